This is an optimization exercise on Yosys and OpenROAD, whose aim is small area, not a production implementation. Where RTL was checked, it was by simulation tests only, not by an equivalence proof against the original. Order is by start time. A run may have started before the one above it ended, and the first run may already hold edits. Not every run is shown, and edits may drop behaviour that the tests do not exercise. Function not checked in runs 8 and 9: the RTL went through the layout flow alone. Power and IR drop assume default switching activity. The flow treats the clock pin as an ideal source, which a real chip does not have.

### run.sh
#!/bin/bash
# synth_recipe.tcl (not shown) runs the flow's synth.tcl, then flattens the netlist and writes it again
# the make line also repeats each setting of config.mk as NAME=value (left out here)
make -C /OpenROAD-flow-scripts/flow DESIGN_CONFIG=/design/flow/config.mk WORK_HOME=/design/flow/orfs CLKGATE_MAP_FILE= SYNTH_SCRIPT=/design/flow/synth_recipe.tcl finish
### config.mk
export PLATFORM = sky130hd
export DESIGN_NAME = fht8v_timeslot
export DESIGN_NICKNAME = fht8v_timeslot
export VERILOG_FILES = /design/flow/design.v
export SDC_FILE = /design/flow/constraint.sdc
export NUM_CORES = 4
export LEC_CHECK = 0
export CAP_MARGIN = 20
export CORE_MARGIN = 2
export CORE_UTILIZATION = 40
export SLEW_MARGIN = 20
### constraint.sdc
create_clock -name core_clock -period 10.0 [get_ports {clk}]
set_input_delay 2.0000 -clock core_clock [delete_from_list [all_inputs] [get_ports {clk}]]
set_output_delay 2.0000 -clock core_clock [all_outputs]
set_load 0.01 [all_outputs]
### design.v
module fht8v_timeslot (
  input  wire        clk,
  input  wire        rst,
  input  wire        tick_valid,
  output wire        tick_ready,
  input  wire [15:0] tick_temp,       
  input  wire        tick_radio_ok,   
  input  wire        cmd_valid,
  output wire        cmd_ready,
  input  wire [2:0]  cmd_op,
  input  wire [3:0]  cmd_group,       
  input  wire [7:0]  cmd_a,
  input  wire [7:0]  cmd_b,
  input  wire [3:0]  cmd_opc,
  output reg         rsp_valid,
  input  wire        rsp_ready,
  output reg  [1:0]  rsp_code,
  output wire [47:0] rsp_msg,
  output wire [1:0]  rsp_mode,
  output wire [15:0] rsp_cnt,
  output wire [7:0]  rsp_sc,
  output wire [3:0]  rsp_count,
  output wire        rsp_panic,
  output wire [7:0]  rsp_freeze,
  output wire [15:0] rsp_last_temp,
  output wire [31:0] rsp_tick,
  output wire [31:0] rsp_last_enq,
  output reg         ev_valid,
  input  wire        ev_ready,
  output reg  [1:0]  ev_kind,         
  output wire [2:0]  ev_group,
  output wire [47:0] ev_msg,
  output wire [31:0] ev_tick
);
  localparam [15:0] TEMP_NA = 16'h8000;
  localparam [1:0] M_NORMAL = 2'd0, M_SYNC_COUNT = 2'd1, M_SYNC_FINAL = 2'd2, M_PAIR_START = 2'd3;
  localparam [2:0] OP_ENQUEUE = 3'd0, OP_SYNC = 3'd1, OP_PAIR = 3'd2, OP_SET_HC = 3'd3,
                   OP_COUNT = 3'd4, OP_IDLE = 3'd5, OP_INFO = 3'd6;
  localparam [1:0] R_OK = 2'd0, R_GROUP = 2'd1, R_RANGE = 2'd2, R_OP = 2'd3;
  localparam [1:0] EV_TX = 2'd0, EV_REQ = 2'd1, EV_READ = 2'd2;
  localparam [5:0] C_SYNC = 6'b011100, C_SYNC_SET = 6'b010000, C_PAIR = 6'b011111,
                   C_OPEN = 6'b010001;
  reg  [511:0] ring;
  wire [63:0]  hd = ring[511:448];
  reg  [2:0]   ph;               
  reg [3:0]  count;
  reg [31:0] tick;
  reg [9:0]  since;              
  reg        panic;
  reg [1:0]  freeze;
  reg [15:0] last_temp;
  reg        clr;                
  reg        cs;                 
  reg        ts;                 
  reg [2:0]  gi;                 
  reg        pnow;               
  reg        acc;                
  reg        radio_q;            
  reg [63:0] o;                  
  wire ev_free = !ev_valid || ev_ready;
  wire idle    = !clr && !cs && !ts && !ev_valid && !rsp_valid;
  wire [7:0]  h_hc1  = hd[63:56];
  wire [7:0]  h_hc2  = hd[55:48];
  wire [7:0]  h_addr = hd[47:40];
  wire [5:0]  h_cmd  = hd[39:34];
  wire [7:0]  h_ext  = hd[33:26];
  wire [1:0]  h_mode = hd[25:24];
  wire [15:0] h_cnt  = hd[23:8];
  wire [7:0]  h_sc   = hd[7:0];
  wire stepping = ts && (ph == gi);
  wire pm       = stepping && pnow;
  wire [7:0] p_addr = pm ? 8'd0 : h_addr;
  wire [5:0] p_cmd  = pm ? C_OPEN : h_cmd;
  wire [7:0] p_ext  = pm ? 8'd0 : h_ext;
  wire sodd = stepping && (h_mode == M_SYNC_COUNT) && h_sc[0];
  wire [5:0] q_cmd = sodd ? C_SYNC : p_cmd;
  wire [7:0] q_ext = sodd ? h_sc : p_ext;
  wire [63:0] r_pre = {h_hc1, h_hc2, p_addr, q_cmd, q_ext, h_mode, h_cnt, h_sc};
  wire        g0   = (ph == 3'd0);
  wire [15:0] c1   = h_cnt + 16'd1;
  wire [7:0]  tsl  = 8'd230 + {5'd0, h_hc2[2:0]};
  wire        chi  = (c1[15:8] == 8'd0);
  wire        hit4 = chi && (c1[7:0] == tsl - 8'd4);
  wire        hit2 = chi && (c1[7:0] == tsl - 8'd2);
  wire        hit0 = chi && (c1[7:0] == tsl);
  wire [7:0]  sc1  = h_sc - 8'd1;
  reg [1:0] f_new;
  always @(*) begin
    if (tick_temp == TEMP_NA)
      f_new = freeze;
    else if ($signed(tick_temp) < $signed(16'd50))
      f_new = 2'd3;
    else if (freeze != 2'd0)
      f_new = freeze - 2'd1;
    else
      f_new = 2'd0;
  end
  wire [1:0] fz = g0 ? f_new : freeze;
  wire radio = acc ? radio_q : tick_radio_ok;
  reg        n_ev;
  reg [1:0]  n_kind;
  reg [5:0]  n_cmd;
  reg [7:0]  n_ext;
  reg [1:0]  n_mode;
  reg [15:0] n_cnt;
  reg [7:0]  n_sc;
  reg        n_read;
  always @(*) begin
    n_ev   = 1'b0;
    n_kind = EV_TX;
    n_cmd  = q_cmd;
    n_ext  = q_ext;
    n_mode = h_mode;
    n_cnt  = h_cnt;
    n_sc   = h_sc;
    n_read = 1'b0;
    case (h_mode)
      M_NORMAL: begin
        n_cnt = c1;
        if (g0 && hit4) begin
          n_ev   = 1'b1;
          n_kind = EV_REQ;
        end
        if (hit2) begin
          if (g0) begin
            n_ev   = 1'b1;
            n_kind = EV_READ;
            n_read = 1'b1;
          end
          if (fz != 2'd0 && q_cmd[3:0] == 4'h6 && q_ext < 8'd40)
            n_ext = 8'd40;
        end
        if (hit0) begin
          n_ev     = radio;
          n_kind   = EV_TX;
          n_cmd[5] = q_cmd[5] | radio;
          n_cnt    = 16'd0;
        end
      end
      M_SYNC_COUNT: begin
        n_ev = h_sc[0] && radio;
        n_sc = sc1;
        if (sc1 == 8'd0) begin
          n_cmd  = C_SYNC_SET;
          n_ext  = 8'd0;
          n_mode = M_SYNC_FINAL;
        end
      end
      M_SYNC_FINAL: begin
        n_ev     = radio;
        n_cmd[5] = q_cmd[5] | radio;
        n_mode   = M_NORMAL;
        n_cnt    = 16'd0;
      end
      default: begin
        n_ev   = radio;
        n_cmd  = C_SYNC_SET;
        n_ext  = 8'd0;
        n_mode = M_SYNC_FINAL;
      end
    endcase
  end
  wire step_en  = stepping && ev_free;
  wire tick_end = step_en && ({1'b0, gi} == count - 4'd1);
  wire tick_acc = step_en && !acc && (n_ev || tick_end);
  assign tick_ready = tick_acc;
  wire       c_all    = cmd_group[3];
  wire [2:0] c_g      = cmd_group[2:0];
  wire       c_active = ({1'b0, c_g} < count);
  reg  [1:0] c_code;
  always @(*) begin
    c_code = R_OK;
    case (cmd_op)
      OP_ENQUEUE, OP_SYNC: if (!c_all && !c_active) c_code = R_GROUP;
      OP_PAIR, OP_SET_HC:  if (c_all || !c_active) c_code = R_GROUP;
      OP_COUNT:            if (cmd_a == 8'd0 || cmd_a > 8'd8) c_code = R_RANGE;
      OP_IDLE:             c_code = R_OK;
      OP_INFO:             if (c_all) c_code = R_GROUP;
      default:             c_code = R_OP;
    endcase
  end
  wire cmd_act  = cmd_valid && (cs || (idle && ph == 3'd0));
  wire cmd_end  = cmd_act && (ph == (c_all ? 3'd7 : c_g));
  assign cmd_ready = cmd_end;
  wire c_ok     = cmd_act && (c_code == R_OK);
  wire c_here   = c_all ? ({1'b0, ph} < count) : (ph == c_g);
  wire c_enq    = c_ok && c_here && (cmd_op == OP_ENQUEUE);
  wire c_sync   = c_ok && c_here && (cmd_op == OP_SYNC);
  wire c_pair   = c_ok && c_here && (cmd_op == OP_PAIR);
  wire c_sethc  = c_ok && c_here && (cmd_op == OP_SET_HC);
  wire c_touch  = cmd_end && (c_code == R_OK) &&
                  (cmd_op == OP_ENQUEUE || cmd_op == OP_SYNC || cmd_op == OP_PAIR || cmd_op == OP_IDLE);
  reg [63:0] nx;
  always @(*) begin
    nx = hd;
    if (step_en)
      nx = {h_hc1, h_hc2, p_addr, n_cmd, n_ext, n_mode, n_cnt, n_sc};
    if (c_enq)
      nx[47:26] = {cmd_a, 2'b01, cmd_opc, cmd_b};
    if (c_sync)
      nx = {h_hc1, h_hc2, 8'd0, C_SYNC, 8'd241, M_SYNC_COUNT, h_cnt, 8'd241};
    if (c_pair)
      nx = {h_hc1, h_hc2, cmd_a, C_PAIR, 8'd0, M_PAIR_START, h_cnt, h_sc};
    if (c_sethc)
      nx[63:48] = {cmd_a, cmd_b};
    if (rst || clr)
      nx = 64'd0;
  end
  wire o_load = (step_en && n_ev) || cmd_end;
  always @(posedge clk) begin
    ring <= {ring[447:0], nx};
    ph   <= ph + 3'd1;
    if (o_load)
      o <= r_pre;
    if (step_en && n_ev)
      ev_kind <= n_kind;
    if (cmd_end)
      rsp_code <= c_code;
    if (rst) begin
      ph        <= 3'd0;
      clr       <= 1'b1;
      cs        <= 1'b0;
      ts        <= 1'b0;
      count     <= 4'd1;
      tick      <= 32'd0;
      since     <= 10'd0;
      panic     <= 1'b0;
      freeze    <= 2'd0;
      last_temp <= TEMP_NA;
      ev_valid  <= 1'b0;
      rsp_valid <= 1'b0;
    end else begin
      if (clr && ph == 3'd7)
        clr <= 1'b0;
      if (ev_valid && ev_ready)
        ev_valid <= 1'b0;
      if (rsp_valid && rsp_ready)
        rsp_valid <= 1'b0;
      if (idle && tick_valid) begin
        ts   <= 1'b1;
        acc  <= 1'b0;
        gi   <= 3'd0;
        tick <= tick + 32'd1;
        if (since == 10'd699) begin
          since <= 10'd0;
          pnow  <= 1'b1;
          panic <= 1'b1;
        end else begin
          since <= since + 10'd1;
          pnow  <= 1'b0;
        end
      end
      if (step_en) begin
        gi <= gi + 3'd1;
        if (n_ev)
          ev_valid <= 1'b1;
        if (n_read) begin
          last_temp <= tick_temp;
          freeze    <= f_new;
        end
        if (tick_acc) begin
          acc     <= 1'b1;
          radio_q <= tick_radio_ok;
        end
        if (tick_end)
          ts <= 1'b0;
      end
      if (cmd_act)
        cs <= !cmd_end;
      if (cmd_end) begin
        rsp_valid <= 1'b1;
        if (c_touch) begin
          since <= 10'd0;
          panic <= 1'b0;
        end
        if (cmd_op == OP_COUNT && c_code == R_OK)
          count <= cmd_a[3:0];
      end
    end
  end
  wire [7:0] o_cmd = {o[39], 1'b0, o[38], 1'b0, o[37:34]};
  wire [7:0] o_csum = 8'h0C + o[63:56] + o[55:48] + o[47:40] + o_cmd + o[33:26];
  assign ev_msg        = {o[63:40], o_cmd, o[33:26], o_csum};
  assign rsp_msg       = ev_msg;
  assign rsp_mode      = o[25:24];
  assign rsp_cnt       = o[23:8];
  assign rsp_sc        = o[7:0];
  assign ev_group      = gi - 3'd1;
  assign ev_tick       = tick;
  assign rsp_tick      = tick;
  assign rsp_last_enq  = tick - {22'd0, since};
  assign rsp_count     = count;
  assign rsp_panic     = panic;
  assign rsp_freeze    = {6'd0, freeze};
  assign rsp_last_temp = last_temp;
endmodule
==> impl_metrics.json, run 1 <==
{
  "initial_core_util_pct": 40.6,
  "fin_nets": 2070,
  "rsz0062_at_grt": "no",
  "share_of_synthesized_registers_carrying_an_async_set_or_reset_pct": 0,
  "grt_start_max_net_pins": 65,
  "track_usage_pct": 17.1,
  "placeableCoreArea_um2": 51500,
  "die_w_um": 233,
  "count_of_fill_cells_added_during_filler_insertion": 4509,
  "detailedRoute.firstPassIterationCount": 5,
  "avg_cell_area_syn_um2": 12.1,
  "synthesis.yosys.warnings": 1,
  "clock_path_buffers": 3,
  "dpl.cell_count": 2576,
  "layout_worst_path_cycle_share_pct": 69.0,
  "post_cts_setup_repair_bufs": 0,
  "vias": 12700,
  "dieHeight_um": 233,
  "sw_share_pct": 19.5,
  "place_hpwl_um": 33000,
  "cts_tree": "built",
  "power.sequential.fraction_pct": 50.6,
  "max_freq_ghz": 0.145,
  "ports": 308,
  "cts.clk_slew.worst_paths_ps": 70,
  "tightestPinTransition_ps": 993,
  "run_status": "timing/DRC/antenna clean",
  "cts-buffers-inserted": 61,
  "synth_edf_count": 74,
  "grt_first_pass_wirelength_um": 71900,
  "worstSkewPairLatency_ps": 630,
  "synth_area_um2": 20900,
  "antenna_viol_nets_final": 0,
  "internal_w": 0.00425,
  "irDropWorstVdd_uv": 165,
  "max_slew_margin_pct": 33.8,
  "drt_iter0_markers": 579,
  "worst_clock_skew_ps": 31.6,
  "area_growth_pct": 25.7,
  "worstPathMaxFanout": 27,
  "avgRoutedWirePerCell_um": 17.2,
  "max_capacitance_violation_count": 0,
  "antenna_found_initial": 4,
  "finalCriticalPeriod_ps": 6900,
  "power.combinational.fraction_pct": 1.2,
  "route.detailed.drc": 0,
  "h-tree-depth": 2,
  "synth.distinct_cells": 80,
  "hold_viol_final": 0,
  "postSynthCellCount": 1724,
  "timing.critical_path.to_type": "primary output",
  "post_drt_via_cell_ratio": 4.72,
  "drive_gt1_share_pct": 7.26,
  "timing_max_transition_violations_final": 0,
  "portBuffers": 297,
  "std_cell_rows": 83,
  "detail_route.wirelength_um": 46400,
  "layoutNonFillerInstCount": 2693,
  "clkPwrFrac_pct": 48.2,
  "timing_worst_setup_path_type": "in2out",
  "cts_root_buf": "sky130_fd_sc_hd__clkbuf_16",
  "p_leak_nw": 9.94,
  "cp.arrival_ps": 4900,
  "gr_overflow_total": 0,
  "synth_top_cells_by_area": "sky130_fd_sc_hd__dfxtp_1 (56%), sky130_fd_sc_hd__edfxtp_1 (11%), sky130_fd_sc_hd__buf_4 (3.2%), sky130_fd_sc_hd__xnor2_1 (2.7%), sky130_fd_sc_hd__nor2_1 (2.6%)",
  "synth_area_leader_cell": "sky130_fd_sc_hd__dfxtp_1",
  "ys_ff_latch": 659,
  "grt_pass1_vias": 12600,
  "crit_path_start_kind": "input port",
  "synth_top_flop_cell": "sky130_fd_sc_hd__dfxtp_1",
  "gpl.final_weighted_congestion": 0.843,
  "power.density_cell_area_nw_per_um2": 201,
  "die_area_um2": 54200,
  "tns_ps": 0,
  "synth-seq-area-share_pct": 66.6,
  "cts-resized-gates": 0,
  "p_sw_w": 0.00103,
  "required_time_of_the_worst_setup_path_ps": 8000,
  "timing.hold.worst.class": "reg2reg",
  "synthDominantCellAreaShare_pct": 56.0,
  "sink_count": 659,
  "report.final.setup_viol": 0,
  "ctsHoldBuffers": 0
}
-- synthesized netlist by cell type (12+ instances only) --
cell / count
sky130_fd_sc_hd__inv_1: 77
sky130_fd_sc_hd__and3_1: 20
sky130_fd_sc_hd__o21ai_0: 37
sky130_fd_sc_hd__edfxtp_1: 74
sky130_fd_sc_hd__a22oi_1: 17
sky130_fd_sc_hd__nand2b_1: 17
sky130_fd_sc_hd__xnor2_1: 65
sky130_fd_sc_hd__a211oi_1: 12
sky130_fd_sc_hd__nor3_1: 26
sky130_fd_sc_hd__dfxtp_1: 585
sky130_fd_sc_hd__buf_2: 12
sky130_fd_sc_hd__buf_4: 89
sky130_fd_sc_hd__clkbuf_1: 40
sky130_fd_sc_hd__nor2_1: 146
sky130_fd_sc_hd__and2_1: 20
sky130_fd_sc_hd__nand3_1: 36
sky130_fd_sc_hd__nor4_1: 13
sky130_fd_sc_hd__xor2_1: 37
sky130_fd_sc_hd__or3_1: 13
sky130_fd_sc_hd__a21oi_1: 47
sky130_fd_sc_hd__a21o_1: 17
sky130_fd_sc_hd__ha_1: 41
sky130_fd_sc_hd__nand2_1: 83
sky130_fd_sc_hd__nand4_1: 18
sky130_fd_sc_hd__mux2i_1: 43
sky130_fd_sc_hd__fa_1: 20
-- critical path: stages --
cell                              delay [ps]
sky130_fd_sc_hd__clkdlybuf4s50_1         450
sky130_fd_sc_hd__nand2b_1                130
sky130_fd_sc_hd__nand2_1                 540
sky130_fd_sc_hd__or3_1                   590
sky130_fd_sc_hd__a311oi_1                370
sky130_fd_sc_hd__o31a_1                  210
sky130_fd_sc_hd__clkdlybuf4s50_1         610
-- area by class of cell --
type | instances | area, um^2 | area share (%)
clock buffer | 87 | 1870 | 7.12
tap | 680 | 851 | 3.24
antenna | 2 | 5.00 | 0.0190
sequential | 659 | 13900 | 53.0
clock inverter | 28 | 440 | 1.67
timing repair buffer | 306 | 3040 | 11.5
multi-input combinational | 854 | 5870 | 22.3
inverter | 77 | 289 | 1.10
-- cell usage in the layout (no fill, tap or decap), types with 13 or more instances in the layout --
cell / count
sky130_fd_sc_hd__fa_1: 20
sky130_fd_sc_hd__a21oi_1: 47
sky130_fd_sc_hd__nor2_1: 146
sky130_fd_sc_hd__ha_1: 41
sky130_fd_sc_hd__dfxtp_1: 585
sky130_fd_sc_hd__o21ai_0: 37
sky130_fd_sc_hd__and2_1: 20
sky130_fd_sc_hd__inv_1: 77
sky130_fd_sc_hd__clkdlybuf4s50_1: 296
sky130_fd_sc_hd__and3_1: 20
sky130_fd_sc_hd__nor4_1: 13
sky130_fd_sc_hd__edfxtp_1: 74
sky130_fd_sc_hd__nand4_1: 18
sky130_fd_sc_hd__xor2_1: 37
sky130_fd_sc_hd__a21o_1: 17
sky130_fd_sc_hd__nand2_1: 81
sky130_fd_sc_hd__nor3_1: 26
sky130_fd_sc_hd__nand2b_1: 17
sky130_fd_sc_hd__mux2i_1: 43
sky130_fd_sc_hd__clkbuf_16: 67
sky130_fd_sc_hd__a22oi_1: 17
sky130_fd_sc_hd__nand3_1: 36
sky130_fd_sc_hd__xnor2_1: 65
sky130_fd_sc_hd__or3_1: 13
-- sequential cells by signal, indices dropped and copies added (netlist names), 2 cells and up --
| signal | flops |
|---|---|
| last_temp | 16 |
| ev_kind | 2 |
| freeze | 2 |
| ring | 512 |
| tick | 32 |
| count | 4 |
| gi | 3 |
| since | 10 |
| o | 64 |
| rsp_code | 2 |
| ph | 3 |
-- cell families (layout without fill, tap and decap cells) --
kind of cell | after synthesis | after routing | share of synthesized area (%)
buffers and inverters | 220 | 498 | 5.65
muxes | 43 | 43 | 2.06
other | 1 | 12 | 0.0179
DFF | 659 | 659 | 66.6
xor gates and xnor gates | 103 | 103 | 4.38
AOI/OAI and AO/OA | 190 | 190 | 6.05
and+or+nand+nor | 447 | 447 | 10.9
adders and majority gates | 61 | 61 | 4.37
-- stage by stage --
stage / hold slack, ps / setup slack (ps) / utilization (%) / total power, W / area [um^2]
2_1_floorplan: 310 / 4590 / - / 0.00276 / 21000
3_3_place_gp: 310 / 3160 / 46.5 / 0.00279 / 24000
5_1_grt: 322 / 2960 / 51.1 / 0.00545 / 26300
6_report: 319 / 3100 / 51.1 / 0.00527 / 26300
3_5_place_dp: 312 / 3120 / 46.5 / 0.00279 / 24000
4_1_cts: 322 / 3100 / 51.0 / 0.00534 / 26300
-- power groups by stage --
stage	Clock [W]	Combinational, W	Sequential (W)
floorplan	0	0.0000295	0.00273
global placement	0	0.0000608	0.00273
detailed placement	0	0.0000621	0.00273
CTS	0.00261	0.0000625	0.00267
global route	0.00272	0.0000673	0.00267
finish	0.00254	0.0000618	0.00267
-- layer usage --
metal	global-route usage [%]	vias up	share of wire (%)
li1	-	6194	-
met4	5.43	6	2.3
met1	22.0	6075	44
met2	28.3	350	48
met5	0	-	0.080
met3	4.01	79	5.9
-- path summary, 6_finish.rpt --
| kind | startpoint | to | slack (ps) | cells after the start |
|---|---|---|---|---|
| min | ring[381] | ring[445] | 320 | 0 |
| min reg2reg | ring[381] | ring[445] | 320 | 0 |
| max reg2reg | ring[497] | o[11] | 5860 | 10 |
| max | ev_ready | tick_ready | 3100 | 7 |
==> run 2: changes to the inputs <==
--- a/config.mk
+++ b/config.mk
@@ -7,5 +7,6 @@
 export LEC_CHECK = 0
 export CAP_MARGIN = 20
 export CORE_MARGIN = 2
-export CORE_UTILIZATION = 40
+export CORE_UTILIZATION = 60
+export CTS_BUF_LIST = sky130_fd_sc_hd__clkbuf_4
 export SLEW_MARGIN = 20
==> run 2 against run 1 <==
Effect of this change:
- still clean
- area after synthesis did not move
- global-route usage rose by 8.7 points
- combinational power barely moved
- count of clock-buffer cells in the layout rose by 166
- total power fell by 5.0%
- die area fell by 33%
==> impl_metrics.json, run 2 <==
{
  "run_status": "timing/DRC/antenna clean",
  "area_growth_pct": 23.7,
  "ff2ff_setup_slack_ps": 5910,
  "postSynthCellCount": 1724,
  "timing_max_transition_violations_final": 0,
  "antenna_viol_nets_final": 0,
  "cts_root_buf": "sky130_fd_sc_hd__clkbuf_4",
  "post_cts_setup_repair_bufs": 0,
  "min_from": "ring[236]",
  "antenna_found_initial": 5,
  "detail_route.wirelength_um": 46200,
  "finalHoldWorstSlack_ps": 289,
  "synth_top_flop_cell": "sky130_fd_sc_hd__dfxtp_1",
  "finalCriticalPeriod_ps": 6880,
  "synth.distinct_cells": 80,
  "biggestRegsByFlops": "ring (512), o (64), tick (32)",
  "crit_path_start_kind": "input port",
  "grt_pass1_vias": 13900,
  "crit_slowest_cell": "sky130_fd_sc_hd__or3_1",
  "gpl.final_weighted_congestion": 0.858,
  "report.final.setup_viol": 0,
  "vias": 13500,
  "hold_viol_final": 0,
  "avg_cell_area_syn_um2": 12.1,
  "cts-buffers-inserted": 155,
  "max_freq_ghz": 0.145,
  "post_drt_via_cell_ratio": 5.13,
  "ys_ff_latch": 659,
  "p_leak_nw": 10.1,
  "crit_top_cell": "sky130_fd_sc_hd__clkdlybuf4s50_1",
  "clock_path_buffers": 3,
  "initial_core_util_pct": 60.7,
  "synth_area_leader_cell": "sky130_fd_sc_hd__dfxtp_1",
  "timing.critical_path.slowest_cell_delay_ps": 610,
  "max_capacitance_violation_count": 0,
  "die_w_um": 191,
  "sw_share_pct": 21.1,
  "worstHoldPathCells": 0,
  "power.combinational.fraction_pct": 1.2,
  "share_of_synthesized_registers_carrying_an_async_set_or_reset_pct": 0,
  "count_of_fill_cells_added_during_filler_insertion": 2339,
  "required_time_of_the_worst_setup_path_ps": 8000,
  "gr_overflow_total": 0,
  "place_hpwl_um": 31300,
  "cp.arrival_ps": 4880,
  "tightestPinTransition_ps": 1020,
  "worstPathMaxFanout": 27,
  "crit_family": "simple AND/OR/NAND/NOR gates",
  "synth-seq-area-share_pct": 66.6,
  "worstReg2RegEnd": "o[36]",
  "die_area_um2": 36400,
  "fin_nets": 2165,
  "critical_path.n_buffers_inverters": 2,
  "grt_first_pass_wirelength_um": 72300,
  "synthDominantCellAreaShare_pct": 56.0,
  "layoutNonFillerInstCount": 2639,
  "timing.hold.worst.class": "reg2reg",
  "irDropWorstVdd_uv": 160,
  "mostFrequentLayoutCell": "sky130_fd_sc_hd__dfxtp_1",
  "synth.top_cells.by_count": "sky130_fd_sc_hd__dfxtp_1 (585), sky130_fd_sc_hd__nor2_1 (146), sky130_fd_sc_hd__buf_4 (89)",
  "layout_worst_path_cycle_share_pct": 68.8,
  "synth_top_cells_by_area": "sky130_fd_sc_hd__dfxtp_1 (56%), sky130_fd_sc_hd__edfxtp_1 (11%), sky130_fd_sc_hd__buf_4 (3.2%), sky130_fd_sc_hd__xnor2_1 (2.7%), sky130_fd_sc_hd__nor2_1 (2.6%)",
  "power.density_cell_area_nw_per_um2": 194,
  "dieHeight_um": 191,
  "ctsHoldBuffers": 0,
  "drive_gt1_share_pct": 14.2,
  "synth_edf_count": 74,
  "worstSkewPairLatency_ps": 830,
  "ff2ff_path_depth": 10,
  "ports": 308,
  "power.sequential.fraction_pct": 53.3,
  "synth_most_common_cell": "sky130_fd_sc_hd__dfxtp_1",
  "clkPwrFrac_pct": 45.5,
  "rsz0062_at_grt": "no",
  "cts-resized-gates": 0,
  "detailedRoute.firstPassIterationCount": 5,
  "timing.critical_path.to_type": "primary output",
  "route.detailed.drc": 0,
  "mostFrequentLayoutCells": "sky130_fd_sc_hd__dfxtp_1 (585), sky130_fd_sc_hd__clkdlybuf4s50_1 (296), sky130_fd_sc_hd__clkbuf_4 (253)",
  "synth_area_um2": 20900,
  "worst_clock_skew_ps": 60.7,
  "h-tree-depth": 4,
  "synthesis.yosys.warnings": 1,
  "sink_count": 659,
  "timing_worst_setup_path_type": "in2out",
  "p_sw_w": 0.00106,
  "avgRoutedWirePerCell_um": 17.5,
  "cts.clk_slew.worst_paths_ps": 60,
  "cts_tree": "built",
  "register_name_with_the_most_flops": "ring",
  "portBuffers": 297,
  "path_cells": "clkdlybuf4s50_1, nand2b_1, nand2_1, or3_1, a311oi_1, o31a_1, clkdlybuf4s50_1",
  "dpl.cell_count": 2352,
  "worst_hold_path.endpoint": "ring[300]",
  "drt_iter0_markers": 719,
  "largest_register_ffs": 512,
  "internal_w": 0.00395,
  "max_slew_margin_pct": 31.9,
  "placeableCoreArea_um2": 34500,
  "crit-reg2reg-launch": "ring[497]",
  "grt_start_max_net_pins": 65,
  "track_usage_pct": 25.8,
  "tns_ps": 0,
  "std_cell_rows": 68
}
run 2: cell counts after synthesis:
No cell type changed its count.
run 2: routing by layer:
metal  share of wire, %  vias up  routed length (um)  global-route usage [%]
li1                   -     6485                   -                       -
met1                 42     6486               19500                    31.8
met2                 48      477               22400                    42.2
met3                6.6       93                3060                    7.66
met4                2.7        4                1250                    11.0
met5              0.058        -                  27                       0
run 2: logic make-up after synthesis:
logic type / count (synthesis) / share of synthesized area [%]
multiplexers: 43 / 2.06
XOR/XNOR: 103 / 4.38
flip-flops: 659 / 66.6
AO/OA/AOI/OAI: 190 / 6.05
other: 1 / 0.0179
AND/OR/NAND/NOR: 447 / 10.9
buffers and inverters: 220 / 5.65
adder cells (fa/ha/maj): 61 / 4.37
run 2: power by group through the flow:
stage	clock (W)	sequential, W	combinational [W]
2_1_floorplan	0	0.00273	0.0000295
3_3_place_gp	0	0.00273	0.0000600
3_5_place_dp	0	0.00273	0.0000612
4_1_cts	0.00234	0.00267	0.0000614
5_1_grt	0.00248	0.00267	0.0000666
6_report	0.00228	0.00267	0.0000617
run 2: layout make-up:
type,count,area [um^2],area share [%]
repair buffers,307,3040,11.8
diodes,3,7.51,0.0290
flip-flops and latches,659,13900,53.8
well taps,455,569,2.20
clock inverters,31,273,1.05
inverters,77,289,1.12
clock buffers,253,1900,7.34
multi-input cells,854,5860,22.7
run 2: worst max-delay path by stage:
| stage | start | endpoint | slack, ps | depth (start not counted) |
|---|---|---|---|---|
| final | ev_ready | tick_ready | 3120 | 7 |
| after floorplan | o[43] | rsp_msg[7] | 4590 | 12 |
| after detailed placement | ev_ready | tick_ready | 3130 | 7 |
| after global routing | o[43] | rsp_msg[7] | 2910 | 12 |
| after global placement | ev_ready | tick_ready | 3220 | 7 |
| after CTS | o[43] | ev_msg[7] | 3100 | 12 |
run 2: stage by stage:
stage | total power, W | setup slack (ps) | utilization [%] | instance area [um^2]
5_1_grt | 0.00521 | 2910 | 75.1 | 25900
3_3_place_gp | 0.00279 | 3220 | 68.8 | 23700
6_report | 0.00501 | 3120 | 75.1 | 25900
3_5_place_dp | 0.00279 | 3130 | 68.8 | 23700
2_1_floorplan | 0.00276 | 4590 | - | 21000
4_1_cts | 0.00507 | 3100 | 75.1 | 25900
==> run 3: changes to the inputs <==
--- a/config.mk
+++ b/config.mk
@@ -8,5 +8,6 @@
 export CAP_MARGIN = 20
 export CORE_MARGIN = 2
 export CORE_UTILIZATION = 60
-export CTS_BUF_LIST = sky130_fd_sc_hd__clkbuf_4
+export CTS_BUF_LIST = sky130_fd_sc_hd__clkbuf_2 sky130_fd_sc_hd__clkbuf_4 sky130_fd_sc_hd__clkbuf_8
+export CTS_CLUSTER_SIZE = 20
 export SLEW_MARGIN = 20
==> run 3 against run 2 <==
Effect of this change:
- still clean
- synthesized cell count did not move
- critical path depth unchanged
- register-to-register slack improved by 30 ps
- fmax shrank 0.16%
- via count shrank 3.2%
- non-clock buffer count unchanged
- critical endpoint unchanged
==> impl_metrics.json, run 3 <==
{
  "run_status": "timing/DRC/antenna clean",
  "regArea_um2": 13900,
  "synth_most_common_cell": "sky130_fd_sc_hd__dfxtp_1",
  "initial_core_util_pct": 60.7,
  "grt_first_pass_wirelength_um": 70800,
  "register_name_with_the_most_flops": "ring",
  "std_cell_rows": 68,
  "track_usage_pct": 25.2,
  "post_placement_setup_slack_ps": 3130,
  "multiInputGateArea_um2": 5860,
  "sw_share_pct": 20.7,
  "tightestPinTransition_ps": 1000,
  "clkPwrFrac_pct": 44.7,
  "irDropWorstVdd_uv": 192,
  "area_growth_pct": 23.1,
  "p_sw_w": 0.00102,
  "detail_route.wirelength_um": 45400,
  "synth_area_leader_cell": "sky130_fd_sc_hd__dfxtp_1",
  "sink_count": 659,
  "dieHeight_um": 191,
  "worstHoldPathCells": 0,
  "drive_gt1_share_pct": 10.2,
  "gr_overflow_total": 0,
  "p_leak_nw": 9.90,
  "internal_w": 0.00392,
  "worstSkewPairLatency_ps": 670,
  "finalCriticalPeriod_ps": 6890,
  "count_of_fill_cells_added_during_filler_insertion": 2315,
  "largest_register_ffs": 512,
  "h-tree-depth": 3,
  "cts-buffers-inserted": 94,
  "cts.clk_slew.worst_paths_ps": 60,
  "power.combinational.fraction_pct": 1.2,
  "postSynthCellCount": 1724,
  "antenna_viol_nets_final": 0,
  "final_critical_path_setup_slack_ps": 3110,
  "hold_viol_final": 0,
  "timing_max_transition_violations_final": 0,
  "timing.hold.worst.class": "reg2reg",
  "cts_tree": "built",
  "share_of_synthesized_registers_carrying_an_async_set_or_reset_pct": 0,
  "biggestRegsByFlops": "ring (512), o (64), tick (32)",
  "timing.critical_path.slowest_cell_delay_ps": 610,
  "layoutNonFillerInstCount": 2531,
  "gpl.final_weighted_congestion": 0.858,
  "place_hpwl_um": 31300,
  "die_w_um": 191,
  "ports": 308,
  "clock_path_buffers": 3,
  "synth.distinct_cells": 80,
  "synth-seq-area-share_pct": 66.6,
  "path_cells": "clkdlybuf4s50_1, nand2b_1, nand2_1, or3_1, a311oi_1, o31a_1, clkdlybuf4s50_1",
  "worst_hold_path.endpoint": "ring[349]",
  "worst_clock_skew_ps": 33.9,
  "rsz0062_at_grt": "no",
  "placeableCoreArea_um2": 34500,
  "portBuffers": 297,
  "synth_top_cells_by_area": "sky130_fd_sc_hd__dfxtp_1 (56%), sky130_fd_sc_hd__edfxtp_1 (11%), sky130_fd_sc_hd__buf_4 (3.2%), sky130_fd_sc_hd__xnor2_1 (2.7%), sky130_fd_sc_hd__nor2_1 (2.6%)",
  "dpl.cell_count": 2352,
  "ff2ff_path_depth": 10,
  "finalHoldWorstSlack_ps": 299,
  "cts_root_buf": "sky130_fd_sc_hd__clkbuf_8",
  "grt_pass1_vias": 13200,
  "synth_edf_count": 74,
  "post_drt_via_cell_ratio": 5.18,
  "crit-reg2reg-launch": "ring[497]",
  "avgRoutedWirePerCell_um": 17.9,
  "required_time_of_the_worst_setup_path_ps": 8000,
  "cp.arrival_ps": 4890,
  "tns_ps": 0,
  "timing.critical_path.to_type": "primary output",
  "ff2ff_setup_slack_ps": 5940,
  "avg_cell_area_syn_um2": 12.1,
  "timing_worst_setup_path_type": "in2out",
  "power.sequential.fraction_pct": 54.0,
  "min_from": "ring[285]",
  "antenna_found_initial": 3,
  "max_capacitance_violation_count": 0,
  "ctsHoldBuffers": 0,
  "max_slew_margin_pct": 33.1,
  "ys_ff_latch": 659,
  "route.detailed.drc": 0,
  "grt_start_max_net_pins": 65,
  "worstReg2RegEnd": "o[49]",
  "max_freq_ghz": 0.145,
  "die_area_um2": 36400,
  "synth_area_um2": 20900,
  "synth.top_cells.by_count": "sky130_fd_sc_hd__dfxtp_1 (585), sky130_fd_sc_hd__nor2_1 (146), sky130_fd_sc_hd__buf_4 (89)",
  "mostFrequentLayoutCells": "sky130_fd_sc_hd__dfxtp_1 (585), sky130_fd_sc_hd__clkdlybuf4s50_1 (296), sky130_fd_sc_hd__nor2_1 (145)",
  "cts-resized-gates": 0,
  "synthDominantCellAreaShare_pct": 56.0,
  "layout_worst_path_cycle_share_pct": 68.9,
  "power_w": 0.00494,
  "crit_path_start_kind": "input port",
  "report.final.setup_viol": 0,
  "power.density_cell_area_nw_per_um2": 192,
  "drt_iter0_markers": 714,
  "mostFrequentLayoutCell": "sky130_fd_sc_hd__dfxtp_1",
  "worstPathMaxFanout": 27,
  "synthesis.yosys.warnings": 1,
  "post_cts_setup_repair_bufs": 0,
  "fin_nets": 2104,
  "crit_slowest_cell": "sky130_fd_sc_hd__or3_1",
  "vias": 13100,
  "synth_top_flop_cell": "sky130_fd_sc_hd__dfxtp_1",
  "detailedRoute.firstPassIterationCount": 5,
  "crit_top_cell": "sky130_fd_sc_hd__clkdlybuf4s50_1"
}
run 3: how the worst max path moves through the flow:
stage | startpoint | to | slack [ps] | cells after the start
final | ev_ready | tick_ready | 3110 | 7
after global routing | ev_ready | tick_ready | 2970 | 7
after CTS | ev_ready | tick_ready | 3140 | 7
after detailed placement | ev_ready | tick_ready | 3130 | 7
after global placement | ev_ready | tick_ready | 3220 | 7
after floorplan | o[43] | rsp_msg[7] | 4590 | 12
run 3: layout make-up:
class,count,area share (%)
clock buffers,148,6.87
multi-input cells,854,22.8
inverters,77,1.12
well taps,455,2.21
flip-flops and latches,659,54.1
clock inverters,29,1.07
diodes,2,0.0194
repair buffers,307,11.8
run 3: cell families after synthesis:
group / after synthesis / share of synthesized area, %
and+or+nand+nor: 447 / 10.9
AOI/OAI and AO/OA: 190 / 6.05
adders and majority gates: 61 / 4.37
DFF: 659 / 66.6
buffers and inverters: 220 / 5.65
other: 1 / 0.0179
xor gates and xnor gates: 103 / 4.38
muxes: 43 / 2.06
run 3: per-layer routing:
layer	wire [um]	GRT usage, %	vias to the layer above	share of wire (%)
li1	-	-	6293	-
met1	19600	32.2	6311	43
met2	21800	41.1	419	48
met3	2700	6.48	91	5.9
met4	1260	9.84	2	2.8
met5	13	0	-	0.029
run 3: power by group through the flow:
stage / logic, W / clock network, W / registers [W]
after floorplan: 0.0000295 / 0 / 0.00273
after global placement: 0.0000600 / 0 / 0.00273
after detailed placement: 0.0000612 / 0 / 0.00273
after CTS: 0.0000615 / 0.00226 / 0.00267
after global routing: 0.0000667 / 0.00238 / 0.00267
final: 0.0000616 / 0.00221 / 0.00267
run 3: worst max-delay path, delay by kind of cell:
kind,cells,cell delay [ps]
buffers and inverters,2,1050
AND/OR/NAND/NOR,3,1280
AO/OA/AOI/OAI,2,570
run 3: through the flow:
step	area, um^2	util (%)
finish	25700	74.7
global route	25700	74.7
CTS	25700	74.7
detailed placement	23700	68.8
global placement	23700	68.8
floorplan	21000	-
==> run 4: changes to the inputs <==
==> flow/run.sh (new file) <==
#!/bin/bash
set -euo pipefail
export BUFFER_PORTS_ARGS="-buffer_cell sky130_fd_sc_hd__buf_1"
export CTS_ARGS="-sink_clustering_enable -repair_clock_nets -dont_use_dummy_load -buf_list {sky130_fd_sc_hd__clkbuf_8 sky130_fd_sc_hd__clkbuf_16} -sink_clustering_size 30 -sink_clustering_max_diameter 120"
bash standard.sh > standard.log 2>&1
==> standard.sh (new file) <==
#!/bin/bash
# synth_recipe.tcl (not shown) runs the flow's synth.tcl, then flattens the netlist and writes it again
# the make line also repeats each setting of config.mk as NAME=value (left out here)
make -C /OpenROAD-flow-scripts/flow DESIGN_CONFIG=/design/flow/config.mk WORK_HOME=/design/flow/orfs CLKGATE_MAP_FILE= SYNTH_SCRIPT=/design/flow/synth_recipe.tcl "${@:-finish}"
--- a/config.mk
+++ b/config.mk
@@ -8,6 +8,4 @@
 export CAP_MARGIN = 20
 export CORE_MARGIN = 2
 export CORE_UTILIZATION = 60
-export CTS_BUF_LIST = sky130_fd_sc_hd__clkbuf_2 sky130_fd_sc_hd__clkbuf_4 sky130_fd_sc_hd__clkbuf_8
-export CTS_CLUSTER_SIZE = 20
 export SLEW_MARGIN = 20
removed: run.sh
==> run 4 against run 3 <==
Effect of this change:
- clock skew increased by 15 ps
- total power down 21%
- non-clock buffer count did not move
- count of clock-buffer cells in the layout fell by 123
- core utilization fell by 9.5 points
- die area stayed put
- first-iteration DRC count down 7.0%
- register-to-register slack worse by 50 ps
- cell count decreased by 6.0%
- critical endpoint unchanged
- largest cell class unchanged
- largest power group unchanged
==> impl_metrics.json, run 4 <==
{
  "timing.hold.worst.class": "reg2reg",
  "worstPathMaxFanout": 27,
  "antenna_found_initial": 3,
  "ys_ff_latch": 659,
  "power.density_cell_area_nw_per_um2": 173,
  "clock_path_buffers": 3,
  "die_area_um2": 36400,
  "layout_worst_path_cycle_share_pct": 61.6,
  "worstSkewPairLatency_ps": 590,
  "synth_top_flop_cell": "sky130_fd_sc_hd__dfxtp_1",
  "sink_count": 659,
  "gpl.final_weighted_congestion": 0.875,
  "p_leak_nw": 8.33,
  "area_growth_pct": 7.42,
  "fin_nets": 2035,
  "grt_first_pass_wirelength_um": 64300,
  "final_critical_path_setup_slack_ps": 3840,
  "cts.clk_slew.worst_paths_ps": 120,
  "biggestRegsByFlops": "ring (512), o (64), tick (32)",
  "initial_core_util_pct": 60.7,
  "place_hpwl_um": 29800,
  "portBuffers": 297,
  "cts_tree": "built",
  "tns_ps": 0,
  "crit_slowest_cell": "sky130_fd_sc_hd__or3_1",
  "critical_path.n_buffers_inverters": 2,
  "synth.distinct_cells": 80,
  "synth_top_cells_by_area": "sky130_fd_sc_hd__dfxtp_1 (56%), sky130_fd_sc_hd__edfxtp_1 (11%), sky130_fd_sc_hd__buf_4 (3.2%), sky130_fd_sc_hd__xnor2_1 (2.7%), sky130_fd_sc_hd__nor2_1 (2.6%)",
  "crit_path_start_kind": "input port",
  "route.detailed.drc": 0,
  "synthesis.yosys.warnings": 1,
  "report.final.setup_viol": 0,
  "std_cell_rows": 68,
  "irDropWorstVdd_uv": 180,
  "synth_most_common_cell": "sky130_fd_sc_hd__dfxtp_1",
  "mostFrequentLayoutCell": "sky130_fd_sc_hd__dfxtp_1",
  "timing_worst_setup_path_type": "in2out",
  "cts-resized-gates": 0,
  "largest_register_ffs": 512,
  "finalCriticalPeriod_ps": 6160,
  "crit_family": "simple AND/OR/NAND/NOR gates",
  "synth_area_leader_cell": "sky130_fd_sc_hd__dfxtp_1",
  "timing.critical_path.to_type": "primary output",
  "max_freq_ghz": 0.162,
  "avg_cell_area_syn_um2": 12.1,
  "cp.arrival_ps": 4160,
  "worst_clock_skew_ps": 48.5,
  "synthDominantCellAreaShare_pct": 56.0,
  "ctsHoldBuffers": 0,
  "grt_pass1_vias": 11700,
  "synth.top_cells.by_count": "sky130_fd_sc_hd__dfxtp_1 (585), sky130_fd_sc_hd__nor2_1 (146), sky130_fd_sc_hd__buf_4 (89)",
  "h-tree-depth": 1,
  "avgRoutedWirePerCell_um": 17.8,
  "cts_root_buf": "sky130_fd_sc_hd__clkbuf_16",
  "fin_util_pct": 65.2,
  "run_status": "timing/DRC/antenna clean",
  "die_w_um": 191,
  "detail_route.wirelength_um": 42300,
  "count_of_fill_cells_added_during_filler_insertion": 2781,
  "post_placement_setup_slack_ps": 3890,
  "path_cells": "buf_1, nand2b_1, nand2_1, or3_1, a311oi_1, o31a_1, buf_1",
  "gr_overflow_total": 0,
  "timing.critical_path.slowest_cell_delay_ps": 600,
  "vias": 12500,
  "cts-buffers-inserted": 25,
  "hold_viol_final": 0,
  "required_time_of_the_worst_setup_path_ps": 8000,
  "finalHoldWorstSlack_ps": 299,
  "max_slew_margin_pct": 31.5,
  "detailedRoute.firstPassIterationCount": 5,
  "synth_area_um2": 20900,
  "synth_edf_count": 74,
  "tightestPinTransition_ps": 1030,
  "synth-seq-area-share_pct": 66.6,
  "ports": 308,
  "rsz0062_at_grt": "no",
  "post_cts_setup_repair_bufs": 0,
  "antenna_viol_nets_final": 0,
  "max_capacitance_violation_count": 0,
  "placeableCoreArea_um2": 34500,
  "timing_max_transition_violations_final": 0,
  "dieHeight_um": 191,
  "drive_gt1_share_pct": 3.38,
  "register_name_with_the_most_flops": "ring",
  "mostFrequentLayoutCells": "sky130_fd_sc_hd__dfxtp_1 (585), sky130_fd_sc_hd__buf_1 (296), sky130_fd_sc_hd__nor2_1 (146)",
  "post_drt_via_cell_ratio": 5.25,
  "track_usage_pct": 22.8,
  "postSynthCellCount": 1724,
  "crit_top_cell": "sky130_fd_sc_hd__buf_1",
  "grt_start_max_net_pins": 65,
  "share_of_synthesized_registers_carrying_an_async_set_or_reset_pct": 0,
  "drt_iter0_markers": 664
}
==> run 4: cell counts after synthesis <==
Identical to the previous run, type by type.
==> run 4: worst paths after layout <==
path / start / endpoint / slack, ps / cells past startpoint
worst min register to register: ring[178] / ring[242] / 300 / 0
worst min-delay path: ring[178] / ring[242] / 300 / 0
worst max register to register: ring[456] / o[11] / 5890 / 9
worst max-delay path: ev_ready / tick_ready / 3840 / 7
==> run 4: kinds of logic after synthesis <==
| kind of cell | Yosys count | synth area share (%) |
|---|---|---|
| buffers and inverters | 220 | 5.65 |
| DFF | 659 | 66.6 |
| xor gates and xnor gates | 103 | 4.38 |
| and+or+nand+nor | 447 | 10.9 |
| muxes | 43 | 2.06 |
| adders and majority gates | 61 | 4.37 |
| other | 1 | 0.0179 |
| AOI/OAI and AO/OA | 190 | 6.05 |
==> run 4: layout make-up <==
cell class | instances | area [um^2] | share of cell area, %
inverters | 77 | 289 | 1.29
well taps | 455 | 569 | 2.53
flip-flops and latches | 659 | 13900 | 62.0
multi-input cells | 854 | 5860 | 26.1
repair buffers | 307 | 1190 | 5.30
clock buffers | 25 | 626 | 2.78
diodes | 2 | 5.00 | 0.0223
==> run 4: power by group <==
part	total (W)	leakage (nW)	switching, W	internal (W)
combinational	0.0000479	2.74	0.0000321	0.0000158
sequential	0.00267	5.29	0.00000221	0.00267
clock	0.00118	0.308	0.000726	0.000451
==> run 4: per-layer routing <==
metal,vias to the layer above,part of all wire [%],global-route usage [%]
met5,-,0.038,0
met4,2,2.7,6.65
met2,347,47,37.8
met3,70,5.4,3.51
li1,6052,-,-
met1,6018,45,31.2
==> run 4: metrics by stage <==
step | area (um^2) | cells | total power, W
detailed placement | 21800 | 2352 | 0.00278
finish | 22500 | 2379 | 0.00389
global placement | 21800 | 2352 | 0.00278
floorplan | 21000 | 1733 | 0.00276
global route | 22500 | 2377 | 0.00402
CTS | 22500 | 2377 | 0.00393
==> run 5: changes to the inputs <==
==> flow/run.sh (replaced) <==
#!/bin/bash
set -euo pipefail
export BUFFER_PORTS_ARGS="-buffer_cell sky130_fd_sc_hd__buf_1"
export CTS_ARGS="-sink_clustering_enable -repair_clock_nets -dont_use_dummy_load"
bash standard.sh > standard.log 2>&1
==> run 5 against run 4 <==
Effect of this change:
- routed wire length grew 2.0%
- area after synthesis did not move
- via count grew 1.7%
==> impl_metrics.json, run 5 <==
{
  "h-tree-depth": 2,
  "timing_worst_setup_path_type": "reg2out",
  "mostFrequentLayoutCells": "sky130_fd_sc_hd__dfxtp_1 (585), sky130_fd_sc_hd__buf_1 (296), sky130_fd_sc_hd__nor2_1 (146)",
  "portBuffers": 297,
  "die_area_um2": 36400,
  "synth_area_um2": 20900,
  "worstPathMaxFanout": 3,
  "register_name_with_the_most_flops": "ring",
  "die_w_um": 191,
  "cts-buffers-inserted": 59,
  "tightestPinTransition_ps": 1030,
  "track_usage_pct": 23.6,
  "antenna_viol_nets_final": 0,
  "timing.critical_path.to_type": "primary output",
  "vias": 12700,
  "worstSkewPairLatency_ps": 610,
  "max_capacitance_violation_count": 0,
  "timing_max_transition_violations_final": 0,
  "drt_iter0_markers": 675,
  "grt_start_max_net_pins": 65,
  "placed_cell_area_um2": 21800,
  "route.detailed.drc": 0,
  "sink_count": 659,
  "postSynthCellCount": 1724,
  "cts-resized-gates": 0,
  "crit_slowest_cell": "sky130_fd_sc_hd__fa_1",
  "ys_ff_latch": 659,
  "min_from": "ring[50]",
  "worst_clock_skew_ps": 58.7,
  "tns_ps": 0,
  "fin_nets": 2069,
  "post_drt_via_cell_ratio": 5.26,
  "power.combinational.fraction_pct": 1.0,
  "synth-seq-area-share_pct": 66.6,
  "initial_core_util_pct": 60.7,
  "synth_top_flop_cell": "sky130_fd_sc_hd__dfxtp_1",
  "gpl.final_weighted_congestion": 0.875,
  "synth_most_common_cell": "sky130_fd_sc_hd__dfxtp_1",
  "synthesis.yosys.warnings": 1,
  "share_of_synthesized_registers_carrying_an_async_set_or_reset_pct": 0,
  "std_cell_rows": 68,
  "required_time_of_the_worst_setup_path_ps": 8000,
  "grt_first_pass_wirelength_um": 65800,
  "antenna_found_initial": 3,
  "crit-reg2reg-launch": "ring[456]",
  "biggestRegsByFlops": "ring (512), o (64), tick (32)",
  "grt_pass1_vias": 12100,
  "finalCriticalPeriod_ps": 6170,
  "gr_overflow_total": 0,
  "sw_share_pct": 19.2,
  "run_status": "timing/DRC/antenna clean",
  "power.density_cell_area_nw_per_um2": 197,
  "ctsHoldBuffers": 0,
  "layout_worst_path_cycle_share_pct": 61.7,
  "timing.hold.worst.class": "reg2reg",
  "irDropWorstVdd_uv": 180,
  "synth_area_leader_cell": "sky130_fd_sc_hd__dfxtp_1",
  "internal_w": 0.00371,
  "crit_top_cell": "sky130_fd_sc_hd__fa_1",
  "dieHeight_um": 191,
  "crit_path_start_kind": "flop",
  "cts.clk_slew.worst_paths_ps": 60,
  "area_growth_pct": 11.5,
  "cts_root_buf": "sky130_fd_sc_hd__clkbuf_16",
  "avg_cell_area_syn_um2": 12.1,
  "final_area_um2": 23300,
  "drive_gt1_share_pct": 5.06,
  "max_freq_ghz": 0.162,
  "mostFrequentLayoutCell": "sky130_fd_sc_hd__dfxtp_1",
  "clkPwrFrac_pct": 40.8,
  "cp.arrival_ps": 4170,
  "crit_path_start": "o[43]",
  "avgRoutedWirePerCell_um": 17.9,
  "post_cts_setup_repair_bufs": 0,
  "path_cells": "fa_1, inv_1, fa_1, fa_1, inv_1, ha_1, a21o_1, a21oi_1, o21bai_1, a21oi_1, xnor2_1, buf_1",
  "ports": 308,
  "rsz0062_at_grt": "no",
  "cts_tree": "built",
  "synth.top_cells.by_count": "sky130_fd_sc_hd__dfxtp_1 (585), sky130_fd_sc_hd__nor2_1 (146), sky130_fd_sc_hd__buf_4 (89)",
  "placeableCoreArea_um2": 34500,
  "synthDominantCellAreaShare_pct": 56.0,
  "hold_viol_final": 0,
  "max_slew_margin_pct": 31.3,
  "synth_edf_count": 74,
  "synth.distinct_cells": 80,
  "p_sw_w": 0.000882,
  "clock_path_buffers": 3,
  "synth_top_cells_by_area": "sky130_fd_sc_hd__dfxtp_1 (56%), sky130_fd_sc_hd__edfxtp_1 (11%), sky130_fd_sc_hd__buf_4 (3.2%), sky130_fd_sc_hd__xnor2_1 (2.7%), sky130_fd_sc_hd__nor2_1 (2.6%)",
  "p_leak_nw": 8.75,
  "power.sequential.fraction_pct": 58.1,
  "largest_register_ffs": 512,
  "timing.critical_path.slowest_cell_delay_ps": 600,
  "detail_route.wirelength_um": 43100,
  "report.final.setup_viol": 0,
  "detailedRoute.firstPassIterationCount": 7,
  "place_hpwl_um": 29800
}
run 5: layer usage:
layer | vias to the layer above | GRT usage (%) | wire, um | part of all wire [%]
met5 | - | 0 | 12 | 0.028
met4 | 2 | 8.74 | 1350 | 3.1
met3 | 92 | 5.72 | 2580 | 6.0
met2 | 373 | 38.0 | 20100 | 47
met1 | 6104 | 31.2 | 19100 | 44
li1 | 6125 | - | - | -
run 5: path summary, 6_finish.rpt:
kind         slack [ps]   endpoint  depth (start not counted)
max                3830  ev_msg[7]                         12
min                 280  ring[114]                          0
max reg2reg        5880      o[50]                          9
min reg2reg         280  ring[114]                          0
run 5: cells by family after synthesis:
| group | count (synthesis) | share of synthesized area (%) |
|---|---|---|
| simple gates | 447 | 10.9 |
| buf+inv | 220 | 5.65 |
| other cells | 1 | 0.0179 |
| compound gates | 190 | 6.05 |
| mux | 43 | 2.06 |
| fa+ha+maj | 61 | 4.37 |
| flops | 659 | 66.6 |
| xor+xnor | 103 | 4.38 |
run 5: worst max-delay path, delay by kind of cell (launching register included):
family | cells | cell delay (ps)
compound gates | 4 | 740
xor+xnor | 1 | 170
buf+inv | 3 | 280
flops | 1 | 450
fa+ha+maj | 4 | 1900
run 5: cell type report:
class | instances | area, um^2
repair buffers | 307 | 1190
fillers | 2669 | 11100
flip-flops and latches | 659 | 13900
multi-input cells | 854 | 5860
inverters | 77 | 289
diodes | 2 | 5.00
well taps | 455 | 569
clock buffers | 59 | 1480
run 5: power by group through the flow:
stage	registers, W	clock network [W]	logic (W)
2_1_floorplan	0.00273	0	0.0000295
3_3_place_gp	0.00273	0	0.0000467
3_5_place_dp	0.00273	0	0.0000478
4_1_cts	0.00267	0.00192	0.0000479
5_1_grt	0.00267	0.00202	0.0000529
6_report	0.00267	0.00188	0.0000479
run 5: through the flow:
step           std cells  setup slack (ps)  util [%]  power, W  hold WS, ps
2_1_floorplan       1733              4590         -   0.00276          310
3_3_place_gp        2352              3950      63.4   0.00278          310
3_5_place_dp        2352              3890      63.4   0.00278          312
4_1_cts             2411              3760      67.7   0.00464          268
5_1_grt             2411              3630      67.7   0.00474          279
6_report            2413              3830      67.7   0.00459          281
==> run 6: changes to the inputs <==
--- a/design.v
+++ b/design.v
@@ -45,7 +45,8 @@
   reg  [2:0]   ph;               
   reg [3:0]  count;
   reg [31:0] tick;
-  reg [9:0]  since;              
+  reg [9:0]  le_lo;
+  reg        le_wrap;
   reg        panic;
   reg [1:0]  freeze;
   reg [15:0] last_temp;
@@ -57,6 +58,36 @@
   reg        acc;                
   reg        radio_q;            
   reg [63:0] o;                  
+  function [15:0] inc16(input [15:0] x);
+    integer i; reg k;
+    begin k = 1'b1; for (i = 0; i < 16; i = i + 1) begin inc16[i] = x[i] ^ k; k = k & x[i]; end end
+  endfunction
+  function [32:0] inc32(input [31:0] x);    
+    integer i; reg k;
+    begin
+      k = 1'b1; inc32[32] = 1'b0;
+      for (i = 0; i < 32; i = i + 1) begin
+        inc32[i] = x[i] ^ k; k = k & x[i];
+        if (i == 9) inc32[32] = k;
+      end
+    end
+  endfunction
+  function [21:0] dec22(input [21:0] x, input b);
+    integer i; reg k;
+    begin k = b; for (i = 0; i < 22; i = i + 1) begin dec22[i] = x[i] ^ k; k = k & ~x[i]; end end
+  endfunction
+  function [7:0] dec8(input [7:0] x);
+    integer i; reg k;
+    begin k = 1'b1; for (i = 0; i < 8; i = i + 1) begin dec8[i] = x[i] ^ k; k = k & ~x[i]; end end
+  endfunction
+  function [9:0] add10(input [9:0] x, input [9:0] z);
+    integer i; reg k;
+    begin k = 1'b0; for (i = 0; i < 10; i = i + 1) begin add10[i] = x[i] ^ z[i] ^ k; k = (x[i] & z[i]) | (k & (x[i] ^ z[i])); end end
+  endfunction
+  function [7:0] add8(input [7:0] x, input [7:0] z);
+    integer i; reg k;
+    begin k = 1'b0; for (i = 0; i < 8; i = i + 1) begin add8[i] = x[i] ^ z[i] ^ k; k = (x[i] & z[i]) | (k & (x[i] ^ z[i])); end end
+  endfunction
   wire ev_free = !ev_valid || ev_ready;
   wire idle    = !clr && !cs && !ts && !ev_valid && !rsp_valid;
   wire [7:0]  h_hc1  = hd[63:56];
@@ -77,18 +108,17 @@
   wire [7:0] q_ext = sodd ? h_sc : p_ext;
   wire [63:0] r_pre = {h_hc1, h_hc2, p_addr, q_cmd, q_ext, h_mode, h_cnt, h_sc};
   wire        g0   = (ph == 3'd0);
-  wire [15:0] c1   = h_cnt + 16'd1;
-  wire [7:0]  tsl  = 8'd230 + {5'd0, h_hc2[2:0]};
-  wire        chi  = (c1[15:8] == 8'd0);
-  wire        hit4 = chi && (c1[7:0] == tsl - 8'd4);
-  wire        hit2 = chi && (c1[7:0] == tsl - 8'd2);
-  wire        hit0 = chi && (c1[7:0] == tsl);
-  wire [7:0]  sc1  = h_sc - 8'd1;
+  wire [15:0] c1   = inc16(h_cnt);
+  wire        chi  = (h_cnt[15:8] == 8'd0);
+  wire        hit4 = chi && (h_cnt[7:0] == add8(8'd225, {5'd0, h_hc2[2:0]}));
+  wire        hit2 = chi && (h_cnt[7:0] == add8(8'd227, {5'd0, h_hc2[2:0]}));
+  wire        hit0 = chi && (h_cnt[7:0] == add8(8'd229, {5'd0, h_hc2[2:0]}));
+  wire [7:0]  sc1  = dec8(h_sc);
   reg [1:0] f_new;
   always @(*) begin
     if (tick_temp == TEMP_NA)
       f_new = freeze;
-    else if ($signed(tick_temp) < $signed(16'd50))
+    else if (tick_temp[15] || (tick_temp[14:6] == 9'd0 && tick_temp[5:0] < 6'd50))
       f_new = 2'd3;
     else if (freeze != 2'd0)
       f_new = freeze - 2'd1;
@@ -207,6 +237,8 @@
       nx = 64'd0;
   end
   wire o_load = (step_en && n_ev) || cmd_end;
+  wire [32:0] tick1   = inc32(tick);
+  wire        panic_due = (tick[9:0] == add10(le_lo, 10'd699));
   always @(posedge clk) begin
     ring <= {ring[447:0], nx};
     ph   <= ph + 3'd1;
@@ -223,7 +255,8 @@
       ts        <= 1'b0;
       count     <= 4'd1;
       tick      <= 32'd0;
-      since     <= 10'd0;
+      le_lo     <= 10'd0;
+      le_wrap   <= 1'b0;
       panic     <= 1'b0;
       freeze    <= 2'd0;
       last_temp <= TEMP_NA;
@@ -240,14 +273,14 @@
         ts   <= 1'b1;
         acc  <= 1'b0;
         gi   <= 3'd0;
-        tick <= tick + 32'd1;
-        if (since == 10'd699) begin
-          since <= 10'd0;
-          pnow  <= 1'b1;
-          panic <= 1'b1;
-        end else begin
-          since <= since + 10'd1;
-          pnow  <= 1'b0;
+        tick <= tick1[31:0];
+        pnow <= panic_due;
+        if (panic_due) begin
+          le_lo   <= tick1[9:0];
+          le_wrap <= 1'b0;
+          panic   <= 1'b1;
+        end else if (tick1[32]) begin
+          le_wrap <= 1'b1;
         end
       end
       if (step_en) begin
@@ -270,8 +303,9 @@
       if (cmd_end) begin
         rsp_valid <= 1'b1;
         if (c_touch) begin
-          since <= 10'd0;
-          panic <= 1'b0;
+          le_lo   <= tick[9:0];
+          le_wrap <= 1'b0;
+          panic   <= 1'b0;
         end
         if (cmd_op == OP_COUNT && c_code == R_OK)
           count <= cmd_a[3:0];
@@ -279,7 +313,7 @@
     end
   end
   wire [7:0] o_cmd = {o[39], 1'b0, o[38], 1'b0, o[37:34]};
-  wire [7:0] o_csum = 8'h0C + o[63:56] + o[55:48] + o[47:40] + o_cmd + o[33:26];
+  wire [7:0] o_csum = add8(add8(add8(add8(add8(o[63:56], o[55:48]), o[47:40]), o_cmd), o[33:26]), 8'h0C);
   assign ev_msg        = {o[63:40], o_cmd, o[33:26], o_csum};
   assign rsp_msg       = ev_msg;
   assign rsp_mode      = o[25:24];
@@ -288,7 +322,7 @@
   assign ev_group      = gi - 3'd1;
   assign ev_tick       = tick;
   assign rsp_tick      = tick;
-  assign rsp_last_enq  = tick - {22'd0, since};
+  assign rsp_last_enq  = {dec22(tick[31:10], le_wrap), le_lo};
   assign rsp_count     = count;
   assign rsp_panic     = panic;
   assign rsp_freeze    = {6'd0, freeze};
==> flow/run.sh (replaced) <==
#!/bin/bash
# The standard layout (standard.sh), with two changes:
#  - the port buffers are made from the smallest buffer cell, buf_1;
#  - the clock tree uses clkbuf_16 over clusters of up to 24 registers and no
#    dummy loads.
# The full output of the layout goes to standard.log; ORFS keeps each step's
# own log under orfs/logs.
set -euo pipefail
export BUFFER_PORTS_ARGS="-buffer_cell sky130_fd_sc_hd__buf_1"
export CTS_ARGS="-sink_clustering_enable -repair_clock_nets -dont_use_dummy_load -buf_list {sky130_fd_sc_hd__clkbuf_16} -sink_clustering_size 24 -sink_clustering_max_diameter 100"
bash standard.sh > standard.log 2>&1
==> run 6 against run 5 <==
Effect of this change:
- area after synthesis down 0.67%
- design area down 3.5%
- synthesized cell count down 3.2%
- register-to-register slack got worse by 2200 ps
- sequential share of layout area is 2.2 points higher
- fmax fell by 26%
- first-iteration DRC count decreased by 0.59%
- via count down 5.1%
- global-route usage decreased by 0.81 points
- critical path depth is 8 higher
- sequential power is essentially flat
- critical path type unchanged
- highest routed layer unchanged
==> impl_metrics.json, run 6 <==
{
  "path_cells": "ha_1, fa_1, inv_1, fa_1, fa_1, inv_1, fa_1, fa_1, fa_1, fa_1, fa_1, inv_1, fa_1, inv_1, ha_1, xnor2_1, xnor2_1, xnor2_1, xnor2_1, buf_1",
  "dieHeight_um": 190,
  "timing_max_transition_violations_final": 0,
  "biggestRegsByFlops": "ring (512), o (64), tick (32)",
  "sw_share_pct": 19.6,
  "synth.top_cells.by_count": "sky130_fd_sc_hd__dfxtp_1 (586), sky130_fd_sc_hd__nand2_1 (130), sky130_fd_sc_hd__inv_1 (127)",
  "area_growth_pct": 8.34,
  "internal_w": 0.00323,
  "mostFrequentLayoutCell": "sky130_fd_sc_hd__dfxtp_1",
  "placeableCoreArea_um2": 34300,
  "synthesis.yosys.warnings": 1,
  "antenna_viol_nets_final": 0,
  "post_drt_via_cell_ratio": 5.16,
  "run_status": "timing/DRC/antenna clean",
  "min_from": "ring[294]",
  "synth_top_cells_by_area": "sky130_fd_sc_hd__dfxtp_1 (56%), sky130_fd_sc_hd__edfxtp_1 (11%), sky130_fd_sc_hd__ha_1 (6.4%), sky130_fd_sc_hd__buf_4 (3.3%), sky130_fd_sc_hd__a21oi_1 (2.4%)",
  "synth_most_common_cell": "sky130_fd_sc_hd__dfxtp_1",
  "synth_top_flop_cell": "sky130_fd_sc_hd__dfxtp_1",
  "ff2ff_setup_slack_ps": 3650,
  "cts_tree": "built",
  "max_capacitance_violation_count": 0,
  "h-tree-depth": 1,
  "crit_slowest_cell": "sky130_fd_sc_hd__fa_1",
  "worst_hold_path.endpoint": "ring[358]",
  "proportion_of_synthesized_area_in_mux_cells_pct": 2.08,
  "ff2ff_path_depth": 33,
  "share_of_synthesized_registers_carrying_an_async_set_or_reset_pct": 0,
  "power.combinational.fraction_pct": 1.4,
  "multiInputGateArea_um2": 5540,
  "synth_edf_count": 74,
  "die_w_um": 190,
  "vias": 12000,
  "finalCriticalPeriod_ps": 8370,
  "synth_adder_area_share_pct": 8.50,
  "cts-resized-gates": 0,
  "irDropWorstVdd_uv": 140,
  "count_of_fill_cells_added_during_filler_insertion": 2737,
  "mostFrequentLayoutCells": "sky130_fd_sc_hd__dfxtp_1 (586), sky130_fd_sc_hd__buf_1 (296), sky130_fd_sc_hd__nand2_1 (128)",
  "crit_top_cell": "sky130_fd_sc_hd__fa_1",
  "worstReg2RegEnd": "tick[31]",
  "ports": 308,
  "grt_first_pass_wirelength_um": 63200,
  "timing.critical_path.to_type": "primary output",
  "cts-buffers-inserted": 31,
  "route.detailed.drc": 0,
  "portBuffers": 297,
  "timing_worst_setup_path_type": "reg2out",
  "largest_register_ffs": 512,
  "synth_compound_gate_area_share_pct": 7.13,
  "synth_area_um2": 20800,
  "cp.arrival_ps": 6370,
  "antenna_found_initial": 2,
  "ys_ff_latch": 660,
  "placed_cell_area_um2": 21700,
  "tns_ps": 0,
  "register_name_with_the_most_flops": "ring",
  "drt_iter0_markers": 671,
  "gpl.final_weighted_congestion": 0.872,
  "regArea_um2": 14000,
  "synth_area_leader_cell": "sky130_fd_sc_hd__dfxtp_1",
  "clock_path_buffers": 3,
  "gr_overflow_total": 0,
  "clkPwrFrac_pct": 32.3,
  "max_freq_ghz": 0.119,
  "p_sw_w": 0.000790,
  "crit-reg2reg-launch": "tick[0]",
  "worst_clock_skew_ps": 40.6,
  "std_cell_rows": 68,
  "grt_start_max_net_pins": 75,
  "rsz0062_at_grt": "no",
  "synth.distinct_cells": 70,
  "grt_pass1_vias": 11100,
  "timing.critical_path.slowest_cell_delay_ps": 520,
  "ctsHoldBuffers": 0,
  "place_hpwl_um": 30600,
  "drive_gt1_share_pct": 3.46,
  "layout_worst_path_cycle_share_pct": 83.7,
  "cts_root_buf": "sky130_fd_sc_hd__clkbuf_16",
  "required_time_of_the_worst_setup_path_ps": 8000,
  "track_usage_pct": 22.8,
  "avgRoutedWirePerCell_um": 18.0,
  "sink_count": 660,
  "worstSkewPairLatency_ps": 610,
  "final_area_um2": 22500,
  "report.final.setup_viol": 0,
  "avg_cell_area_syn_um2": 12.5,
  "p_leak_nw": 9.07,
  "power.density_cell_area_nw_per_um2": 179,
  "synth-seq-area-share_pct": 67.1,
  "detail_route.wirelength_um": 42000,
  "worstHoldPathCells": 0,
  "crit_path_start_kind": "flop",
  "max_slew_margin_pct": 26.6,
  "fin_nets": 2060,
  "power_w": 0.00403,
  "power.sequential.fraction_pct": 66.4,
  "worstPathMaxFanout": 3,
  "die_area_um2": 36100,
  "synth_xor_xnor_area_share_pct": 1.84,
  "initial_core_util_pct": 60.6,
  "synth_simple_gate_area_share_pct": 6.86,
  "synthDominantCellAreaShare_pct": 56.4,
  "dominant_combinational_cell_family_by_area_after_synthesis": "adder cells",
  "detailedRoute.firstPassIterationCount": 5,
  "timing.hold.worst.class": "reg2reg",
  "hold_viol_final": 0,
  "cts.clk_slew.worst_paths_ps": 90,
  "tightestPinTransition_ps": 1100,
  "post_cts_setup_repair_bufs": 0,
  "postSynthCellCount": 1668
}
## run 6: cell count changes in the layout (fill, tap and decap cells not counted), sizes merged, moves of 40 or more
cell   change
ha        +65
xnor2     -40
a21oi     +52
nor2      -93
nand2     +47
inv       +50
## run 6: logic make-up after synthesis
kind of cell,after synthesis
AO/OA/AOI/OAI,229
XOR/XNOR,42
adder cells (fa/ha/maj),128
buffers and inverters,264
flip-flops,660
multiplexers,42
other,1
AND/OR/NAND/NOR,302
## run 6: metal layers
metal | vias up | share of wire (%) | track usage, %
met3 | 72 | 6.8 | 4.45
met1 | 5731 | 45 | 31.2
met4 | 2 | 2.3 | 5.90
li1 | 5871 | - | -
met5 | - | 0.026 | 0
met2 | 367 | 46 | 37.5
## run 6: worst max-delay path by stage
| stage | from | to | slack [ps] | cells past startpoint |
|---|---|---|---|---|
| floorplan | o[48] | rsp_msg[7] | 2390 | 20 |
| global placement | o[48] | ev_msg[7] | 2280 | 20 |
| detailed placement | o[48] | rsp_msg[7] | 2270 | 20 |
| CTS | o[48] | rsp_msg[7] | 1540 | 20 |
| global route | o[48] | rsp_msg[7] | 1280 | 20 |
| finish | o[48] | rsp_msg[7] | 1630 | 20 |
## run 6: per-stage QoR
stage / worst slack (ps) / cells / hold slack, ps / utilization (%)
6_report: 1630 / 2336 / 309 / 65.7
5_1_grt: 1280 / 2335 / 315 / 65.7
4_1_cts: 1540 / 2335 / 314 / 65.7
3_5_place_dp: 2270 / 2304 / 312 / 63.4
3_3_place_gp: 2280 / 2304 / 310 / 63.4
2_1_floorplan: 2390 / 1677 / 310 / -
## run 6: area by class of cell
cell class / instances / share of cell area, %
Sequential cell: 660 / 62.0
Timing Repair Buffer: 308 / 5.32
Tap cell: 455 / 2.53
Multi-Input combinational cell: 753 / 24.6
Clock buffer: 31 / 3.45
Inverter: 128 / 2.13
Antenna cell: 1 / 0.0111
## run 6: power groups by stage
stage / logic (W) / registers (W) / clock network [W]
2_1_floorplan: 0.0000346 / 0.00273 / 0
3_3_place_gp: 0.0000544 / 0.00273 / 0
3_5_place_dp: 0.0000551 / 0.00273 / 0
4_1_cts: 0.0000554 / 0.00267 / 0.00133
5_1_grt: 0.0000612 / 0.00267 / 0.00142
6_report: 0.0000557 / 0.00267 / 0.00130
## run 6: critical path, delay by kind of cell, from the launching register on
family / cells / cell delay [ps]
buffers and inverters: 5 / 440
adder cells (fa/ha/maj): 11 / 4170
flip-flops: 1 / 430
XOR/XNOR: 4 / 720
==> run 7: changes to the inputs <==
==> flow/run.sh (replaced) <==
#!/bin/bash
# The standard layout (standard.sh), with these changes:
#  - synthesis: synth_recipe.tcl as it is, but with the logic mapped by an
#    area-oriented abc script and without the adder-extraction step
#    (ADDER_MAP_FILE empty); the registers come out as in the standard synthesis;
#  - the port buffers are made from the smallest buffer cell, buf_1;
#  - the clock tree uses clkbuf_16 over clusters of up to 24 registers and no
#    dummy loads.
# The full output of the layout goes to standard.log; ORFS keeps each step's
# own log under orfs/logs.
set -euo pipefail
here=$(pwd)
export AREA_ABC_SCRIPT="$here/flow/abc_area.script"
export FLOW_SYNTH_TCL="$here/synth_recipe.tcl"
export BUFFER_PORTS_ARGS="-buffer_cell sky130_fd_sc_hd__buf_1"
export CTS_ARGS="-sink_clustering_enable -repair_clock_nets -dont_use_dummy_load -buf_list {sky130_fd_sc_hd__clkbuf_16} -sink_clustering_size 24 -sink_clustering_max_diameter 100"
sed -e "s#SYNTH_SCRIPT=[^ ]*#SYNTH_SCRIPT=$here/flow/synth.tcl ADDER_MAP_FILE=#" standard.sh > own.sh
grep -q "SYNTH_SCRIPT=$here/flow/synth.tcl" own.sh
bash own.sh > standard.log 2>&1
==> flow/abc_area.script (new file) <==
strash
&get -n
&st
&deepsyn -T 40
&dch -f
&nf -R 1000
&put
topo
stime -c
buffer -c
upsize -c
dnsize -c
==> flow/synth.tcl (new file) <==
# The standard flow's synthesis script (synth_recipe.tcl) unchanged, except that the abc
# call maps the logic with an area-oriented script (flow/abc_area.script).
proc abc {args} {
  set i [lsearch -exact $args -script]
  if { $i >= 0 } { lset args [expr {$i + 1}] $::env(AREA_ABC_SCRIPT) }
  yosys abc {*}$args
}
source $::env(FLOW_SYNTH_TCL)
==> run 7 against run 6 <==
Effect of this change:
- routed wire length down 11%
- total power down 0.68%
- core utilization up 0.58 points
- register-to-register slack better by 1500 ps
- sequential share of layout area up 4.9 points
- worst hold slack worse by 4.4 ps
- critical endpoint is now ev_msg[7]
- highest routed layer is now met4
==> impl_metrics.json, run 7 <==
{
  "run_status": "timing/DRC/antenna clean",
  "mostFrequentLayoutCell": "sky130_fd_sc_hd__dfxtp_1",
  "track_usage_pct": 21.7,
  "cts.clk_slew.worst_paths_ps": 90,
  "placed_cell_area_um2": 20100,
  "cts_tree": "built",
  "detailedRoute.firstPassIterationCount": 5,
  "synth.top_cells.by_count": "sky130_fd_sc_hd__dfxtp_1 (586), sky130_fd_sc_hd__buf_4 (88), sky130_fd_sc_hd__nor2_1 (85)",
  "antenna_found_initial": 0,
  "proportion_of_synthesized_area_in_mux_cells_pct": 0.262,
  "worst_clock_skew_ps": 41.0,
  "std_cell_rows": 65,
  "final_area_um2": 20900,
  "cts-resized-gates": 0,
  "postSynthCellCount": 1497,
  "synth_area_leader_cell": "sky130_fd_sc_hd__dfxtp_1",
  "power.density_cell_area_nw_per_um2": 192,
  "report.final.setup_viol": 0,
  "synthesis.yosys.warnings": 1,
  "timing_worst_setup_path_type": "reg2out",
  "synth_compound_gate_area_share_pct": 9.08,
  "finalHoldWorstSlack_ps": 305,
  "synth.distinct_cells": 61,
  "required_time_of_the_worst_setup_path_ps": 8000,
  "mostFrequentLayoutCells": "sky130_fd_sc_hd__dfxtp_1 (586), sky130_fd_sc_hd__buf_1 (297), sky130_fd_sc_hd__nor2_1 (84)",
  "irDropWorstVdd_uv": 128,
  "internal_w": 0.00323,
  "area_growth_pct": 8.98,
  "p_sw_w": 0.000767,
  "layout_worst_path_cycle_share_pct": 74.0,
  "ys_ff_latch": 660,
  "die_w_um": 183,
  "vias": 10900,
  "gr_overflow_total": 0,
  "avg_cell_area_syn_um2": 12.8,
  "grt_start_max_net_pins": 65,
  "biggestRegsByFlops": "ring (512), o (64), tick (32)",
  "hold_viol_final": 0,
  "timing.critical_path.to_type": "primary output",
  "tightestPinTransition_ps": 1000,
  "clkPwrFrac_pct": 32.2,
  "sink_count": 660,
  "synth_most_common_cell": "sky130_fd_sc_hd__dfxtp_1",
  "dpl.cell_count": 2097,
  "synth_xor_xnor_area_share_pct": 3.80,
  "power.sequential.fraction_pct": 66.8,
  "register_name_with_the_most_flops": "ring",
  "synth_area_um2": 19100,
  "placeableCoreArea_um2": 31500,
  "post_placement_setup_slack_ps": 3320,
  "tns_ps": 0,
  "largest_register_ffs": 512,
  "h-tree-depth": 1,
  "synth_top_flop_cell": "sky130_fd_sc_hd__dfxtp_1",
  "sw_share_pct": 19.2,
  "finalCriticalPeriod_ps": 7400,
  "post_cts_setup_repair_bufs": 0,
  "dieHeight_um": 183,
  "synth_top_cells_by_area": "sky130_fd_sc_hd__dfxtp_1 (61%), sky130_fd_sc_hd__edfxtp_1 (12%), sky130_fd_sc_hd__buf_4 (3.5%), sky130_fd_sc_hd__xnor2_1 (2.7%), sky130_fd_sc_hd__a22o_1 (2.2%)",
  "cts-buffers-inserted": 31,
  "rsz0062_at_grt": "no",
  "antenna-diode-count": 0,
  "cp.arrival_ps": 5400,
  "max_slew_margin_pct": 32.8,
  "avgRoutedWirePerCell_um": 17.5,
  "post_drt_via_cell_ratio": 5.13,
  "gpl.final_weighted_congestion": 0.868,
  "detail_route.wirelength_um": 37300,
  "crit_path_start_kind": "flop",
  "drt_iter0_markers": 696,
  "dominant_combinational_cell_family_by_area_after_synthesis": "simple AND/OR/NAND/NOR gates",
  "synthDominantCellAreaShare_pct": 61.3,
  "cts_root_buf": "sky130_fd_sc_hd__clkbuf_16",
  "max_freq_ghz": 0.135,
  "clock_path_buffers": 3,
  "max_capacitance_violation_count": 0,
  "synth_adder_area_share_pct": 0.209,
  "place_hpwl_um": 26700,
  "timing_max_transition_violations_final": 0,
  "die_area_um2": 33300,
  "ports": 308,
  "final_critical_path_setup_slack_ps": 2600,
  "synth_simple_gate_area_share_pct": 9.23,
  "route.detailed.drc": 0,
  "grt_first_pass_wirelength_um": 55600,
  "portBuffers": 297,
  "synth-seq-area-share_pct": 72.9,
  "ctsHoldBuffers": 0,
  "grt_pass1_vias": 9859,
  "p_leak_nw": 7.85,
  "count_of_fill_cells_added_during_filler_insertion": 2430,
  "timing.hold.worst.class": "reg2reg",
  "drive_gt1_share_pct": 4.35,
  "power.combinational.fraction_pct": 1.0,
  "synth_edf_count": 74,
  "fin_nets": 1778,
  "worstSkewPairLatency_ps": 600,
  "share_of_synthesized_registers_carrying_an_async_set_or_reset_pct": 0,
  "initial_core_util_pct": 60.8,
  "worstPathMaxFanout": 5,
  "antenna_viol_nets_final": 0,
  "layoutNonFillerInstCount": 2128
}
run 7: cell types whose count changed after synthesis, sizes merged, moves of 28 or more:
cell,change
a21oi,-30
a22o,+42
ha,-106
inv,-101
mux2i,-28
nand2,-58
nor2,+30
o21ai,+33
xnor2,+35
run 7: cells by family (layout without fill, tap and decap cells):
logic type	after synthesis	count (layout)
DFF	660	660
and+or+nand+nor	336	336
AOI/OAI and AO/OA	269	269
buffers and inverters	139	359
xor gates and xnor gates	83	83
muxes	5	5
adders and majority gates	4	4
other	1	10
run 7: area by class of cell:
type | count | area (um^2) | share of cell area (%)
clock buffers | 31 | 776 | 3.72
inverters | 26 | 97.6 | 0.468
multi-input cells | 707 | 4370 | 21.0
flip-flops and latches | 660 | 14000 | 66.9
well taps | 402 | 503 | 2.41
repair buffers | 302 | 1150 | 5.53
run 7: path summary, 6_finish.rpt:
| kind | endpoint | start | slack, ps | cells past startpoint |
|---|---|---|---|---|
| min reg2reg | ring[83] | ring[19] | 300 | 0 |
| min | ring[83] | ring[19] | 300 | 0 |
| max reg2reg | tick[31] | rsp_valid | 5110 | 25 |
| max | ev_msg[7] | o[56] | 2600 | 25 |
run 7: critical path: stages (launching register included):
cell and delay (ps):
sky130_fd_sc_hd__edfxtp_1 470, sky130_fd_sc_hd__a21o_1 220, sky130_fd_sc_hd__nand2_1 90, sky130_fd_sc_hd__o21a_1 170, sky130_fd_sc_hd__mux2i_1 100, sky130_fd_sc_hd__xnor2_1 260
sky130_fd_sc_hd__xor2_1 240, sky130_fd_sc_hd__xor2_1 110, sky130_fd_sc_hd__and2_1 190, sky130_fd_sc_hd__nor3_1 280, sky130_fd_sc_hd__nor2_1 70, sky130_fd_sc_hd__nor2_1 140
sky130_fd_sc_hd__o32ai_1 90, sky130_fd_sc_hd__a221oi_1 340, sky130_fd_sc_hd__xor2_1 160, sky130_fd_sc_hd__and2_1 210, sky130_fd_sc_hd__nor3_1 270, sky130_fd_sc_hd__nor2_1 100
sky130_fd_sc_hd__xor2_1 190, sky130_fd_sc_hd__a21boi_0 240, sky130_fd_sc_hd__and2_1 200, sky130_fd_sc_hd__xor2_1 150, sky130_fd_sc_hd__nand2_1 60, sky130_fd_sc_hd__o21ai_0 100
sky130_fd_sc_hd__xnor2_1 160, sky130_fd_sc_hd__buf_1 170
run 7: stage by stage:
stage	total power (W)	utilization, %
floorplan	0.00276	-
global placement	0.00277	63.8
detailed placement	0.00277	63.8
CTS	0.00403	66.2
global route	0.00413	66.2
finish	0.00400	66.2
run 7: routing by layer:
metal	vias to the layer above	share of wire, %	track usage, %
met5	-	0	0
met4	0	1.8	4.55
met3	49	5.7	3.69
met2	277	44	34.5
met1	5139	48	31.4
li1	5460	-	-
run 7: power groups by stage:
stage | Combinational (W) | Sequential (W) | Clock (W)
after floorplan | 0.0000240 | 0.00273 | 0
after global placement | 0.0000397 | 0.00273 | 0
after detailed placement | 0.0000404 | 0.00273 | 0
after CTS | 0.0000405 | 0.00267 | 0.00132
after global routing | 0.0000443 | 0.00267 | 0.00141
final | 0.0000407 | 0.00267 | 0.00129
==> run 8: changes to the inputs <==
--- a/design.v
+++ b/design.v
@@ -209,7 +209,7 @@
       default:             c_code = R_OP;
     endcase
   end
-  wire cmd_act  = cmd_valid && (cs || (idle && ph == 3'd0));
+  wire cmd_act  = cmd_valid && (cs || (idle && !tick_valid && ph == 3'd0));
   wire cmd_end  = cmd_act && (ph == (c_all ? 3'd7 : c_g));
   assign cmd_ready = cmd_end;
   wire c_ok     = cmd_act && (c_code == R_OK);
==> flow/run.sh (replaced) <==
#!/bin/bash
# The standard layout (standard.sh), with these changes:
#  - synthesis: synth_recipe.tcl as it is, but with the logic mapped by an
#    area-oriented abc script and adder extraction limited to full adders
#    (flow/synth.tcl); the registers come out as in the standard synthesis;
#  - the port buffers are made from the smallest buffer cell, buf_1;
#  - the clock tree uses clkbuf_16 over clusters of up to 24 registers and no
#    dummy loads.
# The full output of the layout goes to standard.log; ORFS keeps each step's
# own log under orfs/logs.
set -euo pipefail
here=$(pwd)
export AREA_ABC_SCRIPT="$here/flow/abc_area.script"
export FLOW_SYNTH_TCL="$here/synth_recipe.tcl"
export BUFFER_PORTS_ARGS="-buffer_cell sky130_fd_sc_hd__buf_1"
export CTS_ARGS="-sink_clustering_enable -repair_clock_nets -dont_use_dummy_load -buf_list {sky130_fd_sc_hd__clkbuf_16} -sink_clustering_size 24 -sink_clustering_max_diameter 100"
sed -e "s#SYNTH_SCRIPT=[^ ]*#SYNTH_SCRIPT=$here/flow/synth.tcl#" standard.sh > own.sh
grep -q "SYNTH_SCRIPT=$here/flow/synth.tcl" own.sh
bash own.sh > standard.log 2>&1
==> flow/abc_area.script (replaced) <==
strash
&get -n
&st
&deepsyn -T 40
&dch -f
&nf -R 1000
&put
topo
==> flow/synth.tcl (replaced) <==
# The standard flow's synthesis script (synth_recipe.tcl) unchanged, except that:
#  - the abc call maps the logic with an area-oriented script
#    (flow/abc_area.script) that leaves gate sizing to the layout;
#  - adder extraction looks for full adders only (no half adders).
proc abc {args} {
  set i [lsearch -exact $args -script]
  if { $i >= 0 } { lset args [expr {$i + 1}] $::env(AREA_ABC_SCRIPT) }
  yosys abc {*}$args
}
proc extract_fa {args} {
  if { [lsearch -exact $args -ha] < 0 && [lsearch -exact $args -fa] < 0 } { lappend args -fa }
  yosys extract_fa {*}$args
}
source $::env(FLOW_SYNTH_TCL)
==> run 8 against run 7 <==
Effect of this change:
- still clean
- highest routed layer unchanged
- largest cell class unchanged
- die area down 1.8%
- register-to-register slack got worse by 1500 ps
- critical path depth fell by 8
- routed wire length decreased by 7.1%
- sequential share of layout area grew 0.70 points
- first-iteration DRC count decreased by 11%
- global-route usage shrank 0.45 points
- synthesized cell count fell by 5.4%
- design area down 1.0%
- sequential cell count did not move
- sequential power about the same
==> impl_metrics.json, run 8 <==
{
  "antenna_found_initial": 0,
  "timing_max_transition_violations_final": 0,
  "ports": 308,
  "worstSkewPairLatency_ps": 590,
  "avgRoutedWirePerCell_um": 16.8,
  "share_of_synthesized_registers_carrying_an_async_set_or_reset_pct": 0,
  "synth_area_um2": 18800,
  "vias": 10500,
  "gr_overflow_total": 0,
  "detailedRoute.firstPassIterationCount": 5,
  "tns_ps": 0,
  "synth_area_leader_cell": "sky130_fd_sc_hd__dfxtp_1",
  "tightestPinTransition_ps": 997,
  "cts.clk_slew.worst_paths_ps": 90,
  "synth_most_common_cell": "sky130_fd_sc_hd__dfxtp_1",
  "route.detailed.drc": 0,
  "portBuffers": 297,
  "timing.hold.worst.class": "reg2reg",
  "postSynthCellCount": 1416,
  "synth_edf_count": 74,
  "timing_worst_setup_path_type": "reg2out",
  "p_leak_nw": 7.73,
  "crit_path_start": "o[56]",
  "finalHoldWorstSlack_ps": 303,
  "required_time_of_the_worst_setup_path_ps": 8000,
  "area_growth_pct": 9.82,
  "initial_core_util_pct": 61.1,
  "antenna_viol_nets_final": 0,
  "crit-reg2reg-launch": "clr",
  "mostFrequentLayoutCell": "sky130_fd_sc_hd__dfxtp_1",
  "worst_clock_skew_ps": 40.6,
  "crit_path_start_kind": "flop",
  "detail_route.wirelength_um": 34700,
  "synthDominantCellAreaShare_pct": 62.4,
  "drive_gt1_share_pct": 2.57,
  "power.density_cell_area_nw_per_um2": 193,
  "report.final.setup_viol": 0,
  "largest_register_ffs": 512,
  "synthesis.yosys.warnings": 1,
  "track_usage_pct": 21.2,
  "fin_nets": 1747,
  "rsz0062_at_grt": "no",
  "layout_worst_path_cycle_share_pct": 79.8,
  "min_from": "ring[132]",
  "synth.top_cells.by_count": "sky130_fd_sc_hd__dfxtp_1 (586), sky130_fd_sc_hd__buf_4 (88), sky130_fd_sc_hd__nor2_1 (82)",
  "irDropWorstVdd_uv": 154,
  "cts-buffers-inserted": 31,
  "hold_viol_final": 0,
  "h-tree-depth": 1,
  "grt_first_pass_wirelength_um": 55100,
  "post_cts_setup_repair_bufs": 0,
  "drt_iter0_markers": 617,
  "clock_path_buffers": 3,
  "std_cell_rows": 64,
  "max_slew_margin_pct": 33.3,
  "timing.critical_path.to_type": "primary output",
  "synth.distinct_cells": 52,
  "gpl.final_weighted_congestion": 0.880,
  "placeableCoreArea_um2": 30700,
  "count_of_fill_cells_added_during_filler_insertion": 2354,
  "ctsHoldBuffers": 0,
  "max_freq_ghz": 0.125,
  "die_w_um": 181,
  "die_area_um2": 32700,
  "dieHeight_um": 181,
  "synth_top_cells_by_area": "sky130_fd_sc_hd__dfxtp_1 (62%), sky130_fd_sc_hd__edfxtp_1 (12%), sky130_fd_sc_hd__buf_4 (3.5%), sky130_fd_sc_hd__fa_1 (2.3%), sky130_fd_sc_hd__a22o_1 (2.3%)",
  "grt_start_max_net_pins": 65,
  "finalCriticalPeriod_ps": 7980,
  "avg_cell_area_syn_um2": 13.3,
  "biggestRegsByFlops": "ring (512), o (64), tick (32)",
  "run_status": "timing/DRC/antenna clean",
  "register_name_with_the_most_flops": "ring",
  "cts_root_buf": "sky130_fd_sc_hd__clkbuf_16",
  "grt_pass1_vias": 10200,
  "power_w": 0.00399,
  "cts-resized-gates": 0,
  "max_capacitance_violation_count": 0,
  "ys_ff_latch": 660,
  "mostFrequentLayoutCells": "sky130_fd_sc_hd__dfxtp_1 (586), sky130_fd_sc_hd__buf_1 (296), sky130_fd_sc_hd__nor2_1 (82)",
  "synth-seq-area-share_pct": 74.3,
  "cts_tree": "built",
  "sink_count": 660,
  "worstPathMaxFanout": 4,
  "cp.arrival_ps": 5980,
  "synth_top_flop_cell": "sky130_fd_sc_hd__dfxtp_1",
  "post_drt_via_cell_ratio": 5.09,
  "place_hpwl_um": 24600
}
## run 8: changes by cell type after synthesis, sizes merged, moves of 21 or more
cell | previous run | this run
nand2 | 72 | 49
inv | 26 | 0
clkbuf | 21 | 0
clkinv | 0 | 60
xnor2 | 60 | 38
fa | 0 | 22
## run 8: per-layer routing
| metal | wire [um] | vias up | track usage, % |
|---|---|---|---|
| met1 | 16100 | 4981 | 29.5 |
| met5 | 0 | - | 0 |
| met4 | 532 | 0 | 4.46 |
| li1 | - | 5212 | - |
| met3 | 2170 | 42 | 4.01 |
| met2 | 15900 | 304 | 35.0 |
## run 8: worst max-delay path: stages (launching register included)
cell and delay [ps]:
sky130_fd_sc_hd__edfxtp_1 450, sky130_fd_sc_hd__and2_0 220, sky130_fd_sc_hd__fa_1 490, sky130_fd_sc_hd__clkinv_1 80
sky130_fd_sc_hd__fa_1 480, sky130_fd_sc_hd__fa_1 520, sky130_fd_sc_hd__clkinv_1 80, sky130_fd_sc_hd__fa_1 410
sky130_fd_sc_hd__fa_1 390, sky130_fd_sc_hd__fa_1 420, sky130_fd_sc_hd__fa_1 400, sky130_fd_sc_hd__fa_1 380
sky130_fd_sc_hd__clkinv_1 70, sky130_fd_sc_hd__fa_1 440, sky130_fd_sc_hd__nor2_1 150, sky130_fd_sc_hd__xnor2_1 150
sky130_fd_sc_hd__xnor2_1 150, sky130_fd_sc_hd__buf_1 170
## run 8: path summary, 6_finish.rpt
| check | to | slack [ps] | depth (start not counted) |
|---|---|---|---|
| min reg2reg | ring[196] | 300 | 0 |
| min | ring[196] | 300 | 0 |
| max reg2reg | tick[31] | 3650 | 23 |
| max | ev_msg[7] | 2020 | 17 |
## run 8: kinds of logic (layout without fill, tap and decap cells)
group | after synthesis | in the layout | synth area share, %
flops | 660 | 660 | 74.3
simple gates | 288 | 288 | 7.61
compound gates | 234 | 234 | 8.02
buf+inv | 148 | 396 | 4.71
xor+xnor | 54 | 54 | 2.52
fa+ha+maj | 26 | 26 | 2.56
mux | 5 | 5 | 0.293
other cells | 1 | 11 | 0.0200
## run 8: area by class of cell
cell class / count / area [um^2] / share of cell area (%)
Timing Repair Buffer: 305 / 1180 / 5.70
Inverter: 60 / 225 / 1.09
Tap cell: 396 / 495 / 2.40
Clock buffer: 31 / 776 / 3.76
Sequential cell: 660 / 14000 / 67.6
Multi-Input combinational cell: 617 / 4010 / 19.4
Antenna cell: 1 / 2.50 / 0.0121
## run 8: through the flow
step | utilization (%) | cells | setup slack, ps | area, um^2
floorplan | - | 1425 | 2640 | 18800
global placement | 64.6 | 2038 | 2670 | 19900
detailed placement | 64.6 | 2038 | 2550 | 19900
CTS | 67.1 | 2069 | 1970 | 20600
global route | 67.1 | 2069 | 1690 | 20600
finish | 67.1 | 2070 | 2020 | 20600
## run 8: where the power goes
part | switching (W) | leakage (nW) | total [W] | internal, W
Clock | 0.000730 | 0.382 | 0.00128 | 0.000551
Combinational | 0.0000269 | 1.92 | 0.0000388 | 0.0000120
Sequential | 0.00000194 | 5.43 | 0.00267 | 0.00267
==> run 9: changes to the inputs <==
==> flow/run.sh (replaced) <==
#!/bin/bash
# The standard layout (standard.sh), with these changes:
#  - synthesis: synth_recipe.tcl as it is, but with the logic mapped by an
#    area-oriented abc script and adder extraction limited to full adders
#    (flow/synth.tcl); the registers come out as in the standard synthesis;
#  - the port buffers are made from the smallest buffer cell, buf_1;
#  - the clock tree uses clkbuf_16 over clusters of up to 30 registers and no
#    dummy loads.
# The full output of the layout goes to standard.log; ORFS keeps each step's
# own log under orfs/logs.
set -euo pipefail
here=$(pwd)
export AREA_ABC_SCRIPT="$here/flow/abc_area.script"
export FLOW_SYNTH_TCL="$here/synth_recipe.tcl"
export BUFFER_PORTS_ARGS="-buffer_cell sky130_fd_sc_hd__buf_1"
export CTS_ARGS="-sink_clustering_enable -repair_clock_nets -dont_use_dummy_load -buf_list {sky130_fd_sc_hd__clkbuf_16} -sink_clustering_size 30 -sink_clustering_max_diameter 80"
sed -e "s#SYNTH_SCRIPT=[^ ]*#SYNTH_SCRIPT=$here/flow/synth.tcl#" standard.sh > own.sh
grep -q "SYNTH_SCRIPT=$here/flow/synth.tcl" own.sh
bash own.sh > standard.log 2>&1
==> run 9 against run 8 <==
Effect of this change:
- via count is 0.72% higher
- global-route usage up 0.69 points
- routed wire length grew 4.9%
- area after synthesis shrank 0.11%
- synthesized cell count decreased by 0.28%
- register-to-register slack worse by 30 ps
- non-clock buffer count shrank 3
- core utilization shrank 0.34 points
- still clean on timing, DRC and antenna
- fmax down 0.71%
- sequential cell count is the same
- first-iteration DRC count grew 23%
==> impl_metrics.json, run 9 <==
{
  "run_status": "timing/DRC/antenna clean",
  "post_drt_via_cell_ratio": 5.15,
  "largest_register_ffs": 512,
  "crit_path_start_kind": "flop",
  "area_growth_pct": 9.09,
  "register_name_with_the_most_flops": "ring",
  "crit_path_start": "o[56]",
  "detailedRoute.firstPassIterationCount": 5,
  "initial_core_util_pct": 61.2,
  "fin_nets": 1735,
  "detail_route.wirelength_um": 36400,
  "synth_top_cells_by_area": "sky130_fd_sc_hd__dfxtp_1 (63%), sky130_fd_sc_hd__edfxtp_1 (12%), sky130_fd_sc_hd__buf_4 (3.5%), sky130_fd_sc_hd__fa_1 (2.3%), sky130_fd_sc_hd__a22o_1 (2.3%)",
  "crit-reg2reg-launch": "clr",
  "biggestRegsByFlops": "ring (512), o (64), tick (32)",
  "sw_share_pct": 19.2,
  "tns_ps": 0,
  "required_time_of_the_worst_setup_path_ps": 8000,
  "sink_count": 660,
  "synth_area_um2": 18800,
  "worstPathMaxFanout": 4,
  "cts.clk_slew.worst_paths_ps": 110,
  "ctsHoldBuffers": 0,
  "power.combinational.fraction_pct": 1.0,
  "gpl.final_weighted_congestion": 0.829,
  "finalCriticalPeriod_ps": 8040,
  "count_of_fill_cells_added_during_filler_insertion": 2327,
  "postSynthCellCount": 1412,
  "tightestPinTransition_ps": 1120,
  "antenna_viol_nets_final": 0,
  "placeableCoreArea_um2": 30700,
  "dieHeight_um": 181,
  "avgRoutedWirePerCell_um": 17.7,
  "post_cts_setup_repair_bufs": 0,
  "power.sequential.fraction_pct": 68.6,
  "drive_gt1_share_pct": 2.23,
  "grt_first_pass_wirelength_um": 56300,
  "ports": 308,
  "ff2ff_setup_slack_ps": 3620,
  "synth.distinct_cells": 49,
  "grt_start_max_net_pins": 65,
  "clock_path_buffers": 3,
  "cts_root_buf": "sky130_fd_sc_hd__clkbuf_16",
  "place_hpwl_um": 26100,
  "synthesis.yosys.warnings": 1,
  "vias": 10600,
  "worst_clock_skew_ps": 46.3,
  "synth.top_cells.by_count": "sky130_fd_sc_hd__dfxtp_1 (586), sky130_fd_sc_hd__buf_4 (88), sky130_fd_sc_hd__nor2_1 (80)",
  "cts_tree": "built",
  "ys_ff_latch": 660,
  "worstReg2RegEnd": "tick[31]",
  "cts-buffers-inserted": 26,
  "avg_cell_area_syn_um2": 13.3,
  "cp.arrival_ps": 6040,
  "antenna_found_initial": 5,
  "max_slew_margin_pct": 25.1,
  "synth_edf_count": 74,
  "cts-resized-gates": 0,
  "clkPwrFrac_pct": 30.5,
  "ff2ff_path_depth": 23,
  "internal_w": 0.00315,
  "timing_max_transition_violations_final": 0,
  "synth_area_leader_cell": "sky130_fd_sc_hd__dfxtp_1",
  "synth_most_common_cell": "sky130_fd_sc_hd__dfxtp_1",
  "endpoint": "ev_msg[7]",
  "timing.hold.worst.class": "reg2reg",
  "max_capacitance_violation_count": 0,
  "track_usage_pct": 21.9,
  "std_cell_rows": 64,
  "mostFrequentLayoutCell": "sky130_fd_sc_hd__dfxtp_1",
  "power.density_cell_area_nw_per_um2": 190,
  "portBuffers": 297,
  "max_freq_ghz": 0.124,
  "die_area_um2": 32700,
  "p_leak_nw": 7.63,
  "worstSkewPairLatency_ps": 570,
  "share_of_synthesized_registers_carrying_an_async_set_or_reset_pct": 0,
  "mostFrequentLayoutCells": "sky130_fd_sc_hd__dfxtp_1 (586), sky130_fd_sc_hd__buf_1 (296), sky130_fd_sc_hd__nor2_1 (79)",
  "gr_overflow_total": 0,
  "layout_worst_path_cycle_share_pct": 80.4,
  "timing.critical_path.to_type": "primary output",
  "synth_top_flop_cell": "sky130_fd_sc_hd__dfxtp_1",
  "p_sw_w": 0.000747,
  "synth-seq-area-share_pct": 74.3,
  "finalHoldWorstSlack_ps": 286,
  "grt_pass1_vias": 10000,
  "h-tree-depth": 1,
  "hold_viol_final": 0,
  "die_w_um": 181,
  "power_w": 0.00390,
  "rsz0062_at_grt": "no",
  "route.detailed.drc": 0,
  "timing_worst_setup_path_type": "reg2out",
  "drt_iter0_markers": 756,
  "irDropWorstVdd_uv": 134,
  "report.final.setup_viol": 0,
  "synthDominantCellAreaShare_pct": 62.5
}
[run 9: how the worst min path moves through the flow]
stage / start / cells past startpoint / to
floorplan: ring[36] / 0 / ring[100]
global placement: ring[54] / 0 / ring[118]
detailed placement: ring[80] / 0 / ring[144]
CTS: ring[255] / 0 / ring[319]
global route: ring[255] / 0 / ring[319]
finish: ring[255] / 0 / ring[319]
[run 9: layout make-up]
type,count,area [um^2],area share (%)
well taps,396,495,2.42
clock buffers,26,651,3.18
repair buffers,302,1150,5.63
inverters,56,210,1.03
multi-input cells,617,4000,19.5
flip-flops and latches,660,14000,68.1
diodes,4,10.0,0.0489
[run 9: kinds of logic after synthesis]
logic type | Yosys count | synth area share (%)
flip-flops | 660 | 74.3
buffers and inverters | 144 | 4.64
AO/OA/AOI/OAI | 225 | 7.67
other | 1 | 0.0200
AND/OR/NAND/NOR | 293 | 7.79
multiplexers | 5 | 0.287
adder cells (fa/ha/maj) | 25 | 2.51
XOR/XNOR | 59 | 2.75
[run 9: power by group through the flow]
stage	sequential (W)	combinational (W)	clock [W]
CTS	0.00267	0.0000377	0.00122
detailed placement	0.00273	0.0000375	0
finish	0.00267	0.0000376	0.00119
global route	0.00267	0.0000414	0.00131
global placement	0.00273	0.0000367	0
floorplan	0.00273	0.0000188	0
[run 9: routing by layer]
metal / vias up / wire length, um / track usage [%] / part of all wire (%)
li1: 5162 / - / - / -
met1: 5085 / 16700 / 31.0 / 46
met2: 313 / 17000 / 35.9 / 47
met5: - / 13 / 0 / 0.036
met4: 2 / 828 / 5.32 / 2.3
met3: 53 / 1890 / 3.29 / 5.2
[run 9: metrics by stage]
stage | std cells | util [%] | worst slack (ps) | instance area, um^2
4_1_cts | 2057 | 66.7 | 1930 | 20500
3_5_place_dp | 2031 | 64.6 | 2340 | 19800
3_3_place_gp | 2031 | 64.6 | 2670 | 19800
6_report | 2061 | 66.8 | 1960 | 20500
2_1_floorplan | 1421 | - | 2640 | 18800
5_1_grt | 2060 | 66.8 | 1700 | 20500
[run 9: worst max-delay path: stages, from the launching register on]
cell and delay (ps):
sky130_fd_sc_hd__edfxtp_1 440, sky130_fd_sc_hd__and2_0 220, sky130_fd_sc_hd__fa_1 500, sky130_fd_sc_hd__clkinv_1 80, sky130_fd_sc_hd__fa_1 480, sky130_fd_sc_hd__fa_1 530
sky130_fd_sc_hd__clkinv_1 80, sky130_fd_sc_hd__fa_1 410, sky130_fd_sc_hd__fa_1 400, sky130_fd_sc_hd__fa_1 410, sky130_fd_sc_hd__fa_1 410, sky130_fd_sc_hd__fa_1 370
sky130_fd_sc_hd__clkinv_1 70, sky130_fd_sc_hd__fa_1 450, sky130_fd_sc_hd__nor2_1 150, sky130_fd_sc_hd__xnor2_1 140, sky130_fd_sc_hd__xnor2_1 150, sky130_fd_sc_hd__buf_1 170
==> run 10: changes to the inputs <==
--- a/design.v
+++ b/design.v
@@ -55,7 +55,6 @@
   reg        ts;                 
   reg [2:0]  gi;                 
   reg        pnow;               
-  reg        acc;                
   reg        radio_q;            
   reg [63:0] o;                  
   function [15:0] inc16(input [15:0] x);
@@ -84,6 +83,10 @@
     integer i; reg k;
     begin k = 1'b0; for (i = 0; i < 10; i = i + 1) begin add10[i] = x[i] ^ z[i] ^ k; k = (x[i] & z[i]) | (k & (x[i] ^ z[i])); end end
   endfunction
+  function [7:0] sub8(input [7:0] x, input [7:0] z);
+    integer i; reg k;
+    begin k = 1'b1; for (i = 0; i < 8; i = i + 1) begin sub8[i] = x[i] ^ ~z[i] ^ k; k = (x[i] & ~z[i]) | (k & (x[i] ^ ~z[i])); end end
+  endfunction
   function [7:0] add8(input [7:0] x, input [7:0] z);
     integer i; reg k;
     begin k = 1'b0; for (i = 0; i < 8; i = i + 1) begin add8[i] = x[i] ^ z[i] ^ k; k = (x[i] & z[i]) | (k & (x[i] ^ z[i])); end end
@@ -110,9 +113,11 @@
   wire        g0   = (ph == 3'd0);
   wire [15:0] c1   = inc16(h_cnt);
   wire        chi  = (h_cnt[15:8] == 8'd0);
-  wire        hit4 = chi && (h_cnt[7:0] == add8(8'd225, {5'd0, h_hc2[2:0]}));
-  wire        hit2 = chi && (h_cnt[7:0] == add8(8'd227, {5'd0, h_hc2[2:0]}));
-  wire        hit0 = chi && (h_cnt[7:0] == add8(8'd229, {5'd0, h_hc2[2:0]}));
+  wire [7:0]  cd   = sub8(h_cnt[7:0], {5'd0, h_hc2[2:0]});    
+  wire        cdh  = chi && (cd[7:3] == 5'b11100) && cd[0];
+  wire        hit4 = cdh && (cd[2:1] == 2'd0);                   
+  wire        hit2 = cdh && (cd[2:1] == 2'd1);                   
+  wire        hit0 = cdh && (cd[2:1] == 2'd2);                   
   wire [7:0]  sc1  = dec8(h_sc);
   reg [1:0] f_new;
   always @(*) begin
@@ -126,7 +131,7 @@
       f_new = 2'd0;
   end
   wire [1:0] fz = g0 ? f_new : freeze;
-  wire radio = acc ? radio_q : tick_radio_ok;
+  wire radio = g0 ? tick_radio_ok : radio_q;
   reg        n_ev;
   reg [1:0]  n_kind;
   reg [5:0]  n_cmd;
@@ -192,7 +197,7 @@
   end
   wire step_en  = stepping && ev_free;
   wire tick_end = step_en && ({1'b0, gi} == count - 4'd1);
-  wire tick_acc = step_en && !acc && (n_ev || tick_end);
+  wire tick_acc = step_en && g0;
   assign tick_ready = tick_acc;
   wire       c_all    = cmd_group[3];
   wire [2:0] c_g      = cmd_group[2:0];
@@ -271,7 +276,6 @@
         rsp_valid <= 1'b0;
       if (idle && tick_valid) begin
         ts   <= 1'b1;
-        acc  <= 1'b0;
         gi   <= 3'd0;
         tick <= tick1[31:0];
         pnow <= panic_due;
@@ -291,10 +295,8 @@
           last_temp <= tick_temp;
           freeze    <= f_new;
         end
-        if (tick_acc) begin
-          acc     <= 1'b1;
+        if (tick_acc)
           radio_q <= tick_radio_ok;
-        end
         if (tick_end)
           ts <= 1'b0;
       end
==> run 10 against run 9 <==
Effect of this change:
- highest routed layer is now met4
- largest power group unchanged
- still clean on timing, DRC and antenna
- fmax grew 0.31%
- sequential power barely moved
- worst hold slack better by 27 ps
- largest cell class unchanged
- clock skew fell by 8.4 ps
- register-to-register slack got worse by 350 ps
==> impl_metrics.json, run 10 <==
{
  "report.final.setup_viol": 0,
  "timing.critical_path.to_type": "primary output",
  "antenna_viol_nets_final": 0,
  "die_w_um": 181,
  "irDropWorstVdd_uv": 151,
  "cts_root_buf": "sky130_fd_sc_hd__clkbuf_16",
  "ff2ff_path_depth": 24,
  "synthDominantCellAreaShare_pct": 62.6,
  "portBuffers": 297,
  "grt_first_pass_wirelength_um": 52100,
  "antenna-diode-count": 0,
  "tns_ps": 0,
  "cts_tree": "built",
  "ff2ff_setup_slack_ps": 3270,
  "placeableCoreArea_um2": 30700,
  "run_status": "timing/DRC/antenna clean",
  "gpl.final_weighted_congestion": 0.819,
  "required_time_of_the_worst_setup_path_ps": 8000,
  "drive_gt1_share_pct": 2.13,
  "min_from": "ring[314]",
  "detail_route.wirelength_um": 34000,
  "drt_iter0_markers": 702,
  "avg_cell_area_syn_um2": 13.4,
  "finalCriticalPeriod_ps": 8010,
  "antenna_found_initial": 0,
  "ctsHoldBuffers": 0,
  "vias": 10300,
  "multiInputGateArea_um2": 4020,
  "route.detailed.drc": 0,
  "timing_max_transition_violations_final": 0,
  "power_w": 0.00388,
  "max_capacitance_violation_count": 0,
  "mostFrequentLayoutCells": "sky130_fd_sc_hd__dfxtp_1 (586), sky130_fd_sc_hd__buf_1 (296), sky130_fd_sc_hd__nor2_1 (81)",
  "worst_hold_path.endpoint": "ring[378]",
  "cts-buffers-inserted": 26,
  "place_hpwl_um": 24500,
  "worstReg2RegEnd": "tick[31]",
  "post_drt_via_cell_ratio": 5.07,
  "synth_top_cells_by_area": "sky130_fd_sc_hd__dfxtp_1 (63%), sky130_fd_sc_hd__edfxtp_1 (12%), sky130_fd_sc_hd__buf_4 (3.5%), sky130_fd_sc_hd__fa_1 (2.6%), sky130_fd_sc_hd__a22o_1 (2.5%)",
  "count_of_fill_cells_added_during_filler_insertion": 2367,
  "power.density_cell_area_nw_per_um2": 190,
  "crit_slowest_cell": "sky130_fd_sc_hd__fa_1",
  "synth_most_common_cell": "sky130_fd_sc_hd__dfxtp_1",
  "crit_family": "adder cells",
  "gr_overflow_total": 0,
  "std_cell_rows": 64,
  "synth-seq-area-share_pct": 74.3,
  "synth_area_um2": 18700,
  "post_cts_setup_repair_bufs": 0,
  "crit-reg2reg-launch": "rsp_valid",
  "h-tree-depth": 1,
  "synthesis.yosys.warnings": 1,
  "grt_start_max_net_pins": 65,
  "timing_worst_setup_path_type": "reg2out",
  "crit_path_start_kind": "flop",
  "p_leak_nw": 7.63,
  "biggestRegsByFlops": "ring (512), o (64), tick (32)",
  "area_growth_pct": 9.01,
  "synth.top_cells.by_count": "sky130_fd_sc_hd__dfxtp_1 (586), sky130_fd_sc_hd__buf_4 (88), sky130_fd_sc_hd__nor2_1 (82)",
  "largest_register_ffs": 512,
  "fin_nets": 1721,
  "worstHoldPathCells": 0,
  "cts-resized-gates": 0,
  "ports": 308,
  "max_slew_margin_pct": 26.6,
  "timing.hold.worst.class": "reg2reg",
  "synth.distinct_cells": 53,
  "synth_top_flop_cell": "sky130_fd_sc_hd__dfxtp_1",
  "synth_edf_count": 73,
  "mostFrequentLayoutCell": "sky130_fd_sc_hd__dfxtp_1",
  "regArea_um2": 13900,
  "rsz0062_at_grt": "no",
  "register_name_with_the_most_flops": "ring",
  "max_freq_ghz": 0.125,
  "initial_core_util_pct": 61.1,
  "dieHeight_um": 181,
  "worstSkewPairLatency_ps": 570,
  "layout_worst_path_cycle_share_pct": 80.1,
  "synth_area_leader_cell": "sky130_fd_sc_hd__dfxtp_1",
  "ys_ff_latch": 659,
  "detailedRoute.firstPassIterationCount": 5,
  "critical_path.n_buffers_inverters": 4,
  "avgRoutedWirePerCell_um": 16.7,
  "tightestPinTransition_ps": 1100,
  "postSynthCellCount": 1396,
  "hold_viol_final": 0,
  "worstPathMaxFanout": 4,
  "cts.clk_slew.worst_paths_ps": 100,
  "cp.arrival_ps": 6010,
  "die_area_um2": 32700,
  "clock_path_buffers": 3,
  "path_cells": "and2_0, fa_1, clkinv_1, fa_1, fa_1, clkinv_1, fa_1, fa_1, fa_1, fa_1, fa_1, clkinv_1, fa_1, nor2_1, xnor2_1, xnor2_1, buf_1",
  "worst_clock_skew_ps": 38.0,
  "track_usage_pct": 20.3,
  "grt_pass1_vias": 9457,
  "share_of_synthesized_registers_carrying_an_async_set_or_reset_pct": 0,
  "sink_count": 659,
  "timing.critical_path.slowest_cell_delay_ps": 520,
  "crit_top_cell": "sky130_fd_sc_hd__fa_1"
}
-- run 10: worst max-delay path by stage --
stage / startpoint / to / cells past startpoint
2_1_floorplan: o[56] / rsp_msg[7] / 17
3_3_place_gp: tick_valid / tick[31] / 25
3_5_place_dp: tick_valid / tick[31] / 25
4_1_cts: o[56] / ev_msg[7] / 17
5_1_grt: o[56] / ev_msg[7] / 19
6_report: o[56] / ev_msg[7] / 17
-- run 10: cell families after synthesis --
logic type               share of synthesized area, %
buffers and inverters                            4.49
flip-flops                                       74.3
XOR/XNOR                                         2.29
other                                          0.0200
AND/OR/NAND/NOR                                  8.03
adder cells (fa/ha/maj)                          2.62
AO/OA/AOI/OAI                                    7.89
multiplexers                                    0.354
-- run 10: final cells by class --
type,count,share of cell area [%]
inverters,48,0.882
repair buffers,302,5.65
well taps,396,2.43
flip-flops and latches,659,68.2
clock buffers,26,3.19
multi-input cells,610,19.7
-- run 10: through the flow --
step / hold slack [ps] / setup WS (ps) / std cells / util (%) / area [um^2]
2_1_floorplan: 310 / 2640 / 1405 / - / 18800
3_3_place_gp: 310 / 2400 / 2015 / 64.5 / 19800
3_5_place_dp: 312 / 2060 / 2015 / 64.5 / 19800
4_1_cts: 315 / 1910 / 2041 / 66.6 / 20400
5_1_grt: 319 / 1630 / 2041 / 66.6 / 20400
6_report: 313 / 1990 / 2041 / 66.6 / 20400
-- run 10: layer usage --
layer	GRT usage (%)	wire length [um]	share of wire [%]	vias up
li1	-	-	-	5130
met1	28.8	15800	46	4886
met2	32.6	15500	46	281
met3	3.73	1950	5.7	46
met4	4.94	778	2.3	0
met5	0	0	0	-
-- run 10: power breakdown --
group           total, W  leakage [nW]  switching, W  internal (W)
combinational  0.0000400          1.91     0.0000281     0.0000118
clock            0.00118         0.320      0.000709      0.000468
sequential       0.00267          5.40    0.00000170       0.00266
==> run 11: changes to the inputs <==
==> flow/run.sh (replaced) <==
#!/bin/bash
# The standard layout (standard.sh), with these changes:
#  - synthesis: synth_recipe.tcl as it is, but with the logic mapped by an
#    area-oriented abc script and adder extraction limited to full adders
#    (flow/synth.tcl); the registers come out as in the standard synthesis;
#  - the port buffers are made from the smallest buffer cell, buf_1;
#  - the clock tree uses clkbuf_16 over clusters of up to 36 registers and no
#    dummy loads.
# The full output of the layout goes to standard.log; ORFS keeps each step's
# own log under orfs/logs.
set -euo pipefail
here=$(pwd)
export AREA_ABC_SCRIPT="$here/flow/abc_area.script"
export FLOW_SYNTH_TCL="$here/synth_recipe.tcl"
export BUFFER_PORTS_ARGS="-buffer_cell sky130_fd_sc_hd__buf_1"
export CTS_ARGS="-sink_clustering_enable -repair_clock_nets -dont_use_dummy_load -buf_list {sky130_fd_sc_hd__clkbuf_16} -sink_clustering_size 36 -sink_clustering_max_diameter 70"
sed -e "s#SYNTH_SCRIPT=[^ ]*#SYNTH_SCRIPT=$here/flow/synth.tcl#" standard.sh > own.sh
grep -q "SYNTH_SCRIPT=$here/flow/synth.tcl" own.sh
bash own.sh > standard.log 2>&1
--- a/config.mk
+++ b/config.mk
@@ -7,5 +7,5 @@
 export LEC_CHECK = 0
 export CAP_MARGIN = 20
 export CORE_MARGIN = 2
-export CORE_UTILIZATION = 60
+export CORE_UTILIZATION = 75
 export SLEW_MARGIN = 20
==> run 11 against run 10 <==
Effect of this change:
- combinational power up 1%
- die area down 20%
- via count up 4.6%
- non-clock buffer count unchanged
- sequential share of layout area up 0.66 points
- global-route usage up 7.1 points
- highest routed layer unchanged
- critical path depth unchanged
- critical endpoint unchanged
- first-iteration DRC count up 7.0%
- still clean on timing, DRC and antenna
- largest power group unchanged
- design area down 0.96%
- cell count down 3.7%
==> impl_metrics.json, run 11 <==
{
  "irDropWorstVdd_uv": 164,
  "grt_pass1_vias": 10200,
  "antenna_found_initial": 0,
  "gpl.final_weighted_congestion": 0.883,
  "sink_count": 659,
  "detail_route.wirelength_um": 36500,
  "rsz0062_at_grt": "no",
  "placeableCoreArea_um2": 24400,
  "cts-buffers-inserted": 22,
  "drive_gt1_share_pct": 1.89,
  "track_usage_pct": 27.4,
  "fin_util_pct": 82.9,
  "biggestRegsByFlops": "ring (512), o (64), tick (32)",
  "h-tree-depth": 1,
  "synth_area_um2": 18700,
  "crit_path_start_kind": "flop",
  "crit_slowest_cell": "sky130_fd_sc_hd__fa_1",
  "layoutNonFillerInstCount": 1965,
  "post_cts_setup_repair_bufs": 0,
  "post_drt_via_cell_ratio": 5.50,
  "route.detailed.drc": 0,
  "avg_cell_area_syn_um2": 13.4,
  "die_area_um2": 26300,
  "ports": 308,
  "required_time_of_the_worst_setup_path_ps": 8000,
  "cts-resized-gates": 0,
  "synth_edf_count": 73,
  "dpl.cell_count": 1943,
  "synthesis.yosys.warnings": 1,
  "largest_register_ffs": 512,
  "ctsHoldBuffers": 0,
  "drt_iter0_markers": 751,
  "avgRoutedWirePerCell_um": 18.6,
  "clock_path_buffers": 3,
  "synth_top_flop_cell": "sky130_fd_sc_hd__dfxtp_1",
  "vias": 10800,
  "p_leak_nw": 7.58,
  "synth.top_cells.by_count": "sky130_fd_sc_hd__dfxtp_1 (586), sky130_fd_sc_hd__buf_4 (88), sky130_fd_sc_hd__nor2_1 (82)",
  "area_growth_pct": 7.97,
  "die_w_um": 162,
  "critical_path.n_buffers_inverters": 4,
  "worstPathMaxFanout": 4,
  "tightestPinTransition_ps": 1040,
  "ff2ff_path_depth": 24,
  "max_capacitance_violation_count": 0,
  "tns_ps": 0,
  "worstHoldPathCells": 0,
  "portBuffers": 297,
  "dieHeight_um": 162,
  "worst_hold_path.endpoint": "ring[262]",
  "place_hpwl_um": 25500,
  "synth_area_leader_cell": "sky130_fd_sc_hd__dfxtp_1",
  "max_freq_ghz": 0.124,
  "power.density_cell_area_nw_per_um2": 188,
  "ys_ff_latch": 659,
  "synthDominantCellAreaShare_pct": 62.6,
  "finalCriticalPeriod_ps": 8070,
  "min_from": "ring[198]",
  "mostFrequentLayoutCells": "sky130_fd_sc_hd__dfxtp_1 (586), sky130_fd_sc_hd__buf_1 (296), sky130_fd_sc_hd__nor2_1 (81)",
  "crit-reg2reg-launch": "rsp_valid",
  "path_cells": "and2_0, fa_1, clkinv_1, fa_1, fa_1, clkinv_1, fa_1, fa_1, fa_1, fa_1, fa_1, clkinv_1, fa_1, nor2_1, xnor2_1, xnor2_1, buf_1",
  "antenna_viol_nets_final": 0,
  "cts_root_buf": "sky130_fd_sc_hd__clkbuf_16",
  "std_cell_rows": 57,
  "timing.hold.worst.class": "reg2reg",
  "share_of_synthesized_registers_carrying_an_async_set_or_reset_pct": 0,
  "multiInputGateArea_um2": 4020,
  "max_slew_margin_pct": 30.5,
  "cts.clk_slew.worst_paths_ps": 120,
  "count_of_fill_cells_added_during_filler_insertion": 1293,
  "worstReg2RegEnd": "tick[31]",
  "cp.arrival_ps": 6070,
  "fin_nets": 1717,
  "grt_start_max_net_pins": 65,
  "timing.critical_path.to_type": "primary output",
  "timing_worst_setup_path_type": "reg2out",
  "worstSkewPairLatency_ps": 550,
  "initial_core_util_pct": 76.8,
  "detailedRoute.firstPassIterationCount": 6,
  "gr_overflow_total": 0,
  "grt_first_pass_wirelength_um": 55600,
  "timing_max_transition_violations_final": 0,
  "register_name_with_the_most_flops": "ring",
  "antenna-diode-count": 0,
  "crit_family": "adder cells",
  "synth_most_common_cell": "sky130_fd_sc_hd__dfxtp_1",
  "synth.distinct_cells": 53,
  "hold_viol_final": 0,
  "synth_top_cells_by_area": "sky130_fd_sc_hd__dfxtp_1 (63%), sky130_fd_sc_hd__edfxtp_1 (12%), sky130_fd_sc_hd__buf_4 (3.5%), sky130_fd_sc_hd__fa_1 (2.6%), sky130_fd_sc_hd__a22o_1 (2.5%)",
  "crit_top_cell": "sky130_fd_sc_hd__fa_1",
  "layout_worst_path_cycle_share_pct": 80.7,
  "regArea_um2": 13900,
  "ff2ff_setup_slack_ps": 3220,
  "report.final.setup_viol": 0,
  "worst_clock_skew_ps": 25.9,
  "timing.critical_path.slowest_cell_delay_ps": 520,
  "synth-seq-area-share_pct": 74.3,
  "cts_tree": "built",
  "mostFrequentLayoutCell": "sky130_fd_sc_hd__dfxtp_1",
  "postSynthCellCount": 1396,
  "run_status": "timing/DRC/antenna clean"
}
run 11: cell counts after synthesis:
Identical to the previous run, type by type.
run 11: worst max-delay path by stage:
| stage | startpoint | endpoint | slack [ps] | cells after the start |
|---|---|---|---|---|
| 3_3_place_gp | tick_valid | tick[31] | 2510 | 25 |
| 4_1_cts | o[56] | ev_msg[7] | 1900 | 17 |
| 6_report | o[56] | ev_msg[7] | 1930 | 17 |
| 2_1_floorplan | o[56] | rsp_msg[7] | 2640 | 17 |
| 5_1_grt | o[56] | ev_msg[7] | 1660 | 19 |
| 3_5_place_dp | tick_valid | tick[31] | 2100 | 25 |
run 11: logic make-up (layout without fill, tap and decap cells):
family / Yosys count / in the layout / share of synthesized area, %
other: 1 / 10 / 0.0200
XOR/XNOR: 49 / 49 / 2.29
flip-flops: 659 / 659 / 74.3
AO/OA/AOI/OAI: 218 / 218 / 7.89
buffers and inverters: 136 / 372 / 4.49
AND/OR/NAND/NOR: 302 / 302 / 8.03
adder cells (fa/ha/maj): 25 / 25 / 2.62
multiplexers: 6 / 6 / 0.354
run 11: report_power, final:
part           switching [W]  internal, W
clock network       0.000696     0.000402
logic              0.0000287    0.0000118
registers         0.00000156      0.00267
run 11: area by class of cell:
class	count	area share, %
multi-input cells	610	19.9
repair buffers	302	5.70
well taps	324	2.00
clock buffers	22	2.72
flip-flops and latches	659	68.8
inverters	48	0.891
run 11: through the flow:
step / area (um^2) / worst slack, ps / total power [W] / hold WS, ps
2_1_floorplan: 18800 / 2640 / 0.00275 / 310
5_1_grt: 20200 / 1660 / 0.00390 / 315
3_5_place_dp: 19700 / 2100 / 0.00277 / 312
6_report: 20200 / 1930 / 0.00381 / 315
4_1_cts: 20200 / 1900 / 0.00381 / 317
3_3_place_gp: 19700 / 2510 / 0.00276 / 310
run 11: layer usage:
| metal | share of wire, % | vias to the layer above | GRT usage [%] |
|---|---|---|---|
| met5 | 0 | - | 0 |
| met4 | 3.6 | 0 | 9.73 |
| met3 | 5.0 | 79 | 3.22 |
| met2 | 49 | 378 | 47.3 |
| met1 | 42 | 5231 | 36.3 |
| li1 | - | 5129 | - |
==> run 12: changes to the inputs <==
--- a/design.v
+++ b/design.v
@@ -14,7 +14,7 @@
   input  wire [3:0]  cmd_opc,
   output reg         rsp_valid,
   input  wire        rsp_ready,
-  output reg  [1:0]  rsp_code,
+  output wire [1:0]  rsp_code,
   output wire [47:0] rsp_msg,
   output wire [1:0]  rsp_mode,
   output wire [15:0] rsp_cnt,
@@ -27,7 +27,7 @@
   output wire [31:0] rsp_last_enq,
   output reg         ev_valid,
   input  wire        ev_ready,
-  output reg  [1:0]  ev_kind,         
+  output wire [1:0]  ev_kind,         
   output wire [2:0]  ev_group,
   output wire [47:0] ev_msg,
   output wire [31:0] ev_tick
@@ -57,6 +57,7 @@
   reg        pnow;               
   reg        radio_q;            
   reg [63:0] o;                  
+  reg [1:0]  kc;                 
   function [15:0] inc16(input [15:0] x);
     integer i; reg k;
     begin k = 1'b1; for (i = 0; i < 16; i = i + 1) begin inc16[i] = x[i] ^ k; k = k & x[i]; end end
@@ -250,9 +251,9 @@
     if (o_load)
       o <= r_pre;
     if (step_en && n_ev)
-      ev_kind <= n_kind;
+      kc <= n_kind;
     if (cmd_end)
-      rsp_code <= c_code;
+      kc <= c_code;
     if (rst) begin
       ph        <= 3'd0;
       clr       <= 1'b1;
@@ -319,6 +320,8 @@
   assign ev_msg        = {o[63:40], o_cmd, o[33:26], o_csum};
   assign rsp_msg       = ev_msg;
   assign rsp_mode      = o[25:24];
+  assign rsp_code      = kc;
+  assign ev_kind       = kc;
   assign rsp_cnt       = o[23:8];
   assign rsp_sc        = o[7:0];
   assign ev_group      = gi - 3'd1;
==> flow/run.sh (replaced) <==
#!/bin/bash
# The standard layout (standard.sh), with these changes:
#  - synthesis: synth_recipe.tcl as it is, but with the logic mapped by an
#    area-oriented abc script and adder extraction limited to full adders
#    (flow/synth.tcl); the registers come out as in the standard synthesis;
#  - the port buffers are made from the smallest buffer cell, buf_1;
#  - the clock tree uses clkbuf_16 over clusters of up to 28 registers and no
#    dummy loads.
# The full output of the layout goes to standard.log; ORFS keeps each step's
# own log under orfs/logs.
set -euo pipefail
here=$(pwd)
export AREA_ABC_SCRIPT="$here/flow/abc_area.script"
export FLOW_SYNTH_TCL="$here/synth_recipe.tcl"
export BUFFER_PORTS_ARGS="-buffer_cell sky130_fd_sc_hd__buf_1"
export CTS_ARGS="-sink_clustering_enable -repair_clock_nets -dont_use_dummy_load -buf_list {sky130_fd_sc_hd__clkbuf_16} -sink_clustering_size 28 -sink_clustering_max_diameter 80"
sed -e "s#SYNTH_SCRIPT=[^ ]*#SYNTH_SCRIPT=$here/flow/synth.tcl#" standard.sh > own.sh
grep -q "SYNTH_SCRIPT=$here/flow/synth.tcl" own.sh
bash own.sh > standard.log 2>&1
==> flow/abc_area.script (replaced) <==
strash
&get -n
&st
&deepsyn -T 120
&dch -f
&nf -R 1000
&put
topo
--- a/config.mk
+++ b/config.mk
@@ -7,5 +7,5 @@
 export LEC_CHECK = 0
 export CAP_MARGIN = 20
 export CORE_MARGIN = 2
-export CORE_UTILIZATION = 75
+export CORE_UTILIZATION = 70
 export SLEW_MARGIN = 20
==> run 12 against run 11 <==
Effect of this change:
- synthesized cell count shrank 0.72%
- routed wire length shrank 3.6%
- core utilization shrank 5.3 points
- worst hold slack lost 7.0 ps
- register-to-register slack gained 260 ps
- global-route usage shrank 2.5 points
- sequential share of layout area shrank 0.50 points
- die area grew 6.5%
==> impl_metrics.json, run 12 <==
{
  "share_of_synthesized_registers_carrying_an_async_set_or_reset_pct": 0,
  "synthDominantCellAreaShare_pct": 62.9,
  "mostFrequentLayoutCells": "sky130_fd_sc_hd__dfxtp_1 (586), sky130_fd_sc_hd__buf_1 (296), sky130_fd_sc_hd__nor2_1 (73)",
  "path_cells": "and2_0, fa_1, clkinv_1, fa_1, fa_1, clkinv_1, fa_1, fa_1, fa_1, fa_1, fa_1, clkinv_1, fa_1, nor2_1, xnor2_1, xnor2_1, buf_1",
  "tightestPinTransition_ps": 1020,
  "ys_ff_latch": 657,
  "dieHeight_um": 167,
  "synth-seq-area-share_pct": 74.3,
  "portBuffers": 297,
  "avg_cell_area_syn_um2": 13.5,
  "worstSkewPairLatency_ps": 560,
  "layout_worst_path_cycle_share_pct": 80.4,
  "detailedRoute.firstPassIterationCount": 27,
  "fin_util_pct": 77.7,
  "track_usage_pct": 24.8,
  "hold_viol_final": 0,
  "clock_path_buffers": 3,
  "timing_worst_setup_path_type": "reg2out",
  "tns_ps": 0,
  "largest_register_ffs": 512,
  "p_leak_nw": 7.59,
  "synth_area_leader_cell": "sky130_fd_sc_hd__dfxtp_1",
  "required_time_of_the_worst_setup_path_ps": 8000,
  "worstPathMaxFanout": 4,
  "run_status": "timing/DRC/antenna clean",
  "cts-buffers-inserted": 27,
  "final_area_um2": 20300,
  "grt_start_max_net_pins": 67,
  "post_drt_via_cell_ratio": 5.35,
  "die_area_um2": 28000,
  "register_name_with_the_most_flops": "ring",
  "cts_root_buf": "sky130_fd_sc_hd__clkbuf_16",
  "timing_max_transition_violations_final": 0,
  "max_slew_margin_pct": 31.7,
  "avgRoutedWirePerCell_um": 17.8,
  "critical_path.n_buffers_inverters": 4,
  "power.density_cell_area_nw_per_um2": 192,
  "power_w": 0.00389,
  "synth_edf_count": 71,
  "fin_nets": 1712,
  "max_freq_ghz": 0.124,
  "crit_path_start_kind": "flop",
  "drive_gt1_share_pct": 2.38,
  "synth_area_um2": 18600,
  "die_w_um": 167,
  "timing.critical_path.slowest_cell_delay_ps": 520,
  "synth_top_flop_cell": "sky130_fd_sc_hd__dfxtp_1",
  "biggestRegsByFlops": "ring (512), o (64), tick (32)",
  "ctsHoldBuffers": 0,
  "antenna_viol_nets_final": 0,
  "cts-resized-gates": 0,
  "placed_cell_area_um2": 19600,
  "report.final.setup_viol": 0,
  "area_growth_pct": 8.82,
  "vias": 10600,
  "synth.top_cells.by_count": "sky130_fd_sc_hd__dfxtp_1 (586), sky130_fd_sc_hd__buf_4 (90), sky130_fd_sc_hd__nor2_1 (74)",
  "grt_first_pass_wirelength_um": 54200,
  "crit_family": "adder cells",
  "synth_most_common_cell": "sky130_fd_sc_hd__dfxtp_1",
  "cts_tree": "built",
  "cts.clk_slew.worst_paths_ps": 100,
  "rsz0062_at_grt": "no",
  "gr_overflow_total": 0,
  "cp.arrival_ps": 6040,
  "crit_slowest_cell": "sky130_fd_sc_hd__fa_1",
  "crit_top_cell": "sky130_fd_sc_hd__fa_1",
  "max_capacitance_violation_count": 0,
  "timing.hold.worst.class": "reg2reg",
  "synth.distinct_cells": 50,
  "synthesis.yosys.warnings": 1,
  "ports": 308,
  "synth_top_cells_by_area": "sky130_fd_sc_hd__dfxtp_1 (63%), sky130_fd_sc_hd__edfxtp_1 (11%), sky130_fd_sc_hd__buf_4 (3.6%), sky130_fd_sc_hd__fa_1 (2.6%), sky130_fd_sc_hd__a22o_1 (2.5%)",
  "h-tree-depth": 1,
  "initial_core_util_pct": 71.4,
  "route.detailed.drc": 0,
  "timing.critical_path.to_type": "primary output",
  "gpl.final_weighted_congestion": 0.845,
  "placeableCoreArea_um2": 26100,
  "finalCriticalPeriod_ps": 8040,
  "mostFrequentLayoutCell": "sky130_fd_sc_hd__dfxtp_1",
  "postSynthCellCount": 1386,
  "detail_route.wirelength_um": 35200,
  "drt_iter0_markers": 713,
  "sink_count": 657,
  "grt_pass1_vias": 9830,
  "worst_clock_skew_ps": 50.7,
  "post_cts_setup_repair_bufs": 0,
  "std_cell_rows": 59,
  "irDropWorstVdd_uv": 178,
  "place_hpwl_um": 24900,
  "count_of_fill_cells_added_during_filler_insertion": 1678,
  "antenna_found_initial": 1
}
[run 12: cell types whose count changed after synthesis, sizes merged, moves of 3 or more]
| cell | change |
|---|---|
| o21ai | -10 |
| nor2 | -8 |
| a221oi | -6 |
| xor2 | +6 |
| clkinv | +4 |
| nor3 | +4 |
| nor4 | +4 |
| nand2 | -3 |
| nand2b | -3 |
| nor3b | +3 |
| or2 | +3 |
| xnor2 | +3 |
[run 12: worst paths after layout]
check / from / slack [ps] / cells past startpoint / endpoint
max: o[56] / 1960 / 17 / ev_msg[7]
min: ring[422] / 310 / 0 / ring[486]
max reg2reg: rsp_valid / 3480 / 24 / tick[31]
min reg2reg: ring[422] / 310 / 0 / ring[486]
[run 12: kinds of logic after synthesis]
group	Yosys count	share of synthesized area, %
XOR/XNOR	58	2.72
flip-flops	657	74.3
AND/OR/NAND/NOR	300	8.09
adder cells (fa/ha/maj)	25	2.63
AO/OA/AOI/OAI	196	7.11
multiplexers	7	0.416
buffers and inverters	142	4.67
other	1	0.0201
[run 12: cell type report]
class                      count  area (um^2)  share of cell area [%]
clock buffer                  27          676                    3.33
timing repair buffer         304         1170                    5.75
antenna                        1         2.50                  0.0123
multi-input combinational    596         3970                    19.6
tap                          335          419                    2.07
inverter                      52          195                   0.962
sequential                   657        13900                    68.3
[run 12: power breakdown]
part	leakage (nW)	internal, W	switching, W	total [W]
Sequential	5.31	0.00265	0.00000176	0.00266
Combinational	1.95	0.0000121	0.0000284	0.0000404
Clock	0.333	0.000484	0.000705	0.00119
Total	7.59	0.00315	0.000735	0.00389
[run 12: layer usage]
| layer | track usage [%] | wire (um) | share of wire [%] | vias to the layer above |
|---|---|---|---|---|
| met5 | 0 | 0 | 0 | - |
| met1 | 33.9 | 15300 | 44 | 5072 |
| met4 | 5.48 | 639 | 1.8 | 0 |
| met2 | 42.7 | 17100 | 49 | 371 |
| li1 | - | - | - | 5079 |
| met3 | 3.62 | 2120 | 6.0 | 36 |
[run 12: worst register-to-register path, delay by kind of cell, from the launching register on]
family / cells / cell delay (ps)
simple gates: 24 / 6090
flops: 1 / 330
[run 12: metrics by stage]
step / hold WS [ps] / instances / setup slack (ps)
global placement: 310 / 1943 / 2620
global route: 314 / 1972 / 1700
floorplan: 310 / 1395 / 2650
detailed placement: 312 / 1944 / 2280
finish: 308 / 1972 / 1960
CTS: 315 / 1971 / 1940
==> run 13: changes to the inputs <==
--- a/design.v
+++ b/design.v
@@ -40,9 +40,12 @@
   localparam [1:0] EV_TX = 2'd0, EV_REQ = 2'd1, EV_READ = 2'd2;
   localparam [5:0] C_SYNC = 6'b011100, C_SYNC_SET = 6'b010000, C_PAIR = 6'b011111,
                    C_OPEN = 6'b010001;
-  reg  [511:0] ring;
-  wire [63:0]  hd = ring[511:448];
+  reg  [447:0] ring;             
+  wire [63:0]  hd = ring[447:384];
+  reg  [63:0]  o;                
+  reg  [1:0]   fx;               
   reg  [2:0]   ph;               
+  reg  [2:0]   pg;               
   reg [3:0]  count;
   reg [31:0] tick;
   reg [9:0]  le_lo;
@@ -53,10 +56,8 @@
   reg        clr;                
   reg        cs;                 
   reg        ts;                 
-  reg [2:0]  gi;                 
   reg        pnow;               
   reg        radio_q;            
-  reg [63:0] o;                  
   reg [1:0]  kc;                 
   function [15:0] inc16(input [15:0] x);
     integer i; reg k;
@@ -93,6 +94,8 @@
     begin k = 1'b0; for (i = 0; i < 8; i = i + 1) begin add8[i] = x[i] ^ z[i] ^ k; k = (x[i] & z[i]) | (k & (x[i] ^ z[i])); end end
   endfunction
   wire ev_free = !ev_valid || ev_ready;
+  wire [2:0] ph1 = ph + 3'd1;
+  wire adv = ev_free && (!rsp_valid || rsp_ready) && (ph == pg + 3'd1);
   wire idle    = !clr && !cs && !ts && !ev_valid && !rsp_valid;
   wire [7:0]  h_hc1  = hd[63:56];
   wire [7:0]  h_hc2  = hd[55:48];
@@ -102,7 +105,7 @@
   wire [1:0]  h_mode = hd[25:24];
   wire [15:0] h_cnt  = hd[23:8];
   wire [7:0]  h_sc   = hd[7:0];
-  wire stepping = ts && (ph == gi);
+  wire stepping = ts && adv;
   wire pm       = stepping && pnow;
   wire [7:0] p_addr = pm ? 8'd0 : h_addr;
   wire [5:0] p_cmd  = pm ? C_OPEN : h_cmd;
@@ -110,7 +113,6 @@
   wire sodd = stepping && (h_mode == M_SYNC_COUNT) && h_sc[0];
   wire [5:0] q_cmd = sodd ? C_SYNC : p_cmd;
   wire [7:0] q_ext = sodd ? h_sc : p_ext;
-  wire [63:0] r_pre = {h_hc1, h_hc2, p_addr, q_cmd, q_ext, h_mode, h_cnt, h_sc};
   wire        g0   = (ph == 3'd0);
   wire [15:0] c1   = inc16(h_cnt);
   wire        chi  = (h_cnt[15:8] == 8'd0);
@@ -196,8 +198,8 @@
       end
     endcase
   end
-  wire step_en  = stepping && ev_free;
-  wire tick_end = step_en && ({1'b0, gi} == count - 4'd1);
+  wire step_en  = stepping;
+  wire tick_end = step_en && ({1'b0, ph} == count - 4'd1);
   wire tick_acc = step_en && g0;
   assign tick_ready = tick_acc;
   wire       c_all    = cmd_group[3];
@@ -215,7 +217,7 @@
       default:             c_code = R_OP;
     endcase
   end
-  wire cmd_act  = cmd_valid && (cs || (idle && !tick_valid && ph == 3'd0));
+  wire cmd_act  = cmd_valid && adv && (cs || (idle && !tick_valid && ph == 3'd0));
   wire cmd_end  = cmd_act && (ph == (c_all ? 3'd7 : c_g));
   assign cmd_ready = cmd_end;
   wire c_ok     = cmd_act && (c_code == R_OK);
@@ -242,20 +244,33 @@
     if (rst || clr)
       nx = 64'd0;
   end
-  wire o_load = (step_en && n_ev) || cmd_end;
+  wire       tx      = step_en && n_ev && (n_kind == EV_TX);
+  wire [1:0] fx_in   = {tx && h_mode[0] && (h_mode[1] || sc1 == 8'd0),    
+                        tx && !h_mode[0]};                                 
+  wire [63:0] p_in   = (fx_in != 2'd0) ? {nx[63:40], q_cmd, q_ext, nx[25:0]} : nx;
+  wire [5:0]  g_cmd  = fx[1] ? C_SYNC_SET : {o[39] | fx[0], o[38:34]};
+  wire [7:0]  g_ext  = fx[1] ? 8'd0 : o[33:26];
+  wire [63:0] g_rec  = {o[63:40], g_cmd, g_ext, o[25:0]};
   wire [32:0] tick1   = inc32(tick);
   wire        panic_due = (tick[9:0] == add10(le_lo, 10'd699));
   always @(posedge clk) begin
-    ring <= {ring[447:0], nx};
-    ph   <= ph + 3'd1;
-    if (o_load)
-      o <= r_pre;
+    if (adv) begin
+      ring <= {ring[383:0], g_rec};
+      o    <= p_in;
+      fx   <= fx_in;
+      pg   <= ph;
+      ph   <= ph1;
+    end else begin
+      ring <= {ring[383:0], hd};
+      ph   <= (ph1 == pg) ? ph1 + 3'd1 : ph1;
+    end
     if (step_en && n_ev)
       kc <= n_kind;
     if (cmd_end)
       kc <= c_code;
     if (rst) begin
       ph        <= 3'd0;
+      pg        <= 3'd7;
       clr       <= 1'b1;
       cs        <= 1'b0;
       ts        <= 1'b0;
@@ -275,9 +290,8 @@
         ev_valid <= 1'b0;
       if (rsp_valid && rsp_ready)
         rsp_valid <= 1'b0;
-      if (idle && tick_valid) begin
+      if (idle && tick_valid && adv && ph == 3'd7) begin
         ts   <= 1'b1;
-        gi   <= 3'd0;
         tick <= tick1[31:0];
         pnow <= panic_due;
         if (panic_due) begin
@@ -289,7 +303,6 @@
         end
       end
       if (step_en) begin
-        gi <= gi + 3'd1;
         if (n_ev)
           ev_valid <= 1'b1;
         if (n_read) begin
@@ -324,7 +337,7 @@
   assign ev_kind       = kc;
   assign rsp_cnt       = o[23:8];
   assign rsp_sc        = o[7:0];
-  assign ev_group      = gi - 3'd1;
+  assign ev_group      = pg;
   assign ev_tick       = tick;
   assign rsp_tick      = tick;
   assign rsp_last_enq  = {dec22(tick[31:10], le_wrap), le_lo};
--- a/config.mk
+++ b/config.mk
@@ -7,5 +7,5 @@
 export LEC_CHECK = 0
 export CAP_MARGIN = 20
 export CORE_MARGIN = 2
-export CORE_UTILIZATION = 70
+export CORE_UTILIZATION = 60
 export SLEW_MARGIN = 20
==> run 13 against run 12 <==
Effect of this change:
- non-clock buffer count up 1
- routed wire length up 9.9%
- clock skew down 35 ps
- critical path depth unchanged
- fmax down 2.1%
- worst setup slack worse by 170 ps
==> impl_metrics.json, run 13 <==
{
  "std_cell_rows": 63,
  "rsz0062_at_grt": "no",
  "largest_register_ffs": 448,
  "required_time_of_the_worst_setup_path_ps": 8000,
  "cts.clk_slew.worst_paths_ps": 100,
  "cp.arrival_ps": 6210,
  "avgRoutedWirePerCell_um": 18.0,
  "timing.critical_path.slowest_cell_delay_ps": 520,
  "route.detailed.drc": 0,
  "biggestRegsByFlops": "ring (448), o (64), tick (32)",
  "run_status": "timing/DRC/antenna clean",
  "synthesis.yosys.warnings": 1,
  "postSynthCellCount": 1507,
  "ports": 308,
  "cts-buffers-inserted": 25,
  "synth_area_um2": 18100,
  "die_w_um": 178,
  "synth_top_cells_by_area": "sky130_fd_sc_hd__dfxtp_1 (58%), sky130_fd_sc_hd__edfxtp_1 (12%), sky130_fd_sc_hd__nor2_1 (4.2%), sky130_fd_sc_hd__buf_4 (3.7%), sky130_fd_sc_hd__a22o_1 (2.8%)",
  "post_cts_setup_repair_bufs": 0,
  "max_capacitance_violation_count": 0,
  "synth.top_cells.by_count": "sky130_fd_sc_hd__dfxtp_1 (525), sky130_fd_sc_hd__nor2_1 (201), sky130_fd_sc_hd__buf_4 (90)",
  "gr_overflow_total": 0,
  "dieHeight_um": 178,
  "antenna_viol_nets_final": 0,
  "synth.distinct_cells": 50,
  "synthDominantCellAreaShare_pct": 58.0,
  "cts-resized-gates": 0,
  "tns_ps": 0,
  "timing.critical_path.to_type": "primary output",
  "hold_viol_final": 0,
  "timing.hold.worst.class": "reg2reg",
  "drt_iter0_markers": 753,
  "crit_slowest_cell": "sky130_fd_sc_hd__fa_1",
  "finalCriticalPeriod_ps": 8210,
  "mostFrequentLayoutCell": "sky130_fd_sc_hd__dfxtp_1",
  "max_slew_margin_pct": 28.5,
  "mostFrequentLayoutCells": "sky130_fd_sc_hd__dfxtp_1 (525), sky130_fd_sc_hd__buf_1 (296), sky130_fd_sc_hd__nor2_1 (199)",
  "clock_path_buffers": 3,
  "report.final.setup_viol": 0,
  "placeableCoreArea_um2": 29700,
  "cts_tree": "built",
  "critical_path.n_buffers_inverters": 4,
  "gpl.final_weighted_congestion": 0.881,
  "max_freq_ghz": 0.122,
  "crit_top_cell": "sky130_fd_sc_hd__fa_1",
  "synth_most_common_cell": "sky130_fd_sc_hd__dfxtp_1",
  "ctsHoldBuffers": 0,
  "timing_max_transition_violations_final": 0,
  "cts_root_buf": "sky130_fd_sc_hd__clkbuf_16",
  "synth_area_leader_cell": "sky130_fd_sc_hd__dfxtp_1",
  "layout_worst_path_cycle_share_pct": 82.1,
  "dpl.cell_count": 2121,
  "crit_family": "adder cells",
  "grt_first_pass_wirelength_um": 57000,
  "area_growth_pct": 9.30,
  "path_cells": "and2_0, fa_1, clkinv_1, fa_1, fa_1, clkinv_1, fa_1, fa_1, fa_1, fa_1, fa_1, clkinv_1, fa_1, nor2_1, xnor2_1, xnor2_1, buf_1",
  "crit_path_start_kind": "flop",
  "grt_start_max_net_pins": 88,
  "detailedRoute.firstPassIterationCount": 5,
  "track_usage_pct": 23.8,
  "timing_worst_setup_path_type": "reg2out",
  "place_hpwl_um": 28100,
  "fin_nets": 1832,
  "synth-seq-area-share_pct": 69.6,
  "portBuffers": 297,
  "placed_cell_area_um2": 19200,
  "worst_clock_skew_ps": 15.7,
  "vias": 11300,
  "synth_top_flop_cell": "sky130_fd_sc_hd__dfxtp_1",
  "synth_edf_count": 70,
  "share_of_synthesized_registers_carrying_an_async_set_or_reset_pct": 0,
  "avg_cell_area_syn_um2": 12.0,
  "die_area_um2": 31600,
  "grt_pass1_vias": 10100,
  "final_area_um2": 19800,
  "initial_core_util_pct": 61.0,
  "drive_gt1_share_pct": 2.33,
  "detail_route.wirelength_um": 38600,
  "ys_ff_latch": 595,
  "h-tree-depth": 1,
  "sink_count": 595,
  "worstSkewPairLatency_ps": 560,
  "worstPathMaxFanout": 5,
  "antenna_found_initial": 1,
  "register_name_with_the_most_flops": "ring",
  "post_drt_via_cell_ratio": 5.27,
  "fin_util_pct": 66.6,
  "tightestPinTransition_ps": 1070,
  "layoutNonFillerInstCount": 2148
}
==> run 13: cell count changes after synthesis, sizes merged, moves of 3 or more <==
cell / before / now
a22o: 53 / 58
nand2: 50 / 70
nor2: 74 / 201
nor4b: 1 / 4
xnor2: 35 / 32
dfxtp: 586 / 525
a21o: 5 / 8
nand3: 10 / 16
nor3b: 7 / 0
mux2: 6 / 0
a21oi: 57 / 78
and2: 25 / 15
o21ai: 28 / 43
==> run 13: final cells by class <==
cell class	count	area, um^2
Antenna cell	2	5.00
Timing Repair Buffer	305	1180
Fill cell	2351	9910
Clock buffer	25	626
Tap cell	390	488
Multi-Input combinational cell	779	4700
Sequential cell	595	12600
Inverter	52	198
==> run 13: path summary, 6_finish.rpt <==
check	start	endpoint	slack (ps)	depth (start not counted)
worst max-delay path	o[48]	ev_msg[7]	1790	17
worst min-delay path	ring[87]	ring[151]	320	0
worst max register to register	ph[1]	tick[31]	3410	26
worst min register to register	ring[87]	ring[151]	320	0
==> run 13: logic make-up after synthesis <==
family	after synthesis	synth area share, %
and+or+nand+nor	450	11.5
DFF	595	69.6
buffers and inverters	142	4.81
xor gates and xnor gates	56	2.71
muxes	1	0.0552
other	1	0.0207
adders and majority gates	24	2.65
AOI/OAI and AO/OA	238	8.62
==> run 13: per-layer routing <==
metal / share of wire, % / global-route usage (%)
met3: 6.8 / 4.43
met1: 46 / 34.3
met5: 0 / 0
met4: 3.9 / 8.71
met2: 43 / 36.0
==> run 13: per-stage QoR <==
step / worst slack (ps) / hold slack (ps)
5_1_grt: 1450 / 327
6_report: 1790 / 317
2_1_floorplan: 152 / 310
4_1_cts: 1760 / 322
3_3_place_gp: 2460 / 310
3_5_place_dp: 2330 / 312
Power of run 13 is not shown: default switching activity piles up to over one toggle a cycle in this logic, so the estimate is an artifact.
==> run 14: changes to the inputs <==
--- a/design.v
+++ b/design.v
@@ -135,10 +135,10 @@
   end
   wire [1:0] fz = g0 ? f_new : freeze;
   wire radio = g0 ? tick_radio_ok : radio_q;
+  localparam [1:0] FX_NONE = 2'd0, FX_REPEAT = 2'd1, FX_SYNC_SET = 2'd2, FX_FLOOR = 2'd3;
   reg        n_ev;
   reg [1:0]  n_kind;
-  reg [5:0]  n_cmd;
-  reg [7:0]  n_ext;
+  reg [1:0]  n_fx;
   reg [1:0]  n_mode;
   reg [15:0] n_cnt;
   reg [7:0]  n_sc;
@@ -146,8 +146,7 @@
   always @(*) begin
     n_ev   = 1'b0;
     n_kind = EV_TX;
-    n_cmd  = q_cmd;
-    n_ext  = q_ext;
+    n_fx   = FX_NONE;
     n_mode = h_mode;
     n_cnt  = h_cnt;
     n_sc   = h_sc;
@@ -166,12 +165,13 @@
             n_read = 1'b1;
           end
           if (fz != 2'd0 && q_cmd[3:0] == 4'h6 && q_ext < 8'd40)
-            n_ext = 8'd40;
+            n_fx = FX_FLOOR;
         end
         if (hit0) begin
           n_ev     = radio;
           n_kind   = EV_TX;
-          n_cmd[5] = q_cmd[5] | radio;
+          if (radio)
+            n_fx   = FX_REPEAT;
           n_cnt    = 16'd0;
         end
       end
@@ -179,21 +179,20 @@
         n_ev = h_sc[0] && radio;
         n_sc = sc1;
         if (sc1 == 8'd0) begin
-          n_cmd  = C_SYNC_SET;
-          n_ext  = 8'd0;
+          n_fx   = FX_SYNC_SET;
           n_mode = M_SYNC_FINAL;
         end
       end
       M_SYNC_FINAL: begin
         n_ev     = radio;
-        n_cmd[5] = q_cmd[5] | radio;
+        if (radio)
+          n_fx   = FX_REPEAT;
         n_mode   = M_NORMAL;
         n_cnt    = 16'd0;
       end
       default: begin
         n_ev   = radio;
-        n_cmd  = C_SYNC_SET;
-        n_ext  = 8'd0;
+        n_fx   = FX_SYNC_SET;
         n_mode = M_SYNC_FINAL;
       end
     endcase
@@ -232,7 +231,7 @@
   always @(*) begin
     nx = hd;
     if (step_en)
-      nx = {h_hc1, h_hc2, p_addr, n_cmd, n_ext, n_mode, n_cnt, n_sc};
+      nx = {h_hc1, h_hc2, p_addr, q_cmd, q_ext, n_mode, n_cnt, n_sc};
     if (c_enq)
       nx[47:26] = {cmd_a, 2'b01, cmd_opc, cmd_b};
     if (c_sync)
@@ -244,19 +243,16 @@
     if (rst || clr)
       nx = 64'd0;
   end
-  wire       tx      = step_en && n_ev && (n_kind == EV_TX);
-  wire [1:0] fx_in   = {tx && h_mode[0] && (h_mode[1] || sc1 == 8'd0),    
-                        tx && !h_mode[0]};                                 
-  wire [63:0] p_in   = (fx_in != 2'd0) ? {nx[63:40], q_cmd, q_ext, nx[25:0]} : nx;
-  wire [5:0]  g_cmd  = fx[1] ? C_SYNC_SET : {o[39] | fx[0], o[38:34]};
-  wire [7:0]  g_ext  = fx[1] ? 8'd0 : o[33:26];
+  wire [1:0]  fx_in  = step_en ? n_fx : FX_NONE;
+  wire [5:0]  g_cmd  = (fx == FX_SYNC_SET) ? C_SYNC_SET : {o[39] | (fx == FX_REPEAT), o[38:34]};
+  wire [7:0]  g_ext  = (fx == FX_SYNC_SET) ? 8'd0 : (fx == FX_FLOOR) ? 8'd40 : o[33:26];
   wire [63:0] g_rec  = {o[63:40], g_cmd, g_ext, o[25:0]};
   wire [32:0] tick1   = inc32(tick);
   wire        panic_due = (tick[9:0] == add10(le_lo, 10'd699));
   always @(posedge clk) begin
     if (adv) begin
       ring <= {ring[383:0], g_rec};
-      o    <= p_in;
+      o    <= nx;
       fx   <= fx_in;
       pg   <= ph;
       ph   <= ph1;
==> run 14 against run 13 <==
Effect of this change:
- still clean on timing, DRC and antenna
- via count shrank 4.7%
- worst setup slack gained 170 ps
- core utilization shrank 0.25 points
- first-iteration DRC count shrank 23%
- clock skew grew 27 ps
- synthesized cell count shrank 2.3%
- register-to-register slack lost 220 ps
- area after synthesis shrank 0.77%
- count of clock-buffer cells in the layout is the same
- highest routed layer is now met5
==> impl_metrics.json, run 14 <==
{
  "die_w_um": 177,
  "ys_ff_latch": 595,
  "worstSkewPairLatency_ps": 580,
  "ff2ff_setup_slack_ps": 3190,
  "required_time_of_the_worst_setup_path_ps": 8000,
  "antenna_found_initial": 2,
  "max_capacitance_violation_count": 0,
  "route.detailed.drc": 0,
  "cp.arrival_ps": 6040,
  "crit_path_start_kind": "flop",
  "hold_viol_final": 0,
  "cts-resized-gates": 0,
  "timing_max_transition_violations_final": 0,
  "h-tree-depth": 1,
  "vias": 10800,
  "max_freq_ghz": 0.124,
  "endpoint": "rsp_msg[7]",
  "synthDominantCellAreaShare_pct": 58.5,
  "synth_area_leader_cell": "sky130_fd_sc_hd__dfxtp_1",
  "cts_tree": "built",
  "grt_pass1_vias": 9899,
  "placeableCoreArea_um2": 29600,
  "timing_worst_setup_path_type": "reg2out",
  "cts_root_buf": "sky130_fd_sc_hd__clkbuf_16",
  "detailedRoute.firstPassIterationCount": 5,
  "min_from": "ring[44]",
  "post_cts_setup_repair_bufs": 0,
  "cts-buffers-inserted": 25,
  "synth.top_cells.by_count": "sky130_fd_sc_hd__dfxtp_1 (525), sky130_fd_sc_hd__nor2_1 (191), sky130_fd_sc_hd__buf_4 (90)",
  "timing.critical_path.to_type": "primary output",
  "run_status": "timing/DRC/antenna clean",
  "largest_register_ffs": 448,
  "cts.clk_slew.worst_paths_ps": 100,
  "fin_nets": 1796,
  "area_growth_pct": 9.16,
  "ports": 308,
  "synthesis.yosys.warnings": 1,
  "synth-seq-area-share_pct": 70.2,
  "drt_iter0_markers": 578,
  "report.final.setup_viol": 0,
  "sink_count": 595,
  "share_of_synthesized_registers_carrying_an_async_set_or_reset_pct": 0,
  "ctsHoldBuffers": 0,
  "finalCriticalPeriod_ps": 8040,
  "final_critical_path_setup_slack_ps": 1960,
  "worstPathMaxFanout": 5,
  "mostFrequentLayoutCell": "sky130_fd_sc_hd__dfxtp_1",
  "grt_first_pass_wirelength_um": 54700,
  "postSynthCellCount": 1472,
  "synth_top_flop_cell": "sky130_fd_sc_hd__dfxtp_1",
  "die_area_um2": 31400,
  "worstReg2RegEnd": "tick[31]",
  "crit-reg2reg-launch": "ph[2]",
  "worst_clock_skew_ps": 42.4,
  "antenna_viol_nets_final": 0,
  "rsz0062_at_grt": "no",
  "portBuffers": 297,
  "avgRoutedWirePerCell_um": 17.1,
  "synth_most_common_cell": "sky130_fd_sc_hd__dfxtp_1",
  "synth_area_um2": 18000,
  "std_cell_rows": 63,
  "synth_edf_count": 70,
  "synth_top_cells_by_area": "sky130_fd_sc_hd__dfxtp_1 (58%), sky130_fd_sc_hd__edfxtp_1 (12%), sky130_fd_sc_hd__nor2_1 (4.0%), sky130_fd_sc_hd__buf_4 (3.8%), sky130_fd_sc_hd__a22o_1 (2.7%)",
  "initial_core_util_pct": 60.8,
  "detail_route.wirelength_um": 36100,
  "antenna-diode-count": 0,
  "mostFrequentLayoutCells": "sky130_fd_sc_hd__dfxtp_1 (525), sky130_fd_sc_hd__buf_1 (296), sky130_fd_sc_hd__nor2_1 (191)",
  "tightestPinTransition_ps": 1100,
  "drive_gt1_share_pct": 2.09,
  "timing.hold.worst.class": "reg2reg",
  "layout_worst_path_cycle_share_pct": 80.4,
  "register_name_with_the_most_flops": "ring",
  "ff2ff_path_depth": 27,
  "grt_start_max_net_pins": 75,
  "avg_cell_area_syn_um2": 12.2,
  "dieHeight_um": 177,
  "gr_overflow_total": 0,
  "biggestRegsByFlops": "ring (448), o (64), tick (32)",
  "gpl.final_weighted_congestion": 0.829,
  "max_slew_margin_pct": 26.3,
  "crit_path_start": "o[48]",
  "synth.distinct_cells": 48,
  "place_hpwl_um": 25300,
  "post_drt_via_cell_ratio": 5.11,
  "clock_path_buffers": 3,
  "tns_ps": 0,
  "post_placement_setup_slack_ps": 2060,
  "track_usage_pct": 22.5
}
==> run 14: worst max-delay path, stage by stage, from the launching register on <==
cell and delay [ps]:
sky130_fd_sc_hd__edfxtp_1 470, sky130_fd_sc_hd__and2_0 220, sky130_fd_sc_hd__fa_1 490, sky130_fd_sc_hd__clkinv_1 80
sky130_fd_sc_hd__fa_1 480, sky130_fd_sc_hd__fa_1 520, sky130_fd_sc_hd__clkinv_1 80, sky130_fd_sc_hd__fa_1 420
sky130_fd_sc_hd__fa_1 400, sky130_fd_sc_hd__fa_1 410, sky130_fd_sc_hd__fa_1 390, sky130_fd_sc_hd__fa_1 370
sky130_fd_sc_hd__clkinv_1 60, sky130_fd_sc_hd__fa_1 430, sky130_fd_sc_hd__nor2_1 170, sky130_fd_sc_hd__xnor2_1 150
sky130_fd_sc_hd__xnor2_1 150, sky130_fd_sc_hd__buf_1 170
==> run 14: per-stage QoR <==
| stage | util [%] | hold slack, ps | std cells | instance area (um^2) |
|---|---|---|---|---|
| 6_report | 66.4 | 292 | 2110 | 19600 |
| 5_1_grt | 66.4 | 286 | 2110 | 19600 |
| 4_1_cts | 66.4 | 292 | 2110 | 19600 |
| 3_5_place_dp | 64.3 | 312 | 2085 | 19000 |
| 3_3_place_gp | 64.3 | 310 | 2085 | 19000 |
| 2_1_floorplan | - | 310 | 1481 | 18000 |
==> run 14: cell families (layout without fill, tap and decap cells) <==
group / Yosys count / in the layout / synth area share [%]
other cells: 1 / 10 / 0.0209
buf+inv: 146 / 385 / 4.93
xor+xnor: 59 / 59 / 2.87
compound gates: 213 / 213 / 7.86
flops: 595 / 595 / 70.2
mux: 8 / 8 / 0.487
simple gates: 425 / 425 / 11.0
fa+ha+maj: 25 / 25 / 2.73
==> run 14: routing by layer <==
metal  global-route usage (%)  up-vias  share of wire (%)
li1                         -     5338                  -
met1                     32.3     5119                 46
met2                     35.1      276                 45
met3                     4.96       44                6.7
met4                     5.20        4                1.9
met5                        0        -              0.072
==> run 14: layout make-up <==
class / instances / area, um^2
inverters: 56 / 213
clock buffers: 25 / 626
repair buffers: 304 / 1170
multi-input cells: 740 / 4520
fillers: 2344 / 9930
flip-flops and latches: 595 / 12600
well taps: 390 / 488
==> run 14: worst min path at each step <==
stage,depth (start not counted),endpoint,slack (ps)
final,0,ring[108],290
after global routing,0,ring[108],290
after CTS,0,ring[108],290
after detailed placement,0,ring[133],310
after global placement,0,ring[300],310
after floorplan,0,ring[100],310
Power of run 14 is left out for the same reason.
==> run 15: changes to the inputs <==
==> flow/run.sh (replaced) <==
#!/bin/bash
# The standard layout (standard.sh), with these changes:
#  - synthesis: synth_recipe.tcl as it is, but with the logic mapped by an
#    area-oriented abc script and adder extraction limited to full adders
#    (flow/synth.tcl); the registers come out as in the standard synthesis;
#  - the port buffers are made from the smallest buffer cell, buf_1;
#  - the clock tree uses clkbuf_16 over clusters of up to 34 registers and no
#    dummy loads.
# The full output of the layout goes to standard.log; ORFS keeps each step's
# own log under orfs/logs.
set -euo pipefail
here=$(pwd)
export AREA_ABC_SCRIPT="$here/flow/abc_area.script"
export FLOW_SYNTH_TCL="$here/synth_recipe.tcl"
export BUFFER_PORTS_ARGS="-buffer_cell sky130_fd_sc_hd__buf_1"
export CTS_ARGS="-sink_clustering_enable -repair_clock_nets -dont_use_dummy_load -buf_list {sky130_fd_sc_hd__clkbuf_16} -sink_clustering_size 34 -sink_clustering_max_diameter 70"
sed -e "s#SYNTH_SCRIPT=[^ ]*#SYNTH_SCRIPT=$here/flow/synth.tcl#" standard.sh > own.sh
grep -q "SYNTH_SCRIPT=$here/flow/synth.tcl" own.sh
bash own.sh > standard.log 2>&1
--- a/config.mk
+++ b/config.mk
@@ -7,5 +7,5 @@
 export LEC_CHECK = 0
 export CAP_MARGIN = 20
 export CORE_MARGIN = 2
-export CORE_UTILIZATION = 60
+export CORE_UTILIZATION = 65
 export SLEW_MARGIN = 20
==> run 15 against run 14 <==
Effect of this change:
- sequential cell count is the same
- routed wire length grew 0.53%
- cell count shrank 2.2%
==> impl_metrics.json, run 15 <==
{
  "run_status": "timing/DRC/antenna clean",
  "synth_most_common_cell": "sky130_fd_sc_hd__dfxtp_1",
  "mostFrequentLayoutCell": "sky130_fd_sc_hd__dfxtp_1",
  "worst_clock_skew_ps": 56.0,
  "post_drt_via_cell_ratio": 5.29,
  "drt_iter0_markers": 852,
  "max_slew_margin_pct": 30.0,
  "crit_path_start_kind": "flop",
  "tns_ps": 0,
  "synth-seq-area-share_pct": 70.2,
  "grt_first_pass_wirelength_um": 55300,
  "share_of_synthesized_registers_carrying_an_async_set_or_reset_pct": 0,
  "mostFrequentLayoutCells": "sky130_fd_sc_hd__dfxtp_1 (525), sky130_fd_sc_hd__buf_1 (296), sky130_fd_sc_hd__nor2_1 (191)",
  "ys_ff_latch": 595,
  "detail_route.wirelength_um": 36200,
  "detailedRoute.firstPassIterationCount": 5,
  "sink_count": 595,
  "area_growth_pct": 8.89,
  "dominant_combinational_cell_family_by_area_after_synthesis": "simple AND/OR/NAND/NOR gates",
  "cp.arrival_ps": 6000,
  "avgRoutedWirePerCell_um": 17.6,
  "max_freq_ghz": 0.125,
  "required_time_of_the_worst_setup_path_ps": 8000,
  "synth.top_cells.by_count": "sky130_fd_sc_hd__dfxtp_1 (525), sky130_fd_sc_hd__nor2_1 (191), sky130_fd_sc_hd__buf_4 (90)",
  "synth_top_cells_by_area": "sky130_fd_sc_hd__dfxtp_1 (58%), sky130_fd_sc_hd__edfxtp_1 (12%), sky130_fd_sc_hd__nor2_1 (4.0%), sky130_fd_sc_hd__buf_4 (3.8%), sky130_fd_sc_hd__a22o_1 (2.7%)",
  "std_cell_rows": 60,
  "worstPathMaxFanout": 5,
  "tightestPinTransition_ps": 1040,
  "placeableCoreArea_um2": 27000,
  "vias": 10900,
  "timing.hold.worst.class": "reg2reg",
  "cts_root_buf": "sky130_fd_sc_hd__clkbuf_16",
  "biggestRegsByFlops": "ring (448), o (64), tick (32)",
  "gpl.final_weighted_congestion": 0.892,
  "dieHeight_um": 170,
  "timing_worst_setup_path_type": "reg2out",
  "avg_cell_area_syn_um2": 12.2,
  "max_capacitance_violation_count": 0,
  "antenna_viol_nets_final": 0,
  "finalCriticalPeriod_ps": 8000,
  "cts-resized-gates": 0,
  "synth_top_flop_cell": "sky130_fd_sc_hd__dfxtp_1",
  "route.detailed.drc": 0,
  "synth_area_leader_cell": "sky130_fd_sc_hd__dfxtp_1",
  "h-tree-depth": 1,
  "timing_max_transition_violations_final": 0,
  "ctsHoldBuffers": 0,
  "ff2ff_setup_slack_ps": 3200,
  "post_cts_setup_repair_bufs": 0,
  "synth_compound_gate_area_share_pct": 7.86,
  "final_critical_path_setup_slack_ps": 2000,
  "track_usage_pct": 24.5,
  "layout_worst_path_cycle_share_pct": 80.0,
  "initial_core_util_pct": 66.5,
  "fin_nets": 1797,
  "gr_overflow_total": 0,
  "postSynthCellCount": 1472,
  "cts.clk_slew.worst_paths_ps": 120,
  "grt_pass1_vias": 10300,
  "die_w_um": 170,
  "place_hpwl_um": 25700,
  "largest_register_ffs": 448,
  "cts_tree": "built",
  "synth_simple_gate_area_share_pct": 11.0,
  "proportion_of_synthesized_area_in_mux_cells_pct": 0.487,
  "synthesis.yosys.warnings": 1,
  "synth_adder_area_share_pct": 2.73,
  "die_area_um2": 29000,
  "post_placement_setup_slack_ps": 2120,
  "cts-buffers-inserted": 25,
  "ports": 308,
  "count_of_fill_cells_added_during_filler_insertion": 1935,
  "register_name_with_the_most_flops": "ring",
  "synth_area_um2": 18000,
  "timing.critical_path.to_type": "primary output",
  "rsz0062_at_grt": "no",
  "clock_path_buffers": 3,
  "synth_edf_count": 70,
  "report.final.setup_viol": 0,
  "synth_xor_xnor_area_share_pct": 2.87,
  "drive_gt1_share_pct": 2.15,
  "portBuffers": 297,
  "synth.distinct_cells": 48,
  "antenna_found_initial": 1,
  "grt_start_max_net_pins": 81,
  "hold_viol_final": 0,
  "worstSkewPairLatency_ps": 570,
  "synthDominantCellAreaShare_pct": 58.5
}
run 15: final cells by class:
cell class / instances / area (um^2) / share of cell area (%)
antenna: 1 / 2.50 / 0.0128
clock buffer: 25 / 626 / 3.20
inverter: 56 / 213 / 1.09
multi-input combinational: 740 / 4520 / 23.1
sequential: 595 / 12600 / 64.4
tap: 341 / 427 / 2.18
timing repair buffer: 305 / 1180 / 6.01
run 15: cells by family (layout without fill, tap and decap cells):
group                      count (synthesis)  count (layout)
AOI/OAI and AO/OA                        213             213
xor gates and xnor gates                  59              59
adders and majority gates                 25              25
buffers and inverters                    146             386
DFF                                      595             595
muxes                                      8               8
other                                      1              11
and+or+nand+nor                          425             425
run 15: path summary, 6_finish.rpt:
check / startpoint / end / cells after the start
max: o[48] / ev_msg[7] / 17
min: ring[168] / ring[232] / 0
max reg2reg: ph[2] / tick[31] / 27
min reg2reg: ring[168] / ring[232] / 0
run 15: stage by stage:
stage / hold slack (ps) / util (%) / instance area (um^2) / instances
final: 261 / 72.4 / 19600 / 2063
after global routing: 267 / 72.4 / 19600 / 2063
after CTS: 266 / 72.4 / 19600 / 2062
after detailed placement: 312 / 70.1 / 18900 / 2037
after global placement: 310 / 70.1 / 18900 / 2036
after floorplan: 310 / - / 18000 / 1481
run 15: layer usage:
metal	track usage, %	share of wire, %
met1	35.5	46
met2	39.0	45
met3	4.07	6.5
met4	5.95	2.2
met5	0	0
run 15: critical path, cell delays in order (launching register included):
cell                       delay [ps]
sky130_fd_sc_hd__edfxtp_1         460
sky130_fd_sc_hd__and2_0           220
sky130_fd_sc_hd__fa_1             490
sky130_fd_sc_hd__clkinv_1          80
sky130_fd_sc_hd__fa_1             480
sky130_fd_sc_hd__fa_1             520
sky130_fd_sc_hd__clkinv_1          80
sky130_fd_sc_hd__fa_1             400
sky130_fd_sc_hd__fa_1             390
sky130_fd_sc_hd__fa_1             410
sky130_fd_sc_hd__fa_1             390
sky130_fd_sc_hd__fa_1             370
sky130_fd_sc_hd__clkinv_1          60
sky130_fd_sc_hd__fa_1             430
sky130_fd_sc_hd__nor2_1           160
sky130_fd_sc_hd__xnor2_1          150
sky130_fd_sc_hd__xnor2_1          160
sky130_fd_sc_hd__buf_1            180
Power of run 15 is left out for the same reason.
==> run 16: changes to the inputs <==
==> flow/run.sh (replaced) <==
#!/bin/bash
# The standard layout (standard.sh), with these changes:
#  - synthesis: synth_recipe.tcl as it is, but with the logic mapped by an
#    area-oriented abc script and adder extraction limited to full adders
#    (flow/synth.tcl); the registers come out as in the standard synthesis;
#  - the port buffers are made from the smallest buffer cell, buf_1;
#  - the clock tree uses clkbuf_16 over clusters of up to 32 registers and no
#    dummy loads.
# The full output of the layout goes to standard.log; ORFS keeps each step's
# own log under orfs/logs.
set -euo pipefail
here=$(pwd)
export AREA_ABC_SCRIPT="$here/flow/abc_area.script"
export FLOW_SYNTH_TCL="$here/synth_recipe.tcl"
export BUFFER_PORTS_ARGS="-buffer_cell sky130_fd_sc_hd__buf_1"
export CTS_ARGS="-sink_clustering_enable -repair_clock_nets -dont_use_dummy_load -buf_list {sky130_fd_sc_hd__clkbuf_16} -sink_clustering_size 32 -sink_clustering_max_diameter 60"
sed -e "s#SYNTH_SCRIPT=[^ ]*#SYNTH_SCRIPT=$here/flow/synth.tcl#" standard.sh > own.sh
grep -q "SYNTH_SCRIPT=$here/flow/synth.tcl" own.sh
bash own.sh > standard.log 2>&1
--- a/config.mk
+++ b/config.mk
@@ -7,5 +7,5 @@
 export LEC_CHECK = 0
 export CAP_MARGIN = 20
 export CORE_MARGIN = 2
-export CORE_UTILIZATION = 65
+export CORE_UTILIZATION = 60
 export SLEW_MARGIN = 20
==> run 16 against run 15 <==
Effect of this change:
- count of clock-buffer cells in the layout increased by 10
- synthesized cell count unchanged
- worst setup slack improved by 8.9 ps
- cell count increased by 2.8%
- design area increased by 1.5%
- non-clock buffer count decreased by 1
- sequential share of layout area decreased by 0.97 points
- global-route usage decreased by 1.7 points
- sequential cell count unchanged
- routed wire length increased by 0.24%
- core utilization decreased by 5.2 points
- largest cell class unchanged
- highest routed layer is now met5
==> impl_metrics.json, run 16 <==
{
  "timing.hold.worst.class": "reg2reg",
  "worst_clock_skew_ps": 48.2,
  "ctsHoldBuffers": 0,
  "detail_route.wirelength_um": 36300,
  "h-tree-depth": 2,
  "initial_core_util_pct": 60.8,
  "timing.critical_path.to_type": "primary output",
  "required_time_of_the_worst_setup_path_ps": 8000,
  "mostFrequentLayoutCell": "sky130_fd_sc_hd__dfxtp_1",
  "max_capacitance_violation_count": 0,
  "avg_cell_area_syn_um2": 12.2,
  "vias": 10900,
  "worstPathMaxFanout": 5,
  "synthDominantCellAreaShare_pct": 58.5,
  "tns_ps": 0,
  "drive_gt1_share_pct": 2.66,
  "ports": 308,
  "synth_area_leader_cell": "sky130_fd_sc_hd__dfxtp_1",
  "synth_top_cells_by_area": "sky130_fd_sc_hd__dfxtp_1 (58%), sky130_fd_sc_hd__edfxtp_1 (12%), sky130_fd_sc_hd__nor2_1 (4.0%), sky130_fd_sc_hd__buf_4 (3.8%), sky130_fd_sc_hd__a22o_1 (2.7%)",
  "antenna-diode-count": 0,
  "share_of_synthesized_registers_carrying_an_async_set_or_reset_pct": 0,
  "max_freq_ghz": 0.125,
  "gr_overflow_total": 0,
  "avgRoutedWirePerCell_um": 17.1,
  "synthesis.yosys.warnings": 1,
  "timing_max_transition_violations_final": 0,
  "placed_cell_area_um2": 19000,
  "synth_edf_count": 70,
  "hold_viol_final": 0,
  "grt_start_max_net_pins": 75,
  "final_area_um2": 19900,
  "mostFrequentLayoutCells": "sky130_fd_sc_hd__dfxtp_1 (525), sky130_fd_sc_hd__buf_1 (296), sky130_fd_sc_hd__nor2_1 (191)",
  "detailedRoute.firstPassIterationCount": 5,
  "drt_iter0_markers": 532,
  "cts-buffers-inserted": 35,
  "placeableCoreArea_um2": 29600,
  "cts_root_buf": "sky130_fd_sc_hd__clkbuf_16",
  "post_cts_setup_repair_bufs": 0,
  "post_drt_via_cell_ratio": 5.15,
  "multiInputGateArea_um2": 4520,
  "biggestRegsByFlops": "ring (448), o (64), tick (32)",
  "worstSkewPairLatency_ps": 540,
  "synth_area_um2": 18000,
  "register_name_with_the_most_flops": "ring",
  "grt_pass1_vias": 10100,
  "synth.distinct_cells": 48,
  "regArea_um2": 12600,
  "finalCriticalPeriod_ps": 7990,
  "tightestPinTransition_ps": 1180,
  "cts.clk_slew.worst_paths_ps": 100,
  "run_status": "timing/DRC/antenna clean",
  "gpl.final_weighted_congestion": 0.829,
  "synth_top_flop_cell": "sky130_fd_sc_hd__dfxtp_1",
  "rsz0062_at_grt": "no",
  "largest_register_ffs": 448,
  "synth-seq-area-share_pct": 70.2,
  "die_w_um": 177,
  "synth_most_common_cell": "sky130_fd_sc_hd__dfxtp_1",
  "count_of_fill_cells_added_during_filler_insertion": 2322,
  "std_cell_rows": 63,
  "cp.arrival_ps": 5990,
  "fin_nets": 1806,
  "synth.top_cells.by_count": "sky130_fd_sc_hd__dfxtp_1 (525), sky130_fd_sc_hd__nor2_1 (191), sky130_fd_sc_hd__buf_4 (90)",
  "route.detailed.drc": 0,
  "clock_path_buffers": 3,
  "report.final.setup_viol": 0,
  "max_slew_margin_pct": 20.5,
  "cts-resized-gates": 0,
  "ys_ff_latch": 595,
  "area_growth_pct": 10.6,
  "crit_path_start_kind": "flop",
  "grt_first_pass_wirelength_um": 55200,
  "place_hpwl_um": 25300,
  "dieHeight_um": 177,
  "cts_tree": "built",
  "antenna_found_initial": 2,
  "track_usage_pct": 22.8,
  "postSynthCellCount": 1472,
  "timing_worst_setup_path_type": "reg2out",
  "layout_worst_path_cycle_share_pct": 79.9,
  "die_area_um2": 31400,
  "portBuffers": 297,
  "sink_count": 595,
  "antenna_viol_nets_final": 0
}
-- run 16: cell count changes in the layout (fill, tap and decap cells not counted), sizes merged --
cell    before  now
buf        304  303
clkbuf      26   36
diode        1    0
-- run 16: critical path, stage by stage, from the launching register on --
cell and delay, ps:
sky130_fd_sc_hd__edfxtp_1 460, sky130_fd_sc_hd__and2_0 220, sky130_fd_sc_hd__fa_1 490, sky130_fd_sc_hd__clkinv_1 80, sky130_fd_sc_hd__fa_1 480, sky130_fd_sc_hd__fa_1 530, sky130_fd_sc_hd__clkinv_1 80, sky130_fd_sc_hd__fa_1 420
sky130_fd_sc_hd__fa_1 400, sky130_fd_sc_hd__fa_1 410, sky130_fd_sc_hd__fa_1 390, sky130_fd_sc_hd__fa_1 370, sky130_fd_sc_hd__clkinv_1 60, sky130_fd_sc_hd__fa_1 430, sky130_fd_sc_hd__nor2_1 170, sky130_fd_sc_hd__xnor2_1 150
sky130_fd_sc_hd__xnor2_1 150, sky130_fd_sc_hd__buf_1 170
-- run 16: worst paths after layout --
check	start	to	slack, ps	cells past startpoint
worst max register to register	ph[2]	tick[31]	3190	27
worst min-delay path	ring[383]	ring[447]	300	0
worst min register to register	ring[383]	ring[447]	300	0
worst max-delay path	o[48]	ev_msg[7]	2010	17
-- run 16: routing by layer --
metal  GRT usage, %  share of wire, %  wire length (um)
met5              0             0.072                26
met4           5.68               1.9               698
met3           5.48               6.9              2510
met2           35.7                45             16300
met1           32.1                46             16800
-- run 16: cell families after synthesis --
logic type,count (synthesis),share of synthesized area [%]
simple gates,425,11.0
fa+ha+maj,25,2.73
other cells,1,0.0209
compound gates,213,7.86
buf+inv,146,4.93
xor+xnor,59,2.87
flops,595,70.2
mux,8,0.487
-- run 16: final cells by class --
| cell class | instances | share of cell area (%) |
|---|---|---|
| flip-flops and latches | 595 | 63.5 |
| multi-input cells | 740 | 22.7 |
| repair buffers | 304 | 5.88 |
| clock buffers | 35 | 4.41 |
| well taps | 390 | 2.46 |
| inverters | 56 | 1.07 |
-- run 16: stage by stage --
stage	cells	worst slack [ps]	util [%]	hold WS (ps)
2_1_floorplan	1481	395	-	310
3_3_place_gp	2085	2270	64.3	310
3_5_place_dp	2085	2060	64.3	312
4_1_cts	2120	2000	67.2	296
5_1_grt	2120	1790	67.2	298
6_report	2120	2010	67.2	296
Power of run 16 is left out for the same reason.
==> run 17: changes to the inputs <==
--- a/design.v
+++ b/design.v
@@ -96,7 +96,7 @@
   wire ev_free = !ev_valid || ev_ready;
   wire [2:0] ph1 = ph + 3'd1;
   wire adv = ev_free && (!rsp_valid || rsp_ready) && (ph == pg + 3'd1);
-  wire idle    = !clr && !cs && !ts && !ev_valid && !rsp_valid;
+  wire idle    = !clr && !cs && !ts;
   wire [7:0]  h_hc1  = hd[63:56];
   wire [7:0]  h_hc2  = hd[55:48];
   wire [7:0]  h_addr = hd[47:40];
@@ -240,7 +240,7 @@
       nx = {h_hc1, h_hc2, cmd_a, C_PAIR, 8'd0, M_PAIR_START, h_cnt, h_sc};
     if (c_sethc)
       nx[63:48] = {cmd_a, cmd_b};
-    if (rst || clr)
+    if (clr)
       nx = 64'd0;
   end
   wire [1:0]  fx_in  = step_en ? n_fx : FX_NONE;
==> flow/run.sh (replaced) <==
#!/bin/bash
# The standard layout (standard.sh), with these changes:
#  - synthesis: synth_recipe.tcl as it is, but with the logic mapped by an
#    area-oriented abc script and adder extraction limited to full adders
#    (flow/synth.tcl); the registers come out as in the standard synthesis;
#  - the port buffers are made from the smallest buffer cell, buf_1;
#  - the clock tree uses clkbuf_16 over clusters of up to 28 registers and no
#    dummy loads.
# The full output of the layout goes to standard.log; ORFS keeps each step's
# own log under orfs/logs.
set -euo pipefail
here=$(pwd)
export AREA_ABC_SCRIPT="$here/flow/abc_area.script"
export FLOW_SYNTH_TCL="$here/synth_recipe.tcl"
export BUFFER_PORTS_ARGS="-buffer_cell sky130_fd_sc_hd__buf_1"
export CTS_ARGS="-sink_clustering_enable -repair_clock_nets -dont_use_dummy_load -buf_list {sky130_fd_sc_hd__clkbuf_16} -sink_clustering_size 28 -sink_clustering_max_diameter 80"
sed -e "s#SYNTH_SCRIPT=[^ ]*#SYNTH_SCRIPT=$here/flow/synth.tcl#" standard.sh > own.sh
grep -q "SYNTH_SCRIPT=$here/flow/synth.tcl" own.sh
bash own.sh > standard.log 2>&1
==> run 17 against run 16 <==
Effect of this change:
- still clean
- register-to-register slack improved by 150 ps
- worst setup slack got worse by 120 ps
- design area fell by 1.3%
- via count fell by 0.72%
- sequential share of layout area rose by 0.86 points
- cell count fell by 0.33%
- fmax fell by 1.4%
- critical path depth did not move
- global-route usage rose by 0.34 points
- first-iteration DRC count rose by 50%
- worst hold slack improved by 4.1 ps
==> impl_metrics.json, run 17 <==
{
  "run_status": "timing/DRC/antenna clean",
  "timing_worst_setup_path_type": "reg2out",
  "synthesis.yosys.warnings": 1,
  "track_usage_pct": 23.1,
  "placeableCoreArea_um2": 29600,
  "mostFrequentLayoutCells": "sky130_fd_sc_hd__dfxtp_1 (525), sky130_fd_sc_hd__buf_1 (297), sky130_fd_sc_hd__nor2_1 (186)",
  "postSynthCellCount": 1472,
  "synth_top_flop_cell": "sky130_fd_sc_hd__dfxtp_1",
  "synth_top_cells_by_area": "sky130_fd_sc_hd__dfxtp_1 (59%), sky130_fd_sc_hd__edfxtp_1 (12%), sky130_fd_sc_hd__nor2_1 (3.9%), sky130_fd_sc_hd__buf_4 (3.8%), sky130_fd_sc_hd__fa_1 (2.7%)",
  "drive_gt1_share_pct": 2.21,
  "final_area_um2": 19600,
  "avgRoutedWirePerCell_um": 17.2,
  "tightestPinTransition_ps": 1030,
  "antenna_viol_nets_final": 0,
  "die_area_um2": 31300,
  "die_w_um": 177,
  "place_hpwl_um": 25500,
  "placed_cell_area_um2": 19000,
  "ys_ff_latch": 595,
  "finalCriticalPeriod_ps": 8110,
  "layout_worst_path_cycle_share_pct": 81.1,
  "ports": 308,
  "timing.critical_path.to_type": "primary output",
  "crit_path_start_kind": "flop",
  "report.final.setup_viol": 0,
  "cp.arrival_ps": 6110,
  "max_freq_ghz": 0.123,
  "clock_path_buffers": 3,
  "register_name_with_the_most_flops": "ring",
  "required_time_of_the_worst_setup_path_ps": 8000,
  "count_of_fill_cells_added_during_filler_insertion": 2278,
  "synth-seq-area-share_pct": 70.4,
  "synth_edf_count": 70,
  "cts_root_buf": "sky130_fd_sc_hd__clkbuf_16",
  "max_capacitance_violation_count": 0,
  "hold_viol_final": 0,
  "worstSkewPairLatency_ps": 560,
  "fin_nets": 1798,
  "biggestRegsByFlops": "ring (448), o (64), tick (32)",
  "timing.hold.worst.class": "reg2reg",
  "cts-resized-gates": 0,
  "sink_count": 595,
  "std_cell_rows": 63,
  "worst_clock_skew_ps": 35.3,
  "gr_overflow_total": 0,
  "grt_pass1_vias": 10100,
  "cts_tree": "built",
  "avg_cell_area_syn_um2": 12.2,
  "post_cts_setup_repair_bufs": 0,
  "detail_route.wirelength_um": 36300,
  "drt_iter0_markers": 799,
  "max_slew_margin_pct": 30.9,
  "synth_area_um2": 17900,
  "vias": 10800,
  "synthDominantCellAreaShare_pct": 58.6,
  "portBuffers": 297,
  "initial_core_util_pct": 60.6,
  "timing_max_transition_violations_final": 0,
  "synth.top_cells.by_count": "sky130_fd_sc_hd__dfxtp_1 (525), sky130_fd_sc_hd__nor2_1 (187), sky130_fd_sc_hd__buf_4 (90)",
  "fin_util_pct": 66.3,
  "synth.distinct_cells": 48,
  "share_of_synthesized_registers_carrying_an_async_set_or_reset_pct": 0,
  "rsz0062_at_grt": "no",
  "ctsHoldBuffers": 0,
  "cts-buffers-inserted": 26,
  "grt_first_pass_wirelength_um": 56300,
  "worstPathMaxFanout": 5,
  "post_drt_via_cell_ratio": 5.13,
  "gpl.final_weighted_congestion": 0.856,
  "area_growth_pct": 9.40,
  "mostFrequentLayoutCell": "sky130_fd_sc_hd__dfxtp_1",
  "multiInputGateArea_um2": 4480,
  "grt_start_max_net_pins": 78,
  "synth_area_leader_cell": "sky130_fd_sc_hd__dfxtp_1",
  "regArea_um2": 12600,
  "detailedRoute.firstPassIterationCount": 5,
  "largest_register_ffs": 448,
  "route.detailed.drc": 0,
  "cts.clk_slew.worst_paths_ps": 100,
  "synth_most_common_cell": "sky130_fd_sc_hd__dfxtp_1",
  "h-tree-depth": 1,
  "antenna_found_initial": 1,
  "tns_ps": 0,
  "dieHeight_um": 177
}
-- run 17: kinds of logic (layout without fill, tap and decap cells) --
logic type | count (synthesis) | after routing | synth area share, %
AO/OA/AOI/OAI | 241 | 241 | 8.38
XOR/XNOR | 56 | 56 | 2.74
adder cells (fa/ha/maj) | 24 | 24 | 2.68
buffers and inverters | 144 | 385 | 4.90
other | 1 | 11 | 0.0209
AND/OR/NAND/NOR | 404 | 404 | 10.5
multiplexers | 7 | 7 | 0.419
flip-flops | 595 | 595 | 70.4
-- run 17: final timing paths --
| kind | start | endpoint | slack (ps) | depth (start not counted) |
|---|---|---|---|---|
| min | ring[50] | ring[114] | 300 | 0 |
| min reg2reg | ring[50] | ring[114] | 300 | 0 |
| max | o[48] | rsp_msg[7] | 1890 | 17 |
| max reg2reg | ph[1] | tick[31] | 3340 | 26 |
-- run 17: stage by stage --
step / hold WS (ps) / worst slack, ps / cells
2_1_floorplan: 310 / 761 / 1481
3_3_place_gp: 309 / 2420 / 2086
3_5_place_dp: 312 / 2180 / 2086
4_1_cts: 301 / 1840 / 2112
5_1_grt: 297 / 1640 / 2113
6_report: 300 / 1890 / 2113
-- run 17: critical path, stage by stage, from the launching register on --
cell and delay (ps):
sky130_fd_sc_hd__edfxtp_1 480, sky130_fd_sc_hd__and2_0 210, sky130_fd_sc_hd__fa_1 490, sky130_fd_sc_hd__clkinv_1 80
sky130_fd_sc_hd__fa_1 480, sky130_fd_sc_hd__fa_1 520, sky130_fd_sc_hd__clkinv_1 80, sky130_fd_sc_hd__fa_1 400
sky130_fd_sc_hd__fa_1 390, sky130_fd_sc_hd__fa_1 380, sky130_fd_sc_hd__fa_1 390, sky130_fd_sc_hd__fa_1 380
sky130_fd_sc_hd__clkinv_1 70, sky130_fd_sc_hd__fa_1 440, sky130_fd_sc_hd__nor2_1 150, sky130_fd_sc_hd__xnor2_1 110
sky130_fd_sc_hd__xnor2_1 320, sky130_fd_sc_hd__buf_1 190
-- run 17: routing by layer --
metal	track usage [%]	up-vias	wire length (um)
met5	0	-	0
met4	6.16	0	826
met3	2.84	53	1770
met2	37.7	293	17000
met1	33.0	5156	16700
li1	-	5337	-
-- run 17: cell type report --
type | instances | area share, %
flip-flops and latches | 595 | 64.3
inverters | 54 | 1.05
repair buffers | 305 | 5.99
diodes | 1 | 0.0128
multi-input cells | 742 | 22.8
well taps | 390 | 2.49
clock buffers | 26 | 3.32
Power of run 17 is left out for the same reason.
==> run 18: changes to the inputs <==
--- a/design.v
+++ b/design.v
@@ -240,13 +240,11 @@
       nx = {h_hc1, h_hc2, cmd_a, C_PAIR, 8'd0, M_PAIR_START, h_cnt, h_sc};
     if (c_sethc)
       nx[63:48] = {cmd_a, cmd_b};
-    if (clr)
-      nx = 64'd0;
   end
   wire [1:0]  fx_in  = step_en ? n_fx : FX_NONE;
   wire [5:0]  g_cmd  = (fx == FX_SYNC_SET) ? C_SYNC_SET : {o[39] | (fx == FX_REPEAT), o[38:34]};
   wire [7:0]  g_ext  = (fx == FX_SYNC_SET) ? 8'd0 : (fx == FX_FLOOR) ? 8'd40 : o[33:26];
-  wire [63:0] g_rec  = {o[63:40], g_cmd, g_ext, o[25:0]};
+  wire [63:0] g_rec  = clr ? 64'd0 : {o[63:40], g_cmd, g_ext, o[25:0]};
   wire [32:0] tick1   = inc32(tick);
   wire        panic_due = (tick[9:0] == add10(le_lo, 10'd699));
   always @(posedge clk) begin
==> run 18 against run 17 <==
Effect of this change:
- count of clock-buffer cells in the layout fell by 1
- worst setup slack improved by 20 ps
- core utilization grew 0.29 points
- non-clock buffer count is 2 higher
- first-iteration DRC count fell by 14%
- die area up 0.44%
- worst hold slack better by 9.5 ps
- global-route usage up 0.26 points
- area after synthesis up 0.45%
- critical path depth is the same
- sequential cell count did not move
- clock skew up 3.0 ps
==> impl_metrics.json, run 18 <==
{
  "ports": 308,
  "crit_path_start_kind": "flop",
  "layout_worst_path_cycle_share_pct": 80.9,
  "mostFrequentLayoutCell": "sky130_fd_sc_hd__dfxtp_1",
  "tns_ps": 0,
  "mostFrequentLayoutCells": "sky130_fd_sc_hd__dfxtp_1 (525), sky130_fd_sc_hd__buf_1 (296), sky130_fd_sc_hd__a22o_1 (89)",
  "fin_util_pct": 66.6,
  "route.detailed.drc": 0,
  "tightestPinTransition_ps": 994,
  "largest_register_ffs": 448,
  "ff2ff_setup_slack_ps": 4420,
  "cts_root_buf": "sky130_fd_sc_hd__clkbuf_16",
  "antenna_found_initial": 2,
  "portBuffers": 297,
  "antenna-diode-count": 0,
  "post_drt_via_cell_ratio": 5.31,
  "register_name_with_the_most_flops": "ring",
  "cts-resized-gates": 0,
  "finalCriticalPeriod_ps": 8090,
  "clock_path_buffers": 3,
  "h-tree-depth": 1,
  "ctsHoldBuffers": 0,
  "worstSkewPairLatency_ps": 570,
  "antenna_viol_nets_final": 0,
  "synth.distinct_cells": 50,
  "ff2ff_path_depth": 21,
  "post_cts_setup_repair_bufs": 0,
  "hold_viol_final": 0,
  "gr_overflow_total": 0,
  "report.final.setup_viol": 0,
  "synth-seq-area-share_pct": 70.0,
  "area_growth_pct": 9.39,
  "synthDominantCellAreaShare_pct": 58.4,
  "placeableCoreArea_um2": 29600,
  "grt_first_pass_wirelength_um": 56300,
  "synth_area_um2": 18000,
  "crit_path_start": "o[48]",
  "track_usage_pct": 23.4,
  "cts_tree": "built",
  "timing.critical_path.to_type": "primary output",
  "synthesis.yosys.warnings": 1,
  "layoutNonFillerInstCount": 2044,
  "postSynthCellCount": 1403,
  "sink_count": 595,
  "cts.clk_slew.worst_paths_ps": 110,
  "std_cell_rows": 63,
  "avg_cell_area_syn_um2": 12.8,
  "run_status": "timing/DRC/antenna clean",
  "dpl.cell_count": 2019,
  "biggestRegsByFlops": "ring (448), o (64), tick (32)",
  "initial_core_util_pct": 60.9,
  "synth_most_common_cell": "sky130_fd_sc_hd__dfxtp_1",
  "cp.arrival_ps": 6090,
  "max_capacitance_violation_count": 0,
  "die_w_um": 177,
  "worst_clock_skew_ps": 38.3,
  "worstReg2RegEnd": "o[23]",
  "vias": 10900,
  "cts-buffers-inserted": 25,
  "gpl.final_weighted_congestion": 0.832,
  "worstPathMaxFanout": 5,
  "worst_hold_path.endpoint": "ring[309]",
  "synth_edf_count": 70,
  "place_hpwl_um": 26500,
  "max_slew_margin_pct": 33.7,
  "share_of_synthesized_registers_carrying_an_async_set_or_reset_pct": 0,
  "drive_gt1_share_pct": 2.54,
  "synth.top_cells.by_count": "sky130_fd_sc_hd__dfxtp_1 (525), sky130_fd_sc_hd__buf_4 (90), sky130_fd_sc_hd__a22o_1 (89)",
  "synth_top_cells_by_area": "sky130_fd_sc_hd__dfxtp_1 (58%), sky130_fd_sc_hd__edfxtp_1 (12%), sky130_fd_sc_hd__a22o_1 (4.3%), sky130_fd_sc_hd__buf_4 (3.8%), sky130_fd_sc_hd__fa_1 (2.7%)",
  "grt_pass1_vias": 10100,
  "detailedRoute.firstPassIterationCount": 5,
  "detail_route.wirelength_um": 37600,
  "synth_area_leader_cell": "sky130_fd_sc_hd__dfxtp_1",
  "grt_start_max_net_pins": 72,
  "worstHoldPathCells": 0,
  "timing.hold.worst.class": "reg2reg",
  "rsz0062_at_grt": "no",
  "synth_top_flop_cell": "sky130_fd_sc_hd__dfxtp_1",
  "timing_worst_setup_path_type": "reg2out",
  "required_time_of_the_worst_setup_path_ps": 8000,
  "die_area_um2": 31400,
  "dieHeight_um": 177,
  "timing_max_transition_violations_final": 0,
  "count_of_fill_cells_added_during_filler_insertion": 2309,
  "max_freq_ghz": 0.124,
  "min_from": "ring[245]",
  "drt_iter0_markers": 689,
  "avgRoutedWirePerCell_um": 18.4,
  "crit-reg2reg-launch": "ph[1]",
  "fin_nets": 1730,
  "ys_ff_latch": 595
}
[run 18: per-stage QoR]
stage / hold WS [ps] / worst slack [ps] / cell area (um^2)
CTS: 314 / 1870 / 19700
detailed placement: 312 / 2490 / 19100
global placement: 310 / 2620 / 19100
finish: 310 / 1910 / 19700
global route: 312 / 1690 / 19700
floorplan: 310 / 1410 / 18000
[run 18: area by class of cell]
cell class / instances / area [um^2] / area share [%]
sequential: 595 / 12600 / 64.0
inverter: 53 / 199 / 1.01
timing repair buffer: 307 / 1190 / 6.05
multi-input combinational: 674 / 4580 / 23.3
clock buffer: 25 / 626 / 3.18
tap: 390 / 488 / 2.48
[run 18: kinds of logic (layout without fill, tap and decap cells)]
family                     after synthesis  after routing  share of synthesized area [%]
and+or+nand+nor                        346            346                           10.0
adders and majority gates               25             25                           2.72
AOI/OAI and AO/OA                      225            225                           8.81
other                                    1             10                         0.0208
DFF                                    595            595                           70.0
muxes                                   17             17                           1.05
buffers and inverters                  143            385                           4.86
xor gates and xnor gates                51             51                           2.48
[run 18: worst max-delay path by stage]
stage	to	slack (ps)	depth (start not counted)
detailed placement	rsp_msg[7]	2490	17
global route	ev_msg[7]	1690	17
CTS	rsp_msg[7]	1870	17
finish	rsp_msg[7]	1910	17
global placement	rsp_msg[7]	2620	17
floorplan	o[23]	1410	16
[run 18: metal layers]
layer	GRT usage (%)	share of wire (%)
met1	33.0	45
met2	36.4	45
met3	4.38	6.5
met4	8.06	3.5
met5	0	0.072
[run 18: critical path, cell delays in order, from the launching register on]
cell and delay (ps):
sky130_fd_sc_hd__edfxtp_1 450, sky130_fd_sc_hd__and2_0 220, sky130_fd_sc_hd__fa_1 490, sky130_fd_sc_hd__clkinv_1 80, sky130_fd_sc_hd__fa_1 480, sky130_fd_sc_hd__fa_1 520
sky130_fd_sc_hd__clkinv_1 80, sky130_fd_sc_hd__fa_1 410, sky130_fd_sc_hd__fa_1 390, sky130_fd_sc_hd__fa_1 420, sky130_fd_sc_hd__fa_1 420, sky130_fd_sc_hd__fa_1 390
sky130_fd_sc_hd__clkinv_1 70, sky130_fd_sc_hd__fa_1 450, sky130_fd_sc_hd__nor2_1 160, sky130_fd_sc_hd__xnor2_1 100, sky130_fd_sc_hd__xnor2_1 240, sky130_fd_sc_hd__buf_1 180
Power of run 18 is not shown: the default activity estimate is doubtful for this run.
==> run 19: changes to the inputs <==
==> flow/abc_area.script (replaced) <==
strash
&get -n
&st
&deepsyn -T 240
&dch -f
&nf -R 1000
&put
topo
==> run 19 against run 18 <==
Effect of this change:
- highest routed layer is now met4
- register-to-register slack got worse by 1300 ps
- critical endpoint is now ev_msg[7]
- routed wire length fell by 2.5%
- sequential cell count did not move
- clock skew fell by 5.3 ps
- worst setup slack got worse by 99 ps
- die area fell by 0.83%
==> impl_metrics.json, run 19 <==
{
  "report.final.setup_viol": 0,
  "die_area_um2": 31100,
  "timing.critical_path.to_type": "primary output",
  "required_time_of_the_worst_setup_path_ps": 8000,
  "clock_path_buffers": 3,
  "register_name_with_the_most_flops": "ring",
  "detailedRoute.firstPassIterationCount": 5,
  "max_slew_margin_pct": 28.6,
  "grt_pass1_vias": 9957,
  "mostFrequentLayoutCells": "sky130_fd_sc_hd__dfxtp_1 (525), sky130_fd_sc_hd__buf_1 (297), sky130_fd_sc_hd__a22o_1 (88)",
  "gpl.final_weighted_congestion": 0.851,
  "placeableCoreArea_um2": 29500,
  "timing.critical_path.slowest_cell_delay_ps": 530,
  "route.detailed.drc": 0,
  "synth_area_leader_cell": "sky130_fd_sc_hd__dfxtp_1",
  "post_drt_via_cell_ratio": 5.26,
  "detail_route.wirelength_um": 36700,
  "ys_ff_latch": 595,
  "run_status": "timing/DRC/antenna clean",
  "std_cell_rows": 63,
  "worst_clock_skew_ps": 33.0,
  "antenna_viol_nets_final": 0,
  "layout_worst_path_cycle_share_pct": 81.9,
  "timing.hold.worst.class": "reg2reg",
  "count_of_fill_cells_added_during_filler_insertion": 2303,
  "drive_gt1_share_pct": 2.33,
  "synth_area_um2": 17900,
  "cts-buffers-inserted": 25,
  "synthDominantCellAreaShare_pct": 58.9,
  "path_cells": "and2_0, fa_1, clkinv_1, fa_1, fa_1, clkinv_1, fa_1, fa_1, fa_1, fa_1, fa_1, clkinv_1, fa_1, nor2_1, xnor2_1, xnor2_1, xnor2_1, buf_1",
  "grt_start_max_net_pins": 74,
  "crit_top_cell": "sky130_fd_sc_hd__fa_1",
  "cp.arrival_ps": 6190,
  "ctsHoldBuffers": 0,
  "synth_most_common_cell": "sky130_fd_sc_hd__dfxtp_1",
  "largest_register_ffs": 448,
  "crit_path_start_kind": "flop",
  "fin_nets": 1708,
  "vias": 10700,
  "dieHeight_um": 176,
  "timing_max_transition_violations_final": 0,
  "timing_worst_setup_path_type": "reg2out",
  "critical_path.n_buffers_inverters": 4,
  "antenna_found_initial": 3,
  "ports": 308,
  "synth_top_cells_by_area": "sky130_fd_sc_hd__dfxtp_1 (59%), sky130_fd_sc_hd__edfxtp_1 (12%), sky130_fd_sc_hd__a22o_1 (4.3%), sky130_fd_sc_hd__buf_4 (3.8%), sky130_fd_sc_hd__fa_1 (2.7%)",
  "die_w_um": 176,
  "tightestPinTransition_ps": 1070,
  "finalCriticalPeriod_ps": 8190,
  "mostFrequentLayoutCell": "sky130_fd_sc_hd__dfxtp_1",
  "synth.distinct_cells": 53,
  "gr_overflow_total": 0,
  "biggestRegsByFlops": "ring (448), o (64), tick (32)",
  "max_capacitance_violation_count": 0,
  "initial_core_util_pct": 60.6,
  "cts_tree": "built",
  "worstSkewPairLatency_ps": 560,
  "area_growth_pct": 9.36,
  "avg_cell_area_syn_um2": 12.9,
  "avgRoutedWirePerCell_um": 18.1,
  "cts.clk_slew.worst_paths_ps": 100,
  "cts-resized-gates": 0,
  "synth_top_flop_cell": "sky130_fd_sc_hd__dfxtp_1",
  "max_freq_ghz": 0.122,
  "synth-seq-area-share_pct": 70.6,
  "hold_viol_final": 0,
  "place_hpwl_um": 25600,
  "synth.top_cells.by_count": "sky130_fd_sc_hd__dfxtp_1 (525), sky130_fd_sc_hd__buf_4 (90), sky130_fd_sc_hd__a22o_1 (88)",
  "synthesis.yosys.warnings": 1,
  "cts_root_buf": "sky130_fd_sc_hd__clkbuf_16",
  "grt_first_pass_wirelength_um": 56100,
  "h-tree-depth": 1,
  "synth_edf_count": 70,
  "rsz0062_at_grt": "no",
  "share_of_synthesized_registers_carrying_an_async_set_or_reset_pct": 0,
  "crit_slowest_cell": "sky130_fd_sc_hd__fa_1",
  "portBuffers": 297,
  "drt_iter0_markers": 684,
  "track_usage_pct": 23.1,
  "worstPathMaxFanout": 5,
  "postSynthCellCount": 1383,
  "crit_family": "adder cells",
  "post_cts_setup_repair_bufs": 0,
  "sink_count": 595,
  "tns_ps": 0
}
## run 19: routing by layer
layer	global-route usage (%)	part of all wire (%)	up-vias
li1	-	-	5154
met1	33.2	46	5176
met2	35.8	45	265
met3	4.93	5.9	59
met4	6.16	2.8	0
met5	0	0	-
## run 19: cells by family (layout without fill, tap and decap cells)
family	after synthesis	count (layout)	synth area share [%]
xor gates and xnor gates	55	55	2.70
other	1	12	0.0210
muxes	19	19	1.17
and+or+nand+nor	294	294	8.30
AOI/OAI and AO/OA	246	246	9.41
adders and majority gates	25	25	2.75
DFF	595	595	70.6
buffers and inverters	148	388	5.00
## run 19: worst paths after layout
| check | cells after the start | endpoint | slack, ps | start |
|---|---|---|---|---|
| setup / recovery | 18 | ev_msg[7] | 1810 | o[48] |
| hold / removal | 0 | ring[369] | 310 | ring[305] |
| setup reg to reg | 26 | tick[31] | 3110 | ph[1] |
| hold reg to reg | 0 | ring[369] | 310 | ring[305] |
## run 19: stage by stage
stage	utilization [%]	worst slack (ps)	hold WS, ps	instances	area [um^2]
final	66.2	1810	309	2024	19500
after global placement	64.1	2350	310	1997	18900
after global routing	66.2	1490	310	2024	19500
after detailed placement	64.1	1970	312	1997	18900
after CTS	66.2	1750	311	2022	19500
after floorplan	-	1560	310	1392	17900
## run 19: area by class of cell
class | count | area (um^2) | area share (%)
tap | 390 | 488 | 2.50
antenna | 2 | 5.00 | 0.0256
timing repair buffer | 305 | 1170 | 6.02
inverter | 58 | 219 | 1.12
multi-input combinational | 649 | 4400 | 22.5
clock buffer | 25 | 626 | 3.20
sequential | 595 | 12600 | 64.6
## run 19: worst reg2reg max path, delay by kind of cell, from the launching register on
kind,cells,cell delay (ps)
flip-flops,1,440
AND/OR/NAND/NOR,23,5660
AO/OA/AOI/OAI,2,460
XOR/XNOR,1,180
Power of run 19 is not shown: the default activity estimate is doubtful for this run.
==> run 20: changes to the inputs <==
--- a/design.v
+++ b/design.v
@@ -323,7 +323,14 @@
     end
   end
   wire [7:0] o_cmd = {o[39], 1'b0, o[38], 1'b0, o[37:34]};
-  wire [7:0] o_csum = add8(add8(add8(add8(add8(o[63:56], o[55:48]), o[47:40]), o_cmd), o[33:26]), 8'h0C);
+  function [15:0] csa8(input [7:0] x, input [7:0] z, input [7:0] w);
+    integer i;
+    begin for (i = 0; i < 8; i = i + 1) begin csa8[i] = x[i] ^ z[i] ^ w[i]; csa8[8+i] = (x[i] & z[i]) | (w[i] & (x[i] ^ z[i])); end end
+  endfunction
+  wire [15:0] s1 = csa8(o[63:56], o[55:48], o[47:40]);
+  wire [15:0] s2 = csa8(s1[7:0], {s1[14:8], 1'b0}, o_cmd);
+  wire [15:0] s3 = csa8(s2[7:0], {s2[14:8], 1'b0}, o[33:26]);
+  wire [7:0] o_csum = add8(add8(s3[7:0], {s3[14:8], 1'b0}), 8'h0C);
   assign ev_msg        = {o[63:40], o_cmd, o[33:26], o_csum};
   assign rsp_msg       = ev_msg;
   assign rsp_mode      = o[25:24];
==> flow/abc_area.script (replaced) <==
strash
&get -n
&st
&deepsyn -T 300
&dch -f
&nf -R 1000
&put
topo
==> run 20 against run 19 <==
Effect of this change:
- still clean
- clock skew fell by 6.5 ps
- critical path depth rose by 9
- worst setup slack improved by 450 ps
- routed wire length fell by 6.2%
- non-clock buffer count rose by 1
- die area fell by 0.73%
- design area fell by 0.63%
- highest routed layer unchanged
==> impl_metrics.json, run 20 <==
{
  "synth.top_cells.by_count": "sky130_fd_sc_hd__dfxtp_1 (525), sky130_fd_sc_hd__buf_4 (90), sky130_fd_sc_hd__a22o_1 (88)",
  "timing_max_transition_violations_final": 0,
  "synth_top_cells_by_area": "sky130_fd_sc_hd__dfxtp_1 (59%), sky130_fd_sc_hd__edfxtp_1 (12%), sky130_fd_sc_hd__a22o_1 (4.3%), sky130_fd_sc_hd__buf_4 (3.8%), sky130_fd_sc_hd__fa_1 (2.7%)",
  "die_w_um": 176,
  "sink_count": 595,
  "timing.hold.worst.class": "reg2reg",
  "ctsHoldBuffers": 0,
  "cp.arrival_ps": 8170,
  "count_of_fill_cells_added_during_filler_insertion": 2197,
  "finalCriticalPeriod_ps": 7740,
  "avgRoutedWirePerCell_um": 17.2,
  "synthesis.yosys.warnings": 1,
  "std_cell_rows": 62,
  "tns_ps": 0,
  "grt_first_pass_wirelength_um": 52300,
  "cts-resized-gates": 0,
  "cts-buffers-inserted": 25,
  "die_area_um2": 30900,
  "post_cts_setup_repair_bufs": 0,
  "max_freq_ghz": 0.129,
  "ports": 308,
  "share_of_synthesized_registers_carrying_an_async_set_or_reset_pct": 0,
  "portBuffers": 297,
  "run_status": "timing/DRC/antenna clean",
  "post_placement_setup_slack_ps": 1700,
  "max_capacitance_violation_count": 0,
  "detail_route.wirelength_um": 34400,
  "drive_gt1_share_pct": 2.55,
  "hold_viol_final": 0,
  "synth_top_flop_cell": "sky130_fd_sc_hd__dfxtp_1",
  "mostFrequentLayoutCell": "sky130_fd_sc_hd__dfxtp_1",
  "synth_most_common_cell": "sky130_fd_sc_hd__dfxtp_1",
  "required_time_of_the_worst_setup_path_ps": 10420,
  "grt_start_max_net_pins": 74,
  "gr_overflow_total": 0,
  "vias": 10300,
  "drt_iter0_markers": 566,
  "h-tree-depth": 1,
  "synthDominantCellAreaShare_pct": 59.3,
  "gpl.final_weighted_congestion": 0.826,
  "synth_area_leader_cell": "sky130_fd_sc_hd__dfxtp_1",
  "grt_pass1_vias": 9550,
  "biggestRegsByFlops": "ring (448), o (64), tick (32)",
  "cts_tree": "built",
  "avg_cell_area_syn_um2": 13.0,
  "timing_worst_setup_path_type": "in2reg",
  "cts_root_buf": "sky130_fd_sc_hd__clkbuf_16",
  "initial_core_util_pct": 61.4,
  "register_name_with_the_most_flops": "ring",
  "final_critical_path_setup_slack_ps": 2260,
  "track_usage_pct": 21.6,
  "crit_path_start_kind": "input port",
  "antenna_viol_nets_final": 0,
  "report.final.setup_viol": 0,
  "worst_clock_skew_ps": 26.5,
  "layoutNonFillerInstCount": 1994,
  "layout_worst_path_cycle_share_pct": 77.4,
  "finalHoldWorstSlack_ps": 309,
  "detailedRoute.firstPassIterationCount": 5,
  "timing.critical_path.to_type": "flop",
  "synth-seq-area-share_pct": 71.2,
  "mostFrequentLayoutCells": "sky130_fd_sc_hd__dfxtp_1 (525), sky130_fd_sc_hd__buf_1 (296), sky130_fd_sc_hd__a22o_1 (88)",
  "synth_area_um2": 17700,
  "synth.distinct_cells": 51,
  "synth_edf_count": 70,
  "worstPathMaxFanout": 5,
  "antenna_found_initial": 2,
  "fin_nets": 1684,
  "dpl.cell_count": 1967,
  "post_drt_via_cell_ratio": 5.19,
  "ys_ff_latch": 595,
  "postSynthCellCount": 1358,
  "area_growth_pct": 9.49,
  "place_hpwl_um": 23900,
  "largest_register_ffs": 448,
  "cts.clk_slew.worst_paths_ps": 100,
  "rsz0062_at_grt": "no",
  "dieHeight_um": 176,
  "route.detailed.drc": 0,
  "worstSkewPairLatency_ps": 550,
  "tightestPinTransition_ps": 1000,
  "max_slew_margin_pct": 32.9,
  "placeableCoreArea_um2": 28900,
  "clock_path_buffers": 3
}
## run 20: worst max-delay path, stage by stage
cell	delay [ps]
sky130_fd_sc_hd__buf_1	60
sky130_fd_sc_hd__nand2b_1	130
sky130_fd_sc_hd__o211ai_1	170
sky130_fd_sc_hd__a31o_2	270
sky130_fd_sc_hd__nor4_1	610
sky130_fd_sc_hd__and3_1	330
sky130_fd_sc_hd__and3_1	220
sky130_fd_sc_hd__and2_0	240
sky130_fd_sc_hd__and3_1	220
sky130_fd_sc_hd__and2_0	250
sky130_fd_sc_hd__and3_1	240
sky130_fd_sc_hd__and2_0	260
sky130_fd_sc_hd__and3_1	230
sky130_fd_sc_hd__and2_0	250
sky130_fd_sc_hd__and3_1	220
sky130_fd_sc_hd__and2_0	250
sky130_fd_sc_hd__and3_1	230
sky130_fd_sc_hd__and2_0	240
sky130_fd_sc_hd__and3_1	220
sky130_fd_sc_hd__and2_0	250
sky130_fd_sc_hd__and3_1	220
sky130_fd_sc_hd__and2_0	250
sky130_fd_sc_hd__and3_1	220
sky130_fd_sc_hd__and2_0	250
sky130_fd_sc_hd__nand3_1	130
sky130_fd_sc_hd__xor2_1	150
sky130_fd_sc_hd__nor2_1	50
## run 20: cell families after synthesis
kind of cell | count (synthesis) | share of synthesized area (%)
flops | 595 | 71.2
fa+ha+maj | 24 | 2.71
mux | 18 | 1.13
xor+xnor | 58 | 2.87
simple gates | 309 | 8.62
compound gates | 225 | 8.85
other cells | 1 | 0.0212
buf+inv | 128 | 4.62
## run 20: routing by layer
layer,vias up,global-route usage (%),wire [um]
met5,-,0,0
met4,0,5.27,865
met3,58,4.24,1960
met2,288,34.3,15500
met1,4942,30.9,16100
li1,5059,-,-
## run 20: worst paths after layout
path	start	to	slack, ps	cells past startpoint
setup / recovery	ev_ready	tick[31]	2260	27
hold / removal	ring[302]	ring[366]	310	0
setup reg to reg	ph[1]	tick[31]	2830	27
hold reg to reg	ring[302]	ring[366]	310	0
## run 20: layout make-up
| type | instances | area [um^2] | share of cell area, % |
|---|---|---|---|
| flip-flops and latches | 595 | 12600 | 65.0 |
| multi-input cells | 644 | 4350 | 22.4 |
| repair buffers | 306 | 1180 | 6.10 |
| clock buffers | 25 | 626 | 3.22 |
| well taps | 384 | 480 | 2.48 |
| inverters | 38 | 144 | 0.742 |
| diodes | 2 | 5.00 | 0.0258 |
## run 20: per-stage QoR
step | utilization [%] | instance area [um^2]
2_1_floorplan | - | 17800
3_3_place_gp | 65.0 | 18800
3_5_place_dp | 65.0 | 18800
4_1_cts | 67.2 | 19400
5_1_grt | 67.2 | 19400
6_report | 67.2 | 19400
Power of run 20 is not shown: the default activity estimate is doubtful for this run.

[static timing again, ports no longer ideal]
In the flow no input, the clock included, has a driving cell. The finished layouts below were timed again as built, in two steps. Step 1: set_driving_cell puts a clkbuf_16 on clk and a buf_2 on each other input, an assumption about the parent block. Step 2 adds t to the input delays and takes it off the output delays; t is the mean of the earliest and latest rising clock arrival at the registers after step 1. Input paths then give back, and output paths get back, about the clock's delay inside the block. Three values: no drivers, after step 1, after step 2; two values: the first two.
run	t, ns	setup WS [ns]	worst setup path at the end	cell pins on the clock port's net
run 1	0.672	3.097 / 3.038 / 3.038	input to output	1
run 2	0.851	3.117 / 3.064 / 3.064	input to output	1
run 3	0.700	3.106 / 3.054 / 3.054	input to output	1
run 4	0.617	3.838 / 3.785 / 3.785	input to output	1
run 5	0.634	3.831 / 3.773 / 3.791	input to output	1
run 6	0.649	1.626 / 1.572 / 2.221	register to output	1
run 7	0.629	2.602 / 2.551 / 3.180	register to output	1
run 8	0.619	2.018 / 1.964 / 2.488	input to register	1
run 9	0.597	1.960 / 1.910 / 2.259	input to register	1
run 10	0.598	1.985 / 1.933 / 2.033	input to register	1
run 11	0.590	1.927 / 1.878 / 2.049	input to register	1
run 12	0.590	1.962 / 1.912 / 2.269	input to register	1
run 13	0.601	1.790 / 1.739 / 2.226	input to register	1
run 14	0.611	1.957 / 1.903 / 2.023	input to register	1
run 15	0.596	1.998 / 1.947 / 2.058	input to register	1
run 16	0.569	2.007 / 1.954 / 1.996	input to register	1
run 17	0.593	1.889 / 1.837 / 2.069	input to register	1
run 18	0.597	1.909 / 1.861 / 2.459	register to output	1
run 19	0.599	1.810 / 1.757 / 1.898	input to register	1
run 20	0.583	2.256 / 2.277 / 1.694	input to register	1
After both steps setup and hold are still met in every run listed. The setup slack of run 20, which loses most, moves by +0.021 ns with the drivers and by -0.562 ns with both steps.
